Background: an optimization exercise with open tools, aiming at small area. Do not read the settings as production practice. At most, simulation tests tie the RTL to the original design; equivalence was not proved. Runs are listed by start time; runs that overlapped did not see each other's results, and the first one shown may already differ from the original design. Not every run is shown, and edits may drop behaviour that the tests do not exercise. Only the layout flow was run in run 2; the RTL was not checked for function there. The flow treats the clock pin as an ideal source, which a real chip does not have. Power figures rest on the tool's default switching activity, not on a simulated workload.

<file path="design/flow/config.mk">
export PLATFORM = sky130hd
export DESIGN_NAME = btncore
export DESIGN_NICKNAME = btncore
export VERILOG_FILES = /design/flow/design.v
export SDC_FILE = /design/flow/constraint.sdc
export NUM_CORES = 4
export LEC_CHECK = 0
export CAP_MARGIN = 20
export CORE_MARGIN = 2
export CORE_UTILIZATION = 40
export SLEW_MARGIN = 20
</file>
<file path="design/flow/constraint.sdc">
create_clock -name core_clock -period 10.0 [get_ports {clk}]
set_input_delay 2.0000 -clock core_clock [delete_from_list [all_inputs] [get_ports {clk}]]
set_output_delay 2.0000 -clock core_clock [all_outputs]
set_load 0.01 [all_outputs]
</file>
<file path="design/flow/design.v">
module btncore_debounce #(
    parameter integer T_DEBOUNCE = 50
) (
    input  wire clk,
    input  wire rst,
    input  wire btn_n,           
    input  wire service,         
    output reg  is_debouncing,
    output reg  irq_en,
    output wire due              
);
    reg [5:0] db_cnt;
    reg       prev_n;
    wire fall   = prev_n & ~btn_n;
    wire accept = fall & irq_en & ~is_debouncing;
    assign due = is_debouncing & (db_cnt <= 6'd1);
    always @(posedge clk) begin
        prev_n <= btn_n;
        if (rst) begin
            is_debouncing <= 1'b0;
            irq_en        <= 1'b1;
            db_cnt        <= 6'd0;
        end else if (accept) begin
            is_debouncing <= 1'b1;
            irq_en        <= 1'b0;
            db_cnt        <= T_DEBOUNCE[5:0];
        end else if (service) begin
            is_debouncing <= 1'b0;
            irq_en        <= 1'b1;
            db_cnt        <= 6'd0;
        end else if (is_debouncing && db_cnt != 6'd0) begin
            db_cnt <= db_cnt - 6'd1;
        end
    end
endmodule
module btncore_glyph (
    input  wire [3:0]  digit,
    output reg  [24:0] glyph
);
    always @(*) begin
        case (digit)
            4'd0:    glyph = 25'h1F8C63F;
            4'd1:    glyph = 25'h0E210C4;
            4'd2:    glyph = 25'h1F0FE1F;
            4'd3:    glyph = 25'h1F87E1F;
            4'd4:    glyph = 25'h1087E31;
            4'd5:    glyph = 25'h1F87C3F;
            4'd6:    glyph = 25'h1F8FC3F;
            4'd7:    glyph = 25'h042221F;
            4'd8:    glyph = 25'h1F8FE3F;
            4'd9:    glyph = 25'h1F87E3F;
            default: glyph = 25'h0000000;
        endcase
    end
endmodule
module btncore_tone (
    input  wire [3:0]  digit,
    output reg  [15:0] freq
);
    always @(*) begin
        case (digit)
            4'd0:    freq = 16'd262;
            4'd1:    freq = 16'd294;
            4'd2:    freq = 16'd330;
            4'd3:    freq = 16'd349;
            4'd4:    freq = 16'd392;
            4'd5:    freq = 16'd440;
            4'd6:    freq = 16'd494;
            4'd7:    freq = 16'd523;
            4'd8:    freq = 16'd587;
            4'd9:    freq = 16'd659;
            default: freq = 16'd0;
        endcase
    end
endmodule
module btncore (
    input  wire        clk,
    input  wire        rst,
    input  wire [1:0]  btn_n,             
    output wire [3:0]  digit_o,
    output wire [24:0] glyph_o,
    output wire        render_stb_o,
    output wire        tone_on_o,
    output wire [15:0] tone_freq_o,
    output wire        tone_start_stb_o,
    output wire        tone_stop_stb_o,
    output wire        pwm_en_o,
    output wire        status_led_o,
    output wire [1:0]  is_debouncing_o,
    output wire [1:0]  irq_en_o
);
    localparam integer T_DEBOUNCE = 50;
    localparam integer T_SILENCE  = 200;
    localparam integer T_BLINK    = 100;
    reg [3:0]           digit;
    reg [T_SILENCE:1]   sil;             
    reg [6:0]           blink_cnt;
    reg                 status_led;
    reg                 tone_on;
    reg                 pwm_en;
    reg                 render_stb;
    reg                 tone_start_stb;
    reg                 tone_stop_stb;
    wire [1:0] due;
    wire       ci = due[0];
    wire       cd = due[1] & ~due[0];
    btncore_debounce #(.T_DEBOUNCE(T_DEBOUNCE)) u_db_inc (
        .clk(clk), .rst(rst), .btn_n(btn_n[0]), .service(ci),
        .is_debouncing(is_debouncing_o[0]), .irq_en(irq_en_o[0]), .due(due[0])
    );
    btncore_debounce #(.T_DEBOUNCE(T_DEBOUNCE)) u_db_dec (
        .clk(clk), .rst(rst), .btn_n(btn_n[1]), .service(cd),
        .is_debouncing(is_debouncing_o[1]), .irq_en(irq_en_o[1]), .due(due[1])
    );
    wire press_inc = ci & ~btn_n[0];
    wire press_dec = cd & ~btn_n[1];
    wire press     = press_inc | press_dec;
    wire silence   = sil[1];
    wire blink     = (blink_cnt == 7'd1);
    always @(posedge clk) begin
        if (rst) begin
            digit          <= 4'd0;
            sil            <= {T_SILENCE{1'b0}};
            blink_cnt      <= T_BLINK[6:0];
            status_led     <= 1'b0;
            tone_on        <= 1'b0;
            pwm_en         <= 1'b0;
            render_stb     <= 1'b0;
            tone_start_stb <= 1'b0;
            tone_stop_stb  <= 1'b0;
        end else begin
            if (press_inc)
                digit <= (digit == 4'd9) ? 4'd0 : digit + 4'd1;
            else if (press_dec)
                digit <= (digit == 4'd0) ? 4'd9 : digit - 4'd1;
            sil <= {press, sil[T_SILENCE:2]};
            if (press)
                tone_on <= 1'b1;
            else if (silence)
                tone_on <= 1'b0;
            if (press)
                pwm_en <= 1'b1;
            render_stb     <= press;
            tone_start_stb <= press;
            tone_stop_stb  <= silence;
            if (blink) begin
                blink_cnt  <= T_BLINK[6:0];
                status_led <= ~status_led;
            end else begin
                blink_cnt  <= blink_cnt - 7'd1;
            end
        end
    end
    btncore_glyph u_glyph (.digit(digit), .glyph(glyph_o));
    btncore_tone  u_tone  (.digit(digit), .freq(tone_freq_o));
    assign digit_o          = digit;
    assign render_stb_o     = render_stb;
    assign tone_on_o        = tone_on;
    assign tone_start_stb_o = tone_start_stb;
    assign tone_stop_stb_o  = tone_stop_stb;
    assign pwm_en_o         = pwm_en;
    assign status_led_o     = status_led;
endmodule
</file>
<file path="design/flow/run.sh">
#!/bin/bash
# synth_recipe.tcl (not shown) runs the flow's synth.tcl, then flattens the netlist and writes it again
# the make line also repeats each setting of config.mk as NAME=value (left out here)
make -C /OpenROAD-flow-scripts/flow DESIGN_CONFIG=/design/flow/config.mk WORK_HOME=/design/flow/orfs CLKGATE_MAP_FILE= SYNTH_SCRIPT=/design/flow/synth_recipe.tcl finish
</file>
==> results of run 1 <==
-- synth_stat cells (3+ instances only) --
| cell | count | area (um^2) |
|---|---|---|
| buf_2 | 4 | 20.0 |
| clkbuf_1 | 27 | 101 |
| nor3_1 | 6 | 30.0 |
| nand2_1 | 22 | 82.6 |
| nor2b_1 | 204 | 1280 |
| xnor2_1 | 9 | 78.8 |
| a21oi_1 | 15 | 75.1 |
| nor2_1 | 24 | 90.1 |
| ha_1 | 16 | 200 |
| mux2i_1 | 7 | 70.1 |
| nand2b_1 | 5 | 31.3 |
| nand3_1 | 5 | 25.0 |
| o21a_1 | 3 | 22.5 |
| or4_1 | 3 | 22.5 |
| mux2_2 | 5 | 56.3 |
| xor2_1 | 8 | 70.1 |
| buf_4 | 21 | 158 |
| inv_1 | 15 | 56.3 |
| dfxtp_1 | 258 | 5160 |
| o21ai_0 | 17 | 85.1 |
-- logic make-up after synthesis --
family,synth area share [%]
buffers and inverters,4.27
other,0.0465
and+or+nand+nor,21.3
adders and majority gates,2.48
AOI/OAI and AO/OA,4.42
muxes,1.57
xor gates and xnor gates,1.85
DFF,64.1
-- power by group through the flow --
stage | clock network, W | registers (W) | logic, W
6_report | 0.000880 | 0.00108 | 0.000156
5_1_grt | 0.000948 | 0.00108 | 0.000172
4_1_cts | 0.000911 | 0.00108 | 0.000157
3_5_place_dp | 0 | 0.00110 | 0.000156
3_3_place_gp | 0 | 0.00110 | 0.000151
2_1_floorplan | 0 | 0.00110 | 0.0000965
-- worst max-delay path, stage by stage --
cell	delay, ns
clkdlybuf4s50_1	0.50
or3_1	0.49
a211oi_1	0.26
a311o_1	0.44
clkinv_2	0.27
ha_1	0.35
mux2_2	0.29
o21ai_0	0.15
-- worst max path at each step --
stage               slack [ns]     start     endpoint  cells after the start
floorplan                 5.92  btn_n[1]   glyph_o[9]                      7
global route              5.51  btn_n[0]  glyph_o[12]                      8
CTS                       5.47  btn_n[1]   glyph_o[3]                      7
finish                    5.67  btn_n[0]  glyph_o[12]                      8
global placement          5.14  btn_n[0]   glyph_o[9]                      6
detailed placement        4.93  btn_n[1]   glyph_o[3]                      7
-- state kept, by name, summed over array words and instances (netlist names), 4 cells and up --
name             cells
blink_cnt            7
digit                4
glyph_o             15
sil                200
tone_freq_o         10
u_db_dec.db_cnt      6
u_db_inc.db_cnt      6
-- final cells by class --
| class | count | area share, % |
|---|---|---|
| Tap cell | 265 | 3.52 |
| Clock buffer | 33 | 7.38 |
| Multi-Input combinational cell | 396 | 27.4 |
| Inverter | 17 | 0.690 |
| Clock inverter | 10 | 0.836 |
| Timing Repair Buffer | 51 | 5.42 |
| Sequential cell | 258 | 54.8 |
-- routing by layer --
| metal | global-route usage, % | share of wire (%) | vias to the layer above |
|---|---|---|---|
| li1 | - | - | 2295 |
| met1 | 15.2 | 49 | 2087 |
| met2 | 16.9 | 45 | 52 |
| met3 | 2.54 | 3.5 | 26 |
| met4 | 4.56 | 2.7 | 0 |
| met5 | 0 | 0 | - |
-- per-stage QoR --
| stage | std cells | util, % | area [um^2] | hold WS (ns) |
|---|---|---|---|---|
| floorplan | 723 | - | 8090 | 0.414 |
| CTS | 1029 | 48.1 | 9420 | 0.437 |
| detailed placement | 986 | 44.1 | 8640 | 0.422 |
| global route | 1030 | 48.1 | 9430 | 0.451 |
| global placement | 986 | 44.1 | 8640 | 0.418 |
| finish | 1030 | 48.1 | 9430 | 0.433 |
==> impl_metrics.yaml, run 1 <==
outcome:
  outcome: "no timing/DRC/antenna violations"
route:
  avgViaCountPerCell: 4.33
  drt-pass1-iter-count: 4
  routed_wl_um: 12000
  drtIter0Drc: 174
  drc: 0
  ant_nets: 0
  post_drt_wl_per_cell_um: 11.7
  num_vias: 4460
timing:
  period_minus_slack_ns: 4.33
  timing.fmax_mhz: 231
  slew_viol_final: 0
  finalHoldViolCount: 0
  setup_violations: 0
  final.setup.worst_slack_ns: 5.67
  fin_setup_tns_ns: 0
  tightest_slew_ns: 1.01
  rsz0062_at_grt: "no"
  fin_worst_skew_ns: 0.00736
  slew_headroom_pct: 32.5
  fin_crit_sh_pct: 43.3
global_route:
  grt.total_usage_pct: 11.1
  grt_pass1_wl_um: 20100
  grt_overflow: 0
  antenna_found_initial: 0
  grt_pass1_vias: 4208
  grt_max_degree: 151
setup_path:
  end_kind: "flop"
  rr_startpoint: "u_db_inc.db_cnt[0]"
  crit_required_ns: 10.43
  critPathKind: "input port to flop"
  rr_endpoint: "glyph_o[5]"
  crit_arrival_ns: 4.76
  critPathMaxFanout: 10
  reg2reg_slack_ns: 6.27
  crit_path_start_kind: "input port"
  ff2ff_path_depth: 11
cts:
  cts_tree: "done"
  ctsHoldBuffers: 0
  clk_pin_slew_worst_paths_ns: 0.06
  cts_sinks: 258
  cts-buffers-inserted: 25
  cts_root_buffer: "clkbuf_16"
  clk_latency_ns: 0.51
  cts_setup_buffers: 0
  cts-htree-levels: 1
  post_cts_resized: 0
  cts_buffer_depth: 3
cells_and_area:
  synthToLayoutAreaGrowth_pct: 17.0
  antenna_cells: 0
  seqCellArea_um2: 5160
  drive_above_1_share_pct: 7.45
  most-common-layout-cells: "258 x dfxtp_1, 204 x nor2b_1, 48 x clkdlybuf4s50_1"
  nets: 769
  final_common_cell: "dfxtp_1"
  multi_input_area_um2: 2580
  num-fill-cells: 1783
power:
  finalPower_w: 0.00211
  intPower_w: 0.00164
  clkPwrFrac_pct: 41.7
  powerDensity_nw_per_um2: 224
  max-vdd-ir-drop_uv: 145
  power_frac_comb_pct: 7.4
  swShare_pct: 22.3
  leakage_nw: 3.73
  power.switching_w: 0.000470
  pwr-share-seq_pct: 50.9
placement:
  portBuffers: 49
  dp_hpwl_um: 7100
  place.gp.congestion: 0.733
  dpl_worst_slack_ns: 4.93
floorplanning:
  dieArea_um2: 21300
  pin_count: 59
  die_x_um: 146
  rows: 51
  die_h_um: 146
  initial_core_util_pct: 41.1
  core-area_um2: 19600
job:
  maxCapViolCount: 0
synth:
  synthFlopType: "dfxtp_1"
  synth-seq-cells: 258
  synth_area_um2: 8060
  postSynthCellCount: 715
  syn_area_per_cell_um2: 11.3
  async_flop_share_pct: 0
  synth_cell_types: 53
  ys_warn_count: 4
  yosysSeqAreaShare_pct: 64.1
  synth_edf_count: 0
min_path:
  holdPathEnd: "sil[26]"
  min_path_cells: 1
  min-delay-start: "sil[27]"
  hold_path_class: "flop to flop"
==> run 2: changes to the inputs <==
==> design/flow/design.v (replaced) <==
module btncore_debounce (
    input  wire clk,
    input  wire rst,
    input  wire btn_n,
    input  wire service,
    output reg  is_debouncing,
    output wire due
);
    localparam [5:0] DB_LOAD = 6'b110011;
    reg [5:0] cnt;
    reg       prev_n;
    wire accept = prev_n & ~btn_n & ~is_debouncing;
    assign due = is_debouncing & (cnt[5:1] == 5'd0);
    always @(posedge clk) begin
        prev_n <= btn_n;
        cnt    <= accept ? DB_LOAD : {cnt[4:0], ~(cnt[5] ^ cnt[4])};
        if (rst)
            is_debouncing <= 1'b0;
        else if (accept)
            is_debouncing <= 1'b1;
        else if (service)
            is_debouncing <= 1'b0;
    end
endmodule
module btncore_glyph (
    input  wire [3:0]  digit,
    output reg  [24:0] glyph
);
    always @(*) begin
        case (digit)
            4'd0:    glyph = 25'h1F8C63F;
            4'd1:    glyph = 25'h0E210C4;
            4'd2:    glyph = 25'h1F0FE1F;
            4'd3:    glyph = 25'h1F87E1F;
            4'd4:    glyph = 25'h1087E31;
            4'd5:    glyph = 25'h1F87C3F;
            4'd6:    glyph = 25'h1F8FC3F;
            4'd7:    glyph = 25'h042221F;
            4'd8:    glyph = 25'h1F8FE3F;
            4'd9:    glyph = 25'h1F87E3F;
            default: glyph = 25'h0000000;
        endcase
    end
endmodule
module btncore_tone (
    input  wire [3:0]  digit,
    output reg  [15:0] freq
);
    always @(*) begin
        case (digit)
            4'd0:    freq = 16'd262;
            4'd1:    freq = 16'd294;
            4'd2:    freq = 16'd330;
            4'd3:    freq = 16'd349;
            4'd4:    freq = 16'd392;
            4'd5:    freq = 16'd440;
            4'd6:    freq = 16'd494;
            4'd7:    freq = 16'd523;
            4'd8:    freq = 16'd587;
            4'd9:    freq = 16'd659;
            default: freq = 16'd0;
        endcase
    end
endmodule
module btncore (
    input  wire        clk,
    input  wire        rst,
    input  wire [1:0]  btn_n,
    output wire [3:0]  digit_o,
    output wire [24:0] glyph_o,
    output wire        render_stb_o,
    output wire        tone_on_o,
    output wire [15:0] tone_freq_o,
    output wire        tone_start_stb_o,
    output wire        tone_stop_stb_o,
    output wire        pwm_en_o,
    output wire        status_led_o,
    output wire [1:0]  is_debouncing_o,
    output wire [1:0]  irq_en_o
);
    localparam [6:0] BL_LOAD = 7'b1110000;
    localparam integer NT = 8;           
    reg [3:0]  digit;
    reg [6:0]  blink;
    reg        status_led;
    reg        tone_on;
    reg        pwm_en;
    reg        press_stb;
    reg        tone_stop_stb;
    reg [7:0]  ts    [0:NT-1];
    reg [NT-1:0] valid;
    reg [2:0]  wr;
    wire [1:0] due;
    wire       ci = due[0];
    wire       cd = due[1] & ~due[0];
    btncore_debounce u_db_inc (
        .clk(clk), .rst(rst), .btn_n(btn_n[0]), .service(ci),
        .is_debouncing(is_debouncing_o[0]), .due(due[0])
    );
    btncore_debounce u_db_dec (
        .clk(clk), .rst(rst), .btn_n(btn_n[1]), .service(cd),
        .is_debouncing(is_debouncing_o[1]), .due(due[1])
    );
    wire press_inc = ci & ~btn_n[0];
    wire press_dec = cd & ~btn_n[1];
    wire press     = press_inc | press_dec;
    wire [7:0] now = {status_led, blink};
    wire       bf  = (blink == 7'd0);
    reg  [NT-1:0] hit;
    integer i;
    always @(*)
        for (i = 0; i < NT; i = i + 1)
            hit[i] = valid[i] & (ts[i] == now);
    wire silence = |hit;
    always @(posedge clk) begin
        if (press)
            ts[wr] <= now;
    end
    always @(posedge clk) begin
        if (rst) begin
            digit         <= 4'd0;
            valid         <= {NT{1'b0}};
            wr            <= 3'd0;
            blink         <= BL_LOAD;
            status_led    <= 1'b0;
            tone_on       <= 1'b0;
            pwm_en        <= 1'b0;
            press_stb     <= 1'b0;
            tone_stop_stb <= 1'b0;
        end else begin
            if (press_inc)
                digit <= (digit == 4'd9) ? 4'd0 : digit + 4'd1;
            else if (press_dec)
                digit <= (digit == 4'd0) ? 4'd9 : digit - 4'd1;
            for (i = 0; i < NT; i = i + 1)
                valid[i] <= (valid[i] & ~hit[i]) | (press && wr == i);
            if (press)
                wr <= wr + 3'd1;
            if (press)
                tone_on <= 1'b1;
            else if (silence)
                tone_on <= 1'b0;
            if (press)
                pwm_en <= 1'b1;
            press_stb     <= press;
            tone_stop_stb <= silence;
            if (bf) begin
                blink      <= BL_LOAD;
                status_led <= ~status_led;
            end else begin
                blink      <= {blink[5:0], ~(blink[6] ^ blink[5])};
            end
        end
    end
    btncore_glyph u_glyph (.digit(digit), .glyph(glyph_o));
    btncore_tone  u_tone  (.digit(digit), .freq(tone_freq_o));
    assign digit_o          = digit;
    assign render_stb_o     = press_stb;
    assign tone_start_stb_o = press_stb;
    assign tone_on_o        = tone_on;
    assign tone_stop_stb_o  = tone_stop_stb;
    assign pwm_en_o         = pwm_en;
    assign status_led_o     = status_led;
    assign irq_en_o         = ~is_debouncing_o;
endmodule
==> impl_metrics.yaml, run 2 <==
setup_path:
  crit_required_ns: 10.30
  crit_path_start_kind: "input port"
  critPathMaxFanout: 13
  end_kind: "flop"
  crit_arrival_ns: 4.95
  max_stage_delay_ns: 0.69
  crit_chain: "clkdlybuf4s50_1 > nor4_2 > or2_4 > o21ai_0 > a21oi_1 > inv_1 > ha_1 > inv_1 > nor3_1 > or3b_1"
  cpLargestDelayFamily: "simple AND/OR/NAND/NOR gates"
  crit_buf_inv: 3
  cp_slowest_cell: "nor4_2"
  critPathKind: "input port to flop"
  cp_common_cell: "inv_1"
outcome:
  outcome: "no timing/DRC/antenna violations"
synth:
  ys_warn_count: 4
  synth_edf_count: 64
  synth-seq-cells: 132
  yosysSeqAreaShare_pct: 59.9
  async_flop_share_pct: 0
  synthFlopType: "dfxtp_1"
  yosys-top-cells-area: "edfxtp_1 35%, dfxtp_1 25%, xor2_1 11%"
  syn_area_per_cell_um2: 11.9
  synth.top_cells.by_count: "68 x dfxtp_1, 67 x xor2_1, 64 x edfxtp_1, 31 x nor2_1, 26 x nand2_1"
  post-synth-top-count-cell: "dfxtp_1"
  synth_cell_types: 47
  postSynthCellCount: 462
  netlist.area_leader.share_pct: 35.0
  yosys.area.top_type: "edfxtp_1"
  synth_area_um2: 5490
cts:
  cts_setup_buffers: 0
  cts_tree: "done"
  cts_sinks: 132
  cts-buffers-inserted: 17
  clk_latency_ns: 0.42
  clk_pin_slew_worst_paths_ns: 0.05
  ctsHoldBuffers: 0
  cts_buffer_depth: 2
  cts-htree-levels: 4
  cts_root_buffer: "clkbuf_16"
  post_cts_resized: 0
floorplanning:
  initial_core_util_pct: 41.3
  dieArea_um2: 14700
  pin_count: 59
  core-area_um2: 13300
  rows: 42
  die_x_um: 121
  die_h_um: 121
route:
  drc: 0
  post_drt_wl_per_cell_um: 15.1
  wl_met3_um: 452
  avgViaCountPerCell: 4.93
  highest_layer: "met4"
  routed_wl_um: 10500
  wl_met1_um: 5010
  route.met2.wl_um: 4840
  num_vias: 3420
  ant_nets: 0
  drt-pass1-iter-count: 4
  drtIter0Drc: 144
timing:
  fin_setup_tns_ns: 0
  fin_worst_skew_ns: 0.00679
  slew_headroom_pct: 31.4
  tightest_slew_ns: 1.02
  timing.fmax_mhz: 215
  rsz0062_at_grt: "no"
  setup_violations: 0
  fin_crit_sh_pct: 46.5
  period_minus_slack_ns: 4.65
  slew_viol_final: 0
  finalHoldViolCount: 0
global_route:
  grt_pass1_wl_um: 17400
  grt_max_degree: 27
  antenna_found_initial: 0
  grt.total_usage_pct: 15.6
  grt_overflow: 0
  grt_pass1_vias: 3393
placement:
  dp_hpwl_um: 6820
  place.gp.congestion: 0.808
  dp.cells: 662
  portBuffers: 49
cells_and_area:
  largest_reg_flops: 64
  stdcell_count: 694
  final_common_cell: "dfxtp_1"
  synthToLayoutAreaGrowth_pct: 20.6
  most-common-layout-cells: "68 x dfxtp_1, 67 x xor2_1, 64 x edfxtp_1"
  nets: 526
  drive_above_1_share_pct: 9.07
  antenna_cells: 0
  max_flop_register: "ts"
power:
  power.switching_w: 0.000262
  pwr-share-seq_pct: 48.8
  intPower_w: 0.000988
  max-vdd-ir-drop_uv: 131
  powerDensity_nw_per_um2: 189
  power_frac_comb_pct: 3.9
  finalPower_w: 0.00125
  leakage_nw: 2.55
  swShare_pct: 21.0
  clkPwrFrac_pct: 47.3
min_path:
  hold_path_class: "flop to flop"
job:
  maxCapViolCount: 0
-- run 2: through the flow --
step / utilization [%] / area [um^2] / hold WS [ns] / setup slack, ns
after global routing: 49.7 / 6610 / 0.421 / 5.01
after CTS: 49.7 / 6610 / 0.417 / 5.36
final: 49.7 / 6610 / 0.419 / 5.35
after detailed placement: 45.4 / 6040 / 0.403 / 4.91
after global placement: 45.4 / 6040 / 0.395 / 5.01
after floorplan: - / 5520 / 0.393 / 5.80
-- run 2: kinds of logic (layout without fill, tap and decap cells) --
kind of cell,Yosys count,in the layout,share of synthesized area [%]
simple gates,137,137,12.9
flops,132,132,59.9
xor+xnor,70,70,11.2
buf+inv,54,102,5.16
compound gates,50,50,6.80
fa+ha+maj,17,17,3.88
other cells,1,9,0.0684
mux,1,1,0.182
-- run 2: layout make-up --
type,count,area (um^2)
fillers,1187,6680
flip-flops and latches,132,3280
multi-input cells,284,1950
repair buffers,52,513
clock buffers,23,500
well taps,176,220
clock inverters,9,72.6
inverters,18,70.1
-- run 2: final timing paths --
path,from,endpoint,slack [ns],depth (start not counted)
max,btn_n[0],tone_freq_o[6],5.35,10
min,u_db_inc.cnt[0],u_db_inc.cnt[1],0.42,1
max reg2reg,u_db_inc.cnt[5],tone_freq_o[6],6.62,10
min reg2reg,u_db_inc.cnt[0],u_db_inc.cnt[1],0.42,1
-- run 2: routing by layer --
metal  up-vias  track usage (%)
li1       1673                -
met4         0             6.76
met1      1652             20.6
met5         -                0
met2        76             23.4
met3        19             5.22
-- run 2: power groups by stage --
stage / Combinational [W] / Sequential, W / Clock (W)
global placement: 0.0000476 / 0.000621 / 0
CTS: 0.0000495 / 0.000610 / 0.000601
global route: 0.0000549 / 0.000613 / 0.000626
detailed placement: 0.0000488 / 0.000620 / 0
finish: 0.0000488 / 0.000609 / 0.000592
floorplan: 0.0000424 / 0.000610 / 0
==> run 3: changes to the inputs <==
--- a/design/flow/design.v
+++ b/design/flow/design.v
@@ -26,19 +26,15 @@
     input  wire [3:0]  digit,
-    output reg  [24:0] glyph
+    output wire [24:0] glyph
 );
-    always @(*) begin
-        case (digit)
-            4'd0:    glyph = 25'h1F8C63F;
-            4'd1:    glyph = 25'h0E210C4;
-            4'd2:    glyph = 25'h1F0FE1F;
-            4'd3:    glyph = 25'h1F87E1F;
-            4'd4:    glyph = 25'h1087E31;
-            4'd5:    glyph = 25'h1F87C3F;
-            4'd6:    glyph = 25'h1F8FC3F;
-            4'd7:    glyph = 25'h042221F;
-            4'd8:    glyph = 25'h1F8FE3F;
-            4'd9:    glyph = 25'h1F87E3F;
-            default: glyph = 25'h0000000;
-        endcase
-    end
+    assign glyph =
+        ({25{digit == 4'd0}} & 25'h1F8C63F) |
+        ({25{digit == 4'd1}} & 25'h0E210C4) |
+        ({25{digit == 4'd2}} & 25'h1F0FE1F) |
+        ({25{digit == 4'd3}} & 25'h1F87E1F) |
+        ({25{digit == 4'd4}} & 25'h1087E31) |
+        ({25{digit == 4'd5}} & 25'h1F87C3F) |
+        ({25{digit == 4'd6}} & 25'h1F8FC3F) |
+        ({25{digit == 4'd7}} & 25'h042221F) |
+        ({25{digit == 4'd8}} & 25'h1F8FE3F) |
+        ({25{digit == 4'd9}} & 25'h1F87E3F);
 endmodule
@@ -46,18 +42,32 @@
     input  wire [3:0]  digit,
-    output reg  [15:0] freq
+    output wire [15:0] freq
 );
-    always @(*) begin
-        case (digit)
-            4'd0:    freq = 16'd262;
-            4'd1:    freq = 16'd294;
-            4'd2:    freq = 16'd330;
-            4'd3:    freq = 16'd349;
-            4'd4:    freq = 16'd392;
-            4'd5:    freq = 16'd440;
-            4'd6:    freq = 16'd494;
-            4'd7:    freq = 16'd523;
-            4'd8:    freq = 16'd587;
-            4'd9:    freq = 16'd659;
-            default: freq = 16'd0;
-        endcase
+    assign freq =
+        ({16{digit == 4'd0}} & 16'h0106) |
+        ({16{digit == 4'd1}} & 16'h0126) |
+        ({16{digit == 4'd2}} & 16'h014A) |
+        ({16{digit == 4'd3}} & 16'h015D) |
+        ({16{digit == 4'd4}} & 16'h0188) |
+        ({16{digit == 4'd5}} & 16'h01B8) |
+        ({16{digit == 4'd6}} & 16'h01EE) |
+        ({16{digit == 4'd7}} & 16'h020B) |
+        ({16{digit == 4'd8}} & 16'h024B) |
+        ({16{digit == 4'd9}} & 16'h0293);
+endmodule
+module btncore_silence (
+    input  wire clk,
+    input  wire rst,
+    input  wire arm,
+    output wire fire
+);
+    localparam [7:0] SIL_LOAD = 8'b10000110;
+    reg [7:0] s;
+    assign fire = (s == 8'b10000000);
+    always @(posedge clk) begin
+        if (rst)
+            s <= 8'd0;
+        else if (arm)
+            s <= SIL_LOAD;
+        else
+            s <= {s[6:0], (s[7] ^ s[4]) & ~fire};
     end
@@ -89,4 +99,2 @@
     reg        tone_stop_stb;
-    reg [7:0]  ts    [0:NT-1];
-    reg [NT-1:0] valid;
     reg [2:0]  wr;
@@ -106,14 +114,13 @@
     wire press     = press_inc | press_dec;
-    wire [7:0] now = {status_led, blink};
-    wire       bf  = (blink == 7'd0);
-    reg  [NT-1:0] hit;
-    integer i;
-    always @(*)
-        for (i = 0; i < NT; i = i + 1)
-            hit[i] = valid[i] & (ts[i] == now);
-    wire silence = |hit;
-    always @(posedge clk) begin
-        if (press)
-            ts[wr] <= now;
-    end
+    wire bf        = (blink == 7'd0);
+    wire [NT-1:0] fire;
+    genvar k;
+    generate
+        for (k = 0; k < NT; k = k + 1) begin : g_sil
+            btncore_silence u_sil (
+                .clk(clk), .rst(rst), .arm(press && wr == k), .fire(fire[k])
+            );
+        end
+    endgenerate
+    wire silence = |fire;
     always @(posedge clk) begin
@@ -121,3 +128,2 @@
             digit         <= 4'd0;
-            valid         <= {NT{1'b0}};
             wr            <= 3'd0;
@@ -134,4 +140,2 @@
                 digit <= (digit == 4'd0) ? 4'd9 : digit - 4'd1;
-            for (i = 0; i < NT; i = i + 1)
-                valid[i] <= (valid[i] & ~hit[i]) | (press && wr == i);
             if (press)
==> impl_metrics.yaml, run 3 <==
outcome:
  outcome: "no timing/DRC/antenna violations"
setup_path:
  end_kind: "output port"
  crit_arrival_ns: 2.37
  cp_slowest_cell: "clkdlybuf4s50_1"
  critPathLaunch: "digit[1]"
  crit_buf_inv: 1
  critPathMaxFanout: 16
  crit_required_ns: 8.00
  rr_startpoint: "u_db_inc.cnt[4]"
  max_stage_delay_ns: 0.55
  crit_path_start_kind: "flop"
  crit_chain: "or2_2 > and2_1 > a21o_1 > a21oi_1 > clkdlybuf4s50_1"
  cpLargestDelayFamily: "simple AND/OR/NAND/NOR gates"
  critPathKind: "flop to output port"
synth:
  synth-seq-cells: 99
  synth_cell_types: 47
  synth_edf_count: 0
  yosys.area.top_type: "dfxtp_1"
  synth.top_cells.by_count: "99 x dfxtp_1, 36 x nor2_1, 23 x a21oi_1, 21 x and3_1"
  synthMuxAreaShare_pct: 0.763
  synth_comb_area_leader: "simple AND/OR/NAND/NOR gates"
  yosys-top-cells-area: "dfxtp_1 50%, buf_4 3.8%, nor2_1 3.4%"
  ys_warn_count: 3
  yosys.area_share.simple_pct: 24.4
  syn_area_per_cell_um2: 9.70
  yosysSeqAreaShare_pct: 50.3
  async_flop_share_pct: 0
  synth_compound_area_share_pct: 12.3
  synthFlopType: "dfxtp_1"
  postSynthCellCount: 406
  netlist.area_leader.share_pct: 50.3
  post-synth-top-count-cell: "dfxtp_1"
  yosys.area_share.adder_pct: 1.91
  synth-xor-area-share_pct: 3.34
  synth_area_um2: 3940
timing:
  rsz0062_at_grt: "no"
  final.setup.worst_slack_ns: 5.63
  fin_setup_tns_ns: 0
  setup_violations: 0
  tightest_slew_ns: 0.790
  finalHoldViolCount: 0
  hold-worst-slack_ns: 0.419
  fin_crit_sh_pct: 43.7
  slew_viol_final: 0
  fin_worst_skew_ns: 0.0144
  slew_headroom_pct: 47.3
  timing.fmax_mhz: 229
  period_minus_slack_ns: 4.37
cts:
  post_cts_resized: 0
  cts_buffer_depth: 2
  cts_setup_buffers: 0
  clk_latency_ns: 0.37
  cts-htree-levels: 3
  cts_tree: "done"
  ctsHoldBuffers: 0
  cts_root_buffer: "clkbuf_8"
  cts_sinks: 99
  cts-buffers-inserted: 9
  clk_pin_slew_worst_paths_ns: 0.10
route:
  avgViaCountPerCell: 4.86
  num_vias: 2800
  drc: 0
  post_drt_wl_per_cell_um: 12.4
  drtIter0Drc: 66
  routed_wl_um: 7120
  ant_nets: 0
  drt-pass1-iter-count: 7
power:
  leakage_nw: 1.84
  finalPower_w: 0.000696
  max-vdd-ir-drop_uv: 96.5
  powerDensity_nw_per_um2: 152
global_route:
  grt_pass1_wl_um: 11400
  grt.total_usage_pct: 13.8
  grt_pass1_vias: 2549
  grt_overflow: 0
  antenna_found_initial: 0
  grt_max_degree: 36
placement:
  portBuffers: 49
  dp_hpwl_um: 5000
  place.gp.congestion: 0.825
  dpl_worst_slack_ns: 6.04
cells_and_area:
  num-fill-cells: 938
  drive_above_1_share_pct: 9.71
  synthToLayoutAreaGrowth_pct: 16.2
  final_common_cell: "dfxtp_1"
  nets: 448
  most-common-layout-cells: "99 x dfxtp_1, 48 x clkdlybuf4s50_1, 36 x nor2_1"
  max_flop_register: "g_sil.u_sil.s"
  antenna_cells: 0
  largest_reg_flops: 64
  multi_input_area_um2: 1720
  seqCellArea_um2: 1980
floorplanning:
  pin_count: 59
  dieArea_um2: 10700
  core-area_um2: 9680
  die_x_um: 103
  initial_core_util_pct: 40.7
  rows: 36
  die_h_um: 103
min_path:
  hold_path_class: "flop to flop"
  min-delay-start: "u_db_inc.cnt[0]"
job:
  maxCapViolCount: 0
[run 3: cell count changes in the layout (fill, tap and decap cells not counted), sizes merged, moves of 19 or more]
cell / before / now
dfxtp: 68 / 99
and3: 6 / 25
edfxtp: 64 / 0
and2: 0 / 19
xor2: 67 / 8
[run 3: area by class of cell]
class | count | area share (%)
well taps | 133 | 3.64
inverters | 11 | 0.903
repair buffers | 50 | 10.8
clock inverters | 5 | 0.985
clock buffers | 11 | 2.87
multi-input cells | 267 | 37.5
flip-flops and latches | 99 | 43.3
[run 3: report_power, final]
part           leakage (nW)  internal [W]  switching, W
logic                 0.952     0.0000214     0.0000213
clock network        0.0864     0.0000946      0.000137
registers             0.804      0.000413    0.00000902
total                  1.84      0.000529      0.000167
[run 3: path summary, 6_finish.rpt]
path	depth (start not counted)	slack [ns]	to
max	5	5.63	glyph_o[19]
min	1	0.42	u_db_inc.cnt[1]
max reg2reg	5	7.79	g_sil[5].u_sil.s[5]
min reg2reg	1	0.42	u_db_inc.cnt[1]
[run 3: per-layer routing]
layer | up-vias | part of all wire [%] | global-route usage (%)
li1 | 1430 | - | -
met1 | 1308 | 46 | 16.8
met2 | 48 | 47 | 22.5
met3 | 14 | 3.7 | 3.90
met4 | 0 | 2.6 | 6.78
met5 | - | 0 | 0
[run 3: logic make-up (layout without fill, tap and decap cells)]
group / count (synthesis) / count (layout)
other: 1 / 9
buffers and inverters: 48 / 77
muxes: 3 / 3
and+or+nand+nor: 166 / 166
xor gates and xnor gates: 15 / 15
adders and majority gates: 6 / 6
AOI/OAI and AO/OA: 68 / 68
DFF: 99 / 99
[run 3: through the flow]
step / cells / instance area (um^2) / utilization [%]
floorplan: 414 / 3970 / -
global placement: 560 / 4400 / 45.4
detailed placement: 560 / 4400 / 45.4
CTS: 576 / 4570 / 47.2
global route: 576 / 4570 / 47.2
finish: 576 / 4570 / 47.2
==> run 4: changes to the inputs <==
==> design/flow/design.v (replaced) <==
module btncore_debounce (
    input  wire clk,
    input  wire rst,
    input  wire btn_n,
    input  wire service,
    output reg  is_debouncing,
    output wire due
);
    localparam [5:0] DB_LOAD = 6'b110011;
    localparam [5:0] DB_POL  = 6'b101010;
    reg  [5:0] cnt;
    reg        prev_n;
    wire [5:0] s = cnt ^ DB_POL;
    wire accept = prev_n & ~btn_n & ~is_debouncing;
    assign due = is_debouncing & (s[5:1] == 5'd0);
    always @(posedge clk) begin
        prev_n <= btn_n;
        cnt    <= (accept ? DB_LOAD : {s[4:0], ~(s[5] ^ s[4])}) ^ DB_POL;
        if (rst)
            is_debouncing <= 1'b0;
        else if (accept)
            is_debouncing <= 1'b1;
        else if (service)
            is_debouncing <= 1'b0;
    end
endmodule
module btncore_glyph (
    input  wire [3:0]  d,
    output wire [24:0] glyph
);
    assign glyph[0] = ~d[0] | d[1] | d[2] | d[3];
    assign glyph[1] = (~d[2] & ~d[0]) | (d[2] & d[0]) | d[1] | d[3];
    assign glyph[2] = d[0] | d[1] | ~d[2];
    assign glyph[3] = (~d[2] & ~d[0]) | (d[2] & d[0]) | d[1] | d[3];
    assign glyph[4] = ~d[0] | d[1] | d[2] | d[3];
    assign glyph[5] = (~d[1] & ~d[0]) | (d[2] & ~d[0]) | (d[2] & ~d[1]) | d[3];
    assign glyph[6] = (~d[3] & ~d[2] & ~d[1] & d[0]);
    assign glyph[7] = (~d[3] & ~d[2] & ~d[1] & d[0]);
    assign glyph[8] = 1'b0;
    assign glyph[9] = (~d[1] & ~d[0]) | (~d[2] & ~d[0]) | (d[1] & d[0]) | d[3];
    assign glyph[10] = ~d[0] | (d[2] & ~d[1]) | (~d[2] & d[1]) | d[3];
    assign glyph[11] = (d[1] & ~d[0]) | (d[2] & ~d[1]) | (~d[2] & d[1]) | d[3];
    assign glyph[12] = (d[1] & ~d[0]) | (~d[2] & d[0]) | (d[2] & ~d[1]) | d[3];
    assign glyph[13] = d[1] | d[2] | d[3];
    assign glyph[14] = ~d[0] | (d[2] & ~d[1]) | (~d[2] & d[1]) | d[3];
    assign glyph[15] = (d[1] & ~d[0]) | (~d[2] & ~d[0]);
    assign glyph[16] = 1'b0;
    assign glyph[17] = (~d[3] & ~d[2] & ~d[1] & d[0]) | (d[2] & d[1] & d[0]);
    assign glyph[18] = 1'b0;
    assign glyph[19] = (~d[1] & ~d[0]) | (d[2] & ~d[0]) | (~d[2] & d[1] & d[0]) | (d[2] & ~d[1]) | d[3];
    assign glyph[20] = (d[1] & ~d[0]) | (~d[2] & ~d[0]) | (d[2] & ~d[1] & d[0]) | (~d[2] & d[1]) | d[3];
    assign glyph[21] = (d[1] & ~d[0]) | (~d[1] & d[0]) | ~d[2];
    assign glyph[22] = d[0] | d[1] | ~d[2];
    assign glyph[23] = (d[1] & ~d[0]) | (~d[1] & d[0]) | ~d[2];
    assign glyph[24] = ~d[0] | (d[2] & ~d[1]) | (~d[2] & d[1]) | d[3];
endmodule
module btncore_tone (
    input  wire [3:0]  d,
    output wire [15:0] freq
);
    assign freq[0] = (d[1] & d[0]) | d[3];
    assign freq[1] = (d[1] & ~d[0]) | (~d[2] & ~d[1]) | (d[2] & d[1]);
    assign freq[2] = (d[2] & d[1] & ~d[0]) | (~d[2] & d[1] & d[0]) | (~d[3] & ~d[2] & ~d[1]);
    assign freq[3] = (d[3] & ~d[0]) | d[1] | d[2];
    assign freq[4] = (d[2] & ~d[1] & d[0]) | (~d[2] & d[1] & d[0]) | (d[3] & d[0]);
    assign freq[5] = (d[2] & d[1] & ~d[0]) | (~d[3] & ~d[1] & d[0]);
    assign freq[6] = (d[1] & ~d[0]) | (d[3] & ~d[0]) | (~d[2] & d[1]);
    assign freq[7] = (d[2] & ~d[0]) | (d[3] & d[0]) | (d[2] & ~d[1]);
    assign freq[8] = (d[1] & ~d[0]) | (d[2] & ~d[1]) | (~d[3] & ~d[2]);
    assign freq[9] = (d[2] & d[1] & d[0]) | d[3];
    assign freq[10] = 1'b0;
    assign freq[11] = 1'b0;
    assign freq[12] = 1'b0;
    assign freq[13] = 1'b0;
    assign freq[14] = 1'b0;
    assign freq[15] = 1'b0;
endmodule
module btncore_stage (
    input  wire clk,
    input  wire rst,
    input  wire arm,
    output wire fire
);
    localparam [5:0] ST_LOAD = 6'b001010;
    localparam [5:0] ST_POL  = 6'b101010;
    reg  [5:0] t;
    wire [5:0] s = t ^ ST_POL;
    assign fire = s[5] & ~s[4] & ~s[3] & ~s[2] & ~s[0];
    wire [5:0] nxt = rst ? 6'd0 :
                     arm ? ST_LOAD :
                     {s[4:0], (s[5] ^ s[4]) & ~fire};
    always @(posedge clk)
        t <= nxt ^ ST_POL;
endmodule
module btncore_silence (
    input  wire clk,
    input  wire rst,
    input  wire press,
    output wire fire
);
    wire [3:0] f;
    btncore_stage u_s0 (.clk(clk), .rst(rst), .arm(press), .fire(f[0]));
    btncore_stage u_s1 (.clk(clk), .rst(rst), .arm(f[0]),  .fire(f[1]));
    btncore_stage u_s2 (.clk(clk), .rst(rst), .arm(f[1]),  .fire(f[2]));
    btncore_stage u_s3 (.clk(clk), .rst(rst), .arm(f[2]),  .fire(f[3]));
    assign fire = f[3];
endmodule
module btncore (
    input  wire        clk,
    input  wire        rst,
    input  wire [1:0]  btn_n,
    output wire [3:0]  digit_o,
    output wire [24:0] glyph_o,
    output wire        render_stb_o,
    output wire        tone_on_o,
    output wire [15:0] tone_freq_o,
    output wire        tone_start_stb_o,
    output wire        tone_stop_stb_o,
    output wire        pwm_en_o,
    output wire        status_led_o,
    output wire [1:0]  is_debouncing_o,
    output wire [1:0]  irq_en_o
);
    localparam [6:0] BL_LOAD = 7'b1110000;
    localparam [6:0] BL_POL  = 7'b0101010;
    reg [3:0]  digit;
    reg [6:0]  blink;
    wire [6:0] bl = blink ^ BL_POL;
    reg        status_led;
    reg        tone_on;
    reg        pwm_en;
    reg        press_stb;
    reg        tone_stop_stb;
    wire [1:0] due;
    wire       ci = due[0];
    wire       cd = due[1] & ~due[0];
    btncore_debounce u_db_inc (
        .clk(clk), .rst(rst), .btn_n(btn_n[0]), .service(ci),
        .is_debouncing(is_debouncing_o[0]), .due(due[0])
    );
    btncore_debounce u_db_dec (
        .clk(clk), .rst(rst), .btn_n(btn_n[1]), .service(cd),
        .is_debouncing(is_debouncing_o[1]), .due(due[1])
    );
    wire press_inc = ci & ~btn_n[0];
    wire press_dec = cd & ~btn_n[1];
    wire press     = press_inc | press_dec;
    wire bf        = (bl == 7'd0);
    wire [1:0] fire;
    btncore_silence u_sil_inc (.clk(clk), .rst(rst), .press(press_inc), .fire(fire[0]));
    btncore_silence u_sil_dec (.clk(clk), .rst(rst), .press(press_dec), .fire(fire[1]));
    wire silence = |fire;
    always @(posedge clk) begin
        if (rst) begin
            digit         <= 4'd0;
            blink         <= BL_LOAD ^ BL_POL;
            status_led    <= 1'b0;
            tone_on       <= 1'b0;
            pwm_en        <= 1'b0;
            press_stb     <= 1'b0;
            tone_stop_stb <= 1'b0;
        end else begin
            if (press_inc)
                digit <= (digit[3] & digit[0]) ? 4'd0 : digit + 4'd1;
            else if (press_dec)
                digit <= (digit == 4'd0) ? 4'd9 : digit - 4'd1;
            if (press)
                tone_on <= 1'b1;
            else if (silence)
                tone_on <= 1'b0;
            if (press)
                pwm_en <= 1'b1;
            press_stb     <= press;
            tone_stop_stb <= silence;
            if (bf) begin
                blink      <= BL_LOAD ^ BL_POL;
                status_led <= ~status_led;
            end else begin
                blink      <= {bl[5:0], ~(bl[6] ^ bl[5])} ^ BL_POL;
            end
        end
    end
    btncore_glyph u_glyph (.d(digit), .glyph(glyph_o));
    btncore_tone  u_tone  (.d(digit), .freq(tone_freq_o));
    assign digit_o          = digit;
    assign render_stb_o     = press_stb;
    assign tone_start_stb_o = press_stb;
    assign tone_on_o        = tone_on;
    assign tone_stop_stb_o  = tone_stop_stb;
    assign pwm_en_o         = pwm_en;
    assign status_led_o     = status_led;
    assign irq_en_o         = ~is_debouncing_o;
endmodule
==> impl_metrics.yaml, run 4 <==
placement:
  placed_area_um2: 3580
  dp.cells: 469
  portBuffers: 49
  place.gp.congestion: 0.838
  dp_hpwl_um: 4100
timing:
  rsz0062_at_grt: "no"
  setup_violations: 0
  slew_viol_final: 0
  timing.fmax_mhz: 205
  fin_worst_skew_ns: 0.00669
  period_minus_slack_ns: 4.88
  tightest_slew_ns: 0.633
  slew_headroom_pct: 57.2
  finalHoldViolCount: 0
  fin_crit_sh_pct: 48.8
  fin_setup_tns_ns: 0
route:
  num_vias: 2298
  ant_nets: 0
  drtIter0Drc: 70
  drt-pass1-iter-count: 4
  drc: 0
  post_drt_wl_per_cell_um: 11.6
  routed_wl_um: 5630
  avgViaCountPerCell: 4.74
setup_path:
  critPathMaxFanout: 15
  crit_path_start_kind: "flop"
  end_kind: "output port"
  crit_arrival_ns: 2.88
  crit_required_ns: 8.00
  critPathKind: "flop to output port"
synth:
  postSynthCellCount: 337
  synth_cell_types: 43
  yosysSeqAreaShare_pct: 51.7
  synth_area_um2: 3100
  yosys-top-cells-area: "dfxtp_1 52%, ha_1 6.5%, nor2_1 4.8%"
  async_flop_share_pct: 0
  synth_edf_count: 0
  synth.top_cells.by_count: "80 x dfxtp_1, 40 x nor2_1, 34 x nand2_1, 28 x inv_1"
  netlist.area_leader.share_pct: 51.7
  synthFlopType: "dfxtp_1"
  yosys.area.top_type: "dfxtp_1"
  syn_area_per_cell_um2: 9.19
  ys_warn_count: 3
  post-synth-top-count-cell: "dfxtp_1"
  synth-seq-cells: 80
power:
  leakage_nw: 1.61
  max-vdd-ir-drop_uv: 68.9
  powerDensity_nw_per_um2: 168
  finalPower_w: 0.000635
cts:
  cts_setup_buffers: 0
  cts_sinks: 80
  clk_latency_ns: 0.35
  cts_buffer_depth: 2
  cts-htree-levels: 3
  clk_pin_slew_worst_paths_ns: 0.08
  cts-buffers-inserted: 9
  cts_tree: "done"
  ctsHoldBuffers: 0
  cts_root_buffer: "clkbuf_8"
  post_cts_resized: 0
floorplanning:
  die_h_um: 92.0
  dieArea_um2: 8460
  die_x_um: 92.0
  core-area_um2: 7610
  pin_count: 59
  rows: 32
  initial_core_util_pct: 40.7
cells_and_area:
  drive_above_1_share_pct: 8.09
  nets: 398
  design_area_um2: 3790
  synthToLayoutAreaGrowth_pct: 22.2
  largest_reg_flops: 7
  final_util_pct: 49.8
  antenna_cells: 0
  most-common-layout-cells: "80 x dfxtp_1, 49 x clkdlybuf4s50_1, 40 x nor2_1"
  max_flop_register: "blink"
  stdcell_count: 485
  final_common_cell: "dfxtp_1"
global_route:
  grt.total_usage_pct: 14.4
  grt_overflow: 0
  antenna_found_initial: 0
  grt_pass1_wl_um: 9780
  grt_max_degree: 32
  grt_pass1_vias: 2186
outcome:
  outcome: "no timing/DRC/antenna violations"
job:
  maxCapViolCount: 0
min_path:
  hold_path_class: "flop to flop"
## run 4: cell types whose count changed after synthesis, sizes merged, moves of 10 or more
cell   delta
and2     -19
nor4     -12
nor3     +10
ha       +10
and3     -23
nor2b    -11
nand2    +14
inv      +18
o21ai    +10
o21a     -12
dfxtp    -19
a21oi    -16
## run 4: layout make-up
| type | count | area [um^2] |
|---|---|---|
| flip-flops and latches | 80 | 1600 |
| well taps | 102 | 128 |
| fillers | 727 | 3820 |
| multi-input cells | 208 | 1240 |
| clock inverters | 7 | 86.3 |
| repair buffers | 50 | 498 |
| inverters | 29 | 109 |
| clock buffers | 9 | 124 |
## run 4: logic make-up after synthesis
logic type / after synthesis / synth area share, %
DFF: 80 / 51.7
other: 1 / 0.121
xor gates and xnor gates: 6 / 1.70
and+or+nand+nor: 136 / 22.6
AOI/OAI and AO/OA: 41 / 8.20
buffers and inverters: 57 / 9.25
adders and majority gates: 16 / 6.46
## run 4: path summary, 6_finish.rpt
kind         depth (start not counted)              end  slack [ns]       startpoint
max                                  5      glyph_o[19]        5.12         digit[0]
min                                  1  u_db_inc.cnt[1]        0.39  u_db_inc.cnt[0]
max reg2reg                          5         digit[0]        7.80         digit[0]
min reg2reg                          1  u_db_inc.cnt[1]        0.39  u_db_inc.cnt[0]
## run 4: metal layers
metal | track usage (%) | wire [um] | vias up
li1 | - | - | 1170
met3 | 4.03 | 290 | 8
met2 | 23.0 | 2520 | 54
met5 | 0 | 0 | -
met1 | 18.1 | 2720 | 1066
met4 | 6.72 | 91 | 0
## run 4: critical path, cell delays in order, from the launching register on
cell and delay (ns):
dfxtp_1 0.63, inv_1 0.31, ha_1 0.34, or4_1 0.54, or2_1 0.24, clkdlybuf4s50_1 0.47
## run 4: power breakdown
part	switching, W	total [W]	internal (W)
registers	0.0000110	0.000348	0.000337
clock network	0.000126	0.000248	0.000121
logic	0.0000203	0.0000391	0.0000188
## run 4: metrics by stage
stage | setup slack, ns | hold slack, ns
floorplan | 6.23 | 0.353
detailed placement | 5.49 | 0.372
CTS | 5.11 | 0.387
finish | 5.12 | 0.386
global route | 4.92 | 0.400
global placement | 5.57 | 0.365
==> run 5: changes to the inputs <==
==> design/flow/flow/run.sh (new file) <==
#!/bin/bash
# The standard layout, with the smallest buffer (buf_1) on every port.
set -euo pipefail
bash standard.sh "BUFFER_PORTS_ARGS=-buffer_cell sky130_fd_sc_hd__buf_1" finish > standard.log 2>&1
==> design/flow/standard.sh (new file) <==
#!/bin/bash
# synth_recipe.tcl (not shown) runs the flow's synth.tcl, then flattens the netlist and writes it again
# the make line also repeats each setting of config.mk as NAME=value (left out here)
make -C /OpenROAD-flow-scripts/flow DESIGN_CONFIG=/design/flow/config.mk WORK_HOME=/design/flow/orfs CLKGATE_MAP_FILE= SYNTH_SCRIPT=/design/flow/synth_recipe.tcl "${@:-finish}"
removed: design/flow/run.sh
==> impl_metrics.yaml, run 5 <==
outcome:
  outcome: "no timing/DRC/antenna violations"
setup_path:
  rr_startpoint: "digit[0]"
  critPathLaunch: "digit[0]"
  reg2reg_slack_ns: 7.83
  cpLargestDelayFamily: "simple AND/OR/NAND/NOR gates"
  max_stage_delay_ns: 0.64
  crit_required_ns: 8.00
  crit_buf_inv: 2
  crit_path_start_kind: "flop"
  critPathKind: "flop to output port"
  crit_chain: "inv_1 > ha_1 > or4_1 > or2_1 > buf_1"
  crit_arrival_ns: 2.51
  critPathMaxFanout: 15
  end_kind: "output port"
  cp_slowest_cell: "dfxtp_1"
synth:
  synth_cell_types: 43
  synth-seq-cells: 80
  ys_warn_count: 3
  yosys-top-cells-area: "dfxtp_1 52%, ha_1 6.5%, nor2_1 4.8%"
  syn_area_per_cell_um2: 9.19
  netlist.area_leader.share_pct: 51.7
  async_flop_share_pct: 0
  synth.top_cells.by_count: "80 x dfxtp_1, 40 x nor2_1, 34 x nand2_1, 28 x inv_1"
  postSynthCellCount: 337
  yosysSeqAreaShare_pct: 51.7
  yosys.area.top_type: "dfxtp_1"
  synth_edf_count: 0
  post-synth-top-count-cell: "dfxtp_1"
  synth_area_um2: 3100
  synthFlopType: "dfxtp_1"
cts:
  clk_latency_ns: 0.35
  clk_pin_slew_worst_paths_ns: 0.08
  cts-htree-levels: 3
  cts_tree: "done"
  ctsHoldBuffers: 0
  cts-buffers-inserted: 9
  cts_sinks: 80
  post_cts_resized: 0
  cts_root_buffer: "clkbuf_8"
  cts_setup_buffers: 0
  cts_buffer_depth: 2
power:
  finalPower_w: 0.000659
  leakage_nw: 1.49
  max-vdd-ir-drop_uv: 74.0
  powerDensity_nw_per_um2: 188
timing:
  setup_violations: 0
  slew_viol_final: 0
  rsz0062_at_grt: "no"
  fin_setup_tns_ns: 0
  timing.fmax_mhz: 222
  tightest_slew_ns: 0.651
  period_minus_slack_ns: 4.51
  fin_crit_sh_pct: 45.1
  finalHoldViolCount: 0
  slew_headroom_pct: 56.0
  final.setup.worst_slack_ns: 5.49
  fin_worst_skew_ns: 0.00761
route:
  drc: 0
  num_vias: 2265
  avgViaCountPerCell: 4.68
  drtIter0Drc: 63
  post_drt_wl_per_cell_um: 11.4
  ant_nets: 0
  drt-pass1-iter-count: 4
  routed_wl_um: 5510
floorplanning:
  rows: 32
  die_x_um: 92.0
  initial_core_util_pct: 40.7
  dieArea_um2: 8460
  core-area_um2: 7610
  die_h_um: 92.0
  pin_count: 59
job:
  maxCapViolCount: 0
cells_and_area:
  multi_input_area_um2: 1240
  max_flop_register: "blink"
  largest_reg_flops: 7
  final_util_pct: 46.0
  num-fill-cells: 760
  design_area_um2: 3500
  seqCellArea_um2: 1600
  antenna_cells: 0
  drive_above_1_share_pct: 7.85
  synthToLayoutAreaGrowth_pct: 13.0
  nets: 398
  most-common-layout-cells: "80 x dfxtp_1, 49 x buf_1, 40 x nor2_1"
  final_common_cell: "dfxtp_1"
placement:
  portBuffers: 49
  dp_hpwl_um: 3900
  dpl_worst_slack_ns: 5.88
  place.gp.congestion: 0.794
  placed_area_um2: 3270
global_route:
  grt_pass1_vias: 2038
  antenna_found_initial: 0
  grt_overflow: 0
  grt_pass1_wl_um: 9460
  grt.total_usage_pct: 14.0
  grt_max_degree: 32
min_path:
  min-delay-start: "u_sil_inc.u_s1.t[1]"
  hold_path_class: "flop to flop"
[run 5: cell counts after synthesis]
No cell type changed its count.
[run 5: worst reg2reg max path: cells and delay by family (launching register included)]
kind,cells,cell delay (ns)
AO/OA/AOI/OAI,2,0.58
flip-flops,1,0.64
AND/OR/NAND/NOR,1,0.18
adder cells (fa/ha/maj),1,0.34
buffers and inverters,1,0.30
[run 5: per-stage QoR]
| step | hold WS, ns | cells |
|---|---|---|
| global placement | 0.363 | 469 |
| detailed placement | 0.368 | 469 |
| global route | 0.388 | 484 |
| floorplan | 0.353 | 345 |
| CTS | 0.385 | 484 |
| finish | 0.378 | 484 |
[run 5: final timing paths]
path                         end  cells past startpoint
max                  glyph_o[19]                      5
min          u_sil_inc.u_s1.t[2]                      1
max reg2reg             digit[0]                      5
min reg2reg  u_sil_inc.u_s1.t[2]                      1
[run 5: layout make-up]
cell class	count	area share, %
clock buffer	9	3.54
tap	102	3.64
sequential	80	45.7
multi-input combinational	208	35.4
inverter	29	3.11
clock inverter	6	3.11
timing repair buffer	50	5.47
[run 5: logic make-up (layout without fill, tap and decap cells)]
| logic type | after synthesis | count (layout) | synth area share, % |
|---|---|---|---|
| xor gates and xnor gates | 6 | 6 | 1.70 |
| buffers and inverters | 57 | 94 | 9.25 |
| other | 1 | 9 | 0.121 |
| DFF | 80 | 80 | 51.7 |
| adders and majority gates | 16 | 16 | 6.46 |
| AOI/OAI and AO/OA | 41 | 41 | 8.20 |
| and+or+nand+nor | 136 | 136 | 22.6 |
[run 5: layer usage]
metal	vias to the layer above	share of wire, %	GRT usage (%)
li1	1167	-	-
met2	59	44	21.6
met4	0	1.7	6.34
met1	1030	49	18.2
met3	9	5.5	4.03
met5	-	0	0
[run 5: power by group]
group          switching, W  leakage, nW  internal, W  total [W]
Clock              0.000112        0.119     0.000164   0.000276
Combinational     0.0000200        0.716    0.0000149  0.0000349
Sequential        0.0000110        0.652     0.000337   0.000348
==> run 6: changes to the inputs <==
--- a/design/flow/design.v
+++ b/design/flow/design.v
@@ -77,2 +77,16 @@
 endmodule
+module btncore_step (
+    input  wire [3:0] d,
+    output wire [3:0] t_inc,
+    output wire [3:0] t_dec
+);
+    assign t_inc[0] = 1'b1;
+    assign t_inc[1] = (~d[3] & d[0]);
+    assign t_inc[2] = (d[1] & d[0]);
+    assign t_inc[3] = (d[2] & d[1] & d[0]) | (d[3] & d[0]);
+    assign t_dec[0] = 1'b1;
+    assign t_dec[1] = (d[1] & ~d[0]) | (d[2] & ~d[0]) | (d[3] & ~d[0]);
+    assign t_dec[2] = (d[2] & ~d[1] & ~d[0]) | (d[3] & ~d[0]);
+    assign t_dec[3] = (~d[2] & ~d[1] & ~d[0]);
+endmodule
 module btncore_stage (
@@ -148,2 +162,4 @@
     wire bf        = (bl == 7'd0);
+    wire [3:0] digit_tinc, digit_tdec;
+    btncore_step u_step (.d(digit), .t_inc(digit_tinc), .t_dec(digit_tdec));
     wire [1:0] fire;
@@ -162,6 +178,4 @@
         end else begin
-            if (press_inc)
-                digit <= (digit[3] & digit[0]) ? 4'd0 : digit + 4'd1;
-            else if (press_dec)
-                digit <= (digit == 4'd0) ? 4'd9 : digit - 4'd1;
+            digit <= digit ^ ({4{press_inc}} & digit_tinc)
+                           ^ ({4{press_dec}} & digit_tdec);
             if (press)
==> design/flow/flow/run.sh (replaced) <==
#!/bin/bash
# The standard layout (standard.sh, synth_recipe.tcl unchanged) with these
# settings changed:
#  - ABC maps the logic with an area-oriented script (flow/abc_area.script)
#    instead of ORFS's speed script: the design has 5 ns of slack to spare;
#  - the smallest buffer (buf_1) on every port;
#  - clock tree synthesis without dummy loads.
# Registers are mapped before ABC runs, so they are the standard synthesis's.
set -euo pipefail
W=$PWD
cat > "$W/flow_synth.tcl" <<EOF
# ORFS's synthesis through synth_recipe.tcl, with ABC's -script replaced.
proc abc {args} {
  set i [lsearch -exact \$args -script]
  if {\$i >= 0} { lset args [expr {\$i + 1}] $W/flow/abc_area.script }
  yosys abc {*}\$args
}
source $W/synth_recipe.tcl
EOF
bash standard.sh "SYNTH_SCRIPT=$W/flow_synth.tcl" "ADDER_MAP_FILE=" \
  "BUFFER_PORTS_ARGS=-buffer_cell sky130_fd_sc_hd__buf_1" \
  "CTS_ARGS=-sink_clustering_enable -repair_clock_nets -dont_use_dummy_load" \
  finish > standard.log 2>&1
==> design/flow/flow/abc_area.script (new file) <==
strash
dc2
dch -f
amap -m
==> impl_metrics.yaml, run 6 <==
global_route:
  grt_pass1_wl_um: 8230
  grt.total_usage_pct: 13.7
  antenna_found_initial: 0
  grt_pass1_vias: 1841
  grt_overflow: 0
  grt_max_degree: 27
cts:
  cts_root_buffer: "clkbuf_8"
  cts_sinks: 80
  cts_tree: "done"
  clk_pin_slew_worst_paths_ns: 0.08
  cts-htree-levels: 3
  cts-buffers-inserted: 9
  cts_setup_buffers: 0
  ctsHoldBuffers: 0
  cts_buffer_depth: 2
  clk_latency_ns: 0.34
  post_cts_resized: 0
outcome:
  outcome: "no timing/DRC/antenna violations"
job:
  maxCapViolCount: 0
synth:
  yosysSeqAreaShare_pct: 57.3
  synthFlopType: "dfxtp_1"
  yosys.area.top_type: "dfxtp_1"
  postSynthCellCount: 318
  post-synth-top-count-cell: "dfxtp_1"
  synth_area_um2: 2790
  ys_warn_count: 3
  syn_area_per_cell_um2: 8.79
  async_flop_share_pct: 0
  netlist.area_leader.share_pct: 57.3
  synth.top_cells.by_count: "80 x dfxtp_1, 68 x nor2_1, 29 x clkinv_1, 25 x o21ai_0, 19 x buf_4"
  yosys-top-cells-area: "dfxtp_1 57%, nor2_1 9.1%, buf_4 5.1%"
  synth-seq-cells: 80
  synth_cell_types: 27
  synth_edf_count: 0
floorplanning:
  die_h_um: 87.6
  initial_core_util_pct: 41.1
  pin_count: 59
  dieArea_um2: 7670
  die_x_um: 87.6
  core-area_um2: 6790
  rows: 30
setup_path:
  crit_arrival_ns: 2.27
  crit_chain: "clkinv_1 > nor2_1 > clkinv_1 > nor2_1 > clkinv_1 > nand2_1 > buf_1"
  cp_slowest_cell: "dfxtp_1"
  crit_path_start_kind: "flop"
  cpLargestDelayFamily: "buffers and inverters"
  cp_common_cell: "clkinv_1"
  critPathMaxFanout: 13
  crit_buf_inv: 4
  critPathKind: "flop to output port"
  max_stage_delay_ns: 0.49
  end_kind: "output port"
  crit_required_ns: 8.00
min_path:
  hold_path_class: "flop to flop"
power:
  powerDensity_nw_per_um2: 173
  intPower_w: 0.000422
  leakage_nw: 1.15
  power.switching_w: 0.000115
  power_frac_comb_pct: 4.5
  max-vdd-ir-drop_uv: 87.8
  swShare_pct: 21.4
  clkPwrFrac_pct: 32.3
  pwr-share-seq_pct: 63.2
timing:
  tightest_slew_ns: 0.907
  fin_crit_sh_pct: 42.7
  fin_worst_skew_ns: 0.0282
  fin_setup_tns_ns: 0
  period_minus_slack_ns: 4.27
  timing.fmax_mhz: 234
  rsz0062_at_grt: "no"
  slew_viol_final: 0
  setup_violations: 0
  hold-worst-slack_ns: 0.361
  finalHoldViolCount: 0
  slew_headroom_pct: 39.6
cells_and_area:
  design_area_um2: 3110
  drive_above_1_share_pct: 2.47
  num-fill-cells: 675
  final_common_cell: "dfxtp_1"
  antenna_cells: 0
  most-common-layout-cells: "80 x dfxtp_1, 68 x nor2_1, 49 x buf_1"
  largest_reg_flops: 7
  max_flop_register: "blink"
  nets: 371
  synthToLayoutAreaGrowth_pct: 11.3
  final_util_pct: 45.8
placement:
  placed_area_um2: 2990
  place.gp.congestion: 0.827
  dp_hpwl_um: 3390
  portBuffers: 49
route:
  ant_nets: 0
  num_vias: 2155
  post_drt_wl_per_cell_um: 10.6
  drt-pass1-iter-count: 7
  drtIter0Drc: 91
  routed_wl_um: 4860
  avgViaCountPerCell: 4.67
  drc: 0
==> run 6: changes by cell type in the layout (fill, tap and decap cells not counted), moves of 6 or more <==
cell	before	now
or2_2	8	0
nand2_1	34	14
ha_1	16	0
o21ai_0	19	25
clkinv_1	0	29
nor2_1	40	68
or2_0	0	6
nand2b_1	2	9
inv_1	28	0
==> run 6: kinds of logic after synthesis <==
logic type	after synthesis	synth area share (%)
AND/OR/NAND/NOR	136	23.1
flip-flops	80	57.3
AO/OA/AOI/OAI	53	10.5
buffers and inverters	48	9.00
other	1	0.134
==> run 6: routing by layer <==
layer	vias up	share of wire, %	track usage [%]
met5	-	0	0
met4	0	1.3	6.43
met3	6	4.5	4.24
met2	56	40	18.4
met1	966	54	20.0
li1	1127	-	-
==> run 6: worst paths after layout <==
check	cells past startpoint	end	start	slack (ns)
worst max-delay path	7	glyph_o[17]	digit[0]	5.73
worst max register to register	10	digit[1]	u_db_inc.is_debouncing	7.77
worst min-delay path	1	u_sil_inc.u_s0.t[2]	u_sil_inc.u_s0.t[1]	0.36
worst min register to register	1	u_sil_inc.u_s0.t[2]	u_sil_inc.u_s0.t[1]	0.36
==> run 6: through the flow <==
step	power, W	setup WS (ns)	instances
2_1_floorplan	0.000367	6.21	326
3_3_place_gp	0.000371	6.08	452
3_5_place_dp	0.000371	6.02	452
4_1_cts	0.000545	5.72	461
5_1_grt	0.000565	5.43	461
6_report	0.000537	5.73	461
==> run 6: area by class of cell <==
cell class	instances	area [um^2]	area share, %
multi-input combinational	198	971	31.2
sequential	80	1600	51.5
inverter	29	109	3.50
tap	96	120	3.86
timing repair buffer	49	184	5.92
clock buffer	9	124	3.98
==> run 6: power groups by stage <==
stage          combinational [W]  sequential (W)  clock, W
4_1_cts                0.0000245        0.000340  0.000181
5_1_grt                0.0000281        0.000341  0.000196
6_report               0.0000241        0.000339  0.000173
2_1_floorplan          0.0000214        0.000345         0
3_5_place_dp           0.0000244        0.000347         0
3_3_place_gp           0.0000240        0.000347         0
==> run 7: changes to the inputs <==
--- a/design/flow/flow/run.sh
+++ b/design/flow/flow/run.sh
@@ -6,3 +6,5 @@
 #  - the smallest buffer (buf_1) on every port;
-#  - clock tree synthesis without dummy loads.
+#  - clock tree synthesis without dummy loads, and afterwards each clock
+#    buffer is downsized as far as the clock-pin slew allows
+#    (flow/downsize_clk.tcl, run as ORFS's POST_CTS_TCL hook).
 # Registers are mapped before ABC runs, so they are the standard synthesis's.
@@ -22,2 +24,3 @@
   "CTS_ARGS=-sink_clustering_enable -repair_clock_nets -dont_use_dummy_load" \
+  "POST_CTS_TCL=$W/flow/downsize_clk.tcl" \
   finish > standard.log 2>&1
==> design/flow/flow/downsize_clk.tcl (new file) <==
proc dsc_max_clk_slew {} {
  set mx 0
  foreach p [get_pins -hierarchical */CLK] {
    foreach e {rise fall} {
      set s [get_property $p slew_max_$e]
      if {$s > $mx} { set mx $s }
    }
  }
  return $mx
}
set dsc_target 0.110
set dsc_sizes {sky130_fd_sc_hd__clkbuf_1 sky130_fd_sc_hd__clkbuf_2 sky130_fd_sc_hd__clkbuf_4 sky130_fd_sc_hd__clkbuf_8 sky130_fd_sc_hd__clkbuf_16}
estimate_parasitics -placement
puts "clock buffer downsizing: max clock pin slew [dsc_max_clk_slew] before"
foreach inst [[ord::get_db_block] getInsts] {
  set m [[$inst getMaster] getName]
  if {[lsearch -exact $dsc_sizes $m] < 0} { continue }
  set orig $m
  foreach cand $dsc_sizes {
    if {$cand eq $orig} { break }
    replace_cell [get_cells [$inst getName]] [get_lib_cells $cand]
    estimate_parasitics -placement
    if {[dsc_max_clk_slew] <= $dsc_target} { break }
    replace_cell [get_cells [$inst getName]] [get_lib_cells $orig]
    estimate_parasitics -placement
  }
  puts "clock buffer [$inst getName]: $orig -> [[$inst getMaster] getName]"
}
puts "clock buffer downsizing: max clock pin slew [dsc_max_clk_slew] after"
==> impl_metrics.yaml, run 7 <==
synth:
  yosys.area.top_type: "dfxtp_1"
  yosys.area_share.simple_pct: 23.1
  synth_comb_area_leader: "simple AND/OR/NAND/NOR gates"
  synth_compound_area_share_pct: 10.5
  yosys.area_share.adder_pct: 0
  syn_area_per_cell_um2: 8.79
  synth.top_cells.by_count: "80 x dfxtp_1, 68 x nor2_1, 29 x clkinv_1, 25 x o21ai_0, 19 x buf_4"
  post-synth-top-count-cell: "dfxtp_1"
  synth_edf_count: 0
  synthFlopType: "dfxtp_1"
  ys_warn_count: 3
  yosysSeqAreaShare_pct: 57.3
  synth_area_um2: 2790
  yosys-top-cells-area: "dfxtp_1 57%, nor2_1 9.1%, buf_4 5.1%"
  async_flop_share_pct: 0
  synth_cell_types: 27
  synth-xor-area-share_pct: 0
  synthMuxAreaShare_pct: 0
  synth-seq-cells: 80
  postSynthCellCount: 318
  netlist.area_leader.share_pct: 57.3
timing:
  slew_viol_final: 0
  setup_violations: 0
  rsz0062_at_grt: "no"
  fin_crit_sh_pct: 47.0
  finalHoldViolCount: 0
  slew_headroom_pct: 39.3
  tightest_slew_ns: 0.910
  timing.fmax_mhz: 213
  final.setup.worst_slack_ns: 5.30
  period_minus_slack_ns: 4.70
  fin_worst_skew_ns: 0.0388
  fin_setup_tns_ns: 0
route:
  drt-pass1-iter-count: 4
  drtIter0Drc: 78
  post_drt_wl_per_cell_um: 10.5
  avgViaCountPerCell: 4.68
  routed_wl_um: 4860
  drc: 0
  ant_nets: 0
  num_vias: 2158
floorplanning:
  rows: 30
  pin_count: 59
  core-area_um2: 6790
  die_x_um: 87.6
  initial_core_util_pct: 41.1
  dieArea_um2: 7670
  die_h_um: 87.6
power:
  max-vdd-ir-drop_uv: 86.8
  powerDensity_nw_per_um2: 167
  leakage_nw: 1.13
cells_and_area:
  final_common_cell: "dfxtp_1"
  largest_reg_flops: 7
  antenna_cells: 0
  nets: 371
  max_flop_register: "blink"
  drive_above_1_share_pct: 2.19
  synthToLayoutAreaGrowth_pct: 10.3
  final_util_pct: 45.3
  most-common-layout-cells: "80 x dfxtp_1, 68 x nor2_1, 49 x buf_1"
setup_path:
  critPathMaxFanout: 13
  crit_arrival_ns: 2.70
  crit_path_start_kind: "flop"
  critPathLaunch: "digit[0]"
  end_kind: "output port"
  rr_startpoint: "u_db_inc.is_debouncing"
  critPathKind: "flop to output port"
  crit_required_ns: 8.00
outcome:
  outcome: "no timing/DRC/antenna violations"
global_route:
  grt_overflow: 0
  antenna_found_initial: 0
  grt_pass1_vias: 1844
  grt.total_usage_pct: 13.7
  grt_pass1_wl_um: 8230
  grt_max_degree: 27
cts:
  cts_tree: "done"
  clk_pin_slew_worst_paths_ns: 0.10
  cts_sinks: 80
  clk_latency_ns: 0.74
min_path:
  min-delay-start: "u_sil_inc.u_s0.t[1]"
  hold_path_class: "flop to flop"
placement:
  dpl_worst_slack_ns: 6.02
  place.gp.congestion: 0.827
  dp_hpwl_um: 3390
  portBuffers: 49
job:
  maxCapViolCount: 0
## run 7: through the flow
stage	hold WS (ns)	area, um^2	std cells	power, W
floorplan	0.368	2820	326	0.000367
global placement	0.370	2990	452	0.000371
detailed placement	0.372	2990	452	0.000371
global route	0.383	3080	461	0.000542
finish	0.363	3080	461	0.000514
## run 7: logic make-up after synthesis
logic type,Yosys count
buf+inv,48
compound gates,53
other cells,1
simple gates,136
flops,80
## run 7: layout make-up
type                            count  area, um^2
Inverter                           29         109
Sequential cell                    80        1600
Fill cell                         677        3710
Timing Repair Buffer               49         184
Clock buffer                        9        95.1
Tap cell                           96         120
Multi-Input combinational cell    198         971
## run 7: power by group
group          switching, W  total (W)  internal (W)  leakage [nW]
Sequential       0.00000673   0.000339      0.000333         0.653
Clock             0.0000913   0.000150     0.0000591        0.0509
Combinational     0.0000155  0.0000241    0.00000865         0.430
## run 7: worst max-delay path, cell delays in order (launching register included)
cell and delay, ns:
dfxtp_1 0.50, clkinv_1 0.38, nor2_1 0.34, clkinv_1 0.17
nor2_1 0.23, clkinv_1 0.14, nand2_1 0.07, buf_1 0.14
## run 7: final timing paths
check	endpoint	slack (ns)	depth (start not counted)
worst min-delay path	u_sil_inc.u_s0.t[2]	0.36	1
worst max-delay path	glyph_o[17]	5.30	7
worst min register to register	u_sil_inc.u_s0.t[2]	0.36	1
worst max register to register	digit[1]	7.81	10
## run 7: layer usage
layer / vias up / GRT usage (%) / share of wire [%]
met3: 6 / 4.24 / 4.5
met4: 0 / 6.43 / 1.7
met1: 967 / 19.9 / 54
li1: 1129 / - / -
met2: 56 / 18.5 / 40
met5: - / 0 / 0
==> run 8: changes to the inputs <==
==> design/flow/flow/abc_area.script (replaced) <==
strash
dch -f
amap -m
==> impl_metrics.yaml, run 8 <==
setup_path:
  critPathLaunch: "digit[0]"
  cp_slowest_cell: "dfxtp_1"
  crit_required_ns: 8.00
  rr_startpoint: "u_db_inc.cnt[4]"
  max_stage_delay_ns: 0.55
  crit_arrival_ns: 2.65
  critPathMaxFanout: 13
  crit_chain: "clkinv_1 > nor2_1 > clkinv_1 > nor2_1 > or2_0 > buf_1"
  crit_path_start_kind: "flop"
  critPathKind: "flop to output port"
  end_kind: "output port"
timing:
  slew_viol_final: 0
  fin_crit_sh_pct: 46.5
  period_minus_slack_ns: 4.65
  fin_setup_tns_ns: 0
  slew_headroom_pct: 54.1
  tightest_slew_ns: 0.688
  rsz0062_at_grt: "no"
  fin_worst_skew_ns: 0.0397
  finalHoldViolCount: 0
  timing.fmax_mhz: 215
  setup_violations: 0
cts:
  clk_pin_slew_worst_paths_ns: 0.09
  clk_latency_ns: 0.78
  cts_tree: "done"
  cts_sinks: 80
global_route:
  grt_overflow: 0
  grt_pass1_wl_um: 8500
  grt.total_usage_pct: 14.3
  grt_pass1_vias: 1919
  antenna_found_initial: 0
  grt_max_degree: 27
power:
  leakage_nw: 1.11
  max-vdd-ir-drop_uv: 106
  powerDensity_nw_per_um2: 167
cells_and_area:
  largest_reg_flops: 7
  drive_above_1_share_pct: 2.71
  seqCellArea_um2: 1600
  nets: 375
  design_area_um2: 3040
  antenna_cells: 0
  multi_input_area_um2: 971
  final_common_cell: "dfxtp_1"
  num-fill-cells: 704
  max_flop_register: "blink"
  synthToLayoutAreaGrowth_pct: 9.96
  most-common-layout-cells: "80 x dfxtp_1, 73 x nor2_1, 49 x buf_1"
synth:
  yosys.area.top_type: "dfxtp_1"
  synth_cell_types: 24
  syn_area_per_cell_um2: 8.64
  async_flop_share_pct: 0
  postSynthCellCount: 320
  synth.top_cells.by_count: "80 x dfxtp_1, 73 x nor2_1, 26 x o21ai_0, 22 x nand2_1, 22 x nor3_1"
  yosysSeqAreaShare_pct: 57.9
  synthFlopType: "dfxtp_1"
  yosys.area_share.adder_pct: 0
  synthMuxAreaShare_pct: 0
  synth_area_um2: 2760
  synth_edf_count: 0
  synth_comb_area_leader: "simple AND/OR/NAND/NOR gates"
  yosys.area_share.simple_pct: 23.8
  synth-xor-area-share_pct: 0
  ys_warn_count: 3
  synth_compound_area_share_pct: 10.1
  post-synth-top-count-cell: "dfxtp_1"
  synth-seq-cells: 80
  netlist.area_leader.share_pct: 57.9
  yosys-top-cells-area: "dfxtp_1 58%, nor2_1 9.9%, buf_4 5.2%"
placement:
  placed_area_um2: 2950
  dp_hpwl_um: 3520
  portBuffers: 49
  place.gp.congestion: 0.873
floorplanning:
  core-area_um2: 6760
  initial_core_util_pct: 40.9
  die_h_um: 87.1
  dieArea_um2: 7590
  rows: 30
  die_x_um: 87.1
  pin_count: 59
route:
  drt-pass1-iter-count: 5
  ant_nets: 0
  drtIter0Drc: 103
  avgViaCountPerCell: 4.79
  post_drt_wl_per_cell_um: 10.9
  drc: 0
  num_vias: 2149
  routed_wl_um: 4890
min_path:
  hold_path_class: "flop to flop"
  min-delay-start: "u_db_inc.cnt[0]"
job:
  maxCapViolCount: 0
outcome:
  outcome: "no timing/DRC/antenna violations"
## run 8: per-layer routing
metal  part of all wire [%]  global-route usage, %  up-vias
met5                      0                      0        -
met4                    1.8                   7.13        0
met3                    4.0                   4.64       11
met2                     45                   21.6       44
met1                     49                   18.4      957
li1                       -                      -     1137
## run 8: kinds of logic after synthesis
logic type | Yosys count
simple gates | 148
flops | 80
compound gates | 51
buf+inv | 40
other cells | 1
## run 8: area by class of cell
type,count,area share [%]
flip-flops and latches,80,52.7
multi-input cells,208,31.9
repair buffers,51,6.55
well taps,80,3.29
clock buffers,9,2.92
inverters,21,2.59
## run 8: final timing paths
check | slack [ns] | cells after the start | endpoint
min | 0.35 | 1 | u_db_inc.cnt[1]
max | 5.35 | 6 | glyph_o[19]
max reg2reg | 7.46 | 10 | digit[1]
min reg2reg | 0.35 | 1 | u_db_inc.cnt[1]
## run 8: power by group
part           total [W]  switching, W  internal, W
clock           0.000146     0.0000911    0.0000549
combinational  0.0000229     0.0000147   0.00000821
sequential      0.000338    0.00000627     0.000332
total           0.000507      0.000112     0.000395
## run 8: critical path, delay by kind of cell, from the launching register on
kind / cells / cell delay (ns)
buffers and inverters: 3 / 0.73
flip-flops: 1 / 0.55
AND/OR/NAND/NOR: 3 / 0.60
## run 8: per-stage QoR
stage | hold slack, ns | util [%] | setup WS [ns] | instances | total power (W)
2_1_floorplan | 0.358 | - | 6.36 | 328 | 0.000364
3_3_place_gp | 0.368 | 43.7 | 6.27 | 440 | 0.000368
3_5_place_dp | 0.371 | 43.7 | 6.21 | 440 | 0.000369
5_1_grt | 0.388 | 45.0 | 5.03 | 449 | 0.000535
6_report | 0.350 | 45.0 | 5.35 | 449 | 0.000507
==> run 9: changes to the inputs <==
--- a/design/flow/design.v
+++ b/design/flow/design.v
@@ -5,21 +5,19 @@
     input  wire service,
-    output reg  is_debouncing,
+    output wire is_debouncing,
     output wire due
 );
-    localparam [5:0] DB_LOAD = 6'b110011;
+    localparam [5:0] DB_LOAD = 6'b001010;
     localparam [5:0] DB_POL  = 6'b101010;
-    reg  [5:0] cnt;
+    reg  [5:0] t;
     reg        prev_n;
-    wire [5:0] s = cnt ^ DB_POL;
+    wire [5:0] s = t ^ DB_POL;
+    assign is_debouncing = |s;
+    assign due = ~s[4] & ~s[3] & ~s[2] & (s[5] ^ s[0]);
     wire accept = prev_n & ~btn_n & ~is_debouncing;
-    assign due = is_debouncing & (s[5:1] == 5'd0);
+    wire [5:0] nxt = (rst | service) ? 6'd0 :
+                     accept          ? DB_LOAD :
+                     {s[4:0], s[5] ^ s[4]};
     always @(posedge clk) begin
         prev_n <= btn_n;
-        cnt    <= (accept ? DB_LOAD : {s[4:0], ~(s[5] ^ s[4])}) ^ DB_POL;
-        if (rst)
-            is_debouncing <= 1'b0;
-        else if (accept)
-            is_debouncing <= 1'b1;
-        else if (service)
-            is_debouncing <= 1'b0;
+        t      <= nxt ^ DB_POL;
     end
==> impl_metrics.yaml, run 9 <==
global_route:
  grt.total_usage_pct: 14.3
  grt_max_degree: 27
  antenna_found_initial: 0
  grt_pass1_vias: 1899
  grt_pass1_wl_um: 8490
  grt_overflow: 0
cts:
  cts_tree: "done"
  clk_latency_ns: 0.76
  clk_pin_slew_worst_paths_ns: 0.10
  cts_sinks: 78
timing:
  fin_worst_skew_ns: 0.0601
  finalHoldViolCount: 0
  slew_viol_final: 0
  rsz0062_at_grt: "no"
  slew_headroom_pct: 47.2
  period_minus_slack_ns: 4.54
  tightest_slew_ns: 0.793
  timing.fmax_mhz: 220
  fin_crit_sh_pct: 45.4
  fin_setup_tns_ns: 0
  setup_violations: 0
synth:
  postSynthCellCount: 322
  yosys.area.top_type: "dfxtp_1"
  synth_cell_types: 24
  synthFlopType: "dfxtp_1"
  yosys-top-cells-area: "dfxtp_1 57%, nor2_1 9.3%, o21ai_0 6.4%"
  synth.top_cells.by_count: "78 x dfxtp_1, 68 x nor2_1, 35 x o21ai_0, 24 x nand2_1, 23 x clkinv_1"
  synth_edf_count: 0
  synth_area_um2: 2750
  yosysSeqAreaShare_pct: 56.7
  syn_area_per_cell_um2: 8.55
  ys_warn_count: 3
  synth-seq-cells: 78
  async_flop_share_pct: 0
  netlist.area_leader.share_pct: 56.7
  post-synth-top-count-cell: "dfxtp_1"
power:
  power_frac_comb_pct: 7.2
  intPower_w: 0.000380
  powerDensity_nw_per_um2: 165
  max-vdd-ir-drop_uv: 68.1
  leakage_nw: 1.10
  power.switching_w: 0.000118
  clkPwrFrac_pct: 28.6
  pwr-share-seq_pct: 64.2
  swShare_pct: 23.7
floorplanning:
  initial_core_util_pct: 41.0
  die_x_um: 87.0
  dieArea_um2: 7560
  die_h_um: 87.0
  pin_count: 59
  core-area_um2: 6720
  rows: 30
cells_and_area:
  drive_above_1_share_pct: 2.17
  max_flop_register: "blink"
  most-common-layout-cells: "78 x dfxtp_1, 68 x nor2_1, 49 x buf_1"
  nets: 375
  final_common_cell: "dfxtp_1"
  stdcell_count: 449
  largest_reg_flops: 7
  antenna_cells: 0
  synthToLayoutAreaGrowth_pct: 9.36
setup_path:
  end_kind: "output port"
  critPathMaxFanout: 13
  crit_path_start_kind: "flop"
  max_stage_delay_ns: 0.60
  critPathKind: "flop to output port"
  cpLargestDelayFamily: "flip-flops"
  crit_required_ns: 8.00
  crit_arrival_ns: 2.54
  cp_slowest_cell: "dfxtp_1"
  reg2reg_slack_ns: 7.83
  crit_chain: "clkinv_1 > nor2_1 > o21ai_0 > o21bai_1 > buf_1"
  crit_buf_inv: 2
placement:
  place.gp.congestion: 0.840
  dp_hpwl_um: 3700
  portBuffers: 49
  dp.cells: 440
min_path:
  hold_path_class: "flop to flop"
outcome:
  outcome: "no timing/DRC/antenna violations"
job:
  maxCapViolCount: 0
route:
  drtIter0Drc: 210
  avgViaCountPerCell: 4.91
  ant_nets: 0
  num_vias: 2205
  drt-pass1-iter-count: 4
  post_drt_wl_per_cell_um: 11.4
  drc: 0
  routed_wl_um: 5100
## run 9: per-stage QoR
step           setup WS (ns)  hold WS [ns]  utilization, %  power [W]  cell area [um^2]
2_1_floorplan           6.45         0.368               -   0.000356              2780
3_3_place_gp            6.17         0.369            43.5   0.000363              2920
3_5_place_dp            6.11         0.375            43.5   0.000363              2920
5_1_grt                 5.19         0.387            44.8   0.000525              3010
6_report                5.46         0.364            44.8   0.000498              3010
## run 9: metal layers
metal	track usage (%)	up-vias	share of wire [%]
met1	18.4	1009	48
met2	21.6	52	45
met5	0	-	0
met3	5.12	8	4.8
li1	-	1136	-
met4	6.39	0	1.4
## run 9: cell type report
| class | count | area (um^2) |
|---|---|---|
| clock buffers | 9 | 86.3 |
| fillers | 695 | 3710 |
| inverters | 23 | 86.3 |
| multi-input cells | 210 | 992 |
| flip-flops and latches | 78 | 1560 |
| well taps | 80 | 100 |
| repair buffers | 49 | 184 |
## run 9: final timing paths
path / startpoint / endpoint / cells past startpoint
min: u_sil_dec.u_s1.t[1] / u_sil_dec.u_s1.t[2] / 1
max reg2reg: u_db_inc.t[0] / digit[3] / 12
max: digit[0] / glyph_o[19] / 5
min reg2reg: u_sil_dec.u_s1.t[1] / u_sil_dec.u_s1.t[2] / 1
## run 9: power groups by stage
| stage | clock (W) | combinational (W) | sequential [W] |
|---|---|---|---|
| 3_3_place_gp | 0 | 0.0000359 | 0.000327 |
| 3_5_place_dp | 0 | 0.0000359 | 0.000327 |
| 2_1_floorplan | 0 | 0.0000299 | 0.000326 |
| 5_1_grt | 0.000164 | 0.0000408 | 0.000321 |
| 6_report | 0.000143 | 0.0000356 | 0.000320 |
## run 9: cell families after synthesis
family	Yosys count	share of synthesized area, %
compound gates	62	12.6
buf+inv	42	8.32
flops	78	56.7
other cells	1	0.136
simple gates	139	22.2
## run 9: worst register-to-register path, stage by stage, from the launching register on
cell	delay, ns
dfxtp_1	0.35
clkinv_1	0.07
nand2_1	0.08
o21ai_0	0.09
nor2_1	0.14
clkinv_1	0.10
nor2_1	0.33
clkinv_1	0.27
nor2_1	0.20
clkinv_1	0.10
o22ai_1	0.16
nor2_1	0.07
a211oi_1	0.16
==> run 10: changes to the inputs <==
--- a/design/flow/flow/run.sh
+++ b/design/flow/flow/run.sh
@@ -24,3 +24,3 @@
   "CTS_ARGS=-sink_clustering_enable -repair_clock_nets -dont_use_dummy_load" \
-  "POST_CTS_TCL=$W/flow/downsize_clk.tcl" \
+  "POST_CTS_TCL=$W/flow/downsize_clk.tcl" "CORE_UTILIZATION=60" "PLACE_DENSITY=0.75" \
   finish > standard.log 2>&1
--- a/design/flow/flow/downsize_clk.tcl
+++ b/design/flow/flow/downsize_clk.tcl
@@ -10,3 +10,3 @@
 }
-set dsc_target 0.110
+set dsc_target 0.122
 set dsc_sizes {sky130_fd_sc_hd__clkbuf_1 sky130_fd_sc_hd__clkbuf_2 sky130_fd_sc_hd__clkbuf_4 sky130_fd_sc_hd__clkbuf_8 sky130_fd_sc_hd__clkbuf_16}
==> impl_metrics.yaml, run 10 <==
floorplanning:
  dieArea_um2: 5150
  core-area_um2: 4380
  pin_count: 59
  die_h_um: 71.7
  initial_core_util_pct: 62.8
  rows: 24
  die_x_um: 71.7
synth:
  synth_cell_types: 24
  synth.top_cells.by_count: "78 x dfxtp_1, 68 x nor2_1, 35 x o21ai_0, 24 x nand2_1, 23 x clkinv_1"
  postSynthCellCount: 322
  netlist.area_leader.share_pct: 56.7
  synth_area_um2: 2750
  ys_warn_count: 3
  async_flop_share_pct: 0
  yosys.area.top_type: "dfxtp_1"
  synthFlopType: "dfxtp_1"
  synth_edf_count: 0
  post-synth-top-count-cell: "dfxtp_1"
  synth-seq-cells: 78
  syn_area_per_cell_um2: 8.55
  yosysSeqAreaShare_pct: 56.7
  yosys-top-cells-area: "dfxtp_1 57%, nor2_1 9.3%, o21ai_0 6.4%"
timing:
  final.setup.worst_slack_ns: 5.60
  fin_crit_sh_pct: 44.0
  setup_violations: 0
  fin_setup_tns_ns: 0
  slew_viol_final: 0
  fin_worst_skew_ns: 0.0559
  finalHoldViolCount: 0
  timing.fmax_mhz: 227
  rsz0062_at_grt: "no"
  tightest_slew_ns: 0.754
  slew_headroom_pct: 49.7
  hold-worst-slack_ns: 0.386
  period_minus_slack_ns: 4.40
cts:
  clk_pin_slew_worst_paths_ns: 0.12
  cts_tree: "done"
  cts_sinks: 78
  clk_latency_ns: 0.66
cells_and_area:
  largest_reg_flops: 7
  nets: 375
  most-common-layout-cells: "78 x dfxtp_1, 68 x nor2_1, 49 x buf_1"
  max_flop_register: "blink"
  num-fill-cells: 360
  final_common_cell: "dfxtp_1"
  antenna_cells: 0
  design_area_um2: 2950
  drive_above_1_share_pct: 2.17
  stdcell_count: 421
  synthToLayoutAreaGrowth_pct: 7.32
route:
  drt-pass1-iter-count: 4
  avgViaCountPerCell: 5.20
  routed_wl_um: 4870
  post_drt_wl_per_cell_um: 11.6
  num_vias: 2188
  drtIter0Drc: 112
  ant_nets: 0
  drc: 0
setup_path:
  crit_path_start_kind: "flop"
  crit_chain: "clkinv_1 > nor2_1 > o21ai_0 > o21bai_1 > buf_1"
  end_kind: "output port"
  max_stage_delay_ns: 0.60
  crit_required_ns: 8.00
  critPathMaxFanout: 13
  crit_arrival_ns: 2.40
  cp_slowest_cell: "dfxtp_1"
  critPathKind: "flop to output port"
global_route:
  grt_pass1_vias: 1916
  antenna_found_initial: 0
  grt.total_usage_pct: 20.2
  grt_pass1_wl_um: 8280
  grt_max_degree: 27
  grt_overflow: 0
placement:
  dp.cells: 412
  dpl_worst_slack_ns: 6.21
  place.gp.congestion: 0.913
  dp_hpwl_um: 3480
  portBuffers: 49
  placed_area_um2: 2890
min_path:
  hold_path_class: "flop to flop"
power:
  powerDensity_nw_per_um2: 162
  leakage_nw: 1.09
  max-vdd-ir-drop_uv: 99.8
outcome:
  outcome: "no timing/DRC/antenna violations"
job:
  maxCapViolCount: 0
## run 10: cell count changes in the layout (fill, tap and decap cells not counted)
cell	previous run	this run
clkbuf_8	4	1
clkbuf_4	3	5
clkbuf_2	1	2
## run 10: power by group
group,internal (W),total (W),switching [W]
combinational,0.0000111,0.0000353,0.0000242
sequential,0.000316,0.000320,0.00000371
clock,0.0000384,0.000125,0.0000864
## run 10: metrics by stage
stage	util, %	total power (W)
3_3_place_gp	65.9	0.000362
5_1_grt	67.4	0.000502
6_report	67.4	0.000480
3_5_place_dp	65.9	0.000362
2_1_floorplan	-	0.000356
## run 10: cells by family (layout without fill, tap and decap cells)
logic type	after synthesis	count (layout)	share of synthesized area, %
and+or+nand+nor	139	139	22.2
AOI/OAI and AO/OA	62	62	12.6
buffers and inverters	42	81	8.32
other	1	9	0.136
DFF	78	78	56.7
## run 10: path summary, 6_finish.rpt
kind                                          start                   to  slack [ns]  cells after the start
worst max-delay path                       digit[0]          glyph_o[19]        5.60                      5
worst min-delay path            u_sil_dec.u_s0.t[4]  u_sil_dec.u_s0.t[5]        0.39                      1
worst max register to register        u_db_inc.t[0]             digit[3]        7.84                     12
worst min register to register  u_sil_dec.u_s0.t[4]  u_sil_dec.u_s0.t[5]        0.39                      1
## run 10: critical path: cells and delay by family (launching register included)
kind	cells	cell delay (ns)
buf+inv	2	0.57
flops	1	0.60
compound gates	2	0.31
simple gates	1	0.31
## run 10: cell type report
| cell class | instances | area [um^2] | area share, % |
|---|---|---|---|
| multi-input combinational | 210 | 992 | 33.6 |
| timing repair buffer | 49 | 184 | 6.23 |
| tap | 52 | 65.1 | 2.20 |
| sequential | 78 | 1560 | 52.9 |
| inverter | 23 | 86.3 | 2.92 |
| clock buffer | 9 | 65.1 | 2.20 |
## run 10: layer usage
metal  part of all wire (%)  track usage [%]
met4                    1.5             8.81
met3                    3.4             5.63
met1                     52             28.8
met5                      0                0
met2                     43             28.8
==> run 11: changes to the inputs <==
--- a/design/flow/design.v
+++ b/design/flow/design.v
@@ -8,17 +8,15 @@
 );
-    localparam [5:0] DB_LOAD = 6'b001010;
+    localparam [5:0] DB_LOAD = 6'b000101;
     localparam [5:0] DB_POL  = 6'b101010;
     reg  [5:0] t;
-    reg        prev_n;
     wire [5:0] s = t ^ DB_POL;
-    assign is_debouncing = |s;
-    assign due = ~s[4] & ~s[3] & ~s[2] & (s[5] ^ s[0]);
-    wire accept = prev_n & ~btn_n & ~is_debouncing;
-    wire [5:0] nxt = (rst | service) ? 6'd0 :
-                     accept          ? DB_LOAD :
+    wire idle = (s[5:1] == 5'd0);
+    assign is_debouncing = ~idle;
+    assign due = s[5] & ~s[3] & ~s[2] & ~s[1];
+    wire accept = idle & s[0] & ~btn_n;
+    wire [5:0] nxt = (rst | ((idle | service) & ~accept)) ? {5'd0, btn_n} :
+                     accept                               ? DB_LOAD :
                      {s[4:0], s[5] ^ s[4]};
-    always @(posedge clk) begin
-        prev_n <= btn_n;
-        t      <= nxt ^ DB_POL;
-    end
+    always @(posedge clk)
+        t <= nxt ^ DB_POL;
 endmodule
--- a/design/flow/flow/downsize_clk.tcl
+++ b/design/flow/flow/downsize_clk.tcl
@@ -10,3 +10,3 @@
 }
-set dsc_target 0.122
+set dsc_target 0.115
 set dsc_sizes {sky130_fd_sc_hd__clkbuf_1 sky130_fd_sc_hd__clkbuf_2 sky130_fd_sc_hd__clkbuf_4 sky130_fd_sc_hd__clkbuf_8 sky130_fd_sc_hd__clkbuf_16}
==> impl_metrics.yaml, run 11 <==
outcome:
  outcome: "no timing/DRC/antenna violations"
setup_path:
  reg2reg_slack_ns: 7.63
  critPathLaunch: "digit[0]"
  rr_endpoint: "digit[3]"
  crit_arrival_ns: 2.64
  ff2ff_path_depth: 8
  critPathKind: "flop to output port"
  crit_required_ns: 8.00
  crit_path_start_kind: "flop"
  end_kind: "output port"
  critPathMaxFanout: 15
  rr_startpoint: "u_db_inc.t[2]"
  worstSetupEndpoint: "glyph_o[19]"
floorplanning:
  dieArea_um2: 5100
  die_x_um: 71.4
  initial_core_util_pct: 62.6
  die_h_um: 71.4
  core-area_um2: 4350
  rows: 24
  pin_count: 59
cells_and_area:
  num-fill-cells: 371
  final_util_pct: 67.4
  max_flop_register: "blink"
  largest_reg_flops: 7
  final_common_cell: "dfxtp_1"
  drive_above_1_share_pct: 2.45
  synthToLayoutAreaGrowth_pct: 7.61
  most-common-layout-cells: "76 x dfxtp_1, 65 x nor2_1, 49 x buf_1"
  nets: 373
  antenna_cells: 0
synth:
  yosysSeqAreaShare_pct: 55.8
  post-synth-top-count-cell: "dfxtp_1"
  synth_area_um2: 2730
  syn_area_per_cell_um2: 8.47
  postSynthCellCount: 322
  yosys-top-cells-area: "dfxtp_1 56%, nor2_1 8.9%, buf_4 5.8%"
  synth_edf_count: 0
  synth.top_cells.by_count: "76 x dfxtp_1, 65 x nor2_1, 28 x o21ai_0, 22 x clkinv_1, 22 x nand2_1"
  synth-seq-cells: 76
  async_flop_share_pct: 0
  ys_warn_count: 3
  synthFlopType: "dfxtp_1"
  yosys.area.top_type: "dfxtp_1"
  synth_cell_types: 24
  netlist.area_leader.share_pct: 55.8
timing:
  setup_violations: 0
  slew_viol_final: 0
  rsz0062_at_grt: "no"
  finalHoldViolCount: 0
  fin_setup_tns_ns: 0
  period_minus_slack_ns: 4.64
  fin_crit_sh_pct: 46.4
  tightest_slew_ns: 0.675
  fin_worst_skew_ns: 0.0437
  timing.fmax_mhz: 216
  slew_headroom_pct: 54.7
global_route:
  grt_overflow: 0
  grt.total_usage_pct: 20.1
  antenna_found_initial: 0
  grt_max_degree: 30
  grt_pass1_wl_um: 8070
  grt_pass1_vias: 1894
cts:
  clk_pin_slew_worst_paths_ns: 0.09
  clk_latency_ns: 0.70
  cts_tree: "done"
  cts_sinks: 76
placement:
  place.gp.congestion: 0.818
  portBuffers: 49
  dp_hpwl_um: 3470
route:
  drtIter0Drc: 112
  ant_nets: 0
  drt-pass1-iter-count: 4
  routed_wl_um: 4820
  avgViaCountPerCell: 5.21
  drc: 0
  post_drt_wl_per_cell_um: 11.5
  num_vias: 2182
power:
  finalPower_w: 0.000468
  powerDensity_nw_per_um2: 159
  leakage_nw: 1.10
  max-vdd-ir-drop_uv: 96.9
job:
  maxCapViolCount: 0
min_path:
  hold_path_class: "flop to flop"
## run 11: cell types whose count changed after synthesis, moves of 2 or more
| cell | change |
|---|---|
| nor3_1 | +5 |
| nor4_1 | +2 |
| buf_4 | +2 |
| nor2_1 | -3 |
| a211oi_1 | -4 |
| a21oi_1 | +7 |
| nand2_1 | -2 |
| nand3_1 | +3 |
| dfxtp_1 | -2 |
| o21ai_0 | -7 |
## run 11: area by class of cell
class                           count  area, um^2  area share (%)
Clock buffer                        9        80.1            2.73
Sequential cell                    76        1520            51.8
Multi-Input combinational cell    211        1000            34.1
Timing Repair Buffer               49         184            6.27
Tap cell                           52        65.1            2.22
Inverter                           22        82.6            2.81
## run 11: cell families after synthesis
logic type	Yosys count	share of synthesized area [%]
other cells	1	0.137
simple gates	145	23.9
compound gates	57	11.3
buf+inv	43	8.81
flops	76	55.8
## run 11: where the power goes
part | internal [W] | switching [W] | leakage [nW]
combinational | 0.00000769 | 0.0000178 | 0.438
sequential | 0.000307 | 0.00000248 | 0.616
clock | 0.0000487 | 0.0000841 | 0.0453
## run 11: worst min-delay path by stage
| stage | slack (ns) | cells after the start | endpoint | from |
|---|---|---|---|---|
| after floorplan | 0.35 | 1 | u_db_dec.t[3] | u_db_dec.t[2] |
| after global placement | 0.36 | 1 | u_db_dec.t[3] | u_db_dec.t[2] |
| after detailed placement | 0.36 | 1 | u_db_dec.t[3] | u_db_dec.t[2] |
| after global routing | 0.40 | 1 | u_sil_inc.u_s3.t[2] | u_sil_inc.u_s3.t[1] |
| final | 0.38 | 1 | u_db_dec.t[3] | u_db_dec.t[2] |
## run 11: worst max-delay path: stages, from the launching register on
cell      delay [ns]
dfxtp_1         0.64
clkinv_1        0.43
nor2_1          0.34
o21ai_0         0.15
or2_0           0.24
buf_1           0.13
## run 11: through the flow
step	area [um^2]	hold slack (ns)	cells	setup WS [ns]
after global routing	2940	0.400	419	5.08
after floorplan	2760	0.353	330	6.42
after detailed placement	2850	0.365	410	5.83
final	2940	0.381	419	5.36
after global placement	2850	0.365	410	5.93
## run 11: metal layers
layer	wire (um)	vias to the layer above	part of all wire [%]	global-route usage, %
li1	-	1146	-	-
met1	2240	995	47	25.5
met2	2340	36	49	31.7
met3	187	5	3.9	5.06
met4	46	0	0.95	10.7
met5	0	-	0	0
==> run 12: changes to the inputs <==
--- a/design/flow/flow/run.sh
+++ b/design/flow/flow/run.sh
@@ -24,3 +24,3 @@
   "CTS_ARGS=-sink_clustering_enable -repair_clock_nets -dont_use_dummy_load" \
-  "POST_CTS_TCL=$W/flow/downsize_clk.tcl" "CORE_UTILIZATION=60" "PLACE_DENSITY=0.75" \
+  "POST_CTS_TCL=$W/flow/downsize_clk.tcl" "CORE_UTILIZATION=75" "PLACE_DENSITY=0.9" \
   finish > standard.log 2>&1
==> impl_metrics.yaml, run 12 <==
global_route:
  grt_max_degree: 30
  grt_pass1_vias: 2051
  antenna_found_initial: 0
  grt_overflow: 0
  grt.total_usage_pct: 27.8
  grt_pass1_wl_um: 8790
synth:
  ys_warn_count: 3
  synth_edf_count: 0
  synthFlopType: "dfxtp_1"
  synthMuxAreaShare_pct: 0
  netlist.area_leader.share_pct: 55.8
  synth_compound_area_share_pct: 11.3
  yosys.area.top_type: "dfxtp_1"
  yosys.area_share.simple_pct: 23.9
  yosys.area_share.adder_pct: 0
  syn_area_per_cell_um2: 8.47
  async_flop_share_pct: 0
  synth.top_cells.by_count: "76 x dfxtp_1, 65 x nor2_1, 28 x o21ai_0, 22 x clkinv_1, 22 x nand2_1"
  synth-seq-cells: 76
  synth-xor-area-share_pct: 0
  synth_cell_types: 24
  synth_area_um2: 2730
  yosysSeqAreaShare_pct: 55.8
  post-synth-top-count-cell: "dfxtp_1"
  yosys-top-cells-area: "dfxtp_1 56%, nor2_1 8.9%, buf_4 5.8%"
  synth_comb_area_leader: "simple AND/OR/NAND/NOR gates"
  postSynthCellCount: 322
cells_and_area:
  final_common_cell: "dfxtp_1"
  most-common-layout-cells: "76 x dfxtp_1, 65 x nor2_1, 49 x buf_1"
  largest_reg_flops: 7
  num-fill-cells: 218
  antenna_cells: 0
  drive_above_1_share_pct: 2.45
  synthToLayoutAreaGrowth_pct: 6.65
  max_flop_register: "blink"
  nets: 373
  stdcell_count: 413
floorplanning:
  pin_count: 59
  dieArea_um2: 4140
  rows: 21
  die_x_um: 64.3
  initial_core_util_pct: 79.9
  die_h_um: 64.3
  core-area_um2: 3420
timing:
  fin_worst_skew_ns: 0.0316
  period_minus_slack_ns: 4.22
  finalHoldViolCount: 0
  fin_crit_sh_pct: 42.2
  fin_setup_tns_ns: 0
  slew_headroom_pct: 34.8
  slew_viol_final: 0
  timing.fmax_mhz: 237
  setup_violations: 0
  tightest_slew_ns: 0.969
  hold-worst-slack_ns: 0.359
  rsz0062_at_grt: "no"
placement:
  place.gp.congestion: 0.889
  portBuffers: 49
  dp_hpwl_um: 3780
  dp.cells: 404
setup_path:
  critPathMaxFanout: 15
  crit_path_start_kind: "flop"
  reg2reg_slack_ns: 7.58
  crit_required_ns: 8.00
  critPathKind: "flop to output port"
  ff2ff_path_depth: 8
  end_kind: "output port"
  rr_startpoint: "u_db_inc.t[3]"
  rr_endpoint: "digit[1]"
  crit_arrival_ns: 2.22
power:
  powerDensity_nw_per_um2: 158
  leakage_nw: 1.10
  max-vdd-ir-drop_uv: 124
route:
  routed_wl_um: 5170
  num_vias: 2269
  drtIter0Drc: 205
  drt-pass1-iter-count: 5
  drc: 0
  ant_nets: 0
  post_drt_wl_per_cell_um: 12.5
  avgViaCountPerCell: 5.49
cts:
  cts_tree: "done"
  clk_latency_ns: 0.41
  clk_pin_slew_worst_paths_ns: 0.12
  cts_sinks: 76
outcome:
  outcome: "no timing/DRC/antenna violations"
min_path:
  hold_path_class: "flop to flop"
  holdPathEnd: "u_sil_dec.u_s0.t[2]"
  min_path_cells: 1
  min-delay-start: "u_sil_dec.u_s0.t[1]"
job:
  maxCapViolCount: 0
[run 12: cell counts after synthesis]
Identical to the previous run, type by type.
[run 12: area by class of cell]
cell class                 instances  area, um^2  area share [%]
inverter                          22        82.6            2.84
tap                               46        57.6            1.98
sequential                        76        1520            52.3
timing repair buffer              49         184            6.32
clock buffer                       9        67.6            2.32
multi-input combinational        211         996            34.2
[run 12: worst max-delay path, stage by stage (launching register included)]
cell and delay (ns):
dfxtp_1 0.62, clkinv_1 0.42, nor2_1 0.31, o21ai_0 0.13, or2_0 0.23, buf_1 0.12
[run 12: cell families after synthesis]
family	Yosys count
and+or+nand+nor	145
AOI/OAI and AO/OA	57
buffers and inverters	43
DFF	76
other	1
[run 12: through the flow]
stage	power, W	area [um^2]	utilization (%)	setup WS [ns]
after global placement	0.000341	2840	83.2	6.00
after global routing	0.000480	2910	85.2	5.61
after floorplan	0.000341	2760	-	6.42
final	0.000461	2910	85.2	5.78
after detailed placement	0.000342	2840	83.2	5.85
[run 12: worst max-delay path by stage]
stage | endpoint | start | depth (start not counted) | slack, ns
global placement | u_db_dec.t[0] | rst | 5 | 6.00
finish | glyph_o[19] | digit[0] | 5 | 5.78
floorplan | glyph_o[19] | digit[0] | 4 | 6.42
detailed placement | u_db_dec.t[0] | rst | 5 | 5.85
global route | glyph_o[19] | digit[0] | 5 | 5.61
[run 12: power breakdown]
group | switching [W] | internal, W
Combinational | 0.0000180 | 0.00000769
Sequential | 0.00000248 | 0.000307
Clock | 0.0000836 | 0.0000419
[run 12: routing by layer]
| layer | global-route usage, % | vias to the layer above | wire length [um] |
|---|---|---|---|
| met2 | 46.6 | 70 | 2650 |
| li1 | - | 1141 | - |
| met4 | 9.57 | 0 | 65 |
| met1 | 32.9 | 1050 | 2120 |
| met3 | 10.2 | 8 | 330 |
| met5 | 0 | - | 0 |
==> run 13: changes to the inputs <==
==> design/flow/flow/downsize_clk.tcl (replaced) <==
proc dsc_max_clk_slew {} {
  set mx 0
  foreach p [get_pins -hierarchical */CLK] {
    foreach e {rise fall} {
      set s [get_property $p slew_max_$e]
      if {$s > $mx} { set mx $s }
    }
  }
  return $mx
}
set dsc_target 0.110
set dsc_sizes {sky130_fd_sc_hd__clkbuf_1 sky130_fd_sc_hd__clkbuf_2 sky130_fd_sc_hd__clkbuf_4 sky130_fd_sc_hd__clkbuf_8 sky130_fd_sc_hd__clkbuf_16}
set dsc_start sky130_fd_sc_hd__clkbuf_8
estimate_parasitics -placement
puts "clock buffer sizing: max clock pin slew [dsc_max_clk_slew] before"
set dsc_leaves {}
set dsc_upper {}
foreach inst [[ord::get_db_block] getInsts] {
  if {[lsearch -exact $dsc_sizes [[$inst getMaster] getName]] < 0} { continue }
  set upper 0
  foreach it [[[$inst findITerm X] getNet] getITerms] {
    set other [$it getInst]
    if {$other ne $inst && [lsearch -exact $dsc_sizes [[$other getMaster] getName]] >= 0} { set upper 1 }
  }
  if {$upper} { lappend dsc_upper $inst } else { lappend dsc_leaves $inst }
}
set dsc_all [concat $dsc_leaves $dsc_upper]
foreach inst $dsc_all {
  if {[[$inst getMaster] getName] ne $dsc_start} {
    replace_cell [get_cells [$inst getName]] [get_lib_cells $dsc_start]
  }
}
estimate_parasitics -placement
puts "clock buffer sizing: max clock pin slew [dsc_max_clk_slew] with all at clkbuf_8"
foreach inst $dsc_all {
  set orig [[$inst getMaster] getName]
  foreach cand $dsc_sizes {
    if {$cand eq $orig} { break }
    replace_cell [get_cells [$inst getName]] [get_lib_cells $cand]
    estimate_parasitics -placement
    if {[dsc_max_clk_slew] <= $dsc_target} { break }
    replace_cell [get_cells [$inst getName]] [get_lib_cells $orig]
    estimate_parasitics -placement
  }
  puts "clock buffer [$inst getName]: [[$inst getMaster] getName]"
}
puts "clock buffer sizing: max clock pin slew [dsc_max_clk_slew] after"
==> impl_metrics.yaml, run 13 <==
outcome:
  outcome: "no timing/DRC/antenna violations"
synth:
  synth_area_um2: 2730
  yosys-top-cells-area: "dfxtp_1 56%, nor2_1 8.9%, buf_4 5.8%"
  synth_edf_count: 0
  netlist.area_leader.share_pct: 55.8
  synth_cell_types: 24
  synthFlopType: "dfxtp_1"
  post-synth-top-count-cell: "dfxtp_1"
  ys_warn_count: 3
  async_flop_share_pct: 0
  syn_area_per_cell_um2: 8.47
  yosysSeqAreaShare_pct: 55.8
  yosys.area.top_type: "dfxtp_1"
  postSynthCellCount: 322
  synth.top_cells.by_count: "76 x dfxtp_1, 65 x nor2_1, 28 x o21ai_0, 22 x clkinv_1, 22 x nand2_1"
  synth-seq-cells: 76
timing:
  fin_worst_skew_ns: 0.0287
  slew_viol_final: 0
  rsz0062_at_grt: "no"
  finalHoldViolCount: 0
  timing.fmax_mhz: 233
  fin_crit_sh_pct: 42.8
  period_minus_slack_ns: 4.28
  setup_violations: 0
  final.setup.worst_slack_ns: 5.72
  fin_setup_tns_ns: 0
  slew_headroom_pct: 30.4
  tightest_slew_ns: 1.03
cells_and_area:
  drive_above_1_share_pct: 2.45
  max_flop_register: "blink"
  antenna_cells: 0
  most-common-layout-cells: "76 x dfxtp_1, 65 x nor2_1, 49 x buf_1"
  synthToLayoutAreaGrowth_pct: 6.79
  design_area_um2: 2910
  final_common_cell: "dfxtp_1"
  nets: 373
  largest_reg_flops: 7
  stdcell_count: 413
job:
  maxCapViolCount: 0
placement:
  dp_hpwl_um: 3780
  dp.cells: 404
  placed_area_um2: 2840
  place.gp.congestion: 0.889
  portBuffers: 49
  dpl_worst_slack_ns: 5.85
route:
  post_drt_wl_per_cell_um: 12.7
  drtIter0Drc: 243
  num_vias: 2286
  ant_nets: 0
  drc: 0
  routed_wl_um: 5240
  avgViaCountPerCell: 5.54
  drt-pass1-iter-count: 5
floorplanning:
  pin_count: 59
  dieArea_um2: 4140
  initial_core_util_pct: 79.9
  die_x_um: 64.3
  core-area_um2: 3420
  die_h_um: 64.3
  rows: 21
setup_path:
  crit_required_ns: 8.00
  worstSetupEndpoint: "glyph_o[19]"
  reg2reg_slack_ns: 7.54
  critPathMaxFanout: 15
  ff2ff_path_depth: 8
  crit_path_start_kind: "flop"
  critPathKind: "flop to output port"
  max_stage_delay_ns: 0.62
  rr_startpoint: "u_db_inc.t[3]"
  crit_arrival_ns: 2.28
  end_kind: "output port"
  crit_chain: "clkinv_1 > nor2_1 > o21ai_0 > or2_0 > buf_1"
  rr_endpoint: "digit[1]"
  cp_slowest_cell: "dfxtp_1"
  critPathLaunch: "digit[0]"
global_route:
  grt_max_degree: 30
  grt_pass1_vias: 2051
  grt_overflow: 0
  grt_pass1_wl_um: 8790
  antenna_found_initial: 0
  grt.total_usage_pct: 27.8
power:
  max-vdd-ir-drop_uv: 123
  powerDensity_nw_per_um2: 159
  leakage_nw: 1.10
cts:
  clk_latency_ns: 0.48
  cts_sinks: 76
  clk_pin_slew_worst_paths_ns: 0.09
  cts_tree: "done"
min_path:
  hold_path_class: "flop to flop"
run 13: cell counts after synthesis:
No cell type changed its count.
run 13: worst min path at each step:
stage / startpoint / to / slack [ns] / cells past startpoint
floorplan: u_db_dec.t[2] / u_db_dec.t[3] / 0.35 / 1
detailed placement: u_db_dec.t[2] / u_db_dec.t[3] / 0.36 / 1
finish: u_db_dec.t[2] / u_db_dec.t[3] / 0.37 / 1
global placement: u_db_inc.t[2] / u_db_inc.t[3] / 0.36 / 1
global route: u_sil_inc.u_s2.t[1] / u_sil_inc.u_s2.t[2] / 0.40 / 1
run 13: report_power, final:
part	switching (W)	internal (W)
clock network	0.0000840	0.0000434
logic	0.0000181	0.00000769
registers	0.00000248	0.000307
total	0.000105	0.000358
run 13: cells by family (layout without fill, tap and decap cells):
| group | Yosys count | in the layout | share of synthesized area (%) |
|---|---|---|---|
| buffers and inverters | 43 | 80 | 8.81 |
| flip-flops | 76 | 76 | 55.8 |
| AND/OR/NAND/NOR | 145 | 145 | 23.9 |
| other | 1 | 9 | 0.137 |
| AO/OA/AOI/OAI | 57 | 57 | 11.3 |
run 13: per-layer routing:
layer  GRT usage [%]  up-vias  routed length (um)
met3            10.2        6                 381
met1            32.9     1062                2140
li1                -     1135                   -
met4            9.57        0                  55
met5               0        -                   0
met2            46.6       83                2660
run 13: critical path: cells and delay by family, from the launching register on:
family / cells / cell delay (ns)
compound gates: 1 / 0.13
flops: 1 / 0.62
simple gates: 2 / 0.53
buf+inv: 2 / 0.53
run 13: stage by stage:
stage / util, % / power [W] / hold slack, ns
2_1_floorplan: - / 0.000341 / 0.353
3_3_place_gp: 83.2 / 0.000341 / 0.360
3_5_place_dp: 83.2 / 0.000342 / 0.364
5_1_grt: 85.3 / 0.000482 / 0.405
6_report: 85.3 / 0.000463 / 0.372
run 13: layout make-up:
type	count	area, um^2
clock buffer	9	71.3
fill	217	503
inverter	22	82.6
multi-input combinational	211	996
sequential	76	1520
tap	46	57.6
timing repair buffer	49	184
==> run 14: changes to the inputs <==
--- a/design/flow/design.v
+++ b/design/flow/design.v
@@ -133,3 +133,3 @@
 );
-    localparam [6:0] BL_LOAD = 7'b1110000;
+    localparam [6:0] BL_LOAD = 7'b0101010;
     localparam [6:0] BL_POL  = 7'b0101010;
@@ -157,3 +157,3 @@
     wire press     = press_inc | press_dec;
-    wire bf        = (bl == 7'd0);
+    wire bf        = ~bl[5] & ~bl[3] & ~bl[2] & ~bl[1] & ~bl[0];
     wire [3:0] digit_tinc, digit_tdec;
@@ -188,3 +188,3 @@
             end else begin
-                blink      <= {bl[5:0], ~(bl[6] ^ bl[5])} ^ BL_POL;
+                blink      <= {bl[5:0], bl[6] ^ bl[0]} ^ BL_POL;
             end
==> impl_metrics.yaml, run 14 <==
power:
  leakage_nw: 1.08
  powerDensity_nw_per_um2: 164
  max-vdd-ir-drop_uv: 126
  finalPower_w: 0.000475
floorplanning:
  die_h_um: 64.1
  pin_count: 59
  dieArea_um2: 4110
  core-area_um2: 3420
  rows: 21
  die_x_um: 64.1
  initial_core_util_pct: 79.4
timing:
  finalHoldViolCount: 0
  fin_setup_tns_ns: 0
  rsz0062_at_grt: "no"
  slew_viol_final: 0
  timing.fmax_mhz: 232
  fin_worst_skew_ns: 0.0548
  fin_crit_sh_pct: 43.1
  slew_headroom_pct: 43.1
  setup_violations: 0
  tightest_slew_ns: 0.845
  period_minus_slack_ns: 4.31
  hold-worst-slack_ns: 0.372
cells_and_area:
  most-common-layout-cells: "76 x dfxtp_1, 72 x nor2_1, 49 x buf_1"
  nets: 371
  max_flop_register: "blink"
  final_util_pct: 84.7
  synthToLayoutAreaGrowth_pct: 6.74
  drive_above_1_share_pct: 2.47
  num-fill-cells: 225
  largest_reg_flops: 7
  design_area_um2: 2890
  final_common_cell: "dfxtp_1"
  antenna_cells: 0
global_route:
  grt_pass1_vias: 2040
  grt_overflow: 0
  grt.total_usage_pct: 27.4
  grt_pass1_wl_um: 8700
  grt_max_degree: 24
  antenna_found_initial: 0
synth:
  post-synth-top-count-cell: "dfxtp_1"
  syn_area_per_cell_um2: 8.47
  yosys.area_share.adder_pct: 0
  netlist.area_leader.share_pct: 56.1
  synth-seq-cells: 76
  synth_area_um2: 2710
  synth_edf_count: 0
  async_flop_share_pct: 0
  yosys.area_share.simple_pct: 23.3
  synth_compound_area_share_pct: 11.7
  yosys-top-cells-area: "dfxtp_1 56%, nor2_1 10%, buf_4 5.8%"
  synth_cell_types: 22
  yosysSeqAreaShare_pct: 56.1
  synth.top_cells.by_count: "76 x dfxtp_1, 72 x nor2_1, 28 x o21ai_0"
  synth_comb_area_leader: "simple AND/OR/NAND/NOR gates"
  yosys.area.top_type: "dfxtp_1"
  postSynthCellCount: 320
  synth-xor-area-share_pct: 0
  synthFlopType: "dfxtp_1"
  ys_warn_count: 3
  synthMuxAreaShare_pct: 0
placement:
  dp_hpwl_um: 3580
  place.gp.congestion: 0.940
  portBuffers: 49
  placed_area_um2: 2830
setup_path:
  crit_chain: "clkinv_1 > nor2_1 > o21ai_0 > or2_0 > buf_1"
  critPathLaunch: "digit[0]"
  crit_arrival_ns: 2.31
  max_stage_delay_ns: 0.61
  rr_startpoint: "u_db_inc.t[2]"
  end_kind: "output port"
  crit_required_ns: 8.00
  cp_slowest_cell: "dfxtp_1"
  critPathKind: "flop to output port"
  crit_path_start_kind: "flop"
  critPathMaxFanout: 14
outcome:
  outcome: "no timing/DRC/antenna violations"
route:
  ant_nets: 0
  routed_wl_um: 5180
  avgViaCountPerCell: 5.49
  drtIter0Drc: 223
  num_vias: 2256
  drt-pass1-iter-count: 5
  post_drt_wl_per_cell_um: 12.6
  drc: 0
min_path:
  hold_path_class: "flop to flop"
  min-delay-start: "u_sil_inc.u_s0.t[4]"
job:
  maxCapViolCount: 0
cts:
  clk_latency_ns: 0.48
  clk_pin_slew_worst_paths_ns: 0.09
  cts_sinks: 76
  cts_tree: "done"
==> run 14: changes by cell type after synthesis, moves of 2 or more <==
cell,delta
or3_1,-2
nor2_1,+7
nand3_1,-3
a21oi_1,-2
a211oi_1,+2
nor4_1,-2
==> run 14: final timing paths <==
path,end,slack [ns],depth (start not counted)
setup / recovery,glyph_o[19],5.69,5
hold / removal,u_sil_inc.u_s0.t[5],0.37,1
setup reg to reg,digit[3],7.52,8
hold reg to reg,u_sil_inc.u_s0.t[5],0.37,1
==> run 14: kinds of logic (layout without fill, tap and decap cells) <==
kind of cell	count (synthesis)	count (layout)
and+or+nand+nor	143	143
DFF	76	76
AOI/OAI and AO/OA	58	58
buffers and inverters	42	79
other	1	9
==> run 14: report_power, final <==
| part | internal (W) | switching [W] |
|---|---|---|
| sequential | 0.000308 | 0.00000392 |
| combinational | 0.0000110 | 0.0000251 |
| clock | 0.0000415 | 0.0000853 |
| total | 0.000361 | 0.000114 |
==> run 14: cell type report <==
| class | instances | area (um^2) | area share [%] |
|---|---|---|---|
| clock buffer | 9 | 68.8 | 2.38 |
| inverter | 21 | 78.8 | 2.72 |
| timing repair buffer | 49 | 184 | 6.36 |
| tap | 46 | 57.6 | 1.99 |
| multi-input combinational | 210 | 983 | 34.0 |
| sequential | 76 | 1520 | 52.6 |
==> run 14: metal layers <==
layer	part of all wire, %	track usage, %	vias to the layer above
li1	-	-	1132
met1	45	34.7	1029
met2	48	44.5	86
met3	6.1	8.27	9
met4	1.1	10.1	0
met5	0	0	-
==> run 14: through the flow <==
step / worst slack [ns] / std cells
finish: 5.69 / 411
global route: 5.42 / 411
detailed placement: 5.97 / 402
global placement: 6.05 / 402
floorplan: 6.41 / 328
==> run 14: critical path: cells and delay by family, from the launching register on <==
kind | cells | cell delay, ns
compound gates | 1 | 0.13
buf+inv | 2 | 0.55
simple gates | 2 | 0.55
flops | 1 | 0.61
==> run 15: changes to the inputs <==
--- a/design/flow/flow/run.sh
+++ b/design/flow/flow/run.sh
@@ -24,3 +24,3 @@
   "CTS_ARGS=-sink_clustering_enable -repair_clock_nets -dont_use_dummy_load" \
-  "POST_CTS_TCL=$W/flow/downsize_clk.tcl" "CORE_UTILIZATION=75" "PLACE_DENSITY=0.9" \
+  "POST_CTS_TCL=$W/flow/downsize_clk.tcl" "CORE_UTILIZATION=85" "PLACE_DENSITY=0.95" \
   finish > standard.log 2>&1
==> impl_metrics.yaml, run 15 <==
placement:
  portBuffers: 49
outcome:
  failing_step: "3_3_place_gp"
  outcome: "stopped before the end"
  error: "[ERROR GPL-0301] Utilization 100.444 % exceeds 100%."
synth:
  syn_area_per_cell_um2: 8.47
  synth_area_um2: 2710
  yosysSeqAreaShare_pct: 56.1
  postSynthCellCount: 320
  synth.top_cells.by_count: "76 x dfxtp_1, 72 x nor2_1, 28 x o21ai_0"
  synthFlopType: "dfxtp_1"
  post-synth-top-count-cell: "dfxtp_1"
  async_flop_share_pct: 0
  yosys.area.top_type: "dfxtp_1"
  ys_warn_count: 3
  synth_cell_types: 22
  yosys-top-cells-area: "dfxtp_1 56%, nor2_1 10%, buf_4 5.8%"
  synth-seq-cells: 76
  netlist.area_leader.share_pct: 56.1
  synth_edf_count: 0
floorplanning:
  die_x_um: 60.5
  pin_count: 59
  rows: 20
  initial_core_util_pct: 88.8
  die_h_um: 60.5
==> run 15: logic make-up after synthesis <==
logic type / count (synthesis) / synth area share, %
buf+inv: 42 / 8.72
compound gates: 58 / 11.7
other cells: 1 / 0.138
flops: 76 / 56.1
simple gates: 143 / 23.3
==> run 16: changes to the inputs <==
--- a/design/flow/flow/run.sh
+++ b/design/flow/flow/run.sh
@@ -24,3 +24,3 @@
   "CTS_ARGS=-sink_clustering_enable -repair_clock_nets -dont_use_dummy_load" \
-  "POST_CTS_TCL=$W/flow/downsize_clk.tcl" "CORE_UTILIZATION=85" "PLACE_DENSITY=0.95" \
+  "POST_CTS_TCL=$W/flow/downsize_clk.tcl" "CORE_UTILIZATION=80" "PLACE_DENSITY=0.93" \
   finish > standard.log 2>&1
==> impl_metrics.yaml, run 16 <==
outcome:
  outcome: "no timing/DRC/antenna violations"
floorplanning:
  initial_core_util_pct: 82.6
  rows: 21
  die_x_um: 62.2
  dieArea_um2: 3870
  die_h_um: 62.2
  core-area_um2: 3280
  pin_count: 59
setup_path:
  crit_chain: "clkinv_1 > nor2_1 > o21ai_0 > or2_0 > buf_1"
  critPathMaxFanout: 14
  critPathLaunch: "digit[0]"
  cp_slowest_cell: "dfxtp_1"
  critPathKind: "flop to output port"
  crit_arrival_ns: 2.36
  end_kind: "output port"
  crit_path_start_kind: "flop"
  max_stage_delay_ns: 0.61
  crit_required_ns: 8.00
  reg2reg_slack_ns: 7.54
  rr_startpoint: "u_db_inc.t[2]"
cells_and_area:
  stdcell_count: 411
  final_common_cell: "dfxtp_1"
  seqCellArea_um2: 1520
  multi_input_area_um2: 983
  drive_above_1_share_pct: 2.47
  antenna_cells: 0
  max_flop_register: "blink"
  num-fill-cells: 182
  nets: 371
  largest_reg_flops: 7
  synthToLayoutAreaGrowth_pct: 6.51
  most-common-layout-cells: "76 x dfxtp_1, 72 x nor2_1, 49 x buf_1"
  final_util_pct: 87.9
placement:
  place.gp.congestion: 0.918
  dpl_worst_slack_ns: 5.88
  dp.cells: 402
  dp_hpwl_um: 4060
  portBuffers: 49
route:
  drc: 0
  avgViaCountPerCell: 5.57
  routed_wl_um: 5500
  post_drt_wl_per_cell_um: 13.4
  drtIter0Drc: 187
  num_vias: 2291
  drt-pass1-iter-count: 5
  ant_nets: 0
timing:
  fin_worst_skew_ns: 0.0540
  timing.fmax_mhz: 229
  rsz0062_at_grt: "no"
  tightest_slew_ns: 0.901
  finalHoldViolCount: 0
  hold-worst-slack_ns: 0.350
  final.setup.worst_slack_ns: 5.64
  slew_headroom_pct: 39.4
  setup_violations: 0
  fin_crit_sh_pct: 43.6
  slew_viol_final: 0
  period_minus_slack_ns: 4.36
  fin_setup_tns_ns: 0
cts:
  clk_latency_ns: 0.47
  clk_pin_slew_worst_paths_ns: 0.10
  cts_sinks: 76
  cts_tree: "done"
synth:
  ys_warn_count: 3
  synth_area_um2: 2710
  syn_area_per_cell_um2: 8.47
  yosysSeqAreaShare_pct: 56.1
  post-synth-top-count-cell: "dfxtp_1"
  netlist.area_leader.share_pct: 56.1
  synth_cell_types: 22
  postSynthCellCount: 320
  synthFlopType: "dfxtp_1"
  synth.top_cells.by_count: "76 x dfxtp_1, 72 x nor2_1, 28 x o21ai_0"
  yosys.area.top_type: "dfxtp_1"
  async_flop_share_pct: 0
  synth-seq-cells: 76
  yosys-top-cells-area: "dfxtp_1 56%, nor2_1 10%, buf_4 5.8%"
  synth_edf_count: 0
global_route:
  grt_pass1_wl_um: 9380
  grt_pass1_vias: 2142
  grt_overflow: 0
  grt.total_usage_pct: 30.9
  antenna_found_initial: 0
  grt_max_degree: 24
power:
  intPower_w: 0.000357
  power_frac_comb_pct: 7.8
  swShare_pct: 24.3
  leakage_nw: 1.08
  power.switching_w: 0.000115
  clkPwrFrac_pct: 25.9
  pwr-share-seq_pct: 66.3
  max-vdd-ir-drop_uv: 144
  powerDensity_nw_per_um2: 163
job:
  maxCapViolCount: 0
min_path:
  hold_path_class: "flop to flop"
  min-delay-start: "u_sil_inc.u_s2.t[1]"
[run 16: per-layer routing]
| metal | GRT usage [%] | up-vias | routed length [um] |
|---|---|---|---|
| li1 | - | 1128 | - |
| met1 | 36.8 | 1072 | 2240 |
| met2 | 55.2 | 77 | 2880 |
| met3 | 5.62 | 14 | 239 |
| met4 | 12.5 | 0 | 134 |
| met5 | 0 | - | 0 |
[run 16: cells by family (layout without fill, tap and decap cells)]
family / Yosys count / in the layout / share of synthesized area, %
AOI/OAI and AO/OA: 58 / 58 / 11.7
buffers and inverters: 42 / 79 / 8.72
DFF: 76 / 76 / 56.1
other: 1 / 9 / 0.138
and+or+nand+nor: 143 / 143 / 23.3
[run 16: cell type report]
class | instances | area share (%)
Sequential cell | 76 | 52.7
Multi-Input combinational cell | 210 | 34.1
Timing Repair Buffer | 49 | 6.37
Inverter | 21 | 2.73
Clock buffer | 9 | 2.17
Tap cell | 46 | 1.99
[run 16: final timing paths]
kind / to / depth (start not counted)
setup reg to reg: digit[1] / 8
setup / recovery: glyph_o[19] / 5
hold reg to reg: u_sil_inc.u_s2.t[2] / 1
hold / removal: u_sil_inc.u_s2.t[2] / 1
[run 16: worst max-delay path: cells and delay by family, from the launching register on]
kind	cells	cell delay [ns]
buffers and inverters	2	0.55
AND/OR/NAND/NOR	2	0.58
AO/OA/AOI/OAI	1	0.16
flip-flops	1	0.61
[run 16: power by group through the flow]
| stage | Combinational, W | Sequential [W] | Clock, W |
|---|---|---|---|
| detailed placement | 0.0000365 | 0.000320 | 0 |
| global placement | 0.0000351 | 0.000319 | 0 |
| global route | 0.0000415 | 0.000314 | 0.000134 |
| floorplan | 0.0000318 | 0.000319 | 0 |
| finish | 0.0000369 | 0.000313 | 0.000122 |
[run 16: through the flow]
step	cell area (um^2)	total power, W
after global placement	2830	0.000354
after floorplan	2740	0.000350
after global routing	2890	0.000489
after detailed placement	2830	0.000356
final	2890	0.000472
==> run 17: changes to the inputs <==
--- a/design/flow/flow/run.sh
+++ b/design/flow/flow/run.sh
@@ -8,3 +8,5 @@
 #    buffer is downsized as far as the clock-pin slew allows
-#    (flow/downsize_clk.tcl, run as ORFS's POST_CTS_TCL hook).
+#    (flow/downsize_clk.tcl, run as ORFS's POST_CTS_TCL hook);
+#  - a denser floorplan and placement (CORE_UTILIZATION 80, PLACE_DENSITY
+#    0.93), which shortens the clock and signal wires.
 # Registers are mapped before ABC runs, so they are the standard synthesis's.
==> impl_metrics.yaml, run 17 <==
setup_path:
  crit_arrival_ns: 2.36
  critPathMaxFanout: 14
  critPathKind: "flop to output port"
  crit_path_start_kind: "flop"
  end_kind: "output port"
  reg2reg_slack_ns: 7.54
  crit_required_ns: 8.00
  cp_slowest_cell: "dfxtp_1"
  max_stage_delay_ns: 0.61
  crit_chain: "clkinv_1 > nor2_1 > o21ai_0 > or2_0 > buf_1"
timing:
  fin_worst_skew_ns: 0.0540
  timing.fmax_mhz: 229
  tightest_slew_ns: 0.901
  period_minus_slack_ns: 4.36
  finalHoldViolCount: 0
  setup_violations: 0
  fin_crit_sh_pct: 43.6
  rsz0062_at_grt: "no"
  fin_setup_tns_ns: 0
  slew_viol_final: 0
  slew_headroom_pct: 39.4
  final.setup.worst_slack_ns: 5.64
cts:
  cts_tree: "done"
  clk_pin_slew_worst_paths_ns: 0.10
  cts_sinks: 76
  clk_latency_ns: 0.47
global_route:
  grtUsageMet1_pct: 36.8
  grt_pass1_vias: 2142
  met2_usage_pct: 55.2
  grt.total_usage_pct: 30.9
  grt_pass1_wl_um: 9380
  antenna_found_initial: 0
  grt_max_degree: 24
  grt_overflow: 0
  busiest_layer: "met2"
  met3_usage_pct: 5.62
route:
  num_vias: 2291
  drc: 0
  routed_wl_um: 5500
  avgViaCountPerCell: 5.57
  post_drt_wl_per_cell_um: 13.4
  ant_nets: 0
  drt-pass1-iter-count: 5
  drtIter0Drc: 187
cells_and_area:
  design_area_um2: 2890
  largest_reg_flops: 7
  antenna_cells: 0
  final_common_cell: "dfxtp_1"
  nets: 371
  drive_above_1_share_pct: 2.47
  max_flop_register: "blink"
  synthToLayoutAreaGrowth_pct: 6.51
  num-fill-cells: 182
  most-common-layout-cells: "76 x dfxtp_1, 72 x nor2_1, 49 x buf_1"
floorplanning:
  dieArea_um2: 3870
  core-area_um2: 3280
  rows: 21
  die_x_um: 62.2
  die_h_um: 62.2
  pin_count: 59
  initial_core_util_pct: 82.6
outcome:
  outcome: "no timing/DRC/antenna violations"
synth:
  yosysSeqAreaShare_pct: 56.1
  ys_warn_count: 3
  postSynthCellCount: 320
  post-synth-top-count-cell: "dfxtp_1"
  synth-seq-cells: 76
  synth_area_um2: 2710
  synth_cell_types: 22
  syn_area_per_cell_um2: 8.47
  netlist.area_leader.share_pct: 56.1
  synth.top_cells.by_count: "76 x dfxtp_1, 72 x nor2_1, 28 x o21ai_0"
  yosys-top-cells-area: "dfxtp_1 56%, nor2_1 10%, buf_4 5.8%"
  synthFlopType: "dfxtp_1"
  yosys.area.top_type: "dfxtp_1"
  async_flop_share_pct: 0
  synth_edf_count: 0
placement:
  dp_hpwl_um: 4060
  place.gp.congestion: 0.918
  dpl_worst_slack_ns: 5.88
  portBuffers: 49
  placed_area_um2: 2830
job:
  maxCapViolCount: 0
power:
  max-vdd-ir-drop_uv: 144
  powerDensity_nw_per_um2: 163
  leakage_nw: 1.08
min_path:
  hold_path_class: "flop to flop"
## run 17: routing by layer
layer	part of all wire (%)	up-vias
met3	4.3	14
met1	41	1072
met4	2.4	0
met2	52	77
met5	0	-
li1	-	1128
## run 17: path summary, 6_finish.rpt
check                           start                   to  cells after the start
hold / removal    u_sil_inc.u_s2.t[1]  u_sil_inc.u_s2.t[2]                      1
hold reg to reg   u_sil_inc.u_s2.t[1]  u_sil_inc.u_s2.t[2]                      1
setup reg to reg        u_db_inc.t[2]             digit[1]                      8
setup / recovery             digit[0]          glyph_o[19]                      5
## run 17: metrics by stage
step | utilization, % | power, W | hold WS [ns] | instances
5_1_grt | 87.9 | 0.000489 | 0.361 | 411
2_1_floorplan | - | 0.000350 | 0.353 | 328
3_3_place_gp | 86.0 | 0.000354 | 0.357 | 402
3_5_place_dp | 86.0 | 0.000356 | 0.367 | 402
6_report | 87.9 | 0.000472 | 0.350 | 411
## run 17: kinds of logic (layout without fill, tap and decap cells)
logic type,count (synthesis),count (layout),synth area share [%]
other,1,9,0.138
AO/OA/AOI/OAI,58,58,11.7
AND/OR/NAND/NOR,143,143,23.3
buffers and inverters,42,79,8.72
flip-flops,76,76,56.1
## run 17: area by class of cell
class	instances	area, um^2	area share [%]
Sequential cell	76	1520	52.7
Multi-Input combinational cell	210	983	34.1
Timing Repair Buffer	49	184	6.37
Inverter	21	78.8	2.73
Clock buffer	9	62.6	2.17
Tap cell	46	57.6	1.99
## run 17: critical path: cells and delay by family (launching register included)
family	cells	cell delay, ns
AND/OR/NAND/NOR	2	0.58
AO/OA/AOI/OAI	1	0.16
buffers and inverters	2	0.55
flip-flops	1	0.61
## run 17: power breakdown
group          internal, W  switching (W)
combinational    0.0000110      0.0000259
clock            0.0000374      0.0000846
sequential        0.000309     0.00000409
total             0.000357       0.000115
==> run 18: changes to the inputs <==
--- a/design/flow/flow/run.sh
+++ b/design/flow/flow/run.sh
@@ -27,2 +27,3 @@
   "POST_CTS_TCL=$W/flow/downsize_clk.tcl" "CORE_UTILIZATION=80" "PLACE_DENSITY=0.93" \
+  "SKIP_REPAIR_TIE_FANOUT=1" \
   finish > standard.log 2>&1
==> impl_metrics.yaml, run 18 <==
floorplanning:
  die_h_um: 62.2
  dieArea_um2: 3870
  die_x_um: 62.2
  initial_core_util_pct: 82.6
  pin_count: 59
  core-area_um2: 3280
  rows: 21
cts:
  cts_tree: "done"
  clk_pin_slew_worst_paths_ns: 0.08
  cts_sinks: 76
  clk_latency_ns: 0.45
timing:
  finalHoldViolCount: 0
  fin_setup_tns_ns: 0
  rsz0062_at_grt: "no"
  fin_worst_skew_ns: 0.0280
  period_minus_slack_ns: 4.23
  slew_headroom_pct: 44.2
  timing.fmax_mhz: 236
  tightest_slew_ns: 0.830
  setup_violations: 0
  fin_crit_sh_pct: 42.3
  slew_viol_final: 0
cells_and_area:
  most-common-layout-cells: "76 x dfxtp_1, 72 x nor2_1, 49 x buf_1"
  largest_reg_flops: 7
  multi_input_area_um2: 953
  design_area_um2: 2870
  final_common_cell: "dfxtp_1"
  drive_above_1_share_pct: 2.52
  num-fill-cells: 196
  stdcell_count: 403
  seqCellArea_um2: 1520
  synthToLayoutAreaGrowth_pct: 5.72
  nets: 363
  final_util_pct: 87.3
  max_flop_register: "blink"
  antenna_cells: 0
route:
  num_vias: 2174
  drt-pass1-iter-count: 4
  ant_nets: 0
  drtIter0Drc: 229
  post_drt_wl_per_cell_um: 12.1
  drc: 0
  routed_wl_um: 4890
  avgViaCountPerCell: 5.39
global_route:
  grt_pass1_vias: 2038
  grt.total_usage_pct: 27.8
  grt_max_degree: 24
  grt_pass1_wl_um: 8580
  grt_overflow: 0
  antenna_found_initial: 0
synth:
  synth_edf_count: 0
  postSynthCellCount: 320
  synth_cell_types: 22
  yosysSeqAreaShare_pct: 56.1
  synth-seq-cells: 76
  synthFlopType: "dfxtp_1"
  yosys.area.top_type: "dfxtp_1"
  netlist.area_leader.share_pct: 56.1
  synth_area_um2: 2710
  yosys-top-cells-area: "dfxtp_1 56%, nor2_1 10%, buf_4 5.8%"
  post-synth-top-count-cell: "dfxtp_1"
  async_flop_share_pct: 0
  syn_area_per_cell_um2: 8.47
  synth.top_cells.by_count: "76 x dfxtp_1, 72 x nor2_1, 28 x o21ai_0"
  ys_warn_count: 3
power:
  max-vdd-ir-drop_uv: 97.3
  leakage_nw: 1.06
  finalPower_w: 0.000475
  powerDensity_nw_per_um2: 166
setup_path:
  cp_slowest_cell: "dfxtp_1"
  critPathKind: "flop to output port"
  max_stage_delay_ns: 0.60
  crit_required_ns: 8.00
  crit_arrival_ns: 2.23
  crit_path_start_kind: "flop"
  crit_chain: "clkinv_1 > nor2_1 > o21ai_0 > or2_0 > buf_1"
  end_kind: "output port"
  critPathMaxFanout: 14
placement:
  place.gp.congestion: 0.864
  placed_area_um2: 2800
  dp.cells: 394
  dp_hpwl_um: 3540
  portBuffers: 49
outcome:
  outcome: "no timing/DRC/antenna violations"
min_path:
  hold_path_class: "flop to flop"
job:
  maxCapViolCount: 0
## run 18: cell counts after synthesis
No cell type changed its count.
## run 18: report_power, final
| group | leakage (nW) | total, W | switching (W) | internal [W] |
|---|---|---|---|---|
| clock network | 0.0435 | 0.000127 | 0.0000831 | 0.0000436 |
| registers | 0.617 | 0.000313 | 0.00000428 | 0.000308 |
| logic | 0.398 | 0.0000360 | 0.0000250 | 0.0000110 |
## run 18: final cells by class
type                            instances  share of cell area [%]
Sequential cell                        76                    53.1
Multi-Input combinational cell        202                    33.3
Timing Repair Buffer                   49                    6.42
Inverter                               21                    2.75
Clock buffer                            9                    2.49
Tap cell                               46                    2.01
## run 18: critical path, delay by kind of cell, from the launching register on
family	cells	cell delay (ns)
buffers and inverters	2	0.53
AND/OR/NAND/NOR	2	0.53
AO/OA/AOI/OAI	1	0.13
flip-flops	1	0.60
## run 18: path summary, 6_finish.rpt
path	cells after the start	end	startpoint	slack [ns]
max	5	glyph_o[19]	digit[0]	5.77
min	1	u_sil_dec.u_s2.t[2]	u_sil_dec.u_s2.t[1]	0.39
max reg2reg	8	digit[3]	u_db_inc.t[2]	7.54
min reg2reg	1	u_sil_dec.u_s2.t[2]	u_sil_dec.u_s2.t[1]	0.39
## run 18: stage by stage
step / hold WS (ns) / setup slack, ns
2_1_floorplan: 0.353 / 6.41
3_3_place_gp: 0.358 / 6.06
3_5_place_dp: 0.370 / 5.92
5_1_grt: 0.406 / 5.47
6_report: 0.389 / 5.77
## run 18: cells by family (layout without fill, tap and decap cells)
logic type	count (synthesis)	after routing	synth area share, %
compound gates	58	58	11.7
buf+inv	42	79	8.72
flops	76	76	56.1
other cells	1	1	0.138
simple gates	143	143	23.3
## run 18: layer usage
| metal | up-vias | GRT usage (%) | share of wire, % |
|---|---|---|---|
| li1 | 1120 | - | - |
| met1 | 974 | 32.6 | 43 |
| met2 | 76 | 47.3 | 50 |
| met3 | 4 | 8.70 | 6.8 |
| met4 | 0 | 11.9 | 0.39 |
| met5 | - | 0 | 0 |
==> run 19: changes to the inputs <==
--- a/design/flow/flow/run.sh
+++ b/design/flow/flow/run.sh
@@ -10,3 +10,5 @@
 #  - a denser floorplan and placement (CORE_UTILIZATION 80, PLACE_DENSITY
-#    0.93), which shortens the clock and signal wires.
+#    0.93), which shortens the clock and signal wires;
+#  - one tie cell for all the constant-0 outputs (SKIP_REPAIR_TIE_FANOUT),
+#    instead of one per output.
 # Registers are mapped before ABC runs, so they are the standard synthesis's.
==> impl_metrics.yaml, run 19 <==
outcome:
  outcome: "no timing/DRC/antenna violations"
setup_path:
  critPathMaxFanout: 14
  max_stage_delay_ns: 0.60
  reg2reg_slack_ns: 7.54
  crit_chain: "clkinv_1 > nor2_1 > o21ai_0 > or2_0 > buf_1"
  crit_path_start_kind: "flop"
  critPathKind: "flop to output port"
  worstSetupEndpoint: "glyph_o[19]"
  ff2ff_path_depth: 8
  end_kind: "output port"
  critPathLaunch: "digit[0]"
  rr_endpoint: "digit[3]"
  cp_slowest_cell: "dfxtp_1"
  crit_required_ns: 8.00
  rr_startpoint: "u_db_inc.t[2]"
  crit_arrival_ns: 2.23
placement:
  place.gp.congestion: 0.864
  portBuffers: 49
  dp_hpwl_um: 3540
  dpl_worst_slack_ns: 5.92
synth:
  postSynthCellCount: 320
  synth_cell_types: 22
  yosys-top-cells-area: "dfxtp_1 56%, nor2_1 10%, buf_4 5.8%"
  netlist.area_leader.share_pct: 56.1
  synthFlopType: "dfxtp_1"
  syn_area_per_cell_um2: 8.47
  post-synth-top-count-cell: "dfxtp_1"
  synth_area_um2: 2710
  synth-seq-cells: 76
  synth.top_cells.by_count: "76 x dfxtp_1, 72 x nor2_1, 28 x o21ai_0"
  yosys.area.top_type: "dfxtp_1"
  async_flop_share_pct: 0
  yosysSeqAreaShare_pct: 56.1
  ys_warn_count: 3
  synth_edf_count: 0
timing:
  slew_viol_final: 0
  hold-worst-slack_ns: 0.389
  fin_setup_tns_ns: 0
  period_minus_slack_ns: 4.23
  fin_crit_sh_pct: 42.3
  setup_violations: 0
  final.setup.worst_slack_ns: 5.77
  timing.fmax_mhz: 236
  slew_headroom_pct: 44.2
  tightest_slew_ns: 0.830
  finalHoldViolCount: 0
  rsz0062_at_grt: "no"
  fin_worst_skew_ns: 0.0280
cells_and_area:
  most-common-layout-cells: "76 x dfxtp_1, 72 x nor2_1, 49 x buf_1"
  antenna_cells: 0
  drive_above_1_share_pct: 2.52
  final_common_cell: "dfxtp_1"
  nets: 363
  synthToLayoutAreaGrowth_pct: 5.72
  largest_reg_flops: 7
  max_flop_register: "blink"
  num-fill-cells: 196
route:
  post_drt_wl_per_cell_um: 12.1
  avgViaCountPerCell: 5.39
  drt-pass1-iter-count: 4
  ant_nets: 0
  drtIter0Drc: 229
  routed_wl_um: 4890
  drc: 0
  num_vias: 2174
min_path:
  hold_path_class: "flop to flop"
power:
  powerDensity_nw_per_um2: 166
  leakage_nw: 1.06
  max-vdd-ir-drop_uv: 97.3
global_route:
  antenna_found_initial: 0
  grt_pass1_wl_um: 8580
  grt_overflow: 0
  grt_pass1_vias: 2038
  grt_max_degree: 24
  grt.total_usage_pct: 27.8
floorplanning:
  die_x_um: 62.2
  core-area_um2: 3280
  dieArea_um2: 3870
  die_h_um: 62.2
  pin_count: 59
  initial_core_util_pct: 82.6
  rows: 21
cts:
  cts_sinks: 76
  clk_latency_ns: 0.45
  cts_tree: "done"
  clk_pin_slew_worst_paths_ns: 0.08
job:
  maxCapViolCount: 0
[run 19: cell counts in the layout (fill, tap and decap cells not counted)]
No cell type changed its count.
[run 19: layout make-up]
type | instances | area, um^2 | area share (%)
clock buffer | 9 | 71.3 | 2.49
inverter | 21 | 78.8 | 2.75
multi-input combinational | 202 | 953 | 33.3
sequential | 76 | 1520 | 53.1
tap | 46 | 57.6 | 2.01
timing repair buffer | 49 | 184 | 6.42
[run 19: critical path, delay by kind of cell, from the launching register on]
| kind | cells | cell delay, ns |
|---|---|---|
| simple gates | 2 | 0.53 |
| buf+inv | 2 | 0.53 |
| flops | 1 | 0.60 |
| compound gates | 1 | 0.13 |
[run 19: per-layer routing]
layer,GRT usage [%],wire length [um],up-vias
li1,-,-,1120
met2,47.3,2430,76
met5,0,0,-
met3,8.70,334,4
met4,11.9,19,0
met1,32.6,2110,974
[run 19: kinds of logic (layout without fill, tap and decap cells)]
logic type | after synthesis | after routing | share of synthesized area [%]
other | 1 | 1 | 0.138
flip-flops | 76 | 76 | 56.1
buffers and inverters | 42 | 79 | 8.72
AND/OR/NAND/NOR | 143 | 143 | 23.3
AO/OA/AOI/OAI | 58 | 58 | 11.7
[run 19: where the power goes]
part           switching (W)  internal, W
clock              0.0000831    0.0000436
sequential        0.00000428     0.000308
combinational      0.0000250    0.0000110
[run 19: how the worst min path moves through the flow]
| stage | from | to | slack, ns | depth (start not counted) |
|---|---|---|---|---|
| 2_1_floorplan | u_db_dec.t[2] | u_db_dec.t[3] | 0.35 | 1 |
| 3_3_place_gp | u_db_inc.t[2] | u_db_inc.t[3] | 0.36 | 1 |
| 3_5_place_dp | u_db_dec.t[2] | u_db_dec.t[3] | 0.37 | 1 |
| 5_1_grt | u_sil_inc.u_s1.t[1] | u_sil_inc.u_s1.t[2] | 0.41 | 1 |
| 6_report | u_sil_dec.u_s2.t[1] | u_sil_dec.u_s2.t[2] | 0.39 | 1 |
[run 19: stage by stage]
step / cells / util, % / cell area (um^2) / power (W)
after floorplan: 320 / - / 2710 / 0.000350
after global placement: 394 / 85.1 / 2800 / 0.000354
after detailed placement: 394 / 85.1 / 2800 / 0.000356
after global routing: 403 / 87.3 / 2870 / 0.000495
final: 403 / 87.3 / 2870 / 0.000475

-- afterwards: timing with drivers on the ports --
In the flow no input, the clock included, has a driving cell. The finished layouts below were timed again as built, in two steps.
Step 1 (the two cells are an assumption about what drives the block):
set clk [get_ports {clk}]
set_driving_cell -lib_cell sky130_fd_sc_hd__clkbuf_16 $clk
set_driving_cell -lib_cell sky130_fd_sc_hd__buf_2 [delete_from_list [all_inputs] $clk]
Step 2 moves the port delays by t, midway between the first and last clock arrival at a register: inputs arrive t later, outputs are due t later. That takes back most of the time a late clock gives input paths.
a / b / c = ideal / step 1 / step 2; a / b = the first two.
run | t, ns | setup WS [ns] | worst hold slack (ns)
run 1 | 0.548 | 5.670 / 5.688 / 5.140 | 0.433 / 0.433 / 0.433
run 2 | 0.454 | 5.347 / 5.367 / 4.914 | 0.419 / 0.419 / 0.419
run 3 | 0.392 | 5.634 / 5.602 / 5.994 | 0.419 / 0.419 / 0.419
run 4 | 0.375 | 5.124 / 5.096 / 5.471 | 0.386 / 0.386 / 0.386
run 5 | 0.371 | 5.487 / 5.458 / 5.830 | 0.378 / 0.378 / 0.378
run 6 | 0.354 | 5.727 / 5.700 / 5.999 | 0.361 / 0.361 / 0.361
run 7 | 0.750 | 5.296 / 5.269 / 6.005 | 0.363 / 0.363 / 0.363
run 8 | 0.787 | 5.348 / 5.323 / 6.110 | 0.350 / 0.350 / 0.350
run 9 | 0.757 | 5.459 / 5.431 / 6.130 | 0.364 / 0.364 / 0.364
run 10 | 0.655 | 5.602 / 5.576 / 6.226 | 0.386 / 0.386 / 0.386
run 11 | 0.711 | 5.361 / 5.336 / 5.918 | 0.381 / 0.381 / 0.381
run 12 | 0.419 | 5.777 / 5.754 / 5.853 | 0.359 / 0.359 / 0.359
run 13 | 0.484 | 5.715 / 5.692 / 5.843 | 0.372 / 0.372 / 0.372
run 14 | 0.472 | 5.691 / 5.670 / 5.908 | 0.372 / 0.372 / 0.372
run 16 | 0.470 | 5.636 / 5.609 / 5.838 | 0.350 / 0.350 / 0.350
run 17 | 0.470 | 5.636 / 5.609 / 5.838 | 0.350 / 0.350 / 0.350
run 18 | 0.460 | 5.768 / 5.743 / 5.917 | 0.389 / 0.389 / 0.389
run 19 | 0.460 | 5.768 / 5.743 / 5.917 | 0.389 / 0.389 / 0.389
After both steps every run listed still meets setup and hold. For run 1, which loses most, drivers alone change the setup slack by +0.018 ns; drivers and shift together by -0.530 ns.
